What follows belongs to an exercise in optimizing a design on an open flow for small area; a production flow would make more cautious choices.
Where RTL was checked, it was by simulation tests only, not by an equivalence proof against the original.
Order is by start time. A run may have started before the one above it ended, and the first run may already hold edits.
Some runs may be left out. An edit can pass the tests and still lose a function that they never use.
Function not checked in runs 1 and 13: the RTL went through the layout flow alone.
No activity file was given, so power comes from the tool's default toggle rates.

===== design/flow/config.mk =====
export PLATFORM = sky130hd
export DESIGN_NAME = qsp_frame_decoder
export DESIGN_NICKNAME = qsp_frame_decoder
export VERILOG_FILES = /design/flow/design.v
export SDC_FILE = /design/flow/constraint.sdc
export NUM_CORES = 4
export LEC_CHECK = 0
export CAP_MARGIN = 20
export CORE_MARGIN = 2
export CORE_UTILIZATION = 40
export SLEW_MARGIN = 20

===== design/flow/design.v =====
module qsp_frame_decoder (
    input  wire         clk,
    input  wire         rst,           
    input  wire         in_valid,
    input  wire [7:0]   in_byte,
    output reg          sample_valid,
    output reg  [223:0] sample,
    output reg  [1:0]   diag,
    output reg  [15:0]  sync_cnt,
    output reg  [15:0]  len_cnt,
    output reg  [15:0]  crc_cnt
);
    localparam [1:0] ST_AO = 2'd0;    
    localparam [1:0] ST_CP = 2'd1;    
    localparam [1:0] ST_PZ = 2'd2;    
    localparam [1:0] D_NONE = 2'd0;
    localparam [1:0] D_SYNC = 2'd1;
    localparam [1:0] D_LEN  = 2'd2;
    localparam [1:0] D_CRC  = 2'd3;
    localparam [4:0] FRAME_LEN = 5'd30;
    reg [1:0] state;
    reg [7:0] run_ctr;
    reg [4:0] fb_len;
    reg [7:0] fb [0:29];
    function [15:0] crc16_step;
        input [15:0] crc_in;
        input [7:0]  b;
        integer k;
        reg [15:0] c;
        begin
            c = crc_in ^ {b, 8'h00};
            for (k = 0; k < 8; k = k + 1)
                c = c[15] ? ((c << 1) ^ 16'h1021) : (c << 1);
            crc16_step = c;
        end
    endfunction
    reg [15:0] calc_crc;
    integer i;
    always @* begin
        calc_crc = 16'h0000;
        for (i = 0; i < 28; i = i + 1)
            calc_crc = crc16_step(calc_crc, fb[i]);
    end
    wire [15:0] rx_crc  = {fb[29], fb[28]};
    wire        fb_full = (fb_len == FRAME_LEN);
    wire        len_ok  = (fb_len == FRAME_LEN);
    wire        crc_ok  = (calc_crc == rx_crc);
    reg [223:0] assembled;
    integer w;
    always @* begin
        for (w = 0; w < 7; w = w + 1)
            assembled[32*w +: 32] = {fb[4*w+3], fb[4*w+2], fb[4*w+1], fb[4*w]};
    end
    reg       fb_we;
    reg [7:0] fb_wdata;
    reg       dec_reset;
    reg [1:0] err;
    reg       good;
    reg [1:0] next_state;
    reg [7:0] next_run;
    always @* begin
        fb_we      = 1'b0;
        fb_wdata   = in_byte;
        dec_reset  = 1'b0;
        err        = D_NONE;
        good       = 1'b0;
        next_state = state;
        next_run   = run_ctr;
        case (state)
            ST_AO: begin
                if (in_byte != 8'h00) begin
                    next_run   = in_byte;
                    next_state = (in_byte == 8'h01) ? ST_PZ : ST_CP;
                end
            end
            ST_CP: begin
                if (in_byte == 8'h00) begin
                    err       = D_SYNC;
                    dec_reset = 1'b1;
                end else if (fb_full) begin
                    err       = D_LEN;
                    dec_reset = 1'b1;
                end else begin
                    fb_we      = 1'b1;
                    next_run   = run_ctr - 8'd1;
                    next_state = (run_ctr == 8'd2) ? ST_PZ : ST_CP;
                end
            end
            ST_PZ: begin
                if (in_byte == 8'h00) begin
                    dec_reset = 1'b1;
                    if (!len_ok)
                        err = D_LEN;
                    else if (!crc_ok)
                        err = D_CRC;
                    else
                        good = 1'b1;
                end else if (fb_full) begin
                    err       = D_LEN;
                    dec_reset = 1'b1;
                end else begin
                    fb_we      = 1'b1;
                    fb_wdata   = 8'h00;           
                    next_run   = in_byte;
                    next_state = (in_byte == 8'h01) ? ST_PZ : ST_CP;
                end
            end
            default: begin
                dec_reset = 1'b1;
            end
        endcase
    end
    always @(posedge clk) begin
        if (!rst && in_valid && fb_we)
            fb[fb_len] <= fb_wdata;
    end
    always @(posedge clk) begin
        if (!rst && in_valid && good)
            sample <= assembled;
    end
    always @(posedge clk) begin
        if (rst) begin
            state        <= ST_AO;
            run_ctr      <= 8'd0;
            fb_len       <= 5'd0;
            sample_valid <= 1'b0;
            diag         <= D_NONE;
            sync_cnt     <= 16'd0;
            len_cnt      <= 16'd0;
            crc_cnt      <= 16'd0;
        end else begin
            sample_valid <= 1'b0;
            diag         <= D_NONE;
            if (in_valid) begin
                sample_valid <= good;
                diag         <= err;
                if (dec_reset) begin
                    state   <= ST_AO;
                    run_ctr <= 8'd0;
                    fb_len  <= 5'd0;
                end else begin
                    state   <= next_state;
                    run_ctr <= next_run;
                    if (fb_we)
                        fb_len <= fb_len + 5'd1;
                end
                if (err == D_SYNC && sync_cnt != 16'hFFFF)
                    sync_cnt <= sync_cnt + 16'd1;
                if (err == D_LEN && len_cnt != 16'hFFFF)
                    len_cnt <= len_cnt + 16'd1;
                if (err == D_CRC && crc_cnt != 16'hFFFF)
                    crc_cnt <= crc_cnt + 16'd1;
            end
        end
    end
endmodule

===== design/flow/run.sh =====
#!/bin/bash
# synth_recipe.tcl (not shown) runs the flow's synth.tcl, then flattens the netlist and writes it again
# the make line also repeats each setting of config.mk as NAME=value (left out here)
make -C /OpenROAD-flow-scripts/flow DESIGN_CONFIG=/design/flow/config.mk WORK_HOME=/design/flow/orfs CLKGATE_MAP_FILE= SYNTH_SCRIPT=/design/flow/synth_recipe.tcl finish

===== design/flow/constraint.sdc =====
create_clock -name core_clock -period 18.0 [get_ports {clk}]
set_input_delay 3.6000 -clock core_clock [delete_from_list [all_inputs] [get_ports {clk}]]
set_output_delay 3.6000 -clock core_clock [all_outputs]
set_load 0.01 [all_outputs]

==> reports/metrics.cfg, run 1 <==
[grt]
grtUsageTotal = 0.197
grt_overflow_total = 0
first_global_vias = 15689
antenna_found_initial = 1
grt_pass1_wl_um = 107000
grt_max_degree = 142

[timing]
finalSetupTns_ns = 0
min_period_ns = 13.62
grt_setup_unrepaired = no
maxSlewViolCount = 0
clock-skew-final_ns = 0.0219
fmax_mhz = 73.4
worst_pin_slew_ns = 1.13
setup_viol = 0
fin_crit_sh = 0.757
slew_headroom = 0.245
hold_viol = 0

[clock_network]
clk_pin_slew_ns = 0.07
htree_levels = 2
cts_buffers = 55
cts_hold_buf = 0
cts-resized-gates = 0
clock_sinks = 530
cts_buffer_depth = 3
cts_tree = done
clock_latency_ns = 0.61
cts.root.buffer_cell = clkbuf_16
post_cts_buffers = 0

[setup_path]
cp_data_required_time_ns = 18.22
cp_slowest_cell = xnor3_1
worst_path_largest_cell_delay_ns = 0.67
critPathLaunchType = register
path_max_fanout = 141
arrival_ns = 13.84
rr_worst_depth = 28
end_kind = register
critPathKind = register to register

[logic_synthesis]
synth_cell_types = 61
netlist_area_mm2 = 0.0291
yosys.area.top_type = edfxtp_1
yosysWarnings = 1
mappedNetlistNets = 1749
async_flop_share = 0
synthTopCellsByArea = edfxtp_1, xnor3_1, xnor2_1, dfxtp_1, xor2_1
synthCells = 1726
yosysSeqAreaShare = 0.524
synth_edf_count = 464
avgSynthCellArea_um2 = 16.9
ys_seq_elements = 530
synth_top_area_share = 0.479
ys.flop_type = edfxtp_1

[finish]
final_cell_mix = edfxtp_1, xnor2_1, clkdlybuf4s50_1
drive_gt1_frac = 0.0843
mostFrequentLayoutCell = edfxtp_1
antenna_cells = 0
synthToLayoutAreaGrowth_pct = 19.9
layout.nets = 2070

[drt]
drcViolationCount = 0
drtIter0Drc = 1315
drt_pre_antenna_iters = 5
post_drt_wl_per_cell_um = 24.5
vias = 15249
wl_um = 74500
ant_nets = 0
avgViaCountPerCell = 5.02

[die]
io_pins = 286
core_area_mm2 = 0.0717
die_h_um = 274
initial_core_util = 0.405
dieArea_mm2 = 0.0749
std_cell_rows = 98
fp.dieW_um = 274

[hold_path]
whs_path_depth = 0
hold_class = register to register

[place]
port-buffer-count = 285
place.gp.congestion = 0.887
dp_hpwl_um = 54900

[run]
max_cap_viol_count = 0

[outcome]
status = complete, no violations

## cell type report
type	instances	area (um2)
Inverter	20	75.1
Fill cell	5982	36900
Clock buffer	70	1460
Multi-Input combinational cell	1147	13600
Sequential cell	530	15300
Clock inverter	28	323
Timing Repair Buffer	293	2920
Tap cell	950	1190
## routing by layer
metal | part of all wire | wire [um] | up-vias | GRT usage
met1 | 0.43 | 32200 | 7745 | 0.271
li1 | - | - | 6909 | -
met4 | 0.020 | 1490 | 0 | 0.0462
met3 | 0.066 | 4880 | 90 | 0.0366
met2 | 0.48 | 35900 | 505 | 0.324
met5 | 0 | 0 | - | 0
## path summary, 6_finish.rpt
path	slack, ns	from	end
worst max-delay path	4.38	fb[0][5]$_DFFE_PP_	sample[134]$_DFFE_PP_
worst min-delay path	0.48	fb[20][2]$_DFFE_PP_	sample[162]$_DFFE_PP_
worst max register to register	4.38	fb[0][5]$_DFFE_PP_	sample[134]$_DFFE_PP_
worst min register to register	0.48	fb[20][2]$_DFFE_PP_	sample[162]$_DFFE_PP_
## cells by family after synthesis
logic type,share of synthesized area
AOI/OAI and AO/OA,0.0188
DFF,0.524
and+or+nand+nor,0.0445
buffers and inverters,0.00714
xor gates and xnor gates,0.399
adders and majority gates,0.00516
muxes,0.00138
## stage by stage
stage	util	hold slack, ns	instances	setup WS [ns]	area (um2)
2_1_floorplan	-	0.421	1726	1.68	29100
3_3_place_gp	0.461	0.460	2940	4.48	33100
3_5_place_dp	0.461	0.459	2940	4.38	33100
4_1_cts	0.486	0.476	3038	4.34	34900
5_1_grt	0.486	0.490	3038	3.85	34900
6_report	0.486	0.477	3038	4.38	34900
## registers in the layout, indices dropped and copies added (netlist names)
register	count
state	2
sample_valid	1
sync_cnt	16
fb	240
len_cnt	16
diag	2
fb_len	5
sample	224
crc_cnt	16
run_ctr	8
## Yosys cell counts (all sizes together), types with 2 or more instances
cell     number
edfxtp      464
xnor2       328
xnor3       254
xor2        153
nor2         99
dfxtp        66
xor3         54
nand2        41
a21oi        33
clkbuf       20
inv          20
and3         18
o21ai        18
nand3        17
nand4        17
ha           12
and2         10
nor3         10
buf           9
nor4          9
o31ai         9
or4           8
or3           7
nor4b         5
mux2i         4
nand3b        4
a2111oi       3
a31oi         3
and4          3
o221ai        3
a311o         2
a31o          2
and4b         2
nor3b         2
o211ai        2
o221a         2
or2           2
## worst max-delay path, delay by kind of cell (launching register included)
| kind | cells | cell delay (ns) |
|---|---|---|
| compound gates | 1 | 0.30 |
| xor+xnor | 23 | 10.50 |
| simple gates | 3 | 1.01 |
| buf+inv | 1 | 0.45 |
| flops | 1 | 0.63 |
Power of run 1 is not shown: default switching activity piles up to over one toggle a cycle in this logic, so the estimate is an artifact.
==> inputs of run 2 (changes only) <==
==> design/flow/design.v (replaced) <==
module qsp_frame_decoder (
    input  wire         clk,
    input  wire         rst,           
    input  wire         in_valid,
    input  wire [7:0]   in_byte,
    output wire         sample_valid,
    output wire [223:0] sample,
    output wire [1:0]   diag,
    output reg  [15:0]  sync_cnt,
    output reg  [15:0]  len_cnt,
    output reg  [15:0]  crc_cnt
);
    localparam [4:0] LEN_AO = 5'd31;     
    reg [4:0]   fb_len;      
    reg [4:0]   rem;         
    reg [223:0] sr;          
    reg [15:0]  crc;         
    reg         cmatch;      
    wire ao   = (fb_len == LEN_AO);
    wire pz   = (rem == 5'd0);
    wire full = (fb_len == 5'd30);
    wire bz   = (in_byte == 8'h00);
    wire lt28 = (fb_len[4:2] != 3'b111);
    assign sample       = sr;
    assign sample_valid = ao & rem[2];
    assign diag         = {2{ao}} & rem[1:0];
    wire [4:0] code_rem = (in_byte[7:5] != 3'd0) ? 5'd31 : (in_byte[4:0] - 5'd1);
    wire [7:0] wdata = pz ? 8'h00 : in_byte;
    wire [7:0] cx0 = crc[15:8] ^ wdata;
    wire [7:0] cx  = cx0 ^ {4'h0, cx0[7:4]};
    wire [15:0] crc_next = {crc[7:0], 8'h00} ^ {cx[3:0], 12'h000} ^ {3'b000, cx, 5'b00000} ^ {8'h00, cx};
    reg       append;
    reg [1:0] err;
    reg       good;
    always @* begin
        append = 1'b0;
        err    = 2'd0;
        good   = 1'b0;
        if (!ao) begin
            if (bz) begin
                if (!pz)
                    err = 2'd1;
                else if (!full)
                    err = 2'd2;
                else if (!cmatch)
                    err = 2'd3;
                else
                    good = 1'b1;
            end else if (full) begin
                err = 2'd2;
            end else begin
                append = 1'b1;
            end
        end
    end
    wire result = good | (err != 2'd0);
    always @(posedge clk) begin
        if (!rst && in_valid && append && lt28)
            sr <= {wdata, sr[223:8]};
    end
    always @(posedge clk) begin
        if (ao)
            crc <= 16'h0000;
        else if (in_valid && append && lt28)
            crc <= crc_next;
    end
    always @(posedge clk) begin
        if (in_valid && append) begin
            if (fb_len == 5'd28)
                cmatch <= (wdata == crc[7:0]);
            else if (fb_len == 5'd29)
                cmatch <= cmatch & (cx0 == 8'h00);
        end
    end
    always @(posedge clk) begin
        if (rst) begin
            fb_len <= LEN_AO;
            rem    <= 5'd0;
        end else if (!in_valid) begin
            if (ao)
                rem <= 5'd0;
        end else if (ao) begin
            if (bz) begin
                rem <= 5'd0;
            end else begin
                fb_len <= 5'd0;
                rem    <= code_rem;
            end
        end else if (result) begin
            fb_len <= LEN_AO;
            rem    <= {2'b00, good, err};
        end else begin
            fb_len <= fb_len + 5'd1;
            rem    <= pz ? code_rem : (rem - 5'd1);
        end
    end
    always @(posedge clk) begin
        if (rst) begin
            sync_cnt <= 16'd0;
            len_cnt  <= 16'd0;
            crc_cnt  <= 16'd0;
        end else if (in_valid) begin
            if (err == 2'd1 && sync_cnt != 16'hFFFF)
                sync_cnt <= sync_cnt + 16'd1;
            if (err == 2'd2 && len_cnt != 16'hFFFF)
                len_cnt <= len_cnt + 16'd1;
            if (err == 2'd3 && crc_cnt != 16'hFFFF)
                crc_cnt <= crc_cnt + 16'd1;
        end
    end
endmodule
==> reports/metrics.cfg, run 2 <==
[die]
initial_core_util = 0.409  ; was 0.405
core_area_mm2 = 0.0280  ; was 0.0717 mm2
io_pins = 286  ; unchanged
fp.dieW_um = 173  ; was 274 um
std_cell_rows = 61  ; was 98
die_h_um = 173  ; was 274 um
dieArea_mm2 = 0.0300  ; was 0.0749 mm2

[timing]
finalSetupTns_ns = 0  ; unchanged
clock-skew-final_ns = 0.00959  ; was 0.0219 ns
grt_setup_unrepaired = no  ; unchanged
hold_slack_ns = 0.440  ; was 0.477 ns
fin_crit_sh = 0.391  ; was 0.757
slew_headroom = 0.331  ; was 0.245
maxSlewViolCount = 0  ; unchanged
setup_ws_ns = 10.97  ; was 4.38 ns
fmax_mhz = 142  ; was 73.4 MHz
hold_viol = 0  ; unchanged
min_period_ns = 7.03  ; was 13.62 ns
setup_viol = 0  ; unchanged
worst_pin_slew_ns = 1.00  ; was 1.13 ns

[logic_synthesis]
mappedNetlistNets = 800  ; was 1749
synth-simple-area-share = 0.118  ; was 0.0445
synth_cell_types = 72  ; was 61
avgSynthCellArea_um2 = 14.7  ; was 16.9 um2
synthTopCellsByArea = edfxtp_1, dfxtp_1, a21oi_1, nand3_1, or4_1  ; was edfxtp_1, xnor3_1, xnor2_1, dfxtp_1, xor2_1
synth_top_area_share = 0.589  ; was 0.479
synth_xor_area_frac = 0.0390  ; was 0.399
synth.most_common_cell = edfxtp_1  ; unchanged
synthCells = 779  ; was 1726
netlist_area_mm2 = 0.0115  ; was 0.0291 mm2
synth_common_cells = edfxtp_1, dfxtp_1, a21oi_1  ; was edfxtp_1, xnor2_1, xnor3_1
synthAdderAreaFrac = 0.0109  ; was 0.00516
yosys.area.top_type = edfxtp_1  ; unchanged
ys_seq_elements = 299  ; was 530
yosysSeqAreaShare = 0.718  ; was 0.524
ys.flop_type = edfxtp_1  ; unchanged
synth_edf_count = 225  ; was 464
synth_comb_area_leader = simple AND/OR/NAND/NOR gates  ; was XOR/XNOR gates
synth_compound_area_frac = 0.0849  ; was 0.0188
muxShareOfSynthArea = 0.00862  ; was 0.00138
async_flop_share = 0  ; unchanged
yosysWarnings = 1  ; unchanged

[setup_path]
rr_worst_depth = 9  ; was 28
critPathLaunchType = register  ; unchanged
end_kind = output pin  ; was register
path_max_fanout = 19  ; was 141
cp_data_required_time_ns = 14.40  ; was 18.22 ns
rrSetupSlack_ns = 13.61  ; was 4.38 ns
critPathKind = register to output pin  ; was register to register
arrival_ns = 3.43  ; was 13.84 ns

[clock_network]
clk_pin_slew_ns = 0.06  ; was 0.07 ns
clock_latency_ns = 0.50  ; was 0.61 ns
cts_tree = done  ; unchanged
cts.root.buffer_cell = clkbuf_16  ; unchanged
post_cts_buffers = 0  ; unchanged
clock_sinks = 299  ; was 530
htree_levels = 2  ; unchanged
cts_hold_buf = 0  ; unchanged
cts_buffer_depth = 3  ; unchanged
cts_buffers = 34  ; was 55
cts-resized-gates = 0  ; unchanged

[grt]
grt_overflow_total = 0  ; unchanged
first_global_vias = 7348  ; was 15689
grt_pass1_wl_um = 42500  ; was 107000 um
grt_max_degree = 84  ; was 142
antenna_found_initial = 0  ; was 1
grtUsageTotal = 0.177  ; was 0.197

[place]
place_inst = 1416  ; was 2940
place.gp.congestion = 0.827  ; was 0.887
port-buffer-count = 285  ; unchanged
dpl_worst_slack_ns = 10.41  ; was 4.38 ns
dp_hpwl_um = 19100  ; was 54900 um

[finish]
mostFrequentLayoutCell = clkdlybuf4s50_1  ; was edfxtp_1
largest_reg_flops = 224  ; was 240
final_cell_mix = clkdlybuf4s50_1, edfxtp_1, dfxtp_1  ; was edfxtp_1, xnor2_1, clkdlybuf4s50_1
drive_gt1_frac = 0.0701  ; was 0.0843
top_register = sr  ; was fb
final_cells = 1477  ; was 3038
layout.nets = 1095  ; was 2070
synthToLayoutAreaGrowth_pct = 36.9  ; was 19.9%
antenna_cells = 0  ; unchanged

[outcome]
status = complete, no violations  ; unchanged

[hold_path]
whs_path_depth = 0  ; unchanged
hold_class = register to register  ; unchanged

[power_and_ir_drop]
p_leak_nw = 5.21
finalPower_w = 0.00175
power_density_mw_per_mm2 = 111
max-vdd-ir-drop_mv = 0.0718

[run]
max_cap_viol_count = 0  ; unchanged

[drt]
vias = 7680  ; was 15249
wl_um = 27400  ; was 74500 um
drt_pre_antenna_iters = 5  ; unchanged
avgViaCountPerCell = 5.20  ; was 5.02
ant_nets = 0  ; unchanged
drtIter0Drc = 615  ; was 1315
post_drt_wl_per_cell_um = 18.6  ; was 24.5 um
drcViolationCount = 0  ; unchanged

## run 2: cell count changes in the layout (fill, tap and decap cells not counted), moves of 48 or more
cell      delta
edfxtp_1   -239
xnor3_1    -219
xor2_1     -139
nor2_1      -62
xnor2_1    -283
xor3_1      -48
## run 2: layout make-up
cell class              count  area [um2]
repair buffers            291        2890
well taps                 378         473
fillers                  2314       12300
clock buffers              49         948
multi-input cells         429        3010
flip-flops and latches    299        8240
inverters                  19        71.3
clock inverters            12        62.6
## run 2: critical path, stage by stage, from the launching register on
cell             delay [ns]
dfxtp_1                0.42
ha_1                   0.22
and3_1                 0.17
ha_1                   0.56
clkinv_1               0.71
nor2_1                 0.26
clkdlybuf4s50_1        0.58
## run 2: path summary, 6_finish.rpt
kind / from / end
hold reg to reg: sr[151]$_DFFE_PP_ / sr[143]$_DFFE_PP_
setup / recovery: fb_len[0]$_SDFFE_PP1P_ / diag[1]
hold / removal: sr[151]$_DFFE_PP_ / sr[143]$_DFFE_PP_
setup reg to reg: fb_len[0]$_SDFFE_PP1P_ / sr[82]$_DFFE_PP_
## run 2: per-stage QoR
stage / area [um2] / util
2_1_floorplan: 11500 / -
3_3_place_gp: 14700 / 0.524
3_5_place_dp: 14700 / 0.524
4_1_cts: 15700 / 0.560
5_1_grt: 15700 / 0.560
6_report: 15700 / 0.560
## run 2: kinds of logic after synthesis
logic type,after synthesis
multiplexers,9
AND/OR/NAND/NOR,223
adder cells (fa/ha/maj),10
AO/OA/AOI/OAI,154
XOR/XNOR,33
flip-flops,299
buffers and inverters,51
## run 2: power breakdown
group	internal (W)	switching, W	total (W)
Clock	0.000367	0.000260	0.000627
Combinational	0.000144	0.000133	0.000277
Sequential	0.000798	0.0000434	0.000842
## run 2: metal layers
metal  up-vias  track usage  wire length (um)
met1      3762        0.235             11900
met4         0       0.0523               694
met3        48       0.0480              1970
li1       3612            -                 -
met5         -            0                 0
met2       258        0.285             12900
==> inputs of run 3 (changes only) <==
--- a/design/flow/config.mk
+++ b/design/flow/config.mk
@@ -8,4 +8,6 @@
 export CAP_MARGIN = 20
 export CORE_MARGIN = 2
 export CORE_UTILIZATION = 40
+export CTS_BUF_LIST = sky130_fd_sc_hd__clkbuf_4
+export CTS_CLUSTER_SIZE = 30
 export SLEW_MARGIN = 20
==> reports/metrics.cfg, run 3 <==
[outcome]
status = complete, no violations  ; unchanged

[logic_synthesis]
yosysWarnings = 1  ; unchanged
netlist_area_mm2 = 0.0115  ; unchanged
synth_cell_types = 72  ; unchanged
yosysSeqAreaShare = 0.718  ; unchanged
ys_seq_elements = 299  ; unchanged
synth.most_common_cell = edfxtp_1  ; unchanged
synth_edf_count = 225  ; unchanged
ys.flop_type = edfxtp_1  ; unchanged
synth_top_area_share = 0.589  ; unchanged
yosys.area.top_type = edfxtp_1  ; unchanged
mappedNetlistNets = 800  ; unchanged
synth_common_cells = edfxtp_1, dfxtp_1, a21oi_1  ; unchanged
synthCells = 779  ; unchanged
synthTopCellsByArea = edfxtp_1, dfxtp_1, a21oi_1, nand3_1, or4_1  ; unchanged
async_flop_share = 0  ; unchanged
avgSynthCellArea_um2 = 14.7  ; unchanged

[die]
dieArea_mm2 = 0.0300  ; unchanged
initial_core_util = 0.409  ; unchanged
std_cell_rows = 61  ; unchanged
die_h_um = 173  ; unchanged
core_area_mm2 = 0.0280  ; unchanged
fp.dieW_um = 173  ; unchanged
io_pins = 286  ; unchanged

[finish]
final_area_mm2 = 0.0158  ; was 0.0157 mm2
synthToLayoutAreaGrowth_pct = 37.6  ; was 36.9%
mostFrequentLayoutCell = clkdlybuf4s50_1  ; unchanged
layout.nets = 1143  ; was 1095
multi_input_area_mm2 = 0.00301  ; unchanged
largest_reg_flops = 224  ; unchanged
seq_area_mm2 = 0.00824  ; unchanged
final_cell_mix = clkdlybuf4s50_1, edfxtp_1, clkbuf_4  ; was clkdlybuf4s50_1, edfxtp_1, dfxtp_1
fill_cells = 2359  ; was 2314
top_register = sr  ; unchanged
drive_gt1_frac = 0.140  ; was 0.0701

[setup_path]
arrival_ns = 3.59  ; was 3.43 ns
worst_path_largest_cell_delay_ns = 0.72  ; was 0.71 ns
end_kind = output pin  ; unchanged
path_max_fanout = 19  ; unchanged
critPathBufInv = 2  ; unchanged
cp_slowest_cell = clkinv_1  ; unchanged
critPathLaunchType = register  ; unchanged
crit_chain = ha_1 -> and3_1 -> ha_1 -> clkinv_1 -> nor2_1 -> clkdlybuf4s50_1  ; unchanged
critPathKind = register to output pin  ; unchanged
cp_data_required_time_ns = 14.40  ; about the same
cpLargestDelayFamily = buffers and inverters  ; unchanged
crit_top_cell = ha_1  ; unchanged

[power_and_ir_drop]
power_frac_comb = 0.160  ; was 0.159
p_seq_frac = 0.486  ; was 0.482
max-vdd-ir-drop_mv = 0.0568  ; was 0.0718 mV
p_int_w = 0.00128  ; was 0.00131 W
p_leak_nw = 5.36  ; was 5.21 nW
pwr-share-clk = 0.354  ; was 0.359
power.switching_w = 0.000453  ; was 0.000436 W
power_density_mw_per_mm2 = 110  ; was 111 mW/mm2
switching_share = 0.261  ; was 0.250

[timing]
hold_viol = 0  ; unchanged
fmax_mhz = 139  ; was 142 MHz
setup_viol = 0  ; unchanged
min_period_ns = 7.19  ; was 7.03 ns
hold_slack_ns = 0.424  ; was 0.440 ns
maxSlewViolCount = 0  ; unchanged
slew_headroom = 0.333  ; was 0.331
finalSetupTns_ns = 0  ; unchanged
clock-skew-final_ns = 0.0412  ; was 0.00959 ns
worst_pin_slew_ns = 1.00  ; about the same
grt_setup_unrepaired = no  ; unchanged
fin_crit_sh = 0.399  ; was 0.391

[drt]
wl_um = 27900  ; was 27400 um
post_drt_wl_per_cell_um = 17.8  ; was 18.6 um
ant_nets = 0  ; unchanged
drt_pre_antenna_iters = 5  ; unchanged
drcViolationCount = 0  ; unchanged
vias = 7933  ; was 7680
avgViaCountPerCell = 5.07  ; was 5.20
drtIter0Drc = 554  ; was 615

[grt]
first_global_vias = 7791  ; was 7348
antenna_found_initial = 1  ; was 0
grtUsageTotal = 0.183  ; was 0.177
grt_max_degree = 84  ; unchanged
grt_pass1_wl_um = 43700  ; was 42500 um
grt_overflow_total = 0  ; unchanged

[clock_network]
clock_sinks = 299  ; unchanged
post_cts_buffers = 0  ; unchanged
clock_latency_ns = 0.67  ; was 0.50 ns
cts_buffer_depth = 3  ; unchanged
cts_tree = done  ; unchanged
cts.root.buffer_cell = clkbuf_4  ; was clkbuf_16
cts_buffers = 82  ; was 34
cts_hold_buf = 0  ; unchanged
clk_pin_slew_ns = 0.07  ; was 0.06 ns
cts-resized-gates = 0  ; unchanged
htree_levels = 3  ; was 2

[place]
dp_hpwl_um = 19100  ; unchanged
place.gp.congestion = 0.827  ; unchanged
place_area_mm2 = 0.0147  ; unchanged
port-buffer-count = 285  ; unchanged

[hold_path]
hold_class = register to register  ; unchanged

[run]
max_cap_viol_count = 0  ; unchanged

-- run 3: final timing paths --
| path | start | endpoint | slack [ns] | depth (start not counted) |
|---|---|---|---|---|
| worst max-delay path | fb_len[0]$_SDFFE_PP1P_ | diag[1] | 10.81 | 6 |
| worst min register to register | sr[125]$_DFFE_PP_ | sr[117]$_DFFE_PP_ | 0.42 | 0 |
| worst min-delay path | sr[125]$_DFFE_PP_ | sr[117]$_DFFE_PP_ | 0.42 | 0 |
| worst max register to register | fb_len[0]$_SDFFE_PP1P_ | sr[121]$_DFFE_PP_ | 13.64 | 9 |
-- run 3: kinds of logic after synthesis --
group                    count (synthesis)  synth area share
buffers and inverters                   51            0.0206
adder cells (fa/ha/maj)                 10            0.0109
XOR/XNOR                                33            0.0390
multiplexers                             9           0.00862
AND/OR/NAND/NOR                        223             0.118
flip-flops                             299             0.718
AO/OA/AOI/OAI                          154            0.0849
-- run 3: worst reg2reg max path: stages, from the launching register on --
cell and delay (ns):
dfxtp_1 0.36, ha_1 0.24, and3_1 0.19, ha_1 0.40, nor2b_1 0.66, nand3_1 0.16
buf_4 0.27, nor2_4 0.12, buf_4 0.64, buf_4 0.90
-- run 3: metrics by stage --
step	util	setup WS (ns)	total power [W]	std cells
final	0.563	10.81	0.00173	1566
after global routing	0.563	10.37	0.00183	1566
after CTS	0.563	10.73	0.00176	1565
after detailed placement	0.524	10.41	0.00113	1416
after global placement	0.524	10.50	0.00113	1416
after floorplan	-	3.04	0.00105	779
-- run 3: power groups by stage --
stage                     logic (W)  registers (W)  clock network [W]
after floorplan            0.000178       0.000867                  0
after global placement     0.000276       0.000854                  0
after detailed placement   0.000279       0.000855                  0
after CTS                  0.000279       0.000841           0.000643
after global routing       0.000304       0.000848           0.000681
final                      0.000278       0.000841           0.000614
-- run 3: area by class of cell --
cell class / instances / share of cell area
flip-flops and latches: 299 / 0.522
multi-input cells: 429 / 0.191
repair buffers: 291 / 0.183
clock buffers: 127 / 0.0604
well taps: 378 / 0.0300
clock inverters: 22 / 0.00872
inverters: 19 / 0.00452
diodes: 1 / 0.000159
-- run 3: routing by layer --
layer	track usage	wire, um	vias up
met4	0.0629	538	0
li1	-	-	3768
met3	0.0610	2100	44
met2	0.292	13300	289
met1	0.233	12000	3832
met5	0	0	-
==> inputs of run 4 (changes only) <==
==> design/flow/flow/run.sh (new file) <==
#!/bin/bash
# Own layout flow: the standard ORFS flow, but with the smallest buffer
# (sky130_fd_sc_hd__buf_1) for the input and output port buffers.
set -euo pipefail
export BUFFER_PORTS_ARGS="-buffer_cell sky130_fd_sc_hd__buf_1"
bash standard.sh finish > flow_finish.log 2>&1
==> design/flow/standard.sh (new file) <==
#!/bin/bash
# synth_recipe.tcl (not shown) runs the flow's synth.tcl, then flattens the netlist and writes it again
# the make line also repeats each setting of config.mk as NAME=value (left out here)
make -C /OpenROAD-flow-scripts/flow DESIGN_CONFIG=/design/flow/config.mk WORK_HOME=/design/flow/orfs CLKGATE_MAP_FILE= SYNTH_SCRIPT=/design/flow/synth_recipe.tcl "${@:-finish}"
--- a/design/flow/config.mk
+++ b/design/flow/config.mk
@@ -8,6 +8,4 @@
 export CAP_MARGIN = 20
 export CORE_MARGIN = 2
 export CORE_UTILIZATION = 40
-export CTS_BUF_LIST = sky130_fd_sc_hd__clkbuf_4
-export CTS_CLUSTER_SIZE = 30
 export SLEW_MARGIN = 20
removed: design/flow/run.sh
==> reports/metrics.cfg, run 4 <==
[die]
core_area_mm2 = 0.0280  ; unchanged
io_pins = 286  ; unchanged
initial_core_util = 0.409  ; unchanged
std_cell_rows = 61  ; unchanged
die_h_um = 173  ; unchanged
dieArea_mm2 = 0.0300  ; unchanged
fp.dieW_um = 173  ; unchanged

[logic_synthesis]
synth_cell_types = 72  ; unchanged
synth_common_cells = edfxtp_1, dfxtp_1, a21oi_1  ; unchanged
ys.flop_type = edfxtp_1  ; unchanged
synth_top_area_share = 0.589  ; unchanged
avgSynthCellArea_um2 = 14.7  ; unchanged
synthCells = 779  ; unchanged
synth.most_common_cell = edfxtp_1  ; unchanged
async_flop_share = 0  ; unchanged
netlist_area_mm2 = 0.0115  ; unchanged
ys_seq_elements = 299  ; unchanged
yosysWarnings = 1  ; unchanged
synthTopCellsByArea = edfxtp_1, dfxtp_1, a21oi_1, nand3_1, or4_1  ; unchanged
yosysSeqAreaShare = 0.718  ; unchanged
mappedNetlistNets = 800  ; unchanged
synth_edf_count = 225  ; unchanged
yosys.area.top_type = edfxtp_1  ; unchanged

[drt]
post_drt_wl_per_cell_um = 17.5  ; was 17.8 um
drcViolationCount = 0  ; unchanged
vias = 7605  ; was 7933
drt_pre_antenna_iters = 4  ; was 5
drtIter0Drc = 429  ; was 554
avgViaCountPerCell = 5.16  ; was 5.07
ant_nets = 0  ; unchanged
wl_um = 25800  ; was 27900 um

[clock_network]
cts_tree = done  ; unchanged
clock_sinks = 299  ; unchanged
cts.root.buffer_cell = clkbuf_16  ; was clkbuf_4
htree_levels = 1  ; was 3
clock_latency_ns = 0.55  ; was 0.67 ns
clk_pin_slew_ns = 0.06  ; was 0.07 ns
post_cts_buffers = 0  ; unchanged
cts_buffer_depth = 3  ; unchanged
cts_buffers = 31  ; was 82
cts_hold_buf = 0  ; unchanged
cts-resized-gates = 0  ; unchanged

[place]
place.gp.congestion = 0.892  ; was 0.827
port-buffer-count = 285  ; unchanged
dpl_worst_slack_ns = 11.09  ; was 10.41 ns
dp_hpwl_um = 17600  ; was 19100 um

[finish]
final_cell_mix = buf_1, edfxtp_1, dfxtp_1  ; was clkdlybuf4s50_1, edfxtp_1, clkbuf_4
drive_gt1_frac = 0.0648  ; was 0.140
top_register = sr  ; unchanged
synthToLayoutAreaGrowth_pct = 20.7  ; was 37.6%
largest_reg_flops = 224  ; unchanged
antenna_cells = 0  ; was 1
layout.nets = 1091  ; was 1143
mostFrequentLayoutCell = buf_1  ; was clkdlybuf4s50_1
fill_cells = 2511  ; was 2359

[hold_path]
hold_start = sr[193]$_DFFE_PP_  ; was sr[125]$_DFFE_PP_
hold_path_end = sr[185]$_DFFE_PP_  ; was sr[117]$_DFFE_PP_
hold_class = register to register  ; unchanged
whs_path_depth = 0  ; unchanged

[timing]
grt_setup_unrepaired = no  ; unchanged
finalSetupTns_ns = 0  ; unchanged
maxSlewViolCount = 0  ; unchanged
slew_headroom = 0.269  ; was 0.333
setup_ws_ns = 11.27  ; was 10.81 ns
fmax_mhz = 149  ; was 139 MHz
fin_crit_sh = 0.374  ; was 0.399
worst_pin_slew_ns = 1.10  ; was 1.00 ns
hold_slack_ns = 0.443  ; was 0.424 ns
hold_viol = 0  ; unchanged
setup_viol = 0  ; unchanged
min_period_ns = 6.73  ; was 7.19 ns
clock-skew-final_ns = 0.0108  ; was 0.0412 ns

[setup_path]
critPathLaunchType = register  ; unchanged
cp_data_required_time_ns = 14.40  ; about the same
critPathKind = register to output pin  ; unchanged
r2r-start = fb_len[0]$_SDFFE_PP1P_  ; unchanged
arrival_ns = 3.13  ; was 3.59 ns
r2r-end = sr[199]$_DFFE_PP_  ; was sr[121]$_DFFE_PP_
path_max_fanout = 19  ; unchanged
end_kind = output pin  ; unchanged
rrSetupSlack_ns = 13.83  ; was 13.64 ns
rr_worst_depth = 9  ; unchanged

[power_and_ir_drop]
p_leak_nw = 4.41  ; was 5.36 nW
max-vdd-ir-drop_mv = 0.0745  ; was 0.0568 mV
power_density_mw_per_mm2 = 120  ; was 110 mW/mm2
finalPower_w = 0.00167  ; was 0.00173 W

[outcome]
status = complete, no violations  ; unchanged

[grt]
grt_max_degree = 179  ; was 84
grtUsageTotal = 0.164  ; was 0.183
grt_pass1_wl_um = 39800  ; was 43700 um
antenna_found_initial = 0  ; was 1
first_global_vias = 7086  ; was 7791
grt_overflow_total = 0  ; unchanged

[run]
max_cap_viol_count = 0  ; unchanged

==> run 4: cell count changes in the layout (fill, tap and decap cells not counted), sizes merged <==
| cell | delta |
|---|---|
| buf | +282 |
| clkdlybuf4s50 | -284 |
| clkinv | -2 |
| diode | -1 |
| clkbuf | -88 |
| inv | -1 |
| clkinvlp | +1 |
==> run 4: stage by stage <==
stage	utilization	std cells	instance area (um2)
6_report	0.494	1473	13800
3_5_place_dp	0.461	1415	12900
5_1_grt	0.494	1473	13800
3_3_place_gp	0.461	1415	12900
4_1_cts	0.494	1473	13800
2_1_floorplan	-	779	11500
==> run 4: worst max path at each step <==
| stage | startpoint | to | slack (ns) |
|---|---|---|---|
| 5_1_grt | fb_len[0]$_SDFFE_PP1P_ | diag[0] | 11.07 |
| 2_1_floorplan | in_byte[0] | sr[0]$_DFFE_PP_ | 3.04 |
| 4_1_cts | fb_len[0]$_SDFFE_PP1P_ | diag[0] | 11.25 |
| 3_5_place_dp | in_byte[0] | sr[189]$_DFFE_PP_ | 11.09 |
| 3_3_place_gp | in_byte[0] | sr[190]$_DFFE_PP_ | 11.13 |
| 6_report | fb_len[0]$_SDFFE_PP1P_ | diag[0] | 11.27 |
==> run 4: logic make-up after synthesis <==
kind of cell | after synthesis | synth area share
AO/OA/AOI/OAI | 154 | 0.0849
XOR/XNOR | 33 | 0.0390
adder cells (fa/ha/maj) | 10 | 0.0109
buffers and inverters | 51 | 0.0206
flip-flops | 299 | 0.718
multiplexers | 9 | 0.00862
AND/OR/NAND/NOR | 223 | 0.118
==> run 4: per-layer routing <==
layer | track usage | share of wire | up-vias
li1 | - | - | 3612
met1 | 0.222 | 0.43 | 3676
met2 | 0.268 | 0.47 | 267
met3 | 0.0340 | 0.065 | 50
met4 | 0.0516 | 0.030 | 0
met5 | 0 | 0 | -
==> run 4: critical path: stages, from the launching register on <==
cell,delay [ns]
dfxtp_1,0.42
ha_1,0.22
and3_1,0.17
ha_1,0.59
clkinv_1,0.71
nor2_1,0.28
buf_1,0.19
==> run 4: where the power goes <==
| part | internal, W | switching (W) | leakage, nW |
|---|---|---|---|
| combinational | 0.000111 | 0.000131 | 1.29 |
| sequential | 0.000798 | 0.0000419 | 2.67 |
| clock | 0.000330 | 0.000255 | 0.453 |
==> run 4: layout make-up <==
class | instances | area (um2) | share of cell area
multi-input combinational | 429 | 3010 | 0.217
clock buffer | 38 | 802 | 0.0579
inverter | 19 | 71.3 | 0.00515
timing repair buffer | 290 | 1120 | 0.0810
clock inverter | 20 | 129 | 0.00931
tap | 378 | 473 | 0.0342
sequential | 299 | 8240 | 0.595
==> inputs of run 5 (changes only) <==
--- a/design/flow/design.v
+++ b/design/flow/design.v
@@ -94,18 +94,27 @@
             rem    <= pz ? code_rem : (rem - 5'd1);
         end
     end
+    wire [16:0] sc, lc, cc;
+    assign sc[0] = in_valid & (err == 2'd1);
+    assign lc[0] = in_valid & (err == 2'd2);
+    assign cc[0] = in_valid & (err == 2'd3);
+    genvar gi;
+    generate
+        for (gi = 0; gi < 16; gi = gi + 1) begin : g_cnt
+            assign sc[gi+1] = sc[gi] & sync_cnt[gi];
+            assign lc[gi+1] = lc[gi] & len_cnt[gi];
+            assign cc[gi+1] = cc[gi] & crc_cnt[gi];
+        end
+    endgenerate
     always @(posedge clk) begin
         if (rst) begin
             sync_cnt <= 16'd0;
             len_cnt  <= 16'd0;
             crc_cnt  <= 16'd0;
-        end else if (in_valid) begin
-            if (err == 2'd1 && sync_cnt != 16'hFFFF)
-                sync_cnt <= sync_cnt + 16'd1;
-            if (err == 2'd2 && len_cnt != 16'hFFFF)
-                len_cnt <= len_cnt + 16'd1;
-            if (err == 2'd3 && crc_cnt != 16'hFFFF)
-                crc_cnt <= crc_cnt + 16'd1;
+        end else begin
+            sync_cnt <= (sync_cnt ^ sc[15:0]) | {16{sc[16]}};
+            len_cnt  <= (len_cnt  ^ lc[15:0]) | {16{lc[16]}};
+            crc_cnt  <= (crc_cnt  ^ cc[15:0]) | {16{cc[16]}};
         end
     end
 endmodule
==> design/flow/flow/run.sh (replaced) <==
#!/bin/bash
# Own layout flow: the standard ORFS flow, with the smallest buffer
# (sky130_fd_sc_hd__buf_1) for the input and output port buffers and a
# clock tree built from fewer, larger sink clusters.
set -euo pipefail
export BUFFER_PORTS_ARGS="-buffer_cell sky130_fd_sc_hd__buf_1"
export CTS_ARGS="-sink_clustering_enable -repair_clock_nets -sink_clustering_size 25 -sink_clustering_max_diameter 80 -dont_use_dummy_load"
bash standard.sh finish > flow_finish.log 2>&1
--- a/design/flow/config.mk
+++ b/design/flow/config.mk
@@ -7,5 +7,5 @@
 export LEC_CHECK = 0
 export CAP_MARGIN = 20
 export CORE_MARGIN = 2
-export CORE_UTILIZATION = 40
+export CORE_UTILIZATION = 60
 export SLEW_MARGIN = 20
==> reports/metrics.cfg, run 5 <==
[setup_path]
critPathLaunchType = input port  ; was register
path_max_fanout = 15  ; was 19
worst-path-stages = 27  ; was 6
rrSetupSlack_ns = 12.92  ; was 13.83 ns
cpLargestDelayFamily = adder cells  ; was buffers and inverters
r2r-start = fb_len[0]$_SDFFE_PP1P_  ; unchanged
cp_slowest_cell = and2_1  ; was clkinv_1
cp-endpoint = len_cnt[10]$_SDFF_PP0_  ; was diag[0]
critPathKind = input port to register  ; was register to output pin
end_kind = register  ; was output pin
cp_data_required_time_ns = 18.35  ; was 14.40 ns
worst_path_largest_cell_delay_ns = 0.29  ; was 0.71 ns
crit_top_cell = ha_1  ; unchanged
arrival_ns = 8.44  ; was 3.13 ns
r2r-end = crc_cnt[8]$_SDFF_PP0_  ; was sr[199]$_DFFE_PP_
rr_worst_depth = 24  ; was 9
crit_start = in_byte[0]  ; was fb_len[0]$_SDFFE_PP1P_
critPathBufInv = 3  ; was 2

[logic_synthesis]
netlist_area_mm2 = 0.0111  ; was 0.0115 mm2
yosysWarnings = 1  ; unchanged
synth.most_common_cell = edfxtp_1  ; unchanged
yosysSeqAreaShare = 0.743  ; was 0.718
synth_cell_types = 57  ; was 72
ys_seq_elements = 299  ; unchanged
async_flop_share = 0  ; unchanged
synth_edf_count = 225  ; unchanged
ys.flop_type = edfxtp_1  ; unchanged
synth_common_cells = edfxtp_1, nor2_1, dfxtp_1  ; was edfxtp_1, dfxtp_1, a21oi_1
yosys.area.top_type = edfxtp_1  ; unchanged
synthCells = 712  ; was 779
synth_top_area_share = 0.610  ; was 0.589
synthTopCellsByArea = edfxtp_1, dfxtp_1, ha_1, nor2_1, xnor3_1  ; was edfxtp_1, dfxtp_1, a21oi_1, nand3_1, or4_1
mappedNetlistNets = 776  ; was 800
avgSynthCellArea_um2 = 15.6  ; was 14.7 um2

[die]
dieArea_mm2 = 0.0196  ; was 0.0300 mm2
initial_core_util = 0.615  ; was 0.409
fp.dieW_um = 140  ; was 173 um
core_area_mm2 = 0.0180  ; was 0.0280 mm2
io_pins = 286  ; unchanged
std_cell_rows = 49  ; was 61
die_h_um = 140  ; was 173 um

[drt]
vias = 6735  ; was 7605
drtIter0Drc = 448  ; was 429
post_drt_wl_per_cell_um = 19.1  ; was 17.5 um
avgViaCountPerCell = 5.51  ; was 5.16
wl_um = 23300  ; was 25800 um
drcViolationCount = 0  ; unchanged
drt_pre_antenna_iters = 5  ; was 4
ant_nets = 0  ; unchanged

[timing]
maxSlewViolCount = 0  ; unchanged
fin_crit_sh = 0.449  ; was 0.374
slew_headroom = 0.455  ; was 0.269
fmax_mhz = 124  ; was 149 MHz
hold_viol = 0  ; unchanged
setup_viol = 0  ; unchanged
hold_slack_ns = 0.440  ; was 0.443 ns
worst_pin_slew_ns = 0.818  ; was 1.10 ns
clock-skew-final_ns = 0.0425  ; was 0.0108 ns
min_period_ns = 8.08  ; was 6.73 ns
finalSetupTns_ns = 0  ; unchanged
grt_setup_unrepaired = no  ; unchanged

[finish]
largest_reg_flops = 224  ; unchanged
final_area_mm2 = 0.0128  ; was 0.0138 mm2
antenna_cells = 0  ; unchanged
final_cells = 1223  ; was 1473
multi_input_area_mm2 = 0.00269  ; was 0.00301 mm2
fill_cells = 1258  ; was 2511
seq_area_mm2 = 0.00824  ; unchanged
drive_gt1_frac = 0.0412  ; was 0.0648
mostFrequentLayoutCell = buf_1  ; unchanged
final_cell_mix = buf_1, edfxtp_1, nor2_1  ; was buf_1, edfxtp_1, dfxtp_1
synthToLayoutAreaGrowth_pct = 15.5  ; was 20.7%
layout.nets = 1060  ; was 1091
top_register = sr  ; unchanged

[clock_network]
cts_buffers = 16  ; was 31
clock_latency_ns = 0.49  ; was 0.55 ns
cts_buffer_depth = 3  ; unchanged
cts_hold_buf = 0  ; unchanged
cts.root.buffer_cell = clkbuf_16  ; unchanged
clock_sinks = 299  ; unchanged
clk_pin_slew_ns = 0.09  ; was 0.06 ns
cts-resized-gates = 0  ; unchanged
htree_levels = 1  ; unchanged
post_cts_buffers = 0  ; unchanged
cts_tree = done  ; unchanged

[place]
place_inst = 1206  ; was 1415
place_area_mm2 = 0.0124  ; was 0.0129 mm2
place.gp.congestion = 0.928  ; was 0.892
dp_hpwl_um = 17100  ; was 17600 um
port-buffer-count = 285  ; unchanged

[power_and_ir_drop]
max-vdd-ir-drop_mv = 0.136  ; was 0.0745 mV
p_int_w = 0.00108  ; was 0.00124 W
switching_share = 0.257  ; about the same
power_frac_comb = 0.179  ; was 0.145
p_leak_nw = 4.58  ; was 4.41 nW
power.switching_w = 0.000375  ; was 0.000428 W
p_seq_frac = 0.579  ; was 0.504
pwr-share-clk = 0.242  ; was 0.351
power_density_mw_per_mm2 = 114  ; was 120 mW/mm2

[grt]
antenna_found_initial = 0  ; unchanged
grt_max_degree = 93  ; was 179
grt_overflow_total = 0  ; unchanged
grt_pass1_wl_um = 35400  ; was 39800 um
grtUsageTotal = 0.229  ; was 0.164
first_global_vias = 6356  ; was 7086

[run]
max_cap_viol_count = 0  ; unchanged

[outcome]
status = complete, no violations  ; unchanged

[hold_path]
hold_class = register to register  ; unchanged

-- run 5: layout make-up --
| cell class | count | share of cell area |
|---|---|---|
| repair buffers | 293 | 0.0894 |
| flip-flops and latches | 299 | 0.644 |
| multi-input cells | 376 | 0.210 |
| inverters | 10 | 0.00293 |
| well taps | 229 | 0.0224 |
| clock buffers | 16 | 0.0313 |
-- run 5: power groups by stage --
| stage | sequential (W) | clock (W) | combinational [W] |
|---|---|---|---|
| 2_1_floorplan | 0.000873 | 0 | 0.000191 |
| 3_3_place_gp | 0.000856 | 0 | 0.000254 |
| 3_5_place_dp | 0.000860 | 0 | 0.000259 |
| 4_1_cts | 0.000845 | 0.000364 | 0.000261 |
| 5_1_grt | 0.000851 | 0.000385 | 0.000283 |
| 6_report | 0.000845 | 0.000353 | 0.000262 |
-- run 5: per-stage QoR --
stage          power (W)   util  worst slack, ns
2_1_floorplan    0.00106      -             3.19
3_3_place_gp     0.00111  0.687             9.72
3_5_place_dp     0.00112  0.687             9.47
4_1_cts          0.00147  0.709             9.97
5_1_grt          0.00152  0.710             9.56
6_report         0.00146  0.710             9.92
-- run 5: cells by family after synthesis --
family,after synthesis,synth area share
AO/OA/AOI/OAI,81,0.0472
XOR/XNOR,27,0.0400
adder cells (fa/ha/maj),53,0.0598
buffers and inverters,37,0.0147
flip-flops,299,0.743
AND/OR/NAND/NOR,215,0.0950
-- run 5: worst min-delay path by stage --
stage / from / endpoint / cells past startpoint
after floorplan: rem[0]$_SDFFE_PP0P_ / rem[0]$_SDFFE_PP0P_ / 1
after global placement: sr[37]$_DFFE_PP_ / sr[29]$_DFFE_PP_ / 0
after detailed placement: sr[87]$_DFFE_PP_ / sr[79]$_DFFE_PP_ / 0
after CTS: sr[222]$_DFFE_PP_ / sr[214]$_DFFE_PP_ / 0
after global routing: sr[222]$_DFFE_PP_ / sr[214]$_DFFE_PP_ / 0
final: sr[222]$_DFFE_PP_ / sr[214]$_DFFE_PP_ / 0
-- run 5: per-layer routing --
layer | routed length, um | global-route usage | up-vias
met4 | 836 | 0.0805 | 0
met5 | 0 | 0 | -
met1 | 9000 | 0.289 | 3253
met2 | 11900 | 0.402 | 266
met3 | 1610 | 0.0421 | 51
li1 | - | - | 3165
==> inputs of run 6 (changes only) <==
==> design/flow/flow/run.sh (replaced) <==
#!/bin/bash
# Own layout flow: the standard ORFS flow, with the smallest buffer
# (sky130_fd_sc_hd__buf_1) for the input and output port buffers and a
# clock tree built from fewer, larger sink clusters.
set -euo pipefail
export BUFFER_PORTS_ARGS="-buffer_cell sky130_fd_sc_hd__buf_1"
export CTS_ARGS="-sink_clustering_enable -repair_clock_nets -sink_clustering_size 30 -sink_clustering_max_diameter 120"
bash standard.sh finish > flow_finish.log 2>&1
--- a/design/flow/config.mk
+++ b/design/flow/config.mk
@@ -5,6 +5,7 @@
 export SDC_FILE = /design/flow/constraint.sdc
 export NUM_CORES = 4
 export LEC_CHECK = 0
+export ABC_AREA = 1
 export CAP_MARGIN = 20
 export CORE_MARGIN = 2
 export CORE_UTILIZATION = 60
==> reports/metrics.cfg, run 6 <==
[setup_path]
arrival_ns = 8.17  ; was 8.44 ns
rrSetupSlack_ns = 12.38  ; was 12.92 ns
worst_path_largest_cell_delay_ns = 0.40  ; was 0.29 ns
crit_top_cell = ha_1  ; unchanged
critPathLaunchType = input port  ; unchanged
cpLargestDelayFamily = adder cells  ; unchanged
end_kind = register  ; unchanged
r2r-start = fb_len[1]$_SDFFE_PP1P_  ; was fb_len[0]$_SDFFE_PP1P_
critPathBufInv = 3  ; unchanged
cp_slowest_cell = nand2_1  ; was and2_1
critPathKind = input port to register  ; unchanged
cp_data_required_time_ns = 18.35  ; about the same
rr_worst_depth = 24  ; unchanged
path_max_fanout = 15  ; unchanged
r2r-end = sync_cnt[12]$_SDFF_PP0_  ; was crc_cnt[8]$_SDFF_PP0_

[die]
dieArea_mm2 = 0.0194  ; was 0.0196 mm2
die_h_um = 139  ; was 140 um
io_pins = 286  ; unchanged
core_area_mm2 = 0.0180  ; about the same
initial_core_util = 0.612  ; was 0.615
fp.dieW_um = 139  ; was 140 um
std_cell_rows = 49  ; unchanged

[finish]
final_cells = 1333  ; was 1223
top_register = sr  ; unchanged
antenna_cells = 0  ; unchanged
seq_area_mm2 = 0.00824  ; unchanged
drive_gt1_frac = 0.0435  ; was 0.0412
multi_input_area_mm2 = 0.00229  ; was 0.00269 mm2
final_cell_mix = buf_1, edfxtp_1, nand2_1  ; was buf_1, edfxtp_1, nor2_1
layout.nets = 1161  ; was 1060
largest_reg_flops = 224  ; unchanged
mostFrequentLayoutCell = buf_1  ; unchanged
synthToLayoutAreaGrowth_pct = 15.5  ; about the same
fill_cells = 1329  ; was 1258

[logic_synthesis]
yosysWarnings = 1  ; unchanged
yosys.area.top_type = edfxtp_1  ; unchanged
ys.flop_type = edfxtp_1  ; unchanged
netlist_area_mm2 = 0.0110  ; was 0.0111 mm2
synthCells = 809  ; was 712
avgSynthCellArea_um2 = 13.6  ; was 15.6 um2
mappedNetlistNets = 873  ; was 776
synth.most_common_cell = edfxtp_1  ; unchanged
synth_top_area_share = 0.615  ; was 0.610
yosysSeqAreaShare = 0.750  ; was 0.743
synth_cell_types = 29  ; was 57
ys_seq_elements = 299  ; unchanged
synthTopCellsByArea = edfxtp_1, dfxtp_1, ha_1, nand2_1, inv_1  ; was edfxtp_1, dfxtp_1, ha_1, nor2_1, xnor3_1
async_flop_share = 0  ; unchanged
synth_common_cells = edfxtp_1, nand2_1, inv_1  ; was edfxtp_1, nor2_1, dfxtp_1
synth_edf_count = 225  ; unchanged

[power_and_ir_drop]
p_seq_frac = 0.580  ; was 0.579
power.switching_w = 0.000420  ; was 0.000375 W
power_density_mw_per_mm2 = 114  ; about the same
switching_share = 0.290  ; was 0.257
p_leak_nw = 4.79  ; was 4.58 nW
p_int_w = 0.00103  ; was 0.00108 W
max-vdd-ir-drop_mv = 0.141  ; was 0.136 mV
power_frac_comb = 0.191  ; was 0.179
pwr-share-clk = 0.229  ; was 0.242

[timing]
hold_viol = 0  ; unchanged
finalSetupTns_ns = 0  ; unchanged
grt_setup_unrepaired = no  ; unchanged
fin_crit_sh = 0.435  ; was 0.449
clock-skew-final_ns = 0.0271  ; was 0.0425 ns
hold_slack_ns = 0.456  ; was 0.440 ns
fmax_mhz = 128  ; was 124 MHz
setup_viol = 0  ; unchanged
min_period_ns = 7.82  ; was 8.08 ns
worst_pin_slew_ns = 0.826  ; was 0.818 ns
maxSlewViolCount = 0  ; unchanged
slew_headroom = 0.450  ; was 0.455
setup_ws_ns = 10.18  ; was 9.92 ns

[drt]
drtIter0Drc = 454  ; was 448
vias = 6794  ; was 6735
post_drt_wl_per_cell_um = 16.8  ; was 19.1 um
drt_pre_antenna_iters = 5  ; unchanged
wl_um = 22400  ; was 23300 um
avgViaCountPerCell = 5.10  ; was 5.51
drcViolationCount = 0  ; unchanged
ant_nets = 0  ; unchanged

[hold_path]
hold_path_end = sr[195]$_DFFE_PP_  ; was sr[214]$_DFFE_PP_
hold_class = register to register  ; unchanged
whs_path_depth = 0  ; unchanged
hold_start = sr[203]$_DFFE_PP_  ; was sr[222]$_DFFE_PP_

[outcome]
status = complete, no violations  ; unchanged

[clock_network]
cts_buffer_depth = 3  ; unchanged
cts_buffers = 13  ; was 16
clock_sinks = 299  ; unchanged
cts-resized-gates = 0  ; unchanged
cts_tree = done  ; unchanged
cts.root.buffer_cell = clkbuf_16  ; unchanged
post_cts_buffers = 0  ; unchanged
htree_levels = 1  ; unchanged
clock_latency_ns = 0.50  ; was 0.49 ns
clk_pin_slew_ns = 0.11  ; was 0.09 ns
cts_hold_buf = 0  ; unchanged

[grt]
grt_overflow_total = 0  ; unchanged
antenna_found_initial = 0  ; unchanged
grtUsageTotal = 0.223  ; was 0.229
grt_pass1_wl_um = 34200  ; was 35400 um
first_global_vias = 6164  ; was 6356
grt_max_degree = 95  ; was 93

[run]
max_cap_viol_count = 0  ; unchanged

[place]
place.gp.congestion = 0.885  ; was 0.928
dp_hpwl_um = 16400  ; was 17100 um
port-buffer-count = 285  ; unchanged
place_inst = 1310  ; was 1206
dpl_worst_slack_ns = 9.37  ; was 9.47 ns

==> run 6: changes by cell type after synthesis, sizes merged, moves of 8 or more <==
cell    before  now
nand3        9   33
a21oi       18   72
inv         10  105
xnor2       17    1
a211oi       8    0
xnor3        9    0
and2        12    0
o21ai       23   35
nand2       16  136
nor2       128   36
==> run 6: how the worst max path moves through the flow <==
stage / start / depth (start not counted) / slack [ns] / end
after floorplan: in_byte[0] / 9 / 3.40 / sr[0]$_DFFE_PP_
after global placement: in_byte[0] / 12 / 9.47 / sr[11]$_DFFE_PP_
after detailed placement: in_byte[0] / 12 / 9.37 / sr[196]$_DFFE_PP_
after CTS: in_byte[0] / 12 / 9.92 / sr[26]$_DFFE_PP_
after global routing: in_byte[0] / 27 / 9.76 / sync_cnt[14]$_SDFF_PP0_
final: in_byte[0] / 28 / 10.18 / len_cnt[3]$_SDFF_PP0_
==> run 6: logic make-up after synthesis <==
| kind of cell | synth area share |
|---|---|
| flip-flops | 0.750 |
| AND/OR/NAND/NOR | 0.0871 |
| buffers and inverters | 0.0430 |
| AO/OA/AOI/OAI | 0.0527 |
| adder cells (fa/ha/maj) | 0.0603 |
| XOR/XNOR | 0.00717 |
==> run 6: metal layers <==
layer  part of all wire  track usage  vias to the layer above
met3              0.074       0.0389                       32
li1                   -            -                     3345
met2               0.49        0.377                      236
met4              0.027       0.0595                        0
met5                  0            0                        -
met1               0.41        0.303                     3181
==> run 6: cell type report <==
| type | instances | area share |
|---|---|---|
| sequential | 299 | 0.649 |
| multi-input combinational | 389 | 0.180 |
| timing repair buffer | 289 | 0.0889 |
| inverter | 105 | 0.0310 |
| clock buffer | 21 | 0.0280 |
| tap | 229 | 0.0226 |
| clock inverter | 1 | 0.000690 |
==> run 6: stage by stage <==
stage	power, W	cell area [um2]	utilization
finish	0.00145	12700	0.707
global route	0.00153	12700	0.707
CTS	0.00146	12700	0.705
detailed placement	0.00113	12300	0.685
global placement	0.00112	12300	0.685
floorplan	0.00107	11000	-
==> run 6: power groups by stage <==
| stage | combinational [W] | clock [W] | sequential [W] |
|---|---|---|---|
| final | 0.000276 | 0.000332 | 0.000840 |
| after global routing | 0.000314 | 0.000363 | 0.000849 |
| after CTS | 0.000273 | 0.000342 | 0.000841 |
| after detailed placement | 0.000272 | 0 | 0.000856 |
| after global placement | 0.000271 | 0 | 0.000854 |
| after floorplan | 0.000192 | 0 | 0.000873 |
==> inputs of run 7 (changes only) <==
--- a/design/flow/config.mk
+++ b/design/flow/config.mk
@@ -5,7 +5,6 @@
 export SDC_FILE = /design/flow/constraint.sdc
 export NUM_CORES = 4
 export LEC_CHECK = 0
-export ABC_AREA = 1
 export CAP_MARGIN = 20
 export CORE_MARGIN = 2
 export CORE_UTILIZATION = 60
==> reports/metrics.cfg, run 7 <==
[die]
std_cell_rows = 49  ; unchanged
dieArea_mm2 = 0.0196  ; was 0.0194 mm2
initial_core_util = 0.615  ; was 0.612
io_pins = 286  ; unchanged
die_h_um = 140  ; was 139 um
fp.dieW_um = 140  ; was 139 um
core_area_mm2 = 0.0180  ; about the same

[logic_synthesis]
ys.flop_type = edfxtp_1  ; unchanged
synthCells = 712  ; was 809
async_flop_share = 0  ; unchanged
ys_seq_elements = 299  ; unchanged
mappedNetlistNets = 776  ; was 873
synth_edf_count = 225  ; unchanged
yosys.area.top_type = edfxtp_1  ; unchanged
synth_common_cells = edfxtp_1, nor2_1, dfxtp_1  ; was edfxtp_1, nand2_1, inv_1
synth.most_common_cell = edfxtp_1  ; unchanged
synthTopCellsByArea = edfxtp_1, dfxtp_1, ha_1, nor2_1, xnor3_1  ; was edfxtp_1, dfxtp_1, ha_1, nand2_1, inv_1
yosysWarnings = 1  ; unchanged
avgSynthCellArea_um2 = 15.6  ; was 13.6 um2
netlist_area_mm2 = 0.0111  ; was 0.0110 mm2
synth_cell_types = 57  ; was 29
synth_top_area_share = 0.610  ; was 0.615
yosysSeqAreaShare = 0.743  ; was 0.750

[timing]
slew_headroom = 0.447  ; was 0.450
maxSlewViolCount = 0  ; unchanged
worst_pin_slew_ns = 0.830  ; was 0.826 ns
finalSetupTns_ns = 0  ; unchanged
clock-skew-final_ns = 0.0141  ; was 0.0271 ns
hold_viol = 0  ; unchanged
setup_ws_ns = 9.93  ; was 10.18 ns
min_period_ns = 8.07  ; was 7.82 ns
fmax_mhz = 124  ; was 128 MHz
setup_viol = 0  ; unchanged
fin_crit_sh = 0.449  ; was 0.435
grt_setup_unrepaired = no  ; unchanged

[drt]
drtIter0Drc = 489  ; was 454
vias = 6702  ; was 6794
drt_pre_antenna_iters = 7  ; was 5
ant_nets = 0  ; unchanged
wl_um = 23200  ; was 22400 um
drcViolationCount = 0  ; unchanged
avgViaCountPerCell = 5.45  ; was 5.10
post_drt_wl_per_cell_um = 18.9  ; was 16.8 um

[clock_network]
cts_tree = done  ; unchanged
cts_buffer_depth = 3  ; unchanged
clock_sinks = 299  ; unchanged
htree_levels = 1  ; unchanged
clock_latency_ns = 0.48  ; was 0.50 ns
post_cts_buffers = 0  ; unchanged
cts.root.buffer_cell = clkbuf_16  ; unchanged
cts_buffers = 13  ; unchanged
cts_hold_buf = 0  ; unchanged
clk_pin_slew_ns = 0.11  ; about the same
cts-resized-gates = 0  ; unchanged

[power_and_ir_drop]
max-vdd-ir-drop_mv = 0.148  ; was 0.141 mV
power_density_mw_per_mm2 = 113  ; was 114 mW/mm2
p_leak_nw = 4.56  ; was 4.79 nW
finalPower_w = 0.00144  ; was 0.00145 W

[setup_path]
critPathKind = input port to register  ; unchanged
path_max_fanout = 15  ; unchanged
cp_data_required_time_ns = 18.36  ; was 18.35 ns
cp_slowest_cell = and2_1  ; was nand2_1
arrival_ns = 8.43  ; was 8.17 ns
r2r-start = fb_len[0]$_SDFFE_PP1P_  ; was fb_len[1]$_SDFFE_PP1P_
cpLargestDelayFamily = adder cells  ; unchanged
crit_start = in_byte[0]  ; unchanged
end_kind = register  ; unchanged
worst_path_largest_cell_delay_ns = 0.29  ; was 0.40 ns
critPathLaunchType = input port  ; unchanged
critPathBufInv = 3  ; unchanged
crit_top_cell = ha_1  ; unchanged

[place]
port-buffer-count = 285  ; unchanged
dp_hpwl_um = 17100  ; was 16400 um
dpl_worst_slack_ns = 9.47  ; was 9.37 ns
place.gp.congestion = 0.928  ; was 0.885

[grt]
grt_overflow_total = 0  ; unchanged
grtUsageTotal = 0.227  ; was 0.223
antenna_found_initial = 0  ; unchanged
first_global_vias = 6321  ; was 6164
grt_max_degree = 93  ; was 95
grt_pass1_wl_um = 35100  ; was 34200 um

[finish]
multi_input_area_mm2 = 0.00269  ; was 0.00229 mm2
top_register = sr  ; unchanged
final_cell_mix = buf_1, edfxtp_1, nor2_1  ; was buf_1, edfxtp_1, nand2_1
seq_area_mm2 = 0.00824  ; unchanged
synthToLayoutAreaGrowth_pct = 15.1  ; was 15.5%
largest_reg_flops = 224  ; unchanged
mostFrequentLayoutCell = buf_1  ; unchanged
antenna_cells = 0  ; unchanged
layout.nets = 1057  ; was 1161
fill_cells = 1260  ; was 1329
drive_gt1_frac = 0.0390  ; was 0.0435

[run]
max_cap_viol_count = 0  ; unchanged

[hold_path]
hold_start = sr[10]$_DFFE_PP_  ; was sr[203]$_DFFE_PP_
hold_class = register to register  ; unchanged

[outcome]
status = complete, no violations  ; unchanged

-- run 7: changes by cell type in the layout (fill, tap and decap cells not counted), sizes merged, moves of 9 or more --
cell,delta
a21oi,-54
and2,+12
xnor2,+16
nor2,+92
o21ai,-12
nand3,-24
inv,-95
nand2,-120
xnor3,+9
-- run 7: area by class of cell --
class	count	share of cell area
flip-flops and latches	299	0.646
multi-input cells	376	0.211
repair buffers	293	0.0896
clock buffers	21	0.0279
well taps	229	0.0225
inverters	10	0.00294
clock inverters	1	0.000686
-- run 7: worst register-to-register path, stage by stage (launching register included) --
cell	delay [ns]
dfxtp_1	0.45
ha_1	0.23
and3_1	0.17
ha_1	0.13
buf_4	0.33
nand2b_1	0.27
nor4b_1	0.09
ha_1	0.19
ha_1	0.18
ha_1	0.18
ha_1	0.18
ha_1	0.19
ha_1	0.19
ha_1	0.19
ha_1	0.19
ha_1	0.19
ha_1	0.18
ha_1	0.19
ha_1	0.18
ha_1	0.18
ha_1	0.18
ha_1	0.18
and2_1	0.30
nor2_1	0.17
nor2_1	0.07
-- run 7: cell families after synthesis --
| kind of cell | share of synthesized area |
|---|---|
| flip-flops | 0.743 |
| buffers and inverters | 0.0147 |
| adder cells (fa/ha/maj) | 0.0598 |
| AND/OR/NAND/NOR | 0.0950 |
| AO/OA/AOI/OAI | 0.0472 |
| XOR/XNOR | 0.0400 |
-- run 7: path summary, 6_finish.rpt --
path / to / slack, ns / depth (start not counted)
setup / recovery: len_cnt[6]$_SDFF_PP0_ / 9.93 / 27
hold reg to reg: sr[2]$_DFFE_PP_ / 0.46 / 0
setup reg to reg: crc_cnt[8]$_SDFF_PP0_ / 12.89 / 24
hold / removal: sr[2]$_DFFE_PP_ / 0.46 / 0
-- run 7: where the power goes --
part	switching (W)	internal, W
Sequential	0.0000479	0.000797
Combinational	0.000133	0.000128
Clock	0.000190	0.000139
Total	0.000372	0.00106
-- run 7: per-stage QoR --
step	hold WS (ns)	cell area, um2	cells	util
floorplan	0.470	11100	712	-
global placement	0.429	12400	1206	0.687
detailed placement	0.432	12400	1206	0.687
CTS	0.457	12700	1228	0.707
global route	0.465	12800	1229	0.708
finish	0.455	12800	1229	0.708
-- run 7: metal layers --
layer  GRT usage  share of wire  routed length, um
met3      0.0383          0.067               1550
met4      0.0726          0.031                720
met1       0.286           0.39               8970
met5           0              0                  0
met2       0.403           0.52              12000
==> inputs of run 8 (changes only) <==
--- a/design/flow/design.v
+++ b/design/flow/design.v
@@ -24,7 +24,10 @@
     assign sample       = sr;
     assign sample_valid = ao & rem[2];
     assign diag         = {2{ao}} & rem[1:0];
-    wire [4:0] code_rem = (in_byte[7:5] != 3'd0) ? 5'd31 : (in_byte[4:0] - 5'd1);
+    wire       code_pos = ao | pz;
+    wire [4:0] dec      = (code_pos ? in_byte[4:0] : rem) - 5'd1;
+    wire       code_sat = code_pos & (in_byte[7:5] != 3'd0);
+    wire [4:0] rem_next = code_sat ? 5'd31 : dec;
     wire [7:0] wdata = pz ? 8'h00 : in_byte;
     wire [7:0] cx0 = crc[15:8] ^ wdata;
     wire [7:0] cx  = cx0 ^ {4'h0, cx0[7:4]};
@@ -64,13 +67,11 @@
         else if (in_valid && append && lt28)
             crc <= crc_next;
     end
+    wire eq_lo = ((wdata ^ crc[7:0]) == 8'h00);
+    wire eq_hi = (cx0 == 8'h00);
     always @(posedge clk) begin
-        if (in_valid && append) begin
-            if (fb_len == 5'd28)
-                cmatch <= (wdata == crc[7:0]);
-            else if (fb_len == 5'd29)
-                cmatch <= cmatch & (cx0 == 8'h00);
-        end
+        if (in_valid && append && fb_len[4:1] == 4'b1110)
+            cmatch <= fb_len[0] ? (cmatch & eq_hi) : eq_lo;
     end
     always @(posedge clk) begin
         if (rst) begin
@@ -84,14 +85,14 @@
                 rem <= 5'd0;
             end else begin
                 fb_len <= 5'd0;
-                rem    <= code_rem;
+                rem    <= rem_next;
             end
         end else if (result) begin
             fb_len <= LEN_AO;
             rem    <= {2'b00, good, err};
         end else begin
             fb_len <= fb_len + 5'd1;
-            rem    <= pz ? code_rem : (rem - 5'd1);
+            rem    <= rem_next;
         end
     end
     wire [16:0] sc, lc, cc;
==> reports/metrics.cfg, run 8 <==
[logic_synthesis]
ys_seq_elements = 299  ; unchanged
mappedNetlistNets = 783  ; was 776
synth_top_area_share = 0.621  ; was 0.610
synth_cell_types = 52  ; was 57
synth_common_cells = edfxtp_1, nor2_1, dfxtp_1  ; unchanged
synthTopCellsByArea = edfxtp_1, dfxtp_1, ha_1, nor2_1, xnor2_1  ; was edfxtp_1, dfxtp_1, ha_1, nor2_1, xnor3_1
yosys.area.top_type = edfxtp_1  ; unchanged
avgSynthCellArea_um2 = 15.0  ; was 15.6 um2
async_flop_share = 0  ; unchanged
ys.flop_type = edfxtp_1  ; unchanged
netlist_area_mm2 = 0.0109  ; was 0.0111 mm2
synthCells = 723  ; was 712
yosysWarnings = 1  ; unchanged
synth_edf_count = 225  ; unchanged
synth.most_common_cell = edfxtp_1  ; unchanged
yosysSeqAreaShare = 0.758  ; was 0.743

[place]
dp_hpwl_um = 17100  ; about the same
place.gp.congestion = 0.903  ; was 0.928
dpl_worst_slack_ns = 9.45  ; was 9.47 ns
port-buffer-count = 285  ; unchanged

[finish]
mostFrequentLayoutCell = buf_1  ; unchanged
largest_reg_flops = 224  ; unchanged
final_cell_mix = buf_1, edfxtp_1, nor2_1  ; unchanged
fill_cells = 1241  ; was 1260
top_register = sr  ; unchanged
antenna_cells = 0  ; unchanged
drive_gt1_frac = 0.0300  ; was 0.0390
post-route-util = 0.700  ; was 0.708
layout.nets = 1054  ; was 1057
synthToLayoutAreaGrowth_pct = 14.9  ; was 15.1%

[die]
die_h_um = 139  ; was 140 um
std_cell_rows = 49  ; unchanged
dieArea_mm2 = 0.0192  ; was 0.0196 mm2
core_area_mm2 = 0.0178  ; was 0.0180 mm2
initial_core_util = 0.609  ; was 0.615
fp.dieW_um = 139  ; was 140 um
io_pins = 286  ; unchanged

[clock_network]
cts-resized-gates = 0  ; unchanged
clk_pin_slew_ns = 0.11  ; about the same
clock_latency_ns = 0.47  ; was 0.48 ns
cts.root.buffer_cell = clkbuf_16  ; unchanged
cts_hold_buf = 0  ; unchanged
cts_buffer_depth = 3  ; unchanged
cts_buffers = 13  ; unchanged
htree_levels = 1  ; unchanged
post_cts_buffers = 0  ; unchanged
cts_tree = done  ; unchanged
clock_sinks = 299  ; unchanged

[drt]
drcViolationCount = 0  ; unchanged
vias = 6796  ; was 6702
post_drt_wl_per_cell_um = 18.7  ; was 18.9 um
dr_wl_met2_um = 11600  ; was 12000 um
wl_um = 22900  ; was 23200 um
drt_pre_antenna_iters = 5  ; was 7
ant_nets = 0  ; unchanged
avgViaCountPerCell = 5.53  ; was 5.45
wl_met1_um = 8840  ; was 8970 um
drtIter0Drc = 527  ; was 489
wl_met3_um = 1740  ; was 1550 um
top_layer = met4  ; unchanged

[grt]
antenna_found_initial = 0  ; unchanged
grt_max_degree = 101  ; was 93
grt_overflow_total = 0  ; unchanged
grtUsageTotal = 0.229  ; was 0.227
first_global_vias = 6272  ; was 6321
grt_pass1_wl_um = 35100  ; about the same

[timing]
setup_viol = 0  ; unchanged
fmax_mhz = 124  ; about the same
hold_viol = 0  ; unchanged
clock-skew-final_ns = 0.00774  ; was 0.0141 ns
slew_headroom = 0.304  ; was 0.447
min_period_ns = 8.08  ; was 8.07 ns
grt_setup_unrepaired = no  ; unchanged
worst_pin_slew_ns = 1.04  ; was 0.830 ns
maxSlewViolCount = 0  ; unchanged
setup_ws_ns = 9.92  ; was 9.93 ns
finalSetupTns_ns = 0  ; unchanged
fin_crit_sh = 0.449  ; about the same

[setup_path]
cp_slowest_cell = or4_4  ; was and2_1
cp-endpoint = len_cnt[4]$_SDFF_PP0_  ; was len_cnt[6]$_SDFF_PP0_
rrSetupSlack_ns = 11.52  ; was 12.89 ns
worst_path_largest_cell_delay_ns = 0.59  ; was 0.29 ns
end_kind = register  ; unchanged
path_max_fanout = 15  ; unchanged
cp_data_required_time_ns = 18.35  ; was 18.36 ns
r2r-end = crc_cnt[6]$_SDFF_PP0_  ; was crc_cnt[8]$_SDFF_PP0_
critPathLaunchType = input port  ; unchanged
crit_chain = buf_1 -> or4_4 -> nor3_1 -> nor2_1 -> a21oi_1 -> nor2_1 -> ha_1 -> ha_1 -> ha_1 -> ha_1 -> ha_1 -> ha_1 -> ha_1 -> ha_1 -> ha_1 -> ha_1 -> ha_1 -> ha_1 -> ha_1 -> ha_1 -> ha_1 -> and2_1 -> nor2_1 -> nor2_1
crit_top_cell = ha_1  ; unchanged
critPathKind = input port to register  ; unchanged
rr_worst_depth = 24  ; unchanged
r2r-start = fb_len[0]$_SDFFE_PP1P_  ; unchanged
crit_start = in_byte[1]  ; was in_byte[0]
arrival_ns = 8.42  ; was 8.43 ns

[power_and_ir_drop]
p_leak_nw = 4.43  ; was 4.56 nW
power_density_mw_per_mm2 = 114  ; was 113 mW/mm2
max-vdd-ir-drop_mv = 0.0856  ; was 0.148 mV

[run]
max_cap_viol_count = 0  ; unchanged

[hold_path]
hold_class = register to register  ; unchanged

[outcome]
status = complete, no violations  ; unchanged

==> run 8: cells by family after synthesis <==
group / Yosys count / share of synthesized area
flip-flops: 299 / 0.758
XOR/XNOR: 38 / 0.0320
AO/OA/AOI/OAI: 90 / 0.0543
adder cells (fa/ha/maj): 49 / 0.0564
AND/OR/NAND/NOR: 201 / 0.0801
buffers and inverters: 46 / 0.0194
==> run 8: power by group <==
group	switching [W]	internal [W]
Clock	0.000186	0.000139
Sequential	0.0000479	0.000798
Combinational	0.000158	0.0000975
Total	0.000391	0.00103
==> run 8: worst max-delay path, delay by kind of cell <==
| family | cells | cell delay (ns) |
|---|---|---|
| compound gates | 1 | 0.15 |
| fa+ha+maj | 15 | 2.76 |
| buf+inv | 1 | 0.22 |
| simple gates | 7 | 1.71 |
==> run 8: layer usage <==
| metal | up-vias | GRT usage |
|---|---|---|
| met5 | - | 0 |
| met4 | 0 | 0.0734 |
| met3 | 50 | 0.0383 |
| met2 | 313 | 0.400 |
| met1 | 3291 | 0.299 |
| li1 | 3142 | - |
==> run 8: how the worst min path moves through the flow <==
stage                                       from                endpoint  slack (ns)  cells after the start
after CTS                       sr[15]$_DFFE_PP_         sr[7]$_DFFE_PP_        0.46                      0
after floorplan           fb_len[3]$_SDFFE_PP1P_  fb_len[3]$_SDFFE_PP1P_        0.47                      2
final                           sr[57]$_DFFE_PP_        sr[49]$_DFFE_PP_        0.46                      0
after detailed placement       sr[203]$_DFFE_PP_       sr[195]$_DFFE_PP_        0.43                      0
after global routing            sr[15]$_DFFE_PP_         sr[7]$_DFFE_PP_        0.46                      0
after global placement          sr[37]$_DFFE_PP_        sr[29]$_DFFE_PP_        0.43                      0
==> run 8: cell type report <==
| type | count | area [um2] | area share |
|---|---|---|---|
| Clock inverter | 1 | 8.76 | 0.000701 |
| Tap cell | 229 | 287 | 0.0229 |
| Multi-Input combinational cell | 378 | 2430 | 0.195 |
| Timing Repair Buffer | 289 | 1120 | 0.0900 |
| Inverter | 13 | 48.8 | 0.00391 |
| Sequential cell | 299 | 8240 | 0.659 |
| Clock buffer | 21 | 355 | 0.0284 |
==> run 8: through the flow <==
| stage | hold WS [ns] | total power (W) | instance area (um2) | cells |
|---|---|---|---|---|
| final | 0.456 | 0.00143 | 12500 | 1230 |
| after global routing | 0.464 | 0.00149 | 12500 | 1230 |
| after CTS | 0.456 | 0.00143 | 12500 | 1229 |
| after detailed placement | 0.430 | 0.00111 | 12100 | 1207 |
| after global placement | 0.431 | 0.00111 | 12100 | 1207 |
| after floorplan | 0.468 | 0.00106 | 10900 | 723 |
==> inputs of run 9 (changes only) <==
==> design/flow/flow/run.sh (replaced) <==
#!/bin/bash
# Own layout flow: the standard ORFS flow (standard.sh) with three changes:
#  * ABC maps the logic with an area-oriented script (flow/abc_area.script)
#    instead of ORFS's delay-oriented one; registers are mapped as before;
#  * the input and output port buffers use the smallest buffer (buf_1);
#  * the clock tree uses fewer, larger sink clusters.
set -euo pipefail
W=$PWD
rm -rf "$W/scripts_mod"
cp -r "$FLOW_HOME/scripts" "$W/scripts_mod"
cp "$W/flow/abc_area.script" "$W/scripts_mod/abc_area.script"
export BUFFER_PORTS_ARGS="-buffer_cell sky130_fd_sc_hd__buf_1"
export CTS_ARGS="-sink_clustering_enable -repair_clock_nets -sink_clustering_size 30 -sink_clustering_max_diameter 120"
bash standard.sh SCRIPTS_DIR="$W/scripts_mod" ABC_AREA=1 finish > flow_finish.log 2>&1
==> design/flow/flow/abc_area.script (new file) <==
strash
&get -n
&st
&deepsyn -T 30
&dch -f
&nf -a -R 1000
&put
topo
==> reports/metrics.cfg, run 9 <==
[grt]
grt_overflow_total = 0  ; unchanged
grtUsageTotal = 0.224  ; was 0.229
grt_max_degree = 214  ; was 101
antenna_found_initial = 0  ; unchanged
grt_pass1_wl_um = 31600  ; was 35100 um
first_global_vias = 5722  ; was 6272

[setup_path]
crit_chain = buf_1 -> nor3_1 -> nand3_1 -> a21oi_1 -> nand2_1 -> nor3_1 -> ha_1 -> ha_1 -> ha_1 -> ha_1 -> ha_1 -> ha_1 -> ha_1 -> ha_1 -> ha_1 -> ha_1 -> ha_1 -> ha_1 -> ha_1 -> ha_1 -> ha_1 -> and2_0 -> nor2_1 -> nor2_1  ; was buf_1 -> or4_4 -> nor3_1 -> nor2_1 -> a21oi_1 -> nor2_1 -> ha_1 -> ha_1 -> ha_1 -> ha_1 -> ha_1 -> ha_1 -> ha_1 -> ha_1 -> ha_1 -> ha_1 -> ha_1 -> ha_1 -> ha_1 -> ha_1 -> ha_1 -> and2_1 -> nor2_1 -> nor2_1
critPathBufInv = 1  ; unchanged
crit_top_cell = ha_1  ; unchanged
end_kind = register  ; unchanged
path_max_fanout = 15  ; unchanged
cpLargestDelayFamily = adder cells  ; unchanged
cp_data_required_time_ns = 18.40  ; was 18.35 ns
worst_path_largest_cell_delay_ns = 0.63  ; was 0.59 ns
cp_slowest_cell = and2_0  ; was or4_4
arrival_ns = 8.01  ; was 8.42 ns
critPathLaunchType = input port  ; unchanged
critPathKind = input port to register  ; unchanged

[timing]
fin_crit_sh = 0.423  ; was 0.449
fmax_mhz = 131  ; was 124 MHz
finalSetupTns_ns = 0  ; unchanged
grt_setup_unrepaired = no  ; unchanged
worst_pin_slew_ns = 1.09  ; was 1.04 ns
min_period_ns = 7.61  ; was 8.08 ns
setup_viol = 0  ; unchanged
hold_viol = 0  ; unchanged
slew_headroom = 0.267  ; was 0.304
clock-skew-final_ns = 0.0224  ; was 0.00774 ns
maxSlewViolCount = 0  ; unchanged

[drt]
vias = 6147  ; was 6796
drcViolationCount = 0  ; unchanged
drtIter0Drc = 443  ; was 527
wl_um = 20900  ; was 22900 um
drt_pre_antenna_iters = 5  ; unchanged
post_drt_wl_per_cell_um = 18.2  ; was 18.7 um
ant_nets = 0  ; unchanged
avgViaCountPerCell = 5.36  ; was 5.53

[logic_synthesis]
yosys.area.top_type = edfxtp_1  ; unchanged
ys_seq_elements = 299  ; unchanged
synth_common_cells = edfxtp_1, nor2_1, dfxtp_1  ; unchanged
async_flop_share = 0  ; unchanged
netlist_area_mm2 = 0.0102  ; was 0.0109 mm2
synthCells = 618  ; was 723
synth_cell_types = 31  ; was 52
synth_edf_count = 225  ; unchanged
avgSynthCellArea_um2 = 16.5  ; was 15.0 um2
mappedNetlistNets = 678  ; was 783
synth_top_area_share = 0.662  ; was 0.621
yosysSeqAreaShare = 0.807  ; was 0.758
synth.most_common_cell = edfxtp_1  ; unchanged
synthTopCellsByArea = edfxtp_1, dfxtp_1, ha_1, nor2_1, xor2_1  ; was edfxtp_1, dfxtp_1, ha_1, nor2_1, xnor2_1
ys.flop_type = edfxtp_1  ; unchanged
yosysWarnings = 1  ; unchanged

[power_and_ir_drop]
power_density_mw_per_mm2 = 119  ; was 114 mW/mm2
finalPower_w = 0.00142  ; was 0.00143 W
p_leak_nw = 4.30  ; was 4.43 nW
max-vdd-ir-drop_mv = 0.0958  ; was 0.0856 mV

[clock_network]
cts_buffer_depth = 3  ; unchanged
cts_tree = done  ; unchanged
post_cts_buffers = 0  ; unchanged
cts_buffers = 13  ; unchanged
clk_pin_slew_ns = 0.10  ; was 0.11 ns
cts.root.buffer_cell = clkbuf_16  ; unchanged
cts_hold_buf = 0  ; unchanged
cts-resized-gates = 0  ; unchanged
htree_levels = 1  ; unchanged
clock_latency_ns = 0.48  ; was 0.47 ns
clock_sinks = 299  ; unchanged

[die]
die_h_um = 134  ; was 139 um
fp.dieW_um = 134  ; was 139 um
initial_core_util = 0.615  ; was 0.609
dieArea_mm2 = 0.0181  ; was 0.0192 mm2
std_cell_rows = 47  ; was 49
core_area_mm2 = 0.0166  ; was 0.0178 mm2
io_pins = 286  ; unchanged

[finish]
final_cell_mix = buf_1, edfxtp_1, nor2_1  ; unchanged
top_register = sr  ; unchanged
mostFrequentLayoutCell = buf_1  ; unchanged
layout.nets = 980  ; was 1054
antenna_cells = 0  ; unchanged
largest_reg_flops = 224  ; unchanged
drive_gt1_frac = 0.0194  ; was 0.0300
synthToLayoutAreaGrowth_pct = 17.1  ; was 14.9%

[place]
port-buffer-count = 285  ; unchanged
place.gp.congestion = 0.896  ; was 0.903
dp_hpwl_um = 15200  ; was 17100 um

[hold_path]
hold_class = register to register  ; unchanged

[run]
max_cap_viol_count = 0  ; unchanged

[outcome]
status = complete, no violations  ; unchanged

[run 9: changes by cell type after synthesis, moves of 6 or more]
cell      previous run  this run
nor2_1             131       112
clkinv_1             1        15
and2_0               0         8
o21ai_0             22        16
a21oi_1             31        12
xnor2_1             22         2
and2_1               7         0
clkbuf_1            22         0
inv_1               12         0
a22oi_1              3         9
[run 9: metrics by stage]
step	utilization	setup slack, ns	cell area, um2	hold slack (ns)	instances
after floorplan	-	3.69	10200	0.427	618
after global placement	0.699	10.11	11600	0.428	1125
after detailed placement	0.699	9.91	11600	0.429	1125
after CTS	0.721	10.39	12000	0.456	1147
after global routing	0.721	9.96	12000	0.464	1147
final	0.721	10.39	12000	0.457	1147
[run 9: report_power, final]
part           switching [W]  internal, W
Combinational       0.000159    0.0000735
Sequential         0.0000394     0.000818
Clock               0.000189     0.000139
[run 9: final cells by class]
cell class                 instances  area [um2]
multi-input combinational        304        1920
clock buffer                      21         355
sequential                       299        8240
inverter                          15        56.3
tap                              220         275
clock inverter                     1        8.76
timing repair buffer             287        1100
fill                            1139        4630
[run 9: routing by layer]
layer  vias to the layer above  global-route usage  wire [um]
met5                         -                   0          0
met4                         0              0.0737        738
met3                        44              0.0427       1460
met2                       244               0.382      10400
met1                      2994               0.292       8290
li1                       2865                   -          -
[run 9: worst paths after layout]
kind	start	endpoint	slack [ns]	cells past startpoint
hold / removal	sr[134]$_DFFE_PP_	sr[126]$_DFFE_PP_	0.46	0
setup reg to reg	fb_len[0]$_SDFFE_PP1P_	crc_cnt[10]$_SDFF_PP0_	12.61	24
hold reg to reg	sr[134]$_DFFE_PP_	sr[126]$_DFFE_PP_	0.46	0
setup / recovery	in_byte[5]	crc_cnt[10]$_SDFF_PP0_	10.39	24
[run 9: cell families (layout without fill, tap and decap cells)]
kind of cell,Yosys count,after routing,share of synthesized area
AOI/OAI and AO/OA,56,56,0.0362
xor gates and xnor gates,18,18,0.0154
adders and majority gates,49,49,0.0601
buffers and inverters,15,324,0.00552
DFF,299,299,0.807
muxes,2,2,0.00196
and+or+nand+nor,179,179,0.0736
==> inputs of run 10 (changes only) <==
--- a/design/flow/flow/run.sh
+++ b/design/flow/flow/run.sh
@@ -10,5 +10,5 @@
 cp -r "$FLOW_HOME/scripts" "$W/scripts_mod"
 cp "$W/flow/abc_area.script" "$W/scripts_mod/abc_area.script"
 export BUFFER_PORTS_ARGS="-buffer_cell sky130_fd_sc_hd__buf_1"
-export CTS_ARGS="-sink_clustering_enable -repair_clock_nets -sink_clustering_size 30 -sink_clustering_max_diameter 120"
+export CTS_ARGS="-sink_clustering_enable -repair_clock_nets -sink_clustering_size 30 -sink_clustering_max_diameter 120 -dont_use_dummy_load"
 bash standard.sh SCRIPTS_DIR="$W/scripts_mod" ABC_AREA=1 finish > flow_finish.log 2>&1
--- a/design/flow/config.mk
+++ b/design/flow/config.mk
@@ -7,5 +7,5 @@
 export LEC_CHECK = 0
 export CAP_MARGIN = 20
 export CORE_MARGIN = 2
-export CORE_UTILIZATION = 60
+export CORE_UTILIZATION = 70
 export SLEW_MARGIN = 20
==> reports/metrics.cfg, run 10 <==
[timing]
min_period_ns = 7.88  ; was 7.61 ns
grt_setup_unrepaired = no  ; unchanged
slew_headroom = 0.352  ; was 0.267
worst_pin_slew_ns = 0.972  ; was 1.09 ns
fin_crit_sh = 0.438  ; was 0.423
finalSetupTns_ns = 0  ; unchanged
clock-skew-final_ns = 0.0187  ; was 0.0224 ns
hold_viol = 0  ; unchanged
setup_viol = 0  ; unchanged
fmax_mhz = 127  ; was 131 MHz
maxSlewViolCount = 0  ; unchanged

[clock_network]
clock_latency_ns = 0.48  ; about the same
clk_pin_slew_ns = 0.12  ; was 0.10 ns
cts_hold_buf = 0  ; unchanged
cts_tree = done  ; unchanged
clock_sinks = 299  ; unchanged
htree_levels = 1  ; unchanged
post_cts_buffers = 0  ; unchanged
cts.root.buffer_cell = clkbuf_16  ; unchanged
cts_buffers = 13  ; unchanged
cts_buffer_depth = 3  ; unchanged
cts-resized-gates = 0  ; unchanged

[power_and_ir_drop]
power_density_mw_per_mm2 = 120  ; was 119 mW/mm2
p_leak_nw = 4.29  ; was 4.30 nW
max-vdd-ir-drop_mv = 0.109  ; was 0.0958 mV

[finish]
synthToLayoutAreaGrowth_pct = 16.3  ; was 17.1%
final_cells = 1102  ; was 1147
top_register = sr  ; unchanged
final_cell_mix = buf_1, edfxtp_1, nor2_1  ; unchanged
drive_gt1_frac = 0.0196  ; was 0.0194
mostFrequentLayoutCell = buf_1  ; unchanged
layout.nets = 980  ; unchanged
largest_reg_flops = 224  ; unchanged
antenna_cells = 0  ; unchanged

[logic_synthesis]
ys.flop_type = edfxtp_1  ; unchanged
synth_edf_count = 225  ; unchanged
async_flop_share = 0  ; unchanged
mappedNetlistNets = 678  ; unchanged
synth.most_common_cell = edfxtp_1  ; unchanged
synthCells = 618  ; unchanged
synth_top_area_share = 0.662  ; unchanged
synthTopCellsByArea = edfxtp_1, dfxtp_1, ha_1, nor2_1, xor2_1  ; unchanged
synth_cell_types = 31  ; unchanged
ys_seq_elements = 299  ; unchanged
yosysSeqAreaShare = 0.807  ; unchanged
yosys.area.top_type = edfxtp_1  ; unchanged
synth_common_cells = edfxtp_1, nor2_1, dfxtp_1  ; unchanged
yosysWarnings = 1  ; unchanged
netlist_area_mm2 = 0.0102  ; unchanged
avgSynthCellArea_um2 = 16.5  ; unchanged

[grt]
first_global_vias = 5937  ; was 5722
grtUsageTotal = 0.282  ; was 0.224
antenna_found_initial = 0  ; unchanged
grt_max_degree = 168  ; was 214
grt_overflow_total = 0  ; unchanged
grt_pass1_wl_um = 33900  ; was 31600 um

[setup_path]
path_max_fanout = 15  ; unchanged
arrival_ns = 8.29  ; was 8.01 ns
cp_data_required_time_ns = 18.40  ; about the same
end_kind = register  ; unchanged
critPathKind = input port to register  ; unchanged
critPathLaunchType = input port  ; unchanged

[die]
initial_core_util = 0.710  ; was 0.615
fp.dieW_um = 125  ; was 134 um
io_pins = 286  ; unchanged
std_cell_rows = 44  ; was 47
dieArea_mm2 = 0.0156  ; was 0.0181 mm2
die_h_um = 125  ; was 134 um
core_area_mm2 = 0.0144  ; was 0.0166 mm2

[drt]
ant_nets = 0  ; unchanged
avgViaCountPerCell = 5.80  ; was 5.36
wl_um = 22700  ; was 20900 um
drt_pre_antenna_iters = 6  ; was 5
drtIter0Drc = 680  ; was 443
drcViolationCount = 0  ; unchanged
vias = 6388  ; was 6147
post_drt_wl_per_cell_um = 20.6  ; was 18.2 um

[run]
max_cap_viol_count = 0  ; unchanged

[outcome]
status = complete, no violations  ; unchanged

[place]
place.gp.congestion = 0.910  ; was 0.896
port-buffer-count = 285  ; unchanged
dp_hpwl_um = 15700  ; was 15200 um
place_inst = 1089  ; was 1125

[hold_path]
hold_class = register to register  ; unchanged

## run 10: worst paths after layout
kind,from,endpoint,slack [ns],depth (start not counted)
setup / recovery,in_byte[5],crc_cnt[10]$_SDFF_PP0_,10.12,24
hold / removal,sr[58]$_DFFE_PP_,sr[50]$_DFFE_PP_,0.44,0
setup reg to reg,fb_len[0]$_SDFFE_PP1P_,crc_cnt[10]$_SDFF_PP0_,12.43,24
hold reg to reg,sr[58]$_DFFE_PP_,sr[50]$_DFFE_PP_,0.44,0
## run 10: kinds of logic (layout without fill, tap and decap cells)
group           after synthesis  after routing  synth area share
flops                       299            299             0.807
simple gates                179            179            0.0736
compound gates               56             56            0.0362
fa+ha+maj                    49             49            0.0601
xor+xnor                     18             18            0.0154
buf+inv                      15            315           0.00552
mux                           2              2           0.00196
## run 10: layout make-up
| type | count | area [um2] |
|---|---|---|
| fillers | 758 | 2500 |
| flip-flops and latches | 299 | 8240 |
| well taps | 184 | 230 |
| multi-input cells | 304 | 1920 |
| repair buffers | 287 | 1100 |
| inverters | 15 | 56.3 |
| clock buffers | 13 | 325 |
## run 10: worst max-delay path: stages
cell and delay, ns:
buf_1 0.09, nor3_1 0.27, nand3_1 0.26, a21oi_1 0.27, nand2_1 0.13, nor3_1 0.29, ha_1 0.22, ha_1 0.14
ha_1 0.13, ha_1 0.14, ha_1 0.16, ha_1 0.15, ha_1 0.14, ha_1 0.15, ha_1 0.16, ha_1 0.16
ha_1 0.15, ha_1 0.15, ha_1 0.18, ha_1 0.19, ha_1 0.18, and2_0 0.68, nor2_1 0.13, nor2_1 0.14
## run 10: metrics by stage
stage	total power [W]	util	setup slack, ns	hold slack (ns)	instance area, um2
2_1_floorplan	0.00104	-	3.69	0.427	10200
3_3_place_gp	0.00109	0.803	10.10	0.428	11500
3_5_place_dp	0.00111	0.803	9.86	0.429	11500
4_1_cts	0.00142	0.826	10.15	0.439	11900
5_1_grt	0.00147	0.826	9.74	0.455	11900
6_report	0.00142	0.826	10.12	0.443	11900
## run 10: metal layers
layer | global-route usage | part of all wire
met2 | 0.508 | 0.53
met5 | 0 | 0
met3 | 0.0442 | 0.079
met1 | 0.352 | 0.35
met4 | 0.0905 | 0.036
## run 10: power by group
| part | switching [W] | total (W) | internal (W) |
|---|---|---|---|
| Combinational | 0.000167 | 0.000240 | 0.0000738 |
| Clock | 0.000186 | 0.000317 | 0.000131 |
| Sequential | 0.0000434 | 0.000861 | 0.000818 |
| Total | 0.000396 | 0.00142 | 0.00102 |
==> inputs of run 11 (changes only) <==
--- a/design/flow/flow/run.sh
+++ b/design/flow/flow/run.sh
@@ -10,5 +10,5 @@
 cp -r "$FLOW_HOME/scripts" "$W/scripts_mod"
 cp "$W/flow/abc_area.script" "$W/scripts_mod/abc_area.script"
 export BUFFER_PORTS_ARGS="-buffer_cell sky130_fd_sc_hd__buf_1"
-export CTS_ARGS="-sink_clustering_enable -repair_clock_nets -sink_clustering_size 30 -sink_clustering_max_diameter 120 -dont_use_dummy_load"
+export CTS_ARGS="-sink_clustering_enable -repair_clock_nets -sink_clustering_size 16 -sink_clustering_max_diameter 80 -buf_list sky130_fd_sc_hd__clkbuf_8 -dont_use_dummy_load"
 bash standard.sh SCRIPTS_DIR="$W/scripts_mod" ABC_AREA=1 finish > flow_finish.log 2>&1
--- a/design/flow/config.mk
+++ b/design/flow/config.mk
@@ -7,5 +7,5 @@
 export LEC_CHECK = 0
 export CAP_MARGIN = 20
 export CORE_MARGIN = 2
-export CORE_UTILIZATION = 70
+export CORE_UTILIZATION = 60
 export SLEW_MARGIN = 20
==> reports/metrics.cfg, run 11 <==
[outcome]
status = complete, no violations  ; unchanged

[logic_synthesis]
yosys.area.top_type = edfxtp_1  ; unchanged
ys_seq_elements = 299  ; unchanged
avgSynthCellArea_um2 = 16.5  ; unchanged
synth_top_area_share = 0.662  ; unchanged
netlist_area_mm2 = 0.0102  ; unchanged
synth.most_common_cell = edfxtp_1  ; unchanged
synthCells = 618  ; unchanged
synth_edf_count = 225  ; unchanged
synth_cell_types = 31  ; unchanged
async_flop_share = 0  ; unchanged
yosysSeqAreaShare = 0.807  ; unchanged
mappedNetlistNets = 678  ; unchanged
synthTopCellsByArea = edfxtp_1, dfxtp_1, ha_1, nor2_1, xor2_1  ; unchanged
yosysWarnings = 1  ; unchanged
synth_common_cells = edfxtp_1, nor2_1, dfxtp_1  ; unchanged
ys.flop_type = edfxtp_1  ; unchanged

[grt]
grt_pass1_wl_um = 31600  ; was 33900 um
first_global_vias = 5806  ; was 5937
grt_overflow_total = 0  ; unchanged
grtUsageTotal = 0.225  ; was 0.282
antenna_found_initial = 0  ; unchanged
grt_max_degree = 214  ; was 168

[clock_network]
clock_latency_ns = 0.53  ; was 0.48 ns
clock_sinks = 299  ; unchanged
cts_tree = done  ; unchanged
cts-resized-gates = 0  ; unchanged
clk_pin_slew_ns = 0.10  ; was 0.12 ns
cts.root.buffer_cell = clkbuf_8  ; was clkbuf_16
cts_buffer_depth = 3  ; unchanged
cts_buffers = 22  ; was 13
post_cts_buffers = 0  ; unchanged
htree_levels = 1  ; unchanged
cts_hold_buf = 0  ; unchanged

[setup_path]
r2r-end = sync_cnt[2]$_SDFF_PP0_  ; was crc_cnt[10]$_SDFF_PP0_
rr_worst_depth = 24  ; unchanged
critPathBufInv = 1  ; unchanged
worst_path_largest_cell_delay_ns = 0.36  ; was 0.68 ns
cp_slowest_cell = and2_0  ; unchanged
critPathLaunchType = input port  ; unchanged
crit_start = in_byte[5]  ; unchanged
crit_chain = buf_1 -> nor3_1 -> nand3_1 -> a21oi_1 -> nor2_1 -> ha_1 -> ha_1 -> ha_1 -> ha_1 -> ha_1 -> ha_1 -> ha_1 -> ha_1 -> ha_1 -> ha_1 -> ha_1 -> ha_1 -> ha_1 -> ha_1 -> ha_1 -> and2_0 -> nor2_1 -> nor2_1  ; was buf_1 -> nor3_1 -> nand3_1 -> a21oi_1 -> nand2_1 -> nor3_1 -> ha_1 -> ha_1 -> ha_1 -> ha_1 -> ha_1 -> ha_1 -> ha_1 -> ha_1 -> ha_1 -> ha_1 -> ha_1 -> ha_1 -> ha_1 -> ha_1 -> ha_1 -> and2_0 -> nor2_1 -> nor2_1
crit_top_cell = ha_1  ; unchanged
r2r-start = fb_len[0]$_SDFFE_PP1P_  ; unchanged
cpLargestDelayFamily = adder cells  ; unchanged
worst-path-stages = 23  ; was 24
path_max_fanout = 15  ; unchanged
arrival_ns = 7.96  ; was 8.29 ns
cp-endpoint = len_cnt[3]$_SDFF_PP0_  ; was crc_cnt[10]$_SDFF_PP0_
cp_data_required_time_ns = 18.37  ; was 18.40 ns
critPathKind = input port to register  ; unchanged
rrSetupSlack_ns = 12.62  ; was 12.43 ns
end_kind = register  ; unchanged

[place]
dpl_worst_slack_ns = 9.91  ; was 9.86 ns
place.gp.congestion = 0.896  ; was 0.910
place_inst = 1125  ; was 1089
dp_hpwl_um = 15200  ; was 15700 um
port-buffer-count = 285  ; unchanged
place_area_mm2 = 0.0116  ; was 0.0115 mm2

[timing]
setup_ws_ns = 10.42  ; was 10.12 ns
fin_crit_sh = 0.421  ; was 0.438
maxSlewViolCount = 0  ; unchanged
finalSetupTns_ns = 0  ; unchanged
grt_setup_unrepaired = no  ; unchanged
worst_pin_slew_ns = 1.08  ; was 0.972 ns
min_period_ns = 7.58  ; was 7.88 ns
clock-skew-final_ns = 0.0315  ; was 0.0187 ns
setup_viol = 0  ; unchanged
slew_headroom = 0.280  ; was 0.352
fmax_mhz = 132  ; was 127 MHz
hold_viol = 0  ; unchanged

[power_and_ir_drop]
p_leak_nw = 4.29  ; about the same
power_density_mw_per_mm2 = 117  ; was 120 mW/mm2
max-vdd-ir-drop_mv = 0.0694  ; was 0.109 mV

[drt]
ant_nets = 0  ; unchanged
drt_pre_antenna_iters = 5  ; was 6
wl_um = 20900  ; was 22700 um
avgViaCountPerCell = 5.38  ; was 5.80
post_drt_wl_per_cell_um = 18.2  ; was 20.6 um
drcViolationCount = 0  ; unchanged
drtIter0Drc = 397  ; was 680
vias = 6176  ; was 6388

[finish]
final_area_mm2 = 0.0119  ; about the same
layout.nets = 989  ; was 980
drive_gt1_frac = 0.0280  ; was 0.0196
synthToLayoutAreaGrowth_pct = 16.5  ; was 16.3%
final_cells = 1147  ; was 1102
antenna_cells = 0  ; unchanged
mostFrequentLayoutCell = buf_1  ; unchanged
multi_input_area_mm2 = 0.00192  ; about the same
top_register = sr  ; unchanged
largest_reg_flops = 224  ; unchanged
fill_cells = 1146  ; was 758
final_cell_mix = buf_1, edfxtp_1, nor2_1  ; unchanged
seq_area_mm2 = 0.00824  ; unchanged

[hold_path]
hold_class = register to register  ; unchanged

[run]
max_cap_viol_count = 0  ; unchanged

[die]
dieArea_mm2 = 0.0181  ; was 0.0156 mm2
initial_core_util = 0.615  ; was 0.710
die_h_um = 134  ; was 125 um
core_area_mm2 = 0.0166  ; was 0.0144 mm2
fp.dieW_um = 134  ; was 125 um
std_cell_rows = 47  ; was 44
io_pins = 286  ; unchanged

## run 11: cell counts after synthesis
Identical to the previous run, type by type.
## run 11: cells by family after synthesis
group | after synthesis | share of synthesized area
adders and majority gates | 49 | 0.0601
muxes | 2 | 0.00196
xor gates and xnor gates | 18 | 0.0154
buffers and inverters | 15 | 0.00552
and+or+nand+nor | 179 | 0.0736
DFF | 299 | 0.807
AOI/OAI and AO/OA | 56 | 0.0362
## run 11: worst min path at each step
stage                              from                  end  slack, ns  depth (start not counted)
finish                sr[159]$_DFFE_PP_    sr[151]$_DFFE_PP_       0.44                          0
global route          sr[164]$_DFFE_PP_    sr[156]$_DFFE_PP_       0.46                          0
CTS                   sr[159]$_DFFE_PP_    sr[151]$_DFFE_PP_       0.44                          0
detailed placement    sr[165]$_DFFE_PP_    sr[157]$_DFFE_PP_       0.43                          0
global placement      sr[147]$_DFFE_PP_    sr[139]$_DFFE_PP_       0.43                          0
floorplan           crc[1]$_SDFFE_PN0P_  crc[1]$_SDFFE_PN0P_       0.43                          2
## run 11: report_power, final
group	internal [W]	leakage, nW	total (W)	switching, W
logic	0.0000736	1.46	0.000233	0.000159
registers	0.000818	2.67	0.000857	0.0000392
clock network	0.000110	0.158	0.000297	0.000187
## run 11: routing by layer
layer / track usage / up-vias / share of wire
met1: 0.291 / 3005 / 0.39
met4: 0.0877 / 0 / 0.043
li1: - / 2866 / -
met2: 0.377 / 246 / 0.49
met3: 0.0480 / 59 / 0.071
met5: 0 / - / 0
## run 11: layout make-up
cell class	instances	share of cell area
sequential	299	0.693
multi-input combinational	304	0.161
timing repair buffer	287	0.0924
clock buffer	22	0.0255
tap	220	0.0232
inverter	15	0.00474
## run 11: stage by stage
stage,total power [W],hold WS [ns],utilization
finish,0.00139,0.441,0.717
global route,0.00145,0.461,0.717
CTS,0.00140,0.442,0.717
detailed placement,0.00110,0.429,0.699
global placement,0.00109,0.428,0.699
floorplan,0.00104,0.427,-
==> inputs of run 12 (changes only) <==
--- a/design/flow/flow/run.sh
+++ b/design/flow/flow/run.sh
@@ -10,5 +10,5 @@
 cp -r "$FLOW_HOME/scripts" "$W/scripts_mod"
 cp "$W/flow/abc_area.script" "$W/scripts_mod/abc_area.script"
 export BUFFER_PORTS_ARGS="-buffer_cell sky130_fd_sc_hd__buf_1"
-export CTS_ARGS="-sink_clustering_enable -repair_clock_nets -sink_clustering_size 16 -sink_clustering_max_diameter 80 -buf_list sky130_fd_sc_hd__clkbuf_8 -dont_use_dummy_load"
+export CTS_ARGS="-sink_clustering_enable -repair_clock_nets -sink_clustering_size 10 -sink_clustering_max_diameter 60 -buf_list sky130_fd_sc_hd__clkbuf_4 -dont_use_dummy_load"
 bash standard.sh SCRIPTS_DIR="$W/scripts_mod" ABC_AREA=1 finish > flow_finish.log 2>&1
==> reports/metrics.cfg, run 12 <==
[logic_synthesis]
ys.flop_type = edfxtp_1  ; unchanged
synth_compound_area_frac = 0.0362  ; unchanged
synth_comb_area_leader = simple AND/OR/NAND/NOR gates  ; unchanged
muxShareOfSynthArea = 0.00196  ; unchanged
synth_top_area_share = 0.662  ; unchanged
mappedNetlistNets = 678  ; unchanged
synth_edf_count = 225  ; unchanged
synthTopCellsByArea = edfxtp_1, dfxtp_1, ha_1, nor2_1, xor2_1  ; unchanged
yosys.area.top_type = edfxtp_1  ; unchanged
synthCells = 618  ; unchanged
synth.most_common_cell = edfxtp_1  ; unchanged
synth_cell_types = 31  ; unchanged
yosysSeqAreaShare = 0.807  ; unchanged
avgSynthCellArea_um2 = 16.5  ; unchanged
async_flop_share = 0  ; unchanged
synthAdderAreaFrac = 0.0601  ; unchanged
ys_seq_elements = 299  ; unchanged
synth-simple-area-share = 0.0736  ; unchanged
netlist_area_mm2 = 0.0102  ; unchanged
yosysWarnings = 1  ; unchanged
synth_xor_area_frac = 0.0154  ; unchanged
synth_common_cells = edfxtp_1, nor2_1, dfxtp_1  ; unchanged

[drt]
drcViolationCount = 0  ; unchanged
vias = 6240  ; was 6176
post_drt_wl_per_cell_um = 18.1  ; was 18.2 um
avgViaCountPerCell = 5.37  ; was 5.38
drt_pre_antenna_iters = 7  ; was 5
wl_um = 21000  ; was 20900 um
drtIter0Drc = 420  ; was 397
ant_nets = 0  ; unchanged

[timing]
setup_viol = 0  ; unchanged
min_period_ns = 7.51  ; was 7.58 ns
fmax_mhz = 133  ; was 132 MHz
slew_headroom = 0.259  ; was 0.280
clock-skew-final_ns = 0.0321  ; was 0.0315 ns
hold_viol = 0  ; unchanged
worst_pin_slew_ns = 1.11  ; was 1.08 ns
finalSetupTns_ns = 0  ; unchanged
fin_crit_sh = 0.417  ; was 0.421
setup_ws_ns = 10.49  ; was 10.42 ns
maxSlewViolCount = 0  ; unchanged
grt_setup_unrepaired = no  ; unchanged

[clock_network]
cts.root.buffer_cell = clkbuf_4  ; was clkbuf_8
cts_buffer_depth = 3  ; unchanged
cts_tree = done  ; unchanged
clk_pin_slew_ns = 0.11  ; was 0.10 ns
cts-resized-gates = 0  ; unchanged
clock_latency_ns = 0.62  ; was 0.53 ns
post_cts_buffers = 0  ; unchanged
cts_buffers = 35  ; was 22
htree_levels = 2  ; was 1
clock_sinks = 299  ; unchanged
cts_hold_buf = 0  ; unchanged

[run]
max_cap_viol_count = 0  ; unchanged

[setup_path]
cp_slowest_cell = and2_0  ; unchanged
r2r-start = fb_len[0]$_SDFFE_PP1P_  ; unchanged
end_kind = register  ; unchanged
critPathKind = input port to register  ; unchanged
cp-endpoint = len_cnt[11]$_SDFF_PP0_  ; was len_cnt[3]$_SDFF_PP0_
r2r-end = sync_cnt[2]$_SDFF_PP0_  ; unchanged
worst_path_largest_cell_delay_ns = 0.37  ; was 0.36 ns
crit_start = in_byte[5]  ; unchanged
critPathLaunchType = input port  ; unchanged
rr_worst_depth = 24  ; unchanged
rrSetupSlack_ns = 12.67  ; was 12.62 ns
worst-path-stages = 23  ; unchanged
arrival_ns = 7.97  ; was 7.96 ns
cpLargestDelayFamily = adder cells  ; unchanged
crit_chain = buf_1 -> nor3_1 -> nand3_1 -> a21oi_1 -> nor2_1 -> ha_1 -> ha_1 -> ha_1 -> ha_1 -> ha_1 -> ha_1 -> ha_1 -> ha_1 -> ha_1 -> ha_1 -> ha_1 -> ha_1 -> ha_1 -> ha_1 -> ha_1 -> and2_0 -> nor2_1 -> nor2_1  ; unchanged
cp_data_required_time_ns = 18.47  ; was 18.37 ns
path_max_fanout = 15  ; unchanged
crit_top_cell = ha_1  ; unchanged
critPathBufInv = 1  ; unchanged

[finish]
final_cell_mix = buf_1, edfxtp_1, nor2_1  ; unchanged
seq_area_mm2 = 0.00824  ; unchanged
top_register = sr  ; unchanged
synthToLayoutAreaGrowth_pct = 16.1  ; was 16.5%
mostFrequentLayoutCell = buf_1  ; unchanged
fill_cells = 1171  ; was 1146
layout.nets = 1002  ; was 989
drive_gt1_frac = 0.0415  ; was 0.0280
largest_reg_flops = 224  ; unchanged
multi_input_area_mm2 = 0.00192  ; unchanged

[grt]
first_global_vias = 5871  ; was 5806
grt_overflow_total = 0  ; unchanged
grt_pass1_wl_um = 31800  ; was 31600 um
grt_max_degree = 214  ; unchanged
antenna_found_initial = 1  ; was 0
grtUsageTotal = 0.229  ; was 0.225

[die]
initial_core_util = 0.615  ; unchanged
dieArea_mm2 = 0.0181  ; unchanged
core_area_mm2 = 0.0166  ; unchanged
io_pins = 286  ; unchanged
fp.dieW_um = 134  ; unchanged
std_cell_rows = 47  ; unchanged
die_h_um = 134  ; unchanged

[place]
dp_hpwl_um = 15200  ; unchanged
dpl_worst_slack_ns = 9.91  ; unchanged
port-buffer-count = 285  ; unchanged
place.gp.congestion = 0.896  ; unchanged

[power_and_ir_drop]
switching_share = 0.283  ; was 0.278
p_leak_nw = 4.29  ; about the same
power.switching_w = 0.000388  ; was 0.000385 W
p_int_w = 0.000982  ; was 0.00100 W
power_density_mw_per_mm2 = 116  ; was 117 mW/mm2
max-vdd-ir-drop_mv = 0.0731  ; was 0.0694 mV
power_frac_comb = 0.170  ; was 0.168
p_seq_frac = 0.625  ; was 0.618
pwr-share-clk = 0.204  ; was 0.214

[outcome]
status = complete, no violations  ; unchanged

[hold_path]
hold_class = register to register  ; unchanged

## run 12: stage by stage
stage               instances  utilization  area (um2)  power (W)  hold WS [ns]
floorplan                 618            -       10200    0.00104         0.427
global placement         1125        0.699       11600    0.00109         0.428
detailed placement       1125        0.699       11600    0.00110         0.429
CTS                      1160        0.715       11800    0.00138         0.442
global route             1161        0.715       11900    0.00144         0.436
finish                   1161        0.715       11900    0.00137         0.434
## run 12: logic make-up after synthesis
family,Yosys count
DFF,299
adders and majority gates,49
and+or+nand+nor,179
AOI/OAI and AO/OA,56
xor gates and xnor gates,18
buffers and inverters,15
muxes,2
## run 12: per-layer routing
metal  vias to the layer above  part of all wire  GRT usage
met1                      3001              0.39      0.289
met2                       281              0.49      0.374
met5                         -                 0          0
li1                       2905                 -          -
met3                        53             0.076     0.0574
met4                         0             0.040      0.109
## run 12: power by group through the flow
stage | logic (W) | registers [W] | clock network (W)
floorplan | 0.000139 | 0.000897 | 0
global placement | 0.000227 | 0.000868 | 0
CTS | 0.000231 | 0.000856 | 0.000295
global route | 0.000256 | 0.000865 | 0.000317
detailed placement | 0.000230 | 0.000872 | 0
finish | 0.000233 | 0.000857 | 0.000280
## run 12: layout make-up
type | instances | area share
inverters | 15 | 0.00475
repair buffers | 287 | 0.0927
diodes | 1 | 0.000211
flip-flops and latches | 299 | 0.695
multi-input cells | 304 | 0.162
clock buffers | 35 | 0.0222
well taps | 220 | 0.0232
## run 12: worst min path at each step
stage	start	to	slack (ns)	cells after the start
2_1_floorplan	crc[1]$_SDFFE_PN0P_	crc[1]$_SDFFE_PN0P_	0.43	2
6_report	sr[185]$_DFFE_PP_	sr[177]$_DFFE_PP_	0.43	0
3_5_place_dp	sr[165]$_DFFE_PP_	sr[157]$_DFFE_PP_	0.43	0
5_1_grt	sr[187]$_DFFE_PP_	sr[179]$_DFFE_PP_	0.44	0
4_1_cts	sr[185]$_DFFE_PP_	sr[177]$_DFFE_PP_	0.44	0
3_3_place_gp	sr[147]$_DFFE_PP_	sr[139]$_DFFE_PP_	0.43	0
## run 12: worst reg2reg max path: stages, from the launching register on
cell     delay [ns]
dfxtp_1        0.48
ha_1           0.25
and3_1         0.19
ha_1           0.42
nor2b_1        0.22
nand2_1        0.17
nor2_1         0.08
ha_1           0.19
ha_1           0.18
ha_1           0.18
ha_1           0.18
ha_1           0.18
ha_1           0.19
ha_1           0.19
ha_1           0.18
ha_1           0.18
ha_1           0.19
ha_1           0.19
ha_1           0.19
ha_1           0.18
ha_1           0.19
ha_1           0.19
and2_0         0.39
nor2_1         0.19
nor2_1         0.06
==> inputs of run 13 (changes only) <==
--- a/design/flow/design.v
+++ b/design/flow/design.v
@@ -96,26 +96,20 @@
         end
     end
     wire [16:0] sc, lc, cc;
-    assign sc[0] = in_valid & (err == 2'd1);
-    assign lc[0] = in_valid & (err == 2'd2);
-    assign cc[0] = in_valid & (err == 2'd3);
+    assign sc[0] = in_valid & (err == 2'd1) & ~(&sync_cnt);
+    assign lc[0] = in_valid & (err == 2'd2) & ~(&len_cnt);
+    assign cc[0] = in_valid & (err == 2'd3) & ~(&crc_cnt);
     genvar gi;
     generate
         for (gi = 0; gi < 16; gi = gi + 1) begin : g_cnt
             assign sc[gi+1] = sc[gi] & sync_cnt[gi];
             assign lc[gi+1] = lc[gi] & len_cnt[gi];
             assign cc[gi+1] = cc[gi] & crc_cnt[gi];
+            always @(posedge clk) begin
+                sync_cnt[gi] <= ~(rst | sc[gi+1] | ~(sync_cnt[gi] | sc[gi]));
+                len_cnt[gi]  <= ~(rst | lc[gi+1] | ~(len_cnt[gi]  | lc[gi]));
+                crc_cnt[gi]  <= ~(rst | cc[gi+1] | ~(crc_cnt[gi]  | cc[gi]));
+            end
         end
     endgenerate
-    always @(posedge clk) begin
-        if (rst) begin
-            sync_cnt <= 16'd0;
-            len_cnt  <= 16'd0;
-            crc_cnt  <= 16'd0;
-        end else begin
-            sync_cnt <= (sync_cnt ^ sc[15:0]) | {16{sc[16]}};
-            len_cnt  <= (len_cnt  ^ lc[15:0]) | {16{lc[16]}};
-            crc_cnt  <= (crc_cnt  ^ cc[15:0]) | {16{cc[16]}};
-        end
-    end
 endmodule
==> reports/metrics.cfg, run 13 <==
[outcome]
status = complete, no violations  ; unchanged

[timing]
min_period_ns = 6.88  ; was 7.51 ns
fmax_mhz = 145  ; was 133 MHz
setup_ws_ns = 11.12  ; was 10.49 ns
worst_pin_slew_ns = 1.08  ; was 1.11 ns
maxSlewViolCount = 0  ; unchanged
fin_crit_sh = 0.382  ; was 0.417
grt_setup_unrepaired = no  ; unchanged
setup_viol = 0  ; unchanged
hold_viol = 0  ; unchanged
slew_headroom = 0.278  ; was 0.259
hold_slack_ns = 0.453  ; was 0.434 ns
clock-skew-final_ns = 0.0318  ; was 0.0321 ns
finalSetupTns_ns = 0  ; unchanged

[setup_path]
path_max_fanout = 8  ; was 15
r2r-end = sr[2]$_DFFE_PP_  ; was sync_cnt[2]$_SDFF_PP0_
rrSetupSlack_ns = 13.50  ; was 12.67 ns
arrival_ns = 7.42  ; was 7.97 ns
cp_data_required_time_ns = 18.55  ; was 18.47 ns
r2r-start = fb_len[0]$_SDFFE_PP1P_  ; unchanged
rr_worst_depth = 8  ; was 24
critPathKind = input port to register  ; unchanged
crit_start = in_byte[5]  ; unchanged
cp-endpoint = len_cnt[15]$_DFF_P_  ; was len_cnt[11]$_SDFF_PP0_
end_kind = register  ; unchanged
critPathLaunchType = input port  ; unchanged

[place]
port-buffer-count = 285  ; unchanged
place.gp.congestion = 0.884  ; was 0.896
dp_hpwl_um = 15500  ; was 15200 um
dpl_worst_slack_ns = 10.01  ; was 9.91 ns

[finish]
mostFrequentLayoutCell = buf_1  ; unchanged
largest_reg_flops = 224  ; unchanged
synthToLayoutAreaGrowth_pct = 16.5  ; was 16.1%
drive_gt1_frac = 0.0435  ; was 0.0415
final_cell_mix = buf_1, edfxtp_1, dfxtp_1  ; was buf_1, edfxtp_1, nor2_1
fill_cells = 1191  ; was 1171
seq_area_mm2 = 0.00824  ; unchanged
layout.nets = 960  ; was 1002
multi_input_area_mm2 = 0.00180  ; was 0.00192 mm2
top_register = sr  ; unchanged

[logic_synthesis]
async_flop_share = 0  ; unchanged
mappedNetlistNets = 634  ; was 678
synth_edf_count = 225  ; unchanged
netlist_area_mm2 = 0.0101  ; was 0.0102 mm2
avgSynthCellArea_um2 = 16.3  ; was 16.5 um2
synth.most_common_cell = edfxtp_1  ; unchanged
yosysWarnings = 1  ; unchanged
ys.flop_type = edfxtp_1  ; unchanged
synthTopCellsByArea = edfxtp_1, dfxtp_1, a21oi_1, nor3_1, nand2_1  ; was edfxtp_1, dfxtp_1, ha_1, nor2_1, xor2_1
yosysSeqAreaShare = 0.818  ; was 0.807
yosys.area.top_type = edfxtp_1  ; unchanged
synth_top_area_share = 0.671  ; was 0.662
synthCells = 619  ; was 618
synth_common_cells = edfxtp_1, dfxtp_1, a21oi_1  ; was edfxtp_1, nor2_1, dfxtp_1
synth_cell_types = 41  ; was 31
ys_seq_elements = 299  ; unchanged

[clock_network]
cts.root.buffer_cell = clkbuf_4  ; unchanged
cts_buffer_depth = 3  ; unchanged
cts_hold_buf = 0  ; unchanged
cts_buffers = 35  ; unchanged
cts_tree = done  ; unchanged
htree_levels = 2  ; unchanged
clock_latency_ns = 0.62  ; about the same
clock_sinks = 299  ; unchanged
cts-resized-gates = 0  ; unchanged
clk_pin_slew_ns = 0.11  ; about the same
post_cts_buffers = 0  ; unchanged

[grt]
grt_pass1_wl_um = 32900  ; was 31800 um
first_global_vias = 6085  ; was 5871
grt_max_degree = 95  ; was 214
grt_overflow_total = 0  ; unchanged
antenna_found_initial = 1  ; unchanged
grtUsageTotal = 0.238  ; was 0.229

[drt]
post_drt_wl_per_cell_um = 18.7  ; was 18.1 um
wl_um = 21700  ; was 21000 um
drt_pre_antenna_iters = 4  ; was 7
drcViolationCount = 0  ; unchanged
drtIter0Drc = 326  ; was 420
avgViaCountPerCell = 5.56  ; was 5.37
ant_nets = 0  ; unchanged
vias = 6469  ; was 6240

[die]
dieArea_mm2 = 0.0178  ; was 0.0181 mm2
die_h_um = 134  ; about the same
core_area_mm2 = 0.0165  ; was 0.0166 mm2
initial_core_util = 0.610  ; was 0.615
fp.dieW_um = 134  ; about the same
std_cell_rows = 47  ; unchanged
io_pins = 286  ; unchanged

[power_and_ir_drop]
p_leak_nw = 3.93  ; was 4.29 nW
max-vdd-ir-drop_mv = 0.0856  ; was 0.0731 mV
power_density_mw_per_mm2 = 136  ; was 116 mW/mm2

[hold_path]
hold_class = register to register  ; unchanged

[run]
max_cap_viol_count = 0  ; unchanged

-- run 13: per-stage QoR --
| step | util | area, um2 | std cells | total power, W |
|---|---|---|---|---|
| 2_1_floorplan | - | 10100 | 619 | 0.00122 |
| 3_5_place_dp | 0.693 | 11400 | 1127 | 0.00133 |
| 5_1_grt | 0.710 | 11700 | 1164 | 0.00169 |
| 4_1_cts | 0.709 | 11700 | 1162 | 0.00161 |
| 3_3_place_gp | 0.693 | 11400 | 1127 | 0.00132 |
| 6_report | 0.710 | 11700 | 1164 | 0.00160 |
-- run 13: cells by family (layout without fill, tap and decap cells) --
logic type | count (synthesis) | after routing | share of synthesized area
buf+inv | 12 | 336 | 0.00447
simple gates | 185 | 185 | 0.0938
fa+ha+maj | 4 | 4 | 0.00497
compound gates | 99 | 99 | 0.0611
xor+xnor | 17 | 17 | 0.0148
flops | 299 | 299 | 0.818
mux | 3 | 3 | 0.00311
other cells | 0 | 1 | 0
-- run 13: worst min-delay path by stage --
stage	start	endpoint	depth (start not counted)
4_1_cts	sr[190]$_DFFE_PP_	sr[182]$_DFFE_PP_	0
5_1_grt	sr[203]$_DFFE_PP_	sr[195]$_DFFE_PP_	0
3_3_place_gp	sr[119]$_DFFE_PP_	sr[111]$_DFFE_PP_	0
2_1_floorplan	rem[0]$_SDFFE_PP0P_	rem[0]$_SDFFE_PP0P_	2
3_5_place_dp	sr[76]$_DFFE_PP_	sr[68]$_DFFE_PP_	0
6_report	sr[190]$_DFFE_PP_	sr[182]$_DFFE_PP_	0
-- run 13: worst max-delay path: stages --
cell     delay (ns)
buf_1          0.08
or3_1          0.41
nor4_1         0.21
nand2_1        0.24
a21oi_1        0.26
and2_0         0.27
nor4b_1        0.45
and3_1         0.29
and3_1         0.24
and4_1         0.27
and3_1         0.22
and4_1         0.26
and2_0         0.27
and3_1         0.21
nor2_1         0.05
nor2_1         0.08
-- run 13: per-layer routing --
| layer | routed length [um] | up-vias | track usage | share of wire |
|---|---|---|---|---|
| met1 | 8540 | 3151 | 0.301 | 0.39 |
| met3 | 1570 | 40 | 0.0582 | 0.072 |
| met2 | 11000 | 268 | 0.403 | 0.51 |
| li1 | - | 3010 | - | - |
| met4 | 629 | 0 | 0.0881 | 0.029 |
| met5 | 0 | - | 0 | 0 |
-- run 13: final cells by class --
type | instances | share of cell area
antenna | 1 | 0.000213
multi-input combinational | 308 | 0.153
inverter | 12 | 0.00384
sequential | 299 | 0.702
clock buffer | 35 | 0.0224
timing repair buffer | 289 | 0.0952
tap | 220 | 0.0234
-- run 13: where the power goes --
group	internal (W)	leakage (nW)	switching [W]	total, W
registers	0.000889	2.67	0.0000684	0.000958
logic	0.000114	1.10	0.000246	0.000360
clock network	0.0000903	0.161	0.000192	0.000282
total	0.00109	3.93	0.000506	0.00160
==> inputs of run 14 (changes only) <==
--- a/design/flow/design.v
+++ b/design/flow/design.v
@@ -3,9 +3,9 @@
     input  wire         rst,           
     input  wire         in_valid,
     input  wire [7:0]   in_byte,
-    output wire         sample_valid,
+    output reg          sample_valid,
     output wire [223:0] sample,
-    output wire [1:0]   diag,
+    output reg  [1:0]   diag,
     output reg  [15:0]  sync_cnt,
     output reg  [15:0]  len_cnt,
     output reg  [15:0]  crc_cnt
@@ -21,9 +21,7 @@
     wire full = (fb_len == 5'd30);
     wire bz   = (in_byte == 8'h00);
     wire lt28 = (fb_len[4:2] != 3'b111);
-    assign sample       = sr;
-    assign sample_valid = ao & rem[2];
-    assign diag         = {2{ao}} & rem[1:0];
+    assign sample = sr;
     wire       code_pos = ao | pz;
     wire [4:0] dec      = (code_pos ? in_byte[4:0] : rem) - 5'd1;
     wire       code_sat = code_pos & (in_byte[7:5] != 3'd0);
@@ -57,8 +55,9 @@
         end
     end
     wire result = good | (err != 2'd0);
+    wire step   = in_valid & (ao ? !bz : append);    
     always @(posedge clk) begin
-        if (!rst && in_valid && append && lt28)
+        if (in_valid && append && lt28)
             sr <= {wdata, sr[223:8]};
     end
     always @(posedge clk) begin
@@ -74,25 +73,22 @@
             cmatch <= fb_len[0] ? (cmatch & eq_hi) : eq_lo;
     end
     always @(posedge clk) begin
+        if (step)
+            rem <= rem_next;
+    end
+    always @(posedge clk) begin
+        if (rst || (in_valid && result))
+            fb_len <= LEN_AO;
+        else if (step)
+            fb_len <= fb_len + 5'd1;
+    end
+    always @(posedge clk) begin
         if (rst) begin
-            fb_len <= LEN_AO;
-            rem    <= 5'd0;
-        end else if (!in_valid) begin
-            if (ao)
-                rem <= 5'd0;
-        end else if (ao) begin
-            if (bz) begin
-                rem <= 5'd0;
-            end else begin
-                fb_len <= 5'd0;
-                rem    <= rem_next;
-            end
-        end else if (result) begin
-            fb_len <= LEN_AO;
-            rem    <= {2'b00, good, err};
+            sample_valid <= 1'b0;
+            diag         <= 2'd0;
         end else begin
-            fb_len <= fb_len + 5'd1;
-            rem    <= rem_next;
+            sample_valid <= in_valid & good;
+            diag         <= in_valid ? err : 2'd0;
         end
     end
     wire [16:0] sc, lc, cc;
==> reports/metrics.cfg, run 14 <==
[grt]
grt_max_degree = 142  ; was 95
antenna_found_initial = 1  ; unchanged
grtUsageMet2 = 0.379  ; was 0.403
grt_use_met3 = 0.0537  ; was 0.0582
first_global_vias = 5907  ; was 6085
gr-max-usage-layer = met2  ; unchanged
grt_overflow_total = 0  ; unchanged
grt_pass1_wl_um = 31800  ; was 32900 um
grtUsageTotal = 0.229  ; was 0.238
use_met1 = 0.301  ; about the same

[timing]
finalSetupTns_ns = 0  ; unchanged
fin_crit_sh = 0.384  ; was 0.382
hold_slack_ns = 0.452  ; was 0.453 ns
min_period_ns = 6.92  ; was 6.88 ns
fmax_mhz = 145  ; about the same
clock-skew-final_ns = 0.0345  ; was 0.0318 ns
grt_setup_unrepaired = no  ; unchanged
setup_ws_ns = 11.08  ; was 11.12 ns
slew_headroom = 0.305  ; was 0.278
hold_viol = 0  ; unchanged
maxSlewViolCount = 0  ; unchanged
setup_viol = 0  ; unchanged
worst_pin_slew_ns = 1.04  ; was 1.08 ns

[place]
dpl_worst_slack_ns = 10.49  ; was 10.01 ns
place.gp.congestion = 0.889  ; was 0.884
place_area_mm2 = 0.0115  ; was 0.0114 mm2
dp_hpwl_um = 14800  ; was 15500 um
port-buffer-count = 285  ; unchanged

[die]
io_pins = 286  ; unchanged
fp.dieW_um = 134  ; about the same
core_area_mm2 = 0.0165  ; unchanged
dieArea_mm2 = 0.0179  ; was 0.0178 mm2
std_cell_rows = 47  ; unchanged
initial_core_util = 0.611  ; was 0.610
die_h_um = 134  ; about the same

[clock_network]
cts_hold_buf = 0  ; unchanged
cts_buffers = 36  ; was 35
cts_tree = done  ; unchanged
post_cts_buffers = 0  ; unchanged
clk_pin_slew_ns = 0.10  ; was 0.11 ns
htree_levels = 2  ; unchanged
cts-resized-gates = 0  ; unchanged
clock_latency_ns = 0.61  ; was 0.62 ns
clock_sinks = 302  ; was 299
cts.root.buffer_cell = clkbuf_4  ; unchanged
cts_buffer_depth = 3  ; unchanged

[logic_synthesis]
async_flop_share = 0  ; unchanged
netlist_area_mm2 = 0.0101  ; about the same
avgSynthCellArea_um2 = 16.4  ; was 16.3 um2
ys.flop_type = edfxtp_1  ; unchanged
ys_seq_elements = 302  ; was 299
synth_edf_count = 230  ; was 225
synth_cell_types = 40  ; was 41
synthCells = 616  ; was 619
synth.most_common_cell = edfxtp_1  ; unchanged
mappedNetlistNets = 631  ; was 634
yosysSeqAreaShare = 0.827  ; was 0.818
synth_top_area_share = 0.684  ; was 0.671
yosys.area.top_type = edfxtp_1  ; unchanged
synth_common_cells = edfxtp_1, dfxtp_1, nor2_1  ; was edfxtp_1, dfxtp_1, a21oi_1
synthTopCellsByArea = edfxtp_1, dfxtp_1, nor2_1, a21oi_1, nor3_1  ; was edfxtp_1, dfxtp_1, a21oi_1, nor3_1, nand2_1
yosysWarnings = 1  ; unchanged

[drt]
drcViolationCount = 0  ; unchanged
avgViaCountPerCell = 5.47  ; was 5.56
wl_um = 20800  ; was 21700 um
post_drt_wl_per_cell_um = 17.9  ; was 18.7 um
ant_nets = 0  ; unchanged
drtIter0Drc = 375  ; was 326
vias = 6347  ; was 6469
drt_pre_antenna_iters = 5  ; was 4

[power_and_ir_drop]
max-vdd-ir-drop_mv = 0.0870  ; was 0.0856 mV
p_seq_frac = 0.644  ; was 0.599
p_leak_nw = 3.85  ; was 3.93 nW
power_density_mw_per_mm2 = 122  ; was 136 mW/mm2
switching_share = 0.282  ; was 0.316
p_int_w = 0.00103  ; was 0.00109 W
power_frac_comb = 0.155  ; was 0.225
power.switching_w = 0.000406  ; was 0.000506 W
pwr-share-clk = 0.201  ; was 0.176

[hold_path]
hold_class = register to register  ; unchanged
hold_start = sr[82]$_DFFE_PP_  ; was sr[190]$_DFFE_PP_

[finish]
top_register = sr  ; unchanged
drive_gt1_frac = 0.0415  ; was 0.0435
layout.nets = 956  ; was 960
final_cell_mix = buf_1, edfxtp_1, dfxtp_1  ; unchanged
final_area_mm2 = 0.0117  ; about the same
synthToLayoutAreaGrowth_pct = 16.3  ; was 16.5%
post-route-util = 0.710  ; about the same
largest_reg_flops = 224  ; unchanged
mostFrequentLayoutCell = buf_1  ; unchanged

[setup_path]
crit_start = in_byte[5]  ; unchanged
r2r-start = fb_len[0]$_SDFFE_PP1P_  ; unchanged
arrival_ns = 7.49  ; was 7.42 ns
end_kind = register  ; unchanged
critPathLaunchType = input port  ; unchanged
critPathKind = input port to register  ; unchanged
cp_data_required_time_ns = 18.57  ; was 18.55 ns
path_max_fanout = 5  ; was 8

[outcome]
status = complete, no violations  ; unchanged

[run]
max_cap_viol_count = 0  ; unchanged

## run 14: final cells by class
class	instances	area [um2]
flip-flops and latches	302	8350
fillers	1201	4790
multi-input cells	300	1690
repair buffers	287	1080
well taps	220	275
clock buffers	36	270
inverters	14	60.1
diodes	1	2.50
## run 14: logic make-up (layout without fill, tap and decap cells)
family          count (synthesis)  after routing  synth area share
buf+inv                        14            337           0.00521
simple gates                  185            185            0.0905
mux                             3              3           0.00310
xor+xnor                       19             19            0.0165
fa+ha+maj                       4              4           0.00496
flops                         302            302             0.827
compound gates                 89             89            0.0527
other cells                     0              1                 0
## run 14: metal layers
layer / up-vias / part of all wire
li1: 2984 / -
met1: 3057 / 0.40
met2: 273 / 0.50
met3: 33 / 0.077
met4: 0 / 0.023
met5: - / 0
## run 14: final timing paths
path	cells after the start	slack, ns	to
worst max-delay path	17	11.08	len_cnt[14]$_DFF_P_
worst min-delay path	0	0.45	sr[74]$_DFFE_PP_
worst max register to register	17	13.47	len_cnt[14]$_DFF_P_
worst min register to register	0	0.45	sr[74]$_DFFE_PP_
## run 14: power by group through the flow
stage | sequential (W) | combinational, W | clock (W)
after global placement | 0.000935 | 0.000219 | 0
after global routing | 0.000937 | 0.000247 | 0.000327
final | 0.000926 | 0.000222 | 0.000289
after detailed placement | 0.000941 | 0.000225 | 0
after CTS | 0.000926 | 0.000224 | 0.000300
after floorplan | 0.000979 | 0.000109 | 0
## run 14: stage by stage
step | instances | total power [W]
detailed placement | 1123 | 0.00117
CTS | 1159 | 0.00145
floorplan | 616 | 0.00109
finish | 1160 | 0.00144
global placement | 1123 | 0.00115
global route | 1160 | 0.00151
## run 14: critical path, cell delays in order
cell	delay, ns
buf_1	0.09
nor3_1	0.26
nand3_1	0.15
nor3b_1	0.43
nand3_1	0.21
nor3_1	0.43
nor3_1	0.13
and2_0	0.24
and3_1	0.24
and3_1	0.24
and3_1	0.24
and3_1	0.21
and2_0	0.22
and3_1	0.26
and3_1	0.23
a21oi_1	0.16
o21a_1	0.14
==> inputs of run 15 (changes only) <==
--- a/design/flow/config.mk
+++ b/design/flow/config.mk
@@ -7,5 +7,5 @@
 export LEC_CHECK = 0
 export CAP_MARGIN = 20
 export CORE_MARGIN = 2
-export CORE_UTILIZATION = 60
+export CORE_UTILIZATION = 75
 export SLEW_MARGIN = 20
==> reports/metrics.cfg, run 15 <==
[setup_path]
path_max_fanout = 5  ; unchanged
critPathLaunchType = input port  ; unchanged
rr_worst_depth = 18  ; was 17
arrival_ns = 7.89  ; was 7.49 ns
end_kind = register  ; unchanged
cp_data_required_time_ns = 18.54  ; was 18.57 ns
critPathKind = input port to register  ; unchanged
r2r-start = fb_len[0]$_SDFFE_PP1P_  ; unchanged
rrSetupSlack_ns = 13.00  ; was 13.47 ns
r2r-end = len_cnt[14]$_DFF_P_  ; unchanged

[place]
place_inst = 1079  ; was 1123
dpl_worst_slack_ns = 10.38  ; was 10.49 ns
dp_hpwl_um = 17500  ; was 14800 um
place.gp.congestion = 0.892  ; was 0.889
place_area_mm2 = 0.0114  ; was 0.0115 mm2
port-buffer-count = 285  ; unchanged

[finish]
final_cell_mix = buf_1, edfxtp_1, dfxtp_1  ; unchanged
antenna_cells = 0  ; was 1
largest_reg_flops = 224  ; unchanged
layout.nets = 956  ; unchanged
final_area_mm2 = 0.0117  ; about the same
mostFrequentLayoutCell = buf_1  ; unchanged
synthToLayoutAreaGrowth_pct = 15.7  ; was 16.3%
drive_gt1_frac = 0.0426  ; was 0.0415
top_register = sr  ; unchanged
final_cells = 1115  ; was 1160

[power_and_ir_drop]
power_density_mw_per_mm2 = 127  ; was 122 mW/mm2
pwr-share-clk = 0.204  ; was 0.201
power.switching_w = 0.000446  ; was 0.000406 W
power_frac_comb = 0.160  ; was 0.155
switching_share = 0.302  ; was 0.282
max-vdd-ir-drop_mv = 0.0828  ; was 0.0870 mV
p_leak_nw = 3.85  ; about the same
p_seq_frac = 0.636  ; was 0.644
p_int_w = 0.00103  ; about the same

[timing]
grt_setup_unrepaired = no  ; unchanged
setup_ws_ns = 10.64  ; was 11.08 ns
fmax_mhz = 136  ; was 145 MHz
slew_headroom = 0.385  ; was 0.305
hold_viol = 0  ; unchanged
clock-skew-final_ns = 0.0768  ; was 0.0345 ns
min_period_ns = 7.36  ; was 6.92 ns
finalSetupTns_ns = 0  ; unchanged
fin_crit_sh = 0.409  ; was 0.384
setup_viol = 0  ; unchanged
worst_pin_slew_ns = 0.922  ; was 1.04 ns
maxSlewViolCount = 0  ; unchanged

[logic_synthesis]
synth_edf_count = 230  ; unchanged
synth_cell_types = 40  ; unchanged
netlist_area_mm2 = 0.0101  ; unchanged
yosys.area.top_type = edfxtp_1  ; unchanged
synth_common_cells = edfxtp_1, dfxtp_1, nor2_1  ; unchanged
ys_seq_elements = 302  ; unchanged
yosysSeqAreaShare = 0.827  ; unchanged
synth.most_common_cell = edfxtp_1  ; unchanged
synthTopCellsByArea = edfxtp_1, dfxtp_1, nor2_1, a21oi_1, nor3_1  ; unchanged
synthCells = 616  ; unchanged
yosysWarnings = 1  ; unchanged
ys.flop_type = edfxtp_1  ; unchanged
mappedNetlistNets = 631  ; unchanged
avgSynthCellArea_um2 = 16.4  ; unchanged
synth_top_area_share = 0.684  ; unchanged
async_flop_share = 0  ; unchanged

[clock_network]
clock_sinks = 302  ; unchanged
cts.root.buffer_cell = clkbuf_4  ; unchanged
post_cts_buffers = 0  ; unchanged
clk_pin_slew_ns = 0.12  ; was 0.10 ns
cts_buffers = 36  ; unchanged
cts_buffer_depth = 3  ; unchanged
cts_hold_buf = 0  ; unchanged
cts-resized-gates = 0  ; unchanged
clock_latency_ns = 0.64  ; was 0.61 ns
cts_tree = done  ; unchanged
htree_levels = 2  ; unchanged

[die]
io_pins = 286  ; unchanged
fp.dieW_um = 120  ; was 134 um
initial_core_util = 0.765  ; was 0.611
dieArea_mm2 = 0.0144  ; was 0.0179 mm2
die_h_um = 120  ; was 134 um
std_cell_rows = 42  ; was 47
core_area_mm2 = 0.0132  ; was 0.0165 mm2

[grt]
antenna_found_initial = 0  ; was 1
grt_max_degree = 131  ; was 142
grt_overflow_total = 0  ; unchanged
grtUsageTotal = 0.354  ; was 0.229
first_global_vias = 6645  ; was 5907
grt_pass1_wl_um = 38200  ; was 31800 um

[outcome]
status = complete, no violations  ; unchanged

[drt]
drt_pre_antenna_iters = 7  ; was 5
wl_um = 26500  ; was 20800 um
ant_nets = 0  ; unchanged
drcViolationCount = 0  ; unchanged
drtIter0Drc = 1053  ; was 375
vias = 7189  ; was 6347
avgViaCountPerCell = 6.45  ; was 5.47
post_drt_wl_per_cell_um = 23.8  ; was 17.9 um

[hold_path]
hold_start = sr[82]$_DFFE_PP_  ; unchanged
whs_path_depth = 0  ; unchanged
hold_path_end = sr[74]$_DFFE_PP_  ; unchanged
hold_class = register to register  ; unchanged

[run]
max_cap_viol_count = 0  ; unchanged

## run 15: cell counts after synthesis
Identical to the previous run, type by type.
## run 15: area by class of cell
cell class	instances	area, um2
sequential	302	8350
multi-input combinational	300	1700
fill	552	1510
timing repair buffer	287	1090
clock buffer	36	270
tap	176	220
inverter	14	60.1
## run 15: power groups by stage
stage,clock network (W),registers [W],logic [W]
global route,0.000327,0.000945,0.000252
global placement,0,0.000935,0.000216
detailed placement,0,0.000948,0.000229
floorplan,0,0.000979,0.000109
finish,0.000302,0.000939,0.000237
CTS,0.000293,0.000933,0.000230
## run 15: per-layer routing
metal,global-route usage,part of all wire,vias to the layer above,wire [um]
li1,-,-,2978,-
met1,0.437,0.33,3435,8660
met2,0.601,0.52,651,13900
met3,0.0775,0.10,125,2740
met4,0.170,0.047,0,1240
met5,0,0,-,0
## run 15: worst max-delay path: stages
cell and delay, ns:
buf_1 0.08, nor3_1 0.27, nand3_1 0.17, nor3b_1 0.41
nand3_1 0.21, a31oi_1 0.21, nor2_1 0.09, nor3_1 0.27
and2_0 0.31, and3_1 0.25, and3_1 0.27, and3_1 0.31
and3_1 0.28, and2_0 0.33, and3_1 0.31, and3_1 0.27
a21oi_1 0.10, o21a_1 0.13
## run 15: cells by family after synthesis
group | after synthesis | synth area share
DFF | 302 | 0.827
and+or+nand+nor | 185 | 0.0905
AOI/OAI and AO/OA | 89 | 0.0527
xor gates and xnor gates | 19 | 0.0165
buffers and inverters | 14 | 0.00521
adders and majority gates | 4 | 0.00496
muxes | 3 | 0.00310
## run 15: how the worst max path moves through the flow
stage / start / to / slack, ns
after CTS: in_byte[5] / len_cnt[14]$_DFF_P_ / 10.92
final: in_byte[5] / len_cnt[14]$_DFF_P_ / 10.64
after global routing: in_byte[5] / len_cnt[15]$_DFF_P_ / 10.26
after global placement: in_byte[5] / len_cnt[14]$_DFF_P_ / 10.73
after detailed placement: in_byte[5] / len_cnt[14]$_DFF_P_ / 10.38
after floorplan: in_byte[5] / crc[13]$_SDFFE_PP0P_ / 6.25
## run 15: stage by stage
step	hold slack [ns]	total power (W)	utilization
floorplan	0.430	0.00109	-
detailed placement	0.431	0.00118	0.865
global placement	0.429	0.00115	0.865
finish	0.434	0.00148	0.886
global route	0.438	0.00152	0.886
CTS	0.423	0.00146	0.885
==> inputs of run 16 (changes only) <==
--- a/design/flow/design.v
+++ b/design/flow/design.v
@@ -15,7 +15,6 @@
     reg [4:0]   rem;         
     reg [223:0] sr;          
     reg [15:0]  crc;         
-    reg         cmatch;      
     wire ao   = (fb_len == LEN_AO);
     wire pz   = (rem == 5'd0);
     wire full = (fb_len == 5'd30);
@@ -43,7 +42,7 @@
                     err = 2'd1;
                 else if (!full)
                     err = 2'd2;
-                else if (!cmatch)
+                else if (!crc[0])
                     err = 2'd3;
                 else
                     good = 1'b1;
@@ -60,17 +59,20 @@
         if (in_valid && append && lt28)
             sr <= {wdata, sr[223:8]};
     end
+    wire eq_lo = ((wdata ^ crc[7:0]) == 8'h00);
+    wire eq_hi = (cx0 == 8'h00);
+    wire crc_we = in_valid & append;
     always @(posedge clk) begin
         if (ao)
             crc <= 16'h0000;
-        else if (in_valid && append && lt28)
-            crc <= crc_next;
-    end
-    wire eq_lo = ((wdata ^ crc[7:0]) == 8'h00);
-    wire eq_hi = (cx0 == 8'h00);
-    always @(posedge clk) begin
-        if (in_valid && append && fb_len[4:1] == 4'b1110)
-            cmatch <= fb_len[0] ? (cmatch & eq_hi) : eq_lo;
+        else if (crc_we) begin
+            if (lt28)
+                crc <= crc_next;
+            else if (!fb_len[0])
+                crc[0] <= eq_lo;
+            else
+                crc[0] <= crc[0] & eq_hi;
+        end
     end
     always @(posedge clk) begin
         if (step)
--- a/design/flow/config.mk
+++ b/design/flow/config.mk
@@ -7,5 +7,5 @@
 export LEC_CHECK = 0
 export CAP_MARGIN = 20
 export CORE_MARGIN = 2
-export CORE_UTILIZATION = 75
+export CORE_UTILIZATION = 60
 export SLEW_MARGIN = 20
==> reports/metrics.cfg, run 16 <==
[drt]
wl_um = 20900  ; was 26500 um
drtIter0Drc = 358  ; was 1053
post_drt_wl_per_cell_um = 18.1  ; was 23.8 um
drcViolationCount = 0  ; unchanged
avgViaCountPerCell = 5.43  ; was 6.45
ant_nets = 0  ; unchanged
drt_pre_antenna_iters = 5  ; was 7
vias = 6269  ; was 7189

[power_and_ir_drop]
power_frac_comb = 0.164  ; was 0.160
pwr-share-clk = 0.194  ; was 0.204
p_seq_frac = 0.642  ; was 0.636
p_leak_nw = 3.88  ; was 3.85 nW
p_int_w = 0.00105  ; was 0.00103 W
power_density_mw_per_mm2 = 125  ; was 127 mW/mm2
finalPower_w = 0.00146  ; was 0.00148 W
switching_share = 0.286  ; was 0.302
power.switching_w = 0.000418  ; was 0.000446 W
max-vdd-ir-drop_mv = 0.0677  ; was 0.0828 mV

[die]
initial_core_util = 0.610  ; was 0.765
std_cell_rows = 47  ; was 42
io_pins = 286  ; unchanged
core_area_mm2 = 0.0165  ; was 0.0132 mm2
die_h_um = 133  ; was 120 um
dieArea_mm2 = 0.0178  ; was 0.0144 mm2
fp.dieW_um = 133  ; was 120 um

[timing]
finalSetupTns_ns = 0  ; unchanged
fmax_mhz = 153  ; was 136 MHz
setup_viol = 0  ; unchanged
grt_setup_unrepaired = no  ; unchanged
worst_pin_slew_ns = 1.10  ; was 0.922 ns
slew_headroom = 0.268  ; was 0.385
maxSlewViolCount = 0  ; unchanged
clock-skew-final_ns = 0.0637  ; was 0.0768 ns
fin_crit_sh = 0.363  ; was 0.409
hold_viol = 0  ; unchanged
min_period_ns = 6.54  ; was 7.36 ns

[grt]
grt_overflow_total = 0  ; unchanged
antenna_found_initial = 1  ; was 0
grt_pass1_wl_um = 31200  ; was 38200 um
first_global_vias = 5747  ; was 6645
grtUsageTotal = 0.227  ; was 0.354
grt_max_degree = 164  ; was 131

[logic_synthesis]
synthCells = 612  ; was 616
ys.flop_type = edfxtp_1  ; unchanged
synth_top_area_share = 0.684  ; about the same
yosysWarnings = 1  ; unchanged
ys_seq_elements = 301  ; was 302
netlist_area_mm2 = 0.0101  ; about the same
mappedNetlistNets = 627  ; was 631
synth_common_cells = edfxtp_1, dfxtp_1, a21oi_1  ; was edfxtp_1, dfxtp_1, nor2_1
synth.most_common_cell = edfxtp_1  ; unchanged
synth_cell_types = 38  ; was 40
async_flop_share = 0  ; unchanged
yosysSeqAreaShare = 0.828  ; was 0.827
synth_edf_count = 229  ; was 230
avgSynthCellArea_um2 = 16.4  ; about the same
yosys.area.top_type = edfxtp_1  ; unchanged
synthTopCellsByArea = edfxtp_1, dfxtp_1, a21oi_1, nor3_1, nor2_1  ; was edfxtp_1, dfxtp_1, nor2_1, a21oi_1, nor3_1

[setup_path]
end_kind = register  ; unchanged
path_max_fanout = 6  ; was 5
critPathKind = input port to register  ; unchanged
arrival_ns = 7.07  ; was 7.89 ns
critPathLaunchType = input port  ; unchanged
rr_worst_depth = 9  ; was 18
cp_data_required_time_ns = 18.53  ; was 18.54 ns

[clock_network]
cts_buffer_depth = 3  ; unchanged
htree_levels = 2  ; unchanged
cts_hold_buf = 0  ; unchanged
cts_tree = done  ; unchanged
cts-resized-gates = 0  ; unchanged
clk_pin_slew_ns = 0.10  ; was 0.12 ns
cts_buffers = 36  ; unchanged
clock_sinks = 301  ; was 302
post_cts_buffers = 0  ; unchanged
cts.root.buffer_cell = clkbuf_4  ; unchanged
clock_latency_ns = 0.60  ; was 0.64 ns

[place]
port-buffer-count = 285  ; unchanged
place.gp.congestion = 0.914  ; was 0.892
dp_hpwl_um = 15000  ; was 17500 um

[finish]
synthToLayoutAreaGrowth_pct = 16.3  ; was 15.7%
layout.nets = 951  ; was 956
final_cell_mix = buf_1, edfxtp_1, dfxtp_1  ; unchanged
drive_gt1_frac = 0.0418  ; was 0.0426
fill_cells = 1202  ; was 552
top_register = sr  ; unchanged
mostFrequentLayoutCell = buf_1  ; unchanged
largest_reg_flops = 224  ; unchanged

[hold_path]
whs_path_depth = 0  ; unchanged
hold_class = register to register  ; unchanged

[outcome]
status = complete, no violations  ; unchanged

[run]
max_cap_viol_count = 0  ; unchanged

run 16: cell types whose count changed in the layout (fill, tap and decap cells not counted), moves of 5 or more:
cell      before  now
nand4_1       16    8
nor2_1        46   40
a21oi_1       33   41
o21bai_1       0   13
o21ai_0       25   18
o21a_1         7    2
run 16: power groups by stage:
stage	Combinational, W	Clock [W]	Sequential [W]
2_1_floorplan	0.000114	0	0.000997
3_3_place_gp	0.000235	0	0.000950
3_5_place_dp	0.000242	0	0.000956
4_1_cts	0.000241	0.000297	0.000941
5_1_grt	0.000263	0.000321	0.000952
6_report	0.000240	0.000285	0.000940
run 16: stage by stage:
step	hold WS, ns	std cells	util	area (um2)	worst slack [ns]
6_report	0.451	1155	0.710	11700	11.46
5_1_grt	0.452	1155	0.710	11700	11.23
4_1_cts	0.451	1154	0.709	11700	11.55
3_5_place_dp	0.429	1118	0.693	11400	10.90
3_3_place_gp	0.430	1118	0.693	11400	11.08
2_1_floorplan	0.445	612	-	10100	5.65
run 16: final timing paths:
kind	startpoint	endpoint	slack (ns)
setup / recovery	in_byte[5]	len_cnt[14]$_DFF_P_	11.46
hold / removal	sr[165]$_DFFE_PP_	sr[157]$_DFFE_PP_	0.45
setup reg to reg	fb_len[0]$_SDFFE_PP1P_	sr[46]$_DFFE_PP_	13.77
hold reg to reg	sr[165]$_DFFE_PP_	sr[157]$_DFFE_PP_	0.45
run 16: cell type report:
type	instances	area, um2	area share
diodes	1	2.50	0.000214
repair buffers	286	1080	0.0923
multi-input cells	296	1680	0.143
inverters	15	63.8	0.00546
clock buffers	36	270	0.0231
well taps	220	275	0.0236
flip-flops and latches	301	8320	0.712
run 16: logic make-up (layout without fill, tap and decap cells):
family,Yosys count,after routing,share of synthesized area
flops,301,301,0.828
simple gates,175,175,0.0855
compound gates,95,95,0.0569
xor+xnor,20,20,0.0174
buf+inv,15,337,0.00560
fa+ha+maj,4,4,0.00498
mux,2,2,0.00199
other cells,0,1,0
run 16: worst max-delay path, cell delays in order:
cell	delay [ns]
buf_1	0.09
or3_1	0.38
nor4_1	0.20
nand2_1	0.19
a21oi_1	0.21
o21ai_0	0.19
nor2_1	0.25
and3_1	0.25
and2_0	0.22
nor2b_1	0.25
and3_1	0.26
and3_1	0.26
and3_1	0.26
and3_1	0.24
o21bai_1	0.08
a21oi_1	0.11
run 16: metal layers:
metal | global-route usage | up-vias | wire length [um]
li1 | - | 2947 | -
met1 | 0.279 | 3034 | 8150
met2 | 0.385 | 250 | 10400
met3 | 0.0712 | 38 | 1770
met4 | 0.0768 | 0 | 533
met5 | 0 | - | 0
==> inputs of run 17 (changes only) <==
--- a/design/flow/config.mk
+++ b/design/flow/config.mk
@@ -7,5 +7,5 @@
 export LEC_CHECK = 0
 export CAP_MARGIN = 20
 export CORE_MARGIN = 2
-export CORE_UTILIZATION = 60
+export CORE_UTILIZATION = 65
 export SLEW_MARGIN = 20
==> reports/metrics.cfg, run 17 <==
[power_and_ir_drop]
power_density_mw_per_mm2 = 126  ; was 125 mW/mm2
p_leak_nw = 3.88  ; unchanged
finalPower_w = 0.00147  ; was 0.00146 W
max-vdd-ir-drop_mv = 0.0713  ; was 0.0677 mV

[die]
die_h_um = 128  ; was 133 um
std_cell_rows = 45  ; was 47
initial_core_util = 0.664  ; was 0.610
fp.dieW_um = 128  ; was 133 um
dieArea_mm2 = 0.0165  ; was 0.0178 mm2
core_area_mm2 = 0.0151  ; was 0.0165 mm2
io_pins = 286  ; unchanged

[logic_synthesis]
synth_top_area_share = 0.684  ; unchanged
async_flop_share = 0  ; unchanged
synth_cell_types = 38  ; unchanged
yosysSeqAreaShare = 0.828  ; unchanged
synth.most_common_cell = edfxtp_1  ; unchanged
avgSynthCellArea_um2 = 16.4  ; unchanged
ys.flop_type = edfxtp_1  ; unchanged
ys_seq_elements = 301  ; unchanged
mappedNetlistNets = 627  ; unchanged
synthCells = 612  ; unchanged
netlist_area_mm2 = 0.0101  ; unchanged
synthTopCellsByArea = edfxtp_1, dfxtp_1, a21oi_1, nor3_1, nor2_1  ; unchanged
yosys.area.top_type = edfxtp_1  ; unchanged
synth_common_cells = edfxtp_1, dfxtp_1, a21oi_1  ; unchanged
synth_edf_count = 229  ; unchanged
yosysWarnings = 1  ; unchanged

[clock_network]
cts.root.buffer_cell = clkbuf_4  ; unchanged
cts_hold_buf = 0  ; unchanged
clock_sinks = 301  ; unchanged
clock_latency_ns = 0.60  ; about the same
cts_buffer_depth = 3  ; unchanged
post_cts_buffers = 0  ; unchanged
cts_buffers = 36  ; unchanged
cts-resized-gates = 0  ; unchanged
htree_levels = 2  ; unchanged
clk_pin_slew_ns = 0.11  ; was 0.10 ns
cts_tree = done  ; unchanged

[timing]
slew_headroom = 0.317  ; was 0.268
setup_viol = 0  ; unchanged
fin_crit_sh = 0.363  ; unchanged
grt_setup_unrepaired = no  ; unchanged
min_period_ns = 6.54  ; unchanged
maxSlewViolCount = 0  ; unchanged
hold_viol = 0  ; unchanged
clock-skew-final_ns = 0.0639  ; was 0.0637 ns
worst_pin_slew_ns = 1.02  ; was 1.10 ns
finalSetupTns_ns = 0  ; unchanged
setup_ws_ns = 11.46  ; unchanged
fmax_mhz = 153  ; about the same

[drt]
drcViolationCount = 0  ; unchanged
wl_um = 20600  ; was 20900 um
post_drt_wl_per_cell_um = 18.3  ; was 18.1 um
drt_pre_antenna_iters = 5  ; unchanged
drtIter0Drc = 418  ; was 358
vias = 6265  ; was 6269
ant_nets = 0  ; unchanged
avgViaCountPerCell = 5.58  ; was 5.43

[finish]
fill_cells = 966  ; was 1202
drive_gt1_frac = 0.0418  ; unchanged
largest_reg_flops = 224  ; unchanged
multi_input_area_mm2 = 0.00168  ; unchanged
layout.nets = 951  ; unchanged
top_register = sr  ; unchanged
mostFrequentLayoutCell = buf_1  ; unchanged
synthToLayoutAreaGrowth_pct = 15.9  ; was 16.3%
final_cell_mix = buf_1, edfxtp_1, dfxtp_1  ; unchanged
seq_area_mm2 = 0.00832  ; unchanged

[hold_path]
hold_class = register to register  ; unchanged

[grt]
grt_max_degree = 147  ; was 164
grt_overflow_total = 0  ; unchanged
grtUsageTotal = 0.238  ; was 0.227
first_global_vias = 5722  ; was 5747
grt_pass1_wl_um = 30000  ; was 31200 um
antenna_found_initial = 1  ; unchanged

[setup_path]
path_max_fanout = 6  ; unchanged
critPathKind = input port to register  ; unchanged
critPathLaunchType = input port  ; unchanged
arrival_ns = 7.09  ; was 7.07 ns
end_kind = register  ; unchanged
cp_data_required_time_ns = 18.55  ; was 18.53 ns

[place]
dp_hpwl_um = 14600  ; was 15000 um
place.gp.congestion = 0.881  ; was 0.914
port-buffer-count = 285  ; unchanged
dpl_worst_slack_ns = 10.76  ; was 10.90 ns

[run]
max_cap_viol_count = 0  ; unchanged

[outcome]
status = complete, no violations  ; unchanged

run 17: cell counts in the layout (fill, tap and decap cells not counted):
Identical to the previous run, type by type.
run 17: routing by layer:
layer	global-route usage	up-vias	part of all wire
li1	-	2942	-
met1	0.300	3031	0.39
met2	0.401	248	0.51
met3	0.0503	44	0.068
met4	0.111	0	0.028
met5	0	-	0
run 17: through the flow:
step | instances | instance area, um2 | utilization | hold slack (ns)
after floorplan | 612 | 10100 | - | 0.445
after global placement | 1086 | 11400 | 0.751 | 0.430
after detailed placement | 1086 | 11400 | 0.751 | 0.431
after CTS | 1122 | 11600 | 0.769 | 0.453
after global routing | 1123 | 11600 | 0.769 | 0.462
final | 1123 | 11600 | 0.769 | 0.447
run 17: path summary, 6_finish.rpt:
kind                            slack, ns                    to              startpoint  cells past startpoint
worst max-delay path                11.46   len_cnt[14]$_DFF_P_              in_byte[5]                     16
worst min-delay path                 0.45     sr[165]$_DFFE_PP_       sr[173]$_DFFE_PP_                      0
worst max register to register      13.61  crc[13]$_SDFFE_PP0P_  fb_len[0]$_SDFFE_PP1P_                     12
worst min register to register       0.45     sr[165]$_DFFE_PP_       sr[173]$_DFFE_PP_                      0
run 17: final cells by class:
| cell class | instances | area share |
|---|---|---|
| inverter | 15 | 0.00548 |
| timing repair buffer | 286 | 0.0926 |
| antenna | 1 | 0.000215 |
| multi-input combinational | 296 | 0.144 |
| sequential | 301 | 0.714 |
| tap | 188 | 0.0202 |
| clock buffer | 36 | 0.0232 |
run 17: kinds of logic (layout without fill, tap and decap cells):
logic type,Yosys count,count (layout),synth area share
mux,2,2,0.00199
compound gates,95,95,0.0569
fa+ha+maj,4,4,0.00498
buf+inv,15,337,0.00560
simple gates,175,175,0.0855
flops,301,301,0.828
xor+xnor,20,20,0.0174
other cells,0,1,0
run 17: worst max-delay path, stage by stage:
cell,delay (ns)
buf_1,0.08
or3_1,0.39
nor4_1,0.19
nand2_1,0.18
a21oi_1,0.21
o21ai_0,0.17
nor2_1,0.26
and3_1,0.26
and2_0,0.21
nor2b_1,0.27
and3_1,0.29
and3_1,0.26
and3_1,0.27
and3_1,0.25
o21bai_1,0.08
a21oi_1,0.14
run 17: power breakdown:
| part | internal, W | total (W) | leakage, nW | switching (W) |
|---|---|---|---|---|
| Sequential | 0.000884 | 0.000942 | 2.69 | 0.0000577 |
| Combinational | 0.0000691 | 0.000238 | 1.02 | 0.000169 |
| Clock | 0.0000930 | 0.000287 | 0.166 | 0.000194 |

what the ideal ports hide:
The flow's constraints put no driver on any port. The routed layouts listed below were extracted and timed again, unchanged, in two steps. Step 1, drivers: a clkbuf_16 drives clk and a buf_2 each remaining input, both assumed. Step 2 adds t to the input delays and takes it off the output delays; t is the mean of the earliest and latest rising clock arrival at the registers after step 1. Input paths then give back, and output paths get back, about the clock's delay inside the block. Three values: ideal ports, drivers, drivers and shift; two values: the first two.
| run | t, ns | slack for setup (ns) | worst setup path at the end |
|---|---|---|---|
| run 1 | 0.662 | 4.381 / 4.381 / 4.381 | register to register |
| run 2 | 0.538 | 10.970 / 10.924 / 10.466 | input to register |
| run 3 | 0.700 | 10.811 / 10.765 / 10.464 | input to register |
| run 4 | 0.591 | 11.273 / 11.228 / 11.015 | input to register |
| run 5 | 0.514 | 9.916 / 9.940 / 9.426 | input to register |
| run 6 | 0.526 | 10.178 / 10.197 / 9.671 | input to register |
| run 7 | 0.525 | 9.927 / 9.950 / 9.425 | input to register |
| run 8 | 0.515 | 9.923 / 9.948 / 9.433 | input to register |
| run 9 | 0.518 | 10.391 / 10.414 / 9.896 | input to register |
| run 10 | 0.514 | 10.116 / 10.137 / 9.623 | input to register |
| run 11 | 0.563 | 10.418 / 10.439 / 9.876 | input to register |
| run 12 | 0.645 | 10.494 / 10.512 / 9.867 | input to register |
| run 13 | 0.642 | 11.124 / 11.146 / 10.504 | input to register |
| run 14 | 0.635 | 11.081 / 11.101 / 10.465 | input to register |
| run 15 | 0.635 | 10.644 / 10.656 / 10.022 | input to register |
| run 16 | 0.611 | 11.460 / 11.478 / 10.867 | input to register |
| run 17 | 0.614 | 11.460 / 11.478 / 10.864 | input to register |
After both steps setup and hold are still met in every run listed. The setup slack of run 12, which loses most, moves by +0.018 ns with the drivers and by -0.627 ns with both steps.
